What follows belongs to an exercise in optimizing a design on an open flow for small area, a short achievable clock period and few clock cycles; a production flow would make more cautious choices. RTL that was checked went through simulation tests only; none was proved equivalent to the original. Order is by start time. A run may have started before the one above it ended, and the first run may already hold edits. Not every run is shown, and edits may drop behaviour that the tests do not exercise. No functional check of the RTL was part of run 3. The flow treats the clock pin as an ideal source, which a real chip does not have. Power and IR drop assume default switching activity.

$ cat flow/design.v
module rspf_deframer #(
    parameter MAX_FRAME   = 132,
    parameter MAX_PAYLOAD = 128
) (
    input  wire       clk,
    input  wire       rst,
    input  wire       in_valid,
    input  wire [7:0] in_data,
    output wire       in_ready,
    output reg        ev_valid,
    input  wire       ev_ready,
    output reg  [2:0] ev_kind,
    output reg  [7:0] ev_data
);
    localparam [2:0] EV_ACK = 3'd1, EV_NACK = 3'd2, EV_INT = 3'd3,
                     EV_REJECT = 3'd4, EV_PKT_BYTE = 3'd5, EV_PKT_END = 3'd6;
    localparam [2:0] S_HUNT = 3'd0, S_BODY = 3'd1, S_ESC = 3'd2, S_RLE = 3'd3,
                     S_CK1 = 3'd4, S_CK2 = 3'd5;
    localparam [2:0] C_OK = 3'd0, C_BAD_RLE = 3'd1, C_RAW_DOLLAR = 3'd2,
                     C_OVERSIZE = 3'd3, C_BAD_CK_DIGIT = 3'd4, C_CK_MISMATCH = 3'd5;
    localparam LW = 8;    
    reg [2:0]    rx_state;
    reg [7:0]    rx_sum;
    reg [LW-1:0] rx_len;       
    reg          rx_last_ok;
    reg [7:0]    rx_last;
    reg [2:0]    rx_bad;
    reg [LW-1:0] rx_wire_len;
    reg [3:0]    rx_ck_hi;
    reg          expanding;
    reg [6:0]    rle_rem;
    reg          dumping;
    reg [LW-1:0] dump_idx;
    reg [7:0] payload [0:MAX_PAYLOAD-1];
    assign in_ready = !ev_valid && !expanding && !dumping;
    wire accept = in_valid && in_ready;
    wire [7:0] b = in_data;
    reg       hex_ok;
    reg [3:0] hex_val;
    always @* begin
        hex_ok  = 1'b1;
        hex_val = 4'd0;
        if (b >= 8'h30 && b <= 8'h39)      hex_val = b[3:0];
        else if (b >= 8'h41 && b <= 8'h46) hex_val = b[3:0] + 4'd9;
        else if (b >= 8'h61 && b <= 8'h66) hex_val = b[3:0] + 4'd9;
        else                               hex_ok  = 1'b0;
    end
    reg [2:0]    n_state;
    reg [7:0]    n_sum;
    reg [LW-1:0] n_len;
    reg          n_last_ok;
    reg [7:0]    n_last;
    reg [2:0]    n_bad;
    reg [LW-1:0] n_wire;
    reg [3:0]    n_ck_hi;
    reg          n_expanding;
    reg [6:0]    n_rle_rem;
    reg          n_dumping;
    reg [LW-1:0] n_dump_idx;
    reg          ev_load;
    reg [2:0]    ev_k;
    reg [7:0]    ev_d;
    reg          wr_en;
    reg [LW-1:0] wr_addr;
    reg [7:0]    wr_data;
    reg          st_en;
    reg [7:0]    st_val;
    always @* begin
        n_state     = rx_state;
        n_sum       = rx_sum;
        n_len       = rx_len;
        n_last_ok   = rx_last_ok;
        n_last      = rx_last;
        n_bad       = rx_bad;
        n_wire      = rx_wire_len;
        n_ck_hi     = rx_ck_hi;
        n_expanding = expanding;
        n_rle_rem   = rle_rem;
        n_dumping   = dumping;
        n_dump_idx  = dump_idx;
        ev_load     = 1'b0;
        ev_k        = 3'd0;
        ev_d        = 8'd0;
        wr_en       = 1'b0;
        wr_addr     = rx_len;
        wr_data     = 8'd0;
        st_en       = 1'b0;
        st_val      = 8'd0;
        if (expanding) begin
            st_en  = 1'b1;
            st_val = rx_last;
            n_rle_rem = rle_rem - 7'd1;
            if (rle_rem == 7'd1)
                n_expanding = 1'b0;
        end else if (dumping) begin
            if (!ev_valid || ev_ready) begin
                ev_load = 1'b1;
                if (dump_idx < rx_len) begin
                    ev_k       = EV_PKT_BYTE;
                    ev_d       = payload[dump_idx];
                    n_dump_idx = dump_idx + 1'b1;
                end else begin
                    ev_k       = EV_PKT_END;
                    n_dumping  = 1'b0;
                    n_dump_idx = {LW{1'b0}};
                    n_len      = {LW{1'b0}};
                end
            end
        end else if (accept) begin
            if (rx_state == S_HUNT) begin
                case (b)
                    8'h24: begin    
                        n_sum     = 8'd0;
                        n_len     = {LW{1'b0}};
                        n_last_ok = 1'b0;
                        n_last    = 8'd0;
                        n_bad     = C_OK;
                        n_wire    = 1;
                        n_ck_hi   = 4'd0;
                        n_state   = S_BODY;
                    end
                    8'h2B: begin ev_load = 1'b1; ev_k = EV_ACK;  end
                    8'h2D: begin ev_load = 1'b1; ev_k = EV_NACK; end
                    8'h03: begin ev_load = 1'b1; ev_k = EV_INT;  end
                    default: ;      
                endcase
            end else if (rx_state != S_ESC && b == 8'h03) begin
                ev_load = 1'b1;
                ev_k    = EV_INT;
            end else begin
                if (rx_wire_len != MAX_FRAME + 1)
                    n_wire = rx_wire_len + 1'b1;
                if (n_wire > MAX_FRAME && n_bad == C_OK) begin
                    n_bad = C_OVERSIZE;
                    n_len = {LW{1'b0}};
                end
                case (rx_state)
                    S_ESC: begin
                        n_sum   = rx_sum + b;
                        st_en   = 1'b1;
                        st_val  = b ^ 8'h20;
                        n_state = S_BODY;
                    end
                    S_BODY: begin
                        case (b)
                            8'h7D: begin    
                                n_sum   = rx_sum + b;
                                n_state = S_ESC;
                            end
                            8'h2A: begin    
                                n_sum = rx_sum + b;
                                if (!rx_last_ok && n_bad == C_OK) begin
                                    n_bad = C_BAD_RLE;
                                    n_len = {LW{1'b0}};
                                end
                                n_state = S_RLE;
                            end
                            8'h24: begin    
                                n_sum = rx_sum + b;
                                if (n_bad == C_OK) begin
                                    n_bad = C_RAW_DOLLAR;
                                    n_len = {LW{1'b0}};
                                end
                            end
                            8'h23: begin    
                                n_state = S_CK1;
                            end
                            default: begin
                                n_sum  = rx_sum + b;
                                st_en  = 1'b1;
                                st_val = b;
                            end
                        endcase
                    end
                    S_RLE: begin
                        n_sum = rx_sum + b;
                        if (b >= 8'h20 && b <= 8'h7E) begin
                            if (rx_last_ok && n_bad == C_OK) begin
                                n_expanding = 1'b1;
                                n_rle_rem   = b[6:0] - 7'd29;
                            end
                        end else if (n_bad == C_OK) begin
                            n_bad = C_BAD_RLE;
                            n_len = {LW{1'b0}};
                        end
                        n_state = S_BODY;
                    end
                    S_CK1: begin
                        if (hex_ok)
                            n_ck_hi = hex_val;
                        else if (n_bad == C_OK) begin
                            n_bad = C_BAD_CK_DIGIT;
                            n_len = {LW{1'b0}};
                        end
                        n_state = S_CK2;
                    end
                    default: begin  
                        if (n_bad == C_OK) begin
                            if (!hex_ok) begin
                                n_bad = C_BAD_CK_DIGIT;
                                n_len = {LW{1'b0}};
                            end else if ({rx_ck_hi, hex_val} != rx_sum) begin
                                n_bad = C_CK_MISMATCH;
                                n_len = {LW{1'b0}};
                            end
                        end
                        if (n_bad == C_OK) begin
                            n_dumping  = 1'b1;
                            n_dump_idx = {LW{1'b0}};
                        end else begin
                            ev_load = 1'b1;
                            ev_k    = EV_REJECT;
                            ev_d    = {5'd0, n_bad};
                            n_len   = {LW{1'b0}};
                        end
                        n_sum     = 8'd0;
                        n_last_ok = 1'b0;
                        n_last    = 8'd0;
                        n_bad     = C_OK;
                        n_wire    = {LW{1'b0}};
                        n_ck_hi   = 4'd0;
                        n_state   = S_HUNT;
                    end
                endcase
            end
        end
        if (st_en) begin
            if (n_bad == C_OK) begin
                if (n_len >= MAX_PAYLOAD) begin
                    n_bad = C_OVERSIZE;
                    n_len = {LW{1'b0}};
                end else begin
                    wr_en   = 1'b1;
                    wr_addr = n_len;
                    wr_data = st_val;
                    n_len   = n_len + 1'b1;
                end
            end
            n_last_ok = 1'b1;
            n_last    = st_val;
            if (n_bad != C_OK)
                n_expanding = 1'b0;    
        end
    end
    always @(posedge clk) begin
        if (wr_en)
            payload[wr_addr] <= wr_data;
    end
    always @(posedge clk) begin
        if (rst) begin
            rx_state    <= S_HUNT;
            rx_sum      <= 8'd0;
            rx_len      <= {LW{1'b0}};
            rx_last_ok  <= 1'b0;
            rx_last     <= 8'd0;
            rx_bad      <= C_OK;
            rx_wire_len <= {LW{1'b0}};
            rx_ck_hi    <= 4'd0;
            expanding   <= 1'b0;
            rle_rem     <= 7'd0;
            dumping     <= 1'b0;
            dump_idx    <= {LW{1'b0}};
            ev_valid    <= 1'b0;
            ev_kind     <= 3'd0;
            ev_data     <= 8'd0;
        end else begin
            rx_state    <= n_state;
            rx_sum      <= n_sum;
            rx_len      <= n_len;
            rx_last_ok  <= n_last_ok;
            rx_last     <= n_last;
            rx_bad      <= n_bad;
            rx_wire_len <= n_wire;
            rx_ck_hi    <= n_ck_hi;
            expanding   <= n_expanding;
            rle_rem     <= n_rle_rem;
            dumping     <= n_dumping;
            dump_idx    <= n_dump_idx;
            if (ev_load) begin
                ev_valid <= 1'b1;
                ev_kind  <= ev_k;
                ev_data  <= ev_d;
            end else if (ev_ready) begin
                ev_valid <= 1'b0;
            end
        end
    end
endmodule
$ cat flow/config.mk
export PLATFORM = sky130hd
export DESIGN_NAME = rspf_deframer
export DESIGN_NICKNAME = rspf_deframer
export VERILOG_FILES = /design/flow/design.v
export SDC_FILE = /design/flow/constraint.sdc
export NUM_CORES = 4
export LEC_CHECK = 0
export CAP_MARGIN = 20
export CORE_MARGIN = 2
export CORE_UTILIZATION = 40
export PLACE_DENSITY = 0.6
export SLEW_MARGIN = 20
$ cat flow/run.sh
#!/bin/bash
# synth_recipe.tcl (not shown) runs the flow's synth.tcl, then flattens the netlist and writes it again
# the make line also repeats each setting of config.mk as NAME=value (left out here)
make -C /OpenROAD-flow-scripts/flow DESIGN_CONFIG=/design/flow/config.mk WORK_HOME=/design/flow/orfs CLKGATE_MAP_FILE= SYNTH_SCRIPT=/design/flow/synth_recipe.tcl finish
$ cat flow/constraint.sdc
create_clock -name core_clock -period 5.5 [get_ports {clk}]
set_input_delay 1.1000 -clock core_clock [delete_from_list [all_inputs] [get_ports {clk}]]
set_output_delay 1.1000 -clock core_clock [all_outputs]
set_load 0.01 [all_outputs]
==> metrics.cfg, run 1 <==
[run_status]
status=timing/DRC/antenna clean

[yosys]
ys_seq_area_frac=0.7225
ys_types=92
synth-seq-cells=1103
yosys_warnings=1
syn-num-nets=2346
synth_edf_count=1024
synth_flop_cell=edfxtp_1
syn_avg_cell_area_um2=19.40
async_flop_share=0
netlist_area_um2=44750
synthCells=2307

[floorplanning]
die_height_um=338.5
ioPinCount=25
core_um2=110800
dieArea_um2=114600
fp.dieW_um=338.5
start_util=0.4038
rows=122

[routing]
ant_nets=0
firstDrtPassIters=6
wl_um=106700
vias_per_cell=5.654
dr_total_vias=23270
drtIter0Drc=2459
drc=0
wl_per_cell_um=25.93

[global_route]
grt_max_degree=129
grt_antenna_before_repair=6
grt_pass1_wl_um=159200
grt_pass1_vias=23790
grtUsageTotal=0.1852
globalRoute.totalOverflow=0

[clocking]
postCtsSetupRepairBufs=0
holdBufCountCts=0
cts.sinks=1103
cts_resized=0
htree_levels=3
numCtsBuffers=113
cts_tree=built
clkTransAtPathRegs_ns=0.06
cts-root-buf=clkbuf_16
clock_latency_ns=0.70
cts_max_path_buffers=3

[sta]
hold_violations=0
tightest_slew_ns=0.9508
slew_headroom=0.3647
slew_viol_final=0
hold_slack_ns=0.4582
final.setup_skew_ns=0.04074
clock.fmax_ghz=0.2082
finalWorstSetupSlack_ns=0.6958
finalSetupViolations=0
final.period_utilization=0.8735
period_minus_slack_ns=4.804
setup_tns_ns=0
rsz0062_at_grt=false

[place]
portBuffers=24
place.gp.congestion=0.8699
dp_slack_ns=0.009940
placed_cell_area_um2=48270
hpwlAfterDp_um=67310

[worst_setup_path]
crit_required_ns=5.80
cp-start-kind=input pin
r2r-end=payload[83][0]
path_max_fanout=16
crit_start=in_data[1]
endpoint_kind=flip-flop
r2r-start=rx_wire_len[0]
cp_cell_sequence=clkdlybuf4s50_1 > inv_1 > ha_1 > or3b_4 > and4_2 > nor4_1 > a211oi_2 > nand2_2 > nor4_4 > buf_4 > o22ai_1 > nand3_2 > buf_12 > nor2_1
slowest_delay_ns=0.64
r2r_cells=11
cpMaxStageDelayCell=nor2_1
cpLargestDelayFamily=simple AND/OR/NAND/NOR gates
ff2ff_setup_slack_ns=0.92
arrival_ns=5.11
timing.critical_path.buf_inv=4
crit_type=in2reg

[layout]
fin_util=0.4699
antenna_cells=0
drive_above_1_share=0.2912
final_area_um2=52070
n_fill_cell=9217
areaGrowthSynthToFinish_pct=16.36
layout.nets=2570

[worst_hold_path]
holdPathEnd=rx_last[0]
hold_depth=2
min_from=rx_last[0]
hold_class=reg2reg

[power]
power_leakage_uw=0.01376
p_per_area_nw_per_um2=326.7
vdd_drop_max_v=0.0002299

[flow_run]
maxCapViolCount=0

==> synth_stat cells, types with 6 or more instances <==
cell type	instances	share of area
nand2_1	79	0.0066
xnor2_1	22	0.0043
nand4_1	13	0.0018
a31oi_1	7	0.00098
a21o_1	6	0.0010
edfxtp_1	1024	0.69
ha_1	26	0.0073
nand3_1	34	0.0038
or3_1	7	0.00098
nor4_1	14	0.0020
dfxtp_1	79	0.035
a21oi_1	72	0.0081
o21ai_0	36	0.0040
mux4_2	336	0.17
buf_2	22	0.0025
nor2_1	222	0.019
mux2i_1	11	0.0025
xor2_1	7	0.0014
nand2b_1	9	0.0013
inv_1	23	0.0019
a211oi_1	7	0.0012
nor3_1	21	0.0023
clkbuf_1	64	0.0054
o22ai_1	7	0.00098
buf_1	28	0.0023
==> flip-flops by register name, indices dropped and copies added (netlist names), named ones only <==
signal and count:
payload 1024, dump_idx 8, ev_data 8, rx_last 8
rx_len 8, rx_sum 8, rx_wire_len 8, rle_rem 7
rx_ck_hi 4, ev_kind 3, rx_bad 3, rx_state 3
dumping 1, ev_valid 1, expanding 1, rx_last_ok 1
==> stage by stage <==
stage | cells | total power [uW]
after floorplan | 2307 | 9386
after global placement | 3902 | 9476
after detailed placement | 3902 | 9478
after CTS | 4113 | 17160
after global routing | 4115 | 17500
final | 4115 | 17010
==> how the worst max path moves through the flow <==
stage | to | slack, ns | depth (start not counted)
5_1_grt | payload[42][6] | 0.47 | 14
4_1_cts | payload[41][1] | 0.69 | 14
6_report | payload[4][0] | 0.70 | 14
2_1_floorplan | payload[0][1] | -0.77 | 12
3_3_place_gp | payload[42][1] | 0.12 | 14
3_5_place_dp | payload[40][1] | 0.01 | 14
==> metal layers <==
metal	GRT usage	wire length, um
met1	0.2601	45410
met5	0	0
met4	0.04593	2088
met3	0.02933	6730
met2	0.3040	52450
==> cell families (layout without fill, tap and decap cells) <==
group | after synthesis | after routing | synth area share
compound gates | 190 | 190 | 0.02723
xor+xnor | 29 | 29 | 0.005676
fa+ha+maj | 27 | 27 | 0.007717
buf+inv | 146 | 466 | 0.01412
flops | 1103 | 1103 | 0.7225
mux | 347 | 347 | 0.1716
simple gates | 465 | 465 | 0.05120
==> final cells by class <==
type | count | area (um2) | area share
inverter | 23 | 86.33 | 0.001658
sequential | 1103 | 32350 | 0.6212
clock buffer | 125 | 2894 | 0.05558
clock inverter | 86 | 860.8 | 0.01653
multi-input combinational | 1058 | 11870 | 0.2280
tap | 1488 | 1862 | 0.03575
timing repair buffer | 232 | 2150 | 0.04128
==> worst reg2reg max path, cell delays in order, from the launching register on <==
cell	delay, ns
dfxtp_1	0.51
ha_1	0.31
and3_1	0.20
nand3_1	0.09
a2111o_1	0.43
o21ai_0	0.69
a311o_1	0.35
o211ai_1	0.33
nor2_8	0.25
nand4_4	0.42
nor2_1	0.46
buf_4	0.21
==> cell usage in the layout (no fill, tap or decap), types with 5 or more instances in the layout <==
master and n:
edfxtp_1 1024, nand4_1 13, ha_1 26, clkbuf_16 114, a21o_1 6, clkdlybuf4s50_1 23, xor2_1 7, a22oi_1 5
nand2b_1 9, or3_1 7, o21ai_0 36, nor2_1 221, clkinvlp_4 6, inv_1 23, clkbuf_1 11, a211oi_1 7
o22ai_1 7, clkinv_2 22, a31oi_1 7, buf_12 26, and2_1 5, o211ai_1 5, a21oi_1 65, buf_4 180
nand3_1 34, mux2i_1 11, xnor2_1 22, clkinv_1 31, bufinv_16 15, nand2_1 79, mux4_2 336, a21oi_4 7
dfxtp_1 75, nor4_1 14, and3_1 5, nor3_1 21
==> report_power, final <==
group          internal (uW)  total, uW  leakage [uW]  switching [uW]
clock                   4500       7700       0.00183            3210
sequential              9030       9050       0.00824            13.1
combinational           93.8        258       0.00368             164
Testbench counts, summed over its fixed seeds: cycles 21,739.
==> run 2: changes to the inputs <==
==> flow/design.v (replaced) <==
module rspf_deframer #(
    parameter MAX_FRAME   = 132,
    parameter MAX_PAYLOAD = 128
) (
    input  wire       clk,
    input  wire       rst,
    input  wire       in_valid,
    input  wire [7:0] in_data,
    output wire       in_ready,
    output reg        ev_valid,
    input  wire       ev_ready,
    output reg  [2:0] ev_kind,
    output reg  [7:0] ev_data
);
    localparam [2:0] EV_ACK = 3'd1, EV_NACK = 3'd2, EV_INT = 3'd3,
                     EV_REJECT = 3'd4, EV_PKT_BYTE = 3'd5, EV_PKT_END = 3'd6;
    localparam [2:0] S_HUNT = 3'd0, S_BODY = 3'd1, S_ESC = 3'd2, S_RLE = 3'd3,
                     S_CK1 = 3'd4, S_CK2 = 3'd5;
    localparam [2:0] C_OK = 3'd0, C_BAD_RLE = 3'd1, C_RAW_DOLLAR = 3'd2,
                     C_OVERSIZE = 3'd3, C_BAD_CK_DIGIT = 3'd4, C_CK_MISMATCH = 3'd5;
    localparam QD = 8;    
    localparam QW = 3;    
    reg [7:0] s0, s1;
    reg       s0v, s1v;
    wire      stall;
    wire      pop = s0v && !stall;
    wire      acc = in_valid && !s1v;
    assign in_ready = !s1v;
    always @(posedge clk) begin
        if (rst) begin
            s0v <= 1'b0;
            s1v <= 1'b0;
        end else if (pop) begin
            if (s1v) begin
                s0  <= s1;
                s1v <= 1'b0;
            end else begin
                s0  <= in_data;
                s0v <= acc;
            end
        end else if (!s0v) begin
            s0  <= in_data;
            s0v <= acc;
        end else if (acc) begin
            s1  <= in_data;
            s1v <= 1'b1;
        end
    end
    wire [7:0] b = s0;
    reg [7:0] payload [0:MAX_PAYLOAD-1];
    reg [7:0] wp;         
    reg [7:0] rp;         
    reg [6:0] w_lo;       
    reg       w_wrap;
    reg [8:0]   q [0:QD-1];    
    reg [QW:0]  qwp, qrp;
    wire        q_full  = (qwp[QW] != qrp[QW]) && (qwp[QW-1:0] == qrp[QW-1:0]);
    wire        q_empty = (qwp == qrp);
    reg [2:0] rx_state;
    reg [7:0] rx_sum;
    reg [7:0] rx_len;
    reg       rx_last_ok;
    reg [7:0] rx_last;
    reg [2:0] rx_bad;
    reg [7:0] rx_wire;
    reg [3:0] rx_ck_hi;
    reg       hex_ok;
    reg [3:0] hex_val;
    always @* begin
        hex_ok  = 1'b1;
        hex_val = 4'd0;
        if (b >= 8'h30 && b <= 8'h39)      hex_val = b[3:0];
        else if (b >= 8'h41 && b <= 8'h46) hex_val = b[3:0] + 4'd9;
        else if (b >= 8'h61 && b <= 8'h66) hex_val = b[3:0] + 4'd9;
        else                               hex_ok  = 1'b0;
    end
    reg [2:0] n_state;
    reg [7:0] n_sum;
    reg       n_last_ok;
    reg [7:0] n_last;
    reg [2:0] n_bad;
    reg [7:0] n_wire;
    reg [3:0] n_ck_hi;
    reg       push;
    reg [8:0]  push_d;
    reg       st_en;
    reg [7:0] st_val;
    reg [6:0] st_k;
    reg       do_store;
    reg       n_store;
    reg [7:0] n_len;
    reg [7:0] n_wp;
    reg [6:0] n_wlo;
    reg       n_wwrap;
    reg       need_space;
    reg [7:0] wp_k;
    reg       wp_c;
    reg [7:0] used_k;
    always @* begin
        n_state   = rx_state;
        n_sum     = rx_sum;
        n_last_ok = rx_last_ok;
        n_last    = rx_last;
        n_bad     = rx_bad;
        n_wire    = rx_wire;
        n_ck_hi   = rx_ck_hi;
        push      = 1'b0;
        push_d    = 9'd0;
        st_en     = 1'b0;
        st_val    = 8'd0;
        st_k      = 7'd1;
        if (rx_state == S_HUNT) begin
            case (b)
                8'h24: begin    
                    n_sum     = 8'd0;
                    n_last_ok = 1'b0;
                    n_last    = 8'd0;
                    n_bad     = C_OK;
                    n_wire    = 8'd1;
                    n_ck_hi   = 4'd0;
                    n_state   = S_BODY;
                end
                8'h2B: begin push = 1'b1; push_d = {1'b0, EV_ACK,  5'd0}; end
                8'h2D: begin push = 1'b1; push_d = {1'b0, EV_NACK, 5'd0}; end
                8'h03: begin push = 1'b1; push_d = {1'b0, EV_INT,  5'd0}; end
                default: ;      
            endcase
        end else if (rx_state != S_ESC && b == 8'h03) begin
            push   = 1'b1;
            push_d = {1'b0, EV_INT, 5'd0};
        end else begin
            if (rx_wire != MAX_FRAME + 1)
                n_wire = rx_wire + 1'b1;
            if (rx_wire >= MAX_FRAME && n_bad == C_OK)
                n_bad = C_OVERSIZE;
            case (rx_state)
                S_ESC: begin
                    n_sum   = rx_sum + b;
                    st_en   = 1'b1;
                    st_val  = b ^ 8'h20;
                    n_state = S_BODY;
                end
                S_BODY: begin
                    case (b)
                        8'h7D: begin    
                            n_sum   = rx_sum + b;
                            n_state = S_ESC;
                        end
                        8'h2A: begin    
                            n_sum = rx_sum + b;
                            if (!rx_last_ok && n_bad == C_OK)
                                n_bad = C_BAD_RLE;
                            n_state = S_RLE;
                        end
                        8'h24: begin    
                            n_sum = rx_sum + b;
                            if (n_bad == C_OK)
                                n_bad = C_RAW_DOLLAR;
                        end
                        8'h23: begin    
                            n_state = S_CK1;
                        end
                        default: begin
                            n_sum  = rx_sum + b;
                            st_en  = 1'b1;
                            st_val = b;
                        end
                    endcase
                end
                S_RLE: begin
                    n_sum = rx_sum + b;
                    if (b >= 8'h20 && b <= 8'h7E) begin
                        if (rx_last_ok) begin
                            st_en  = 1'b1;
                            st_val = rx_last;
                            st_k   = b[6:0] - 7'd29;
                        end
                    end else if (n_bad == C_OK) begin
                        n_bad = C_BAD_RLE;
                    end
                    n_state = S_BODY;
                end
                S_CK1: begin
                    if (hex_ok)
                        n_ck_hi = hex_val;
                    else if (n_bad == C_OK)
                        n_bad = C_BAD_CK_DIGIT;
                    n_state = S_CK2;
                end
                default: begin  
                    if (n_bad == C_OK) begin
                        if (!hex_ok)
                            n_bad = C_BAD_CK_DIGIT;
                        else if ({rx_ck_hi, hex_val} != rx_sum)
                            n_bad = C_CK_MISMATCH;
                    end
                    push = 1'b1;
                    if (n_bad == C_OK)
                        push_d = {1'b1, wp};
                    else
                        push_d = {1'b0, EV_REJECT, 2'd0, n_bad};
                    n_state = S_HUNT;
                end
            endcase
        end
        {wp_c, wp_k[6:0]} = {1'b0, wp[6:0]} + {1'b0, st_k};
        wp_k[7]      = wp[7] ^ wp_c;
        do_store     = 1'b0;
        if (st_en) begin
            if (n_bad == C_OK) begin
                if ({1'b0, rx_len} + {2'b0, st_k} > MAX_PAYLOAD)
                    n_bad = C_OVERSIZE;
                else
                    do_store = 1'b1;
            end
            n_last_ok = 1'b1;
            n_last    = st_val;
        end
        used_k     = wp_k - rp;
        need_space = do_store && (used_k > MAX_PAYLOAD);
        n_len   = rx_len;
        n_wp    = wp;
        n_wlo   = wp[6:0];
        n_wwrap = 1'b0;
        if (do_store) begin
            n_len   = rx_len + st_k;
            n_wp    = wp_k;
            n_wwrap = wp_c;
        end else if (n_bad != C_OK && rx_bad == C_OK) begin
            n_len = 8'd0;
            n_wp  = wp - rx_len;
            n_wlo = n_wp[6:0];
        end
        if (rx_state == S_CK2 && !(b == 8'h03)) begin
            n_sum     = 8'd0;
            n_last_ok = 1'b0;
            n_last    = 8'd0;
            n_bad     = C_OK;
            n_wire    = 8'd0;
            n_ck_hi   = 4'd0;
            n_len     = 8'd0;
        end
    end
    assign stall = need_space || (push && q_full);
    always @(posedge clk) begin
        if (rst) begin
            rx_state   <= S_HUNT;
            rx_sum     <= 8'd0;
            rx_len     <= 8'd0;
            rx_last_ok <= 1'b0;
            rx_last    <= 8'd0;
            rx_bad     <= C_OK;
            rx_wire    <= 8'd0;
            rx_ck_hi   <= 4'd0;
            wp         <= 8'd0;
            w_lo       <= 7'd0;
            w_wrap     <= 1'b0;
        end else begin
            if (pop) begin
                rx_state   <= n_state;
                rx_sum     <= n_sum;
                rx_len     <= n_len;
                rx_last_ok <= n_last_ok;
                rx_last    <= n_last;
                rx_bad     <= n_bad;
                rx_wire    <= n_wire;
                rx_ck_hi   <= n_ck_hi;
                wp         <= n_wp;
            end
            w_lo   <= pop ? n_wlo : wp[6:0];
            w_wrap <= pop && n_wwrap;
        end
    end
    wire [6:0] w_hi = wp[6:0];
    wire [127:0] ge_lo, ge_hi;
    genvar gi;
    generate
        for (gi = 0; gi < 128; gi = gi + 1) begin : g_ge
            assign ge_lo[gi] = (gi[6:4] > w_lo[6:4]) || (gi[6:4] == w_lo[6:4] && gi[3:0] >= w_lo[3:0]);
            assign ge_hi[gi] = (gi[6:4] > w_hi[6:4]) || (gi[6:4] == w_hi[6:4] && gi[3:0] >= w_hi[3:0]);
        end
        for (gi = 0; gi < MAX_PAYLOAD; gi = gi + 1) begin : g_pl
            always @(posedge clk)
                if ((ge_lo[gi] & !ge_hi[gi]) | (w_wrap & (ge_lo[gi] | !ge_hi[gi])))
                    payload[gi] <= rx_last;
        end
    endgenerate
    wire [8:0]  qh     = q[qrp[QW-1:0]];
    wire        ld     = !q_empty && (!ev_valid || ev_ready);
    wire        is_pkt = qh[8];
    wire        more   = is_pkt && (rp != qh[7:0]);
    always @(posedge clk) begin
        if (pop && push && !q_full)
            q[qwp[QW-1:0]] <= push_d;
    end
    always @(posedge clk) begin
        if (rst) begin
            qwp      <= {(QW+1){1'b0}};
            qrp      <= {(QW+1){1'b0}};
            rp       <= 8'd0;
            ev_valid <= 1'b0;
            ev_kind  <= 3'd0;
            ev_data  <= 8'd0;
        end else begin
            if (pop && push)
                qwp <= qwp + 1'b1;
            if (ld) begin
                ev_valid <= 1'b1;
                if (more) begin
                    ev_kind <= EV_PKT_BYTE;
                    ev_data <= payload[rp[6:0]];
                    rp      <= rp + 1'b1;
                end else begin
                    ev_kind <= is_pkt ? EV_PKT_END : qh[7:5];
                    ev_data <= is_pkt ? 8'd0 : {5'd0, qh[2:0]};
                    qrp     <= qrp + 1'b1;
                end
            end else if (ev_ready) begin
                ev_valid <= 1'b0;
            end
        end
    end
endmodule
==> run 2 against run 1 <==
Still clean on timing, DRC and antenna. Flip-flop and latch count rose by 101. Utilization is 0.60 points higher. Cell count rose by 35%. Cell area is 13% higher.
==> metrics.cfg, run 2 <==
[worst_setup_path]
crit_required_ns=6.22
cpLargestDelayFamily=simple AND/OR/NAND/NOR gates
crit_start=s0[1]
path_max_fanout=7
slowest_delay_ns=0.57
r2r-start=s0[1]
arrival_ns=5.98
cp-start-kind=flip-flop
cpMaxStageDelayCell=or4_1
endpoint_kind=flip-flop
cp_cell_sequence=nand3_1 > o221a_2 > nand4_1 > or2_2 > ha_1 > fa_1 > a21o_1 > a21oi_2 > xnor2_2 > ha_1 > and3_1 > a21oi_2 > nand2_1 > nor2_1 > xnor2_1 > or4_1 > and3_4 > buf_12 > or2_2 > or4_1 > a21oi_1
crit_type=reg2reg
timing.critical_path.buf_inv=1

[global_route]
globalRoute.totalOverflow=0
grt_antenna_before_repair=21
grtUsageTotal=0.3810
grt_max_degree=89
grt_pass1_wl_um=322300
grt_pass1_vias=35160

[yosys]
netlist_area_um2=50190
synth_flop_cell=edfxtp_1
syn_avg_cell_area_um2=14.34
ys_seq_area_frac=0.7020
yosys.cell_count.top_type=edfxtp_1
synth_top_area_frac=0.6653
syn-num-nets=3567
async_flop_share=0
yosys_warnings=2
yosysTopAreaCell=edfxtp_1
ys_types=87
yosys-top-cells-area=edfxtp_1, dfxtp_1, a22o_1
synthCells=3501
synth_common_cells=edfxtp_1, nor2_1, nand2_1
synth-seq-cells=1204
synth_edf_count=1112

[place]
hpwlAfterDp_um=169600
placedCellCount=5313
placed_cell_area_um2=54450
portBuffers=24
place.gp.congestion=1.136

[layout]
fin_util=0.4759
mostFrequentLayoutCells=edfxtp_1, buf_4, nor2_1
layout.nets=3880
final_common_cell=edfxtp_1
largest_reg_flops=1024
areaGrowthSynthToFinish_pct=17.68
finalNonFillerCells=5568
final_area_um2=59060
regMostFlops=payload
drive_above_1_share=0.1714
n_fill_cell=10700

[sta]
tightest_slew_ns=1.351
final.period_utilization=0.9560
finalSetupViolations=0
period_minus_slack_ns=5.258
final.setup_skew_ns=0.06002
hold_violations=0
slew_headroom=0.09809
clock.fmax_ghz=0.1902
slew_viol_final=0
rsz0062_at_grt=false

[routing]
dr_total_vias=38810
drc=0
wl_um=246600
ant_nets=0
wl_per_cell_um=44.29
vias_per_cell=6.970
drtIter0Drc=8705
firstDrtPassIters=9

[clocking]
cts.sinks=1204
clkTransAtPathRegs_ns=0.06
numCtsBuffers=132
htree_levels=4
postCtsSetupRepairBufs=0
cts_max_path_buffers=3
clock_latency_ns=0.82
cts-root-buf=clkbuf_16
cts_tree=built

[floorplanning]
rows=129
core_um2=124100
fp.dieW_um=358.2
dieArea_um2=128300
ioPinCount=25
start_util=0.4044
die_height_um=358.2

[worst_hold_path]
min_from=ev_data[7]
hold_class=reg2reg

[flow_run]
maxCapViolCount=0

[run_status]
status=timing/DRC/antenna clean

run 2: changes by cell type after synthesis, sizes merged, moves of 76 or more:
cell and change:
a21oi +99, a221oi +162, a22o +169, a22oi +174, edfxtp +88, maj3 +76, mux4 -318, nand2 +118
nor2 +88, o21ai +81
run 2: area by class of cell:
| class | count | area, um2 | area share |
|---|---|---|---|
| Clock inverter | 75 | 950.9 | 0.01610 |
| Sequential cell | 1204 | 35270 | 0.5971 |
| Clock buffer | 165 | 3467 | 0.05870 |
| Antenna cell | 11 | 27.53 | 0.0004660 |
| Tap cell | 1637 | 2048 | 0.03468 |
| Inverter | 51 | 191.4 | 0.003241 |
| Timing Repair Buffer | 323 | 2540 | 0.04300 |
| Multi-Input combinational cell | 2102 | 14570 | 0.2467 |
run 2: layer usage:
metal | wire length [um] | part of all wire | global-route usage | up-vias
met4 | 23020 | 0.093 | 0.2844 | 14
met5 | 159 | 0.00064 | 0.004074 | -
met3 | 39790 | 0.16 | 0.1744 | 911
li1 | - | - | - | 14810
met1 | 86390 | 0.35 | 0.4756 | 19440
met2 | 97260 | 0.39 | 0.5136 | 3631
run 2: cell families after synthesis:
kind of cell	share of synthesized area
buffers and inverters	0.01541
AND/OR/NAND/NOR	0.08448
flip-flops	0.7020
AO/OA/AOI/OAI	0.1419
XOR/XNOR	0.01030
multiplexers	0.01658
adder cells (fa/ha/maj)	0.02937
run 2: repair_timing:
action | in CTS | in global routing
gates resized for setup | 3 | 15
pin swaps | 0 | 3
gates cloned | 0 | 0
hold buffers | 0 | 0
endpoints found under the setup margin | 33 | 69
run 2: path summary, 6_finish.rpt:
check / endpoint / slack [ns] / cells after the start
worst max-delay path: rx_wire[0] / 0.24 / 21
worst min-delay path: ev_data[7] / 0.46 / 2
worst max register to register: rx_wire[0] / 0.24 / 21
worst min register to register: ev_data[7] / 0.46 / 2
run 2: worst register-to-register path: cells and delay by family (launching register included):
family | cells | cell delay, ns
XOR/XNOR | 2 | 0.17
adder cells (fa/ha/maj) | 3 | 1.01
flip-flops | 1 | 0.39
AO/OA/AOI/OAI | 5 | 0.89
buffers and inverters | 1 | 0.15
AND/OR/NAND/NOR | 10 | 2.57
run 2: stage by stage:
step	TNS [ns]	hold slack [ns]	setup slack, ns
finish	0	0.4609	0.2419
global route	0	0.4888	0.01006
CTS	0	0.4662	0.03947
detailed placement	-0.6475	0.4538	-0.05843
global placement	-0.3876	0.4402	-0.04057
floorplan	0	0.4433	0.0006977
Testbench counts for the RTL of run 2, summed over its fixed seeds: cycles 10,134.
Power of run 2 is not shown: the default activity estimate is doubtful for this run.
==> run 3: changes to the inputs <==
==> flow/design.v (replaced) <==
module rspf_deframer #(
    parameter MAX_FRAME   = 132,
    parameter MAX_PAYLOAD = 128
) (
    input  wire       clk,
    input  wire       rst,
    input  wire       in_valid,
    input  wire [7:0] in_data,
    output wire       in_ready,
    output reg        ev_valid,
    input  wire       ev_ready,
    output reg  [2:0] ev_kind,
    output reg  [7:0] ev_data
);
    localparam [2:0] EV_ACK = 3'd1, EV_NACK = 3'd2, EV_INT = 3'd3,
                     EV_REJECT = 3'd4, EV_PKT_BYTE = 3'd5, EV_PKT_END = 3'd6;
    localparam [2:0] C_OK = 3'd0, C_BAD_RLE = 3'd1, C_RAW_DOLLAR = 3'd2,
                     C_OVERSIZE = 3'd3, C_BAD_CK_DIGIT = 3'd4, C_CK_MISMATCH = 3'd5;
    localparam QD = 8;    
    localparam QW = 3;    
    reg [7:0] s0, s1;
    reg       s0v, s1v;
    wire      stall;
    wire      pop = s0v && !stall;
    wire      acc = in_valid && !s1v;
    assign in_ready = !s1v;
    always @(posedge clk) begin
        if (rst) begin
            s0v <= 1'b0;
            s1v <= 1'b0;
        end else if (pop) begin
            if (s1v) begin
                s0  <= s1;
                s1v <= 1'b0;
            end else begin
                s0  <= in_data;
                s0v <= acc;
            end
        end else if (!s0v) begin
            s0  <= in_data;
            s0v <= acc;
        end else if (acc) begin
            s1  <= in_data;
            s1v <= 1'b1;
        end
    end
    wire [7:0] b = s0;
    wire b_dollar = (b == 8'h24);
    wire b_hash   = (b == 8'h23);
    wire b_star   = (b == 8'h2A);
    wire b_brace  = (b == 8'h7D);
    wire b_int    = (b == 8'h03);
    wire b_plus   = (b == 8'h2B);
    wire b_minus  = (b == 8'h2D);
    wire b_rle    = (b >= 8'h20 && b <= 8'h7E);
    reg       hex_ok;
    reg [3:0] hex_val;
    always @* begin
        hex_ok  = 1'b1;
        hex_val = 4'd0;
        if (b >= 8'h30 && b <= 8'h39)      hex_val = b[3:0];
        else if (b >= 8'h41 && b <= 8'h46) hex_val = b[3:0] + 4'd9;
        else if (b >= 8'h61 && b <= 8'h66) hex_val = b[3:0] + 4'd9;
        else                               hex_ok  = 1'b0;
    end
    reg [7:0] payload [0:MAX_PAYLOAD-1];
    reg [7:0] wp;         
    reg [7:0] rp;         
    reg [7:0] avail29;    
    reg [6:0] w_lo;       
    reg       w_wrap;
    reg       w_en;
    reg [8:0]   q [0:QD-1];    
    reg [QW:0]  qwp, qrp;
    wire        q_full  = (qwp[QW] != qrp[QW]) && (qwp[QW-1:0] == qrp[QW-1:0]);
    wire        q_empty = (qwp == qrp);
    reg       st_hunt, st_body, st_esc, st_rle, st_ck1, st_ck2;
    reg [7:0] rx_sum;
    reg       rx_last_ok;
    reg [7:0] rx_last;
    reg [2:0] rx_bad;
    reg [7:0] rx_wire;
    reg       rx_hi_ok;    
    reg [7:0] room29;      
    wire good     = (rx_bad == C_OK);
    wire int_in   = !st_hunt && !st_esc && b_int;       
    wire counted  = !st_hunt && !int_in;
    wire c_over   = counted && (rx_wire == MAX_FRAME);
    wire frame_end = st_ck2 && !b_int;
    wire lit      = st_esc || (st_body && !b_brace && !b_star && !b_dollar && !b_hash && !b_int);
    wire run      = st_rle && b_rle && rx_last_ok;
    wire [7:0] room = room29 - 8'd29;
    wire st_over  = lit ? (room29 == 8'd29) : ({1'b0, b[6:0]} > room29);
    wire full     = (wp[6:0] == rp[6:0]) && (wp[7] != rp[7]);
    wire no_space = lit ? full : ({1'b0, b[6:0]} > avail29);
    reg [2:0] cause;
    always @* begin
        cause = C_OK;
        if (c_over)                                   cause = C_OVERSIZE;
        else if (st_body && b_star && !rx_last_ok)    cause = C_BAD_RLE;
        else if (st_body && b_dollar)                 cause = C_RAW_DOLLAR;
        else if (st_rle && !b_rle)                    cause = C_BAD_RLE;
        else if ((st_ck1 || st_ck2) && !hex_ok)       cause = C_BAD_CK_DIGIT;
        else if (st_ck2 && !(rx_hi_ok && hex_val == rx_sum[3:0]))
                                                      cause = C_CK_MISMATCH;
        else if ((lit || run) && st_over)             cause = C_OVERSIZE;
    end
    wire [2:0] n_bad    = good ? cause : rx_bad;
    wire       go_bad   = good && (cause != C_OK);
    wire       do_store = good && (cause == C_OK) && (lit || run);
    wire push = (st_hunt && (b_plus || b_minus || b_int)) || int_in || frame_end;
    reg [8:0] push_d;
    always @* begin
        if (frame_end && n_bad == C_OK) push_d = {1'b1, wp};
        else if (frame_end)             push_d = {1'b0, EV_REJECT, 2'd0, n_bad};
        else if (b_plus)                push_d = {1'b0, EV_ACK, 5'd0};
        else if (b_minus)               push_d = {1'b0, EV_NACK, 5'd0};
        else                            push_d = {1'b0, EV_INT, 5'd0};
    end
    assign stall = (push && q_full) ||
                   ((lit || run) && no_space && !st_over);
    wire [6:0] k     = run ? (b[6:0] - 7'd29) : 7'd1;
    wire [7:0] wp_st = wp + {1'b0, k};
    wire [7:0] wp_rb = wp + room - 8'd128;    
    wire       start = st_hunt && b_dollar;
    always @(posedge clk) begin
        if (rst) begin
            st_hunt    <= 1'b1;
            st_body    <= 1'b0;
            st_esc     <= 1'b0;
            st_rle     <= 1'b0;
            st_ck1     <= 1'b0;
            st_ck2     <= 1'b0;
            rx_sum     <= 8'd0;
            rx_last_ok <= 1'b0;
            rx_bad     <= C_OK;
            rx_wire    <= 8'd0;
            rx_hi_ok   <= 1'b0;
            room29     <= 8'd157;
            wp         <= 8'd0;
        end else if (pop && !int_in) begin
            st_hunt <= (st_hunt && !b_dollar) || st_ck2;
            st_body <= start || st_esc || st_rle || (st_body && !b_brace && !b_star && !b_hash);
            st_esc  <= st_body && b_brace;
            st_rle  <= st_body && b_star;
            st_ck1  <= st_body && b_hash;
            st_ck2  <= st_ck1;
            if (start) begin
                rx_sum     <= 8'd0;
                rx_last_ok <= 1'b0;
                rx_bad     <= C_OK;
                rx_wire    <= 8'd1;
                room29     <= 8'd157;
            end else if (frame_end) begin
                rx_bad     <= C_OK;
                room29     <= 8'd157;
            end else if (counted) begin
                if (rx_wire != MAX_FRAME)
                    rx_wire <= rx_wire + 1'b1;
                if (!st_ck1 && !(st_body && b_hash))
                    rx_sum <= rx_sum + b;
                if (lit || run)
                    rx_last_ok <= 1'b1;
                rx_bad <= n_bad;
                if (go_bad)
                    room29 <= 8'd157;
                else if (do_store)
                    room29 <= room29 - {1'b0, k};
            end
            if (st_ck1)
                rx_hi_ok <= hex_ok && (hex_val == rx_sum[7:4]);
            if (do_store)
                wp <= wp_st;
            else if (go_bad)
                wp <= wp_rb;
        end
    end
    always @(posedge clk) begin
        if (pop && lit)
            rx_last <= st_esc ? (b ^ 8'h20) : b;
    end
    always @(posedge clk) begin
        if (rst) begin
            w_en   <= 1'b0;
            w_lo   <= 7'd0;
            w_wrap <= 1'b0;
        end else begin
            w_en   <= pop && do_store;
            w_lo   <= wp[6:0];
            w_wrap <= wp_st[7] != wp[7];
        end
    end
    wire [6:0] w_hi = wp[6:0];
    genvar gi;
    generate
        for (gi = 0; gi < MAX_PAYLOAD; gi = gi + 1) begin : g_pl
            wire ge_lo = (gi[6:4] > w_lo[6:4]) || (gi[6:4] == w_lo[6:4] && gi[3:0] >= w_lo[3:0]);
            wire ge_hi = (gi[6:4] > w_hi[6:4]) || (gi[6:4] == w_hi[6:4] && gi[3:0] >= w_hi[3:0]);
            always @(posedge clk)
                if (w_en && ((ge_lo && !ge_hi) || (w_wrap && (ge_lo || !ge_hi))))
                    payload[gi] <= rx_last;
        end
    endgenerate
    wire [8:0]  qh     = q[qrp[QW-1:0]];
    wire        ld     = !q_empty && (!ev_valid || ev_ready);
    wire        is_pkt = qh[8];
    wire        more   = is_pkt && (rp != qh[7:0]);
    always @(posedge clk) begin
        if (pop && push && !q_full)
            q[qwp[QW-1:0]] <= push_d;
    end
    always @(posedge clk) begin
        if (rst)
            avail29 <= 8'd157;
        else
            avail29 <= 8'd157 - wp + rp;
    end
    always @(posedge clk) begin
        if (rst) begin
            qwp      <= {(QW+1){1'b0}};
            qrp      <= {(QW+1){1'b0}};
            rp       <= 8'd0;
            ev_valid <= 1'b0;
            ev_kind  <= 3'd0;
            ev_data  <= 8'd0;
        end else begin
            if (pop && push)
                qwp <= qwp + 1'b1;
            if (ld) begin
                ev_valid <= 1'b1;
                if (more) begin
                    ev_kind <= EV_PKT_BYTE;
                    ev_data <= payload[rp[6:0]];
                    rp      <= rp + 1'b1;
                end else begin
                    ev_kind <= is_pkt ? EV_PKT_END : qh[7:5];
                    ev_data <= is_pkt ? 8'd0 : {5'd0, qh[2:0]};
                    qrp     <= qrp + 1'b1;
                end
            end else if (ev_ready) begin
                ev_valid <= 1'b0;
            end
        end
    end
endmodule
--- a/flow/config.mk
+++ b/flow/config.mk
@@ -10,3 +10,5 @@
 export CORE_UTILIZATION = 40
 export PLACE_DENSITY = 0.6
+export SETUP_SLACK_MARGIN = 3.0
 export SLEW_MARGIN = 20
+export TNS_END_PERCENT = 100
==> run 3 against run 2 <==
Still clean. Sequential share of layout area decreased by 6.3 points. Routed wire length rose by 5.3%. Non-clock buffer count rose by 212. First-iteration DRC count increased by 2.3%. Global-route usage is 0.22 points higher. Via count grew 7.9%. Cell area rose by 13%. Flip-flop and latch count increased by 9. Cell count is 11% higher. Area after synthesis grew 3.7%. Fmax rose by 56%.
==> metrics.cfg, run 3 <==
[clocking]
cts-root-buf=clkbuf_16
clock_latency_ns=0.81
numCtsBuffers=132
htree_levels=4
clkTransAtPathRegs_ns=0.06
cts_tree=built
holdBufCountCts=0
cts.sinks=1213
cts_max_path_buffers=3

[floorplanning]
dieArea_um2=133000
ioPinCount=25
start_util=0.4024
rows=132
core_um2=129300
fp.dieW_um=364.7
die_height_um=364.7

[worst_setup_path]
r2r_cells=12
crit_type=reg2reg
r2r-end=q[1][3]
path_max_fanout=6
slowest_delay_ns=0.50
r2r-start=s0[0]
cp_cell_sequence=inv_4 > buf_4 > ha_4 > nand3_1 > a21oi_4 > o31a_1 > a2bb2oi_4 > o211a_4 > nand2_4 > or2_4 > nor4b_4 > buf_4
cp-start-kind=flip-flop
cpMaxStageDelayCell=edfxtp_1
arrival_ns=3.87
ff2ff_setup_slack_ns=2.12
endpoint_kind=flip-flop
crit_required_ns=5.99
crit_path_frequent_cell=buf_4

[place]
place.gp.congestion=1.137
hpwlAfterDp_um=174700
portBuffers=24

[worst_hold_path]
holdPathEnd=ev_data[5]
hold_class=reg2reg
hold_depth=2
min_from=ev_data[5]

[yosys]
synth_flop_cell=edfxtp_1
yosys-top-cells-area=edfxtp_1, a22oi_1, dfxtp_1
synth_edf_count=1120
synth_comb_area_leader=compound AO/OA/AOI/OAI gates
synth_adder_area_share=0.03241
synthCells=3840
synth_common_cells=edfxtp_1, a22oi_1, nand2_1
yosysTopAreaCell=edfxtp_1
async_flop_share=0
yosys_warnings=2
ys_types=98
synth-compound-area-share=0.1378
syn-num-nets=3931
ys_seq_area_frac=0.6820
synth-seq-cells=1213
synth_xor_area_frac=0.01077
synth-simple-area-share=0.1036
yosys.cell_count.top_type=edfxtp_1
yosys-mux-area-fraction=0.01447
synth_top_area_frac=0.6463
syn_avg_cell_area_um2=13.55
netlist_area_um2=52040

[routing]
ant_nets=0
drc=0
wl_um=259800
wl_per_cell_um=42.03
dr_total_vias=41880
firstDrtPassIters=13
drtIter0Drc=8908
vias_per_cell=6.775

[layout]
drive_above_1_share=0.3023
mostFrequentLayoutCells=edfxtp_1, a22oi_1, buf_4
n_fill_cell=10790
regMostFlops=payload
layout.nets=4430
final_common_cell=edfxtp_1
fin_util=0.5147
areaGrowthSynthToFinish_pct=27.91
largest_reg_flops=1024

[sta]
slew_viol_final=0
setup_tns_ns=0
tightest_slew_ns=1.270
rsz0062_at_grt=true
finalSetupViolations=0
clock.fmax_ghz=0.2959
final.period_utilization=0.6145
slew_headroom=0.1533
hold_violations=0
period_minus_slack_ns=3.380
final.setup_skew_ns=0.03887

[flow_run]
maxCapViolCount=0

[global_route]
grt_pass1_vias=38150
grt_pass1_wl_um=339700
grt_max_degree=129
globalRoute.totalOverflow=0
grtUsageTotal=0.3831
grt_antenna_before_repair=14

[run_status]
status=timing/DRC/antenna clean

-- run 3: cell types whose count changed after synthesis, moves of 24 or more --
cell and delta:
a22oi_1 +322, nand2_1 +122, and2_1 +85, inv_1 +34, nor3_1 +31, nor2_1 -43
a22o_1 -167, a221oi_1 -158, ha_1 +25, a21boi_0 +24
-- run 3: what timing repair did --
item,CTS,global route
setup buffers,228,70
gates resized for setup,657,240
setup endpoints to repair,1270,681
gates cloned,6,2
pin swaps,160,146
-- run 3: worst max-delay path: cells and delay by family, from the launching register on --
kind	cells	cell delay [ns]
compound gates	4	1.06
fa+ha+maj	1	0.13
buf+inv	3	0.53
flops	1	0.50
simple gates	4	0.84
-- run 3: worst max path at each step --
stage,depth (start not counted),from,slack [ns],endpoint
2_1_floorplan,10,s0[3],2.25,q[1][0]
3_3_place_gp,10,rp[4],0.87,ev_data[1]
3_5_place_dp,10,rp[3],1.07,ev_data[1]
4_1_cts,11,s0[1],2.19,q[4][7]
5_1_grt,12,s0[0],2.06,q[1][3]
6_report,12,s0[0],2.12,q[1][3]
-- run 3: per-layer routing --
| layer | track usage | share of wire | vias up |
|---|---|---|---|
| met5 | 0 | 0.0015 | - |
| met4 | 0.2520 | 0.084 | 24 |
| met3 | 0.1593 | 0.16 | 976 |
| met2 | 0.5328 | 0.40 | 3728 |
| met1 | 0.4877 | 0.35 | 21010 |
| li1 | - | - | 16140 |
-- run 3: per-stage QoR --
stage	hold WS [ns]	area, um2	instances	setup slack, ns
3_3_place_gp	0.4699	55920	5638	0.8738
6_report	0.5021	66570	6181	2.120
5_1_grt	0.5124	66550	6175	2.060
3_5_place_dp	0.4967	56020	5641	1.074
2_1_floorplan	0.4206	52500	3840	2.247
4_1_cts	0.5024	64860	6103	2.186
-- run 3: kinds of logic after synthesis --
logic type | after synthesis
xor gates and xnor gates | 64
adders and majority gates | 145
buffers and inverters | 252
and+or+nand+nor | 1086
muxes | 51
DFF | 1213
AOI/OAI and AO/OA | 1029
-- run 3: area by class of cell --
class | count | area [um2] | share of cell area
Clock buffer | 171 | 3502 | 0.05261
Sequential cell | 1213 | 35580 | 0.5346
Clock inverter | 57 | 554.3 | 0.008327
Timing Repair Buffer | 535 | 5351 | 0.08039
Inverter | 82 | 336.6 | 0.005056
Multi-Input combinational cell | 2375 | 19040 | 0.2861
Antenna cell | 6 | 15.01 | 0.0002256
Tap cell | 1742 | 2180 | 0.03274
Power of run 3 is not shown: the default activity estimate is doubtful for this run.
==> run 4: changes to the inputs <==
==> flow/design.v (replaced) <==
module rspf_deframer #(
    parameter MAX_FRAME   = 132,
    parameter MAX_PAYLOAD = 128
) (
    input  wire       clk,
    input  wire       rst,
    input  wire       in_valid,
    input  wire [7:0] in_data,
    output wire       in_ready,
    output reg        ev_valid,
    input  wire       ev_ready,
    output reg  [2:0] ev_kind,
    output reg  [7:0] ev_data
);
    localparam [2:0] EV_ACK = 3'd1, EV_NACK = 3'd2, EV_INT = 3'd3,
                     EV_REJECT = 3'd4, EV_PKT_BYTE = 3'd5, EV_PKT_END = 3'd6;
    localparam [2:0] C_OK = 3'd0, C_BAD_RLE = 3'd1, C_RAW_DOLLAR = 3'd2,
                     C_OVERSIZE = 3'd3, C_BAD_CK_DIGIT = 3'd4, C_CK_MISMATCH = 3'd5;
    localparam QD = 8;    
    localparam QW = 3;    
    reg [7:0] wp;         
    reg [7:0] rp;         
    reg [7:0] s0, s1;
    reg       s0v, s1v;
    reg       in_rdy;
    wire      stall;
    wire      pop = s0v && !stall;
    wire      acc = in_valid && in_rdy;
    assign in_ready = in_rdy;
    wire       ld_s0 = pop || !s0v;
    wire [7:0] nb    = s1v ? s1 : in_data;
    reg       b_dollar, b_hash, b_star, b_brace, b_int, b_plus, b_minus;
    reg       b_norm, b_rle, hex_ok;
    reg [3:0] hex_val;
    reg [6:0] b_k;
    reg       run_over;      
    reg       run_nospace;   
    wire [7:0] room29;
    wire [7:0] avail29 = 8'd157 - wp + rp;
    always @(posedge clk) begin
        run_nospace <= ld_s0 ? ({1'b0, nb[6:0]} > avail29) : ({1'b0, s0[6:0]} > avail29);
        if (ld_s0) begin
            run_over <= ({1'b0, nb[6:0]} > room29);
            s0       <= nb;
            b_dollar <= (nb == 8'h24);
            b_hash   <= (nb == 8'h23);
            b_star   <= (nb == 8'h2A);
            b_brace  <= (nb == 8'h7D);
            b_int    <= (nb == 8'h03);
            b_plus   <= (nb == 8'h2B);
            b_minus  <= (nb == 8'h2D);
            b_norm   <= !(nb == 8'h24 || nb == 8'h23 || nb == 8'h2A || nb == 8'h7D || nb == 8'h03);
            b_rle    <= (nb >= 8'h20 && nb <= 8'h7E);
            hex_ok   <= (nb >= 8'h30 && nb <= 8'h39) || (nb >= 8'h41 && nb <= 8'h46) ||
                        (nb >= 8'h61 && nb <= 8'h66);
            hex_val  <= nb[6] ? nb[3:0] + 4'd9 : nb[3:0];
            b_k      <= nb[6:0] - 7'd29;
        end
    end
    always @(posedge clk) begin
        if (rst) begin
            s0v    <= 1'b0;
            s1v    <= 1'b0;
            in_rdy <= 1'b0;
        end else begin
            if (ld_s0)
                s0v <= s1v || acc;
            if (ld_s0)
                s1v <= 1'b0;
            else if (acc)
                s1v <= 1'b1;
            in_rdy <= ld_s0 || !(s1v || acc);
        end
    end
    always @(posedge clk)
        if (!ld_s0 && acc)
            s1 <= in_data;
    wire [7:0] b = s0;
    reg [7:0] payload [0:MAX_PAYLOAD-1];
    reg [6:0] w_lo;       
    reg       w_wrap;
    reg       w_en;
    reg [8:0]   q [0:QD-1];    
    reg [QW:0]  qwp, qrp;
    wire        q_full  = (qwp[QW] != qrp[QW]) && (qwp[QW-1:0] == qrp[QW-1:0]);
    wire        q_empty = (qwp == qrp);
    reg       st_hunt, st_body, st_esc, st_rle, st_ck1, st_ck2;
    reg [7:0] rx_sum;
    reg       rx_last_ok;
    reg [7:0] rx_last;
    reg [2:0] rx_bad;
    reg [7:0] rx_wire;
    reg       rx_wire_max;   
    reg       rx_hi_ok;      
    reg [7:0] room29_q;      
    reg       room_zero;     
    assign room29 = room29_q;
    wire good      = (rx_bad == C_OK);
    wire int_in    = !st_hunt && !st_esc && b_int;       
    wire counted   = st_esc || (!st_hunt && !b_int);
    wire summed    = st_esc || st_rle || (st_body && !b_hash && !b_int);
    wire frame_end = st_ck2 && !b_int;
    wire start     = st_hunt && b_dollar;
    wire lit      = st_esc || (st_body && b_norm);
    wire run      = st_rle && b_rle && rx_last_ok;
    wire st       = lit || run;
    wire st_over  = lit ? room_zero : run_over;
    wire full     = (wp[6:0] == rp[6:0]) && (wp[7] != rp[7]);
    wire no_space = lit ? full : run_nospace;
    reg [2:0] cause;
    always @* begin
        cause = C_OK;
        if (rx_wire_max)                              cause = C_OVERSIZE;
        else if (st_body && b_star && !rx_last_ok)    cause = C_BAD_RLE;
        else if (st_body && b_dollar)                 cause = C_RAW_DOLLAR;
        else if (st_rle && !b_rle)                    cause = C_BAD_RLE;
        else if ((st_ck1 || st_ck2) && !hex_ok)       cause = C_BAD_CK_DIGIT;
        else if (st_ck2 && !(rx_hi_ok && hex_val == rx_sum[3:0]))
                                                      cause = C_CK_MISMATCH;
        else if (st && st_over)                       cause = C_OVERSIZE;
    end
    wire       go_bad   = good && counted && (cause != C_OK);
    wire       do_store = good && (cause == C_OK) && st;
    wire [2:0] end_bad  = good ? cause : rx_bad;
    wire push = (st_hunt && (b_plus || b_minus || b_int)) || int_in || frame_end;
    reg [8:0] push_d;
    always @* begin
        if (frame_end && end_bad == C_OK) push_d = {1'b1, wp};
        else if (frame_end)               push_d = {1'b0, EV_REJECT, 2'd0, end_bad};
        else if (b_plus)                  push_d = {1'b0, EV_ACK, 5'd0};
        else if (b_minus)                 push_d = {1'b0, EV_NACK, 5'd0};
        else                              push_d = {1'b0, EV_INT, 5'd0};
    end
    assign stall = (push && q_full) || (st && no_space && !st_over);
    wire [6:0] k     = run ? b_k : 7'd1;
    wire [7:0] wp_st = wp + {1'b0, k};
    wire [7:0] wp_rb = wp + room29 + 8'd99;    
    wire       adv   = pop && !int_in;
    always @(posedge clk) begin
        if (rst) begin
            st_hunt <= 1'b1;
            st_body <= 1'b0;
            st_esc  <= 1'b0;
            st_rle  <= 1'b0;
            st_ck1  <= 1'b0;
            st_ck2  <= 1'b0;
            wp      <= 8'd0;
        end else begin
            if (adv) begin
                st_hunt <= (st_hunt && !b_dollar) || st_ck2;
                st_body <= start || st_esc || st_rle || (st_body && !b_brace && !b_star && !b_hash);
                st_esc  <= st_body && b_brace;
                st_rle  <= st_body && b_star;
                st_ck1  <= st_body && b_hash;
                st_ck2  <= st_ck1;
            end
            if (pop && (do_store || go_bad))
                wp <= do_store ? wp_st : wp_rb;
        end
    end
    always @(posedge clk) begin
        if (pop && (start || (counted && summed)))
            rx_sum <= start ? 8'd0 : rx_sum + b;
        if (pop && (start || st))
            rx_last_ok <= !start;
        if (pop && lit)
            rx_last <= st_esc ? (b ^ 8'h20) : b;
        if (pop && (start || go_bad))
            rx_bad <= start ? C_OK : cause;
        if (pop && (start || counted)) begin
            rx_wire     <= start ? 8'd1 : rx_wire + 1'b1;
            rx_wire_max <= !start && (rx_wire_max || rx_wire == MAX_FRAME - 1);
        end
        if (pop && st_ck1 && !b_int)
            rx_hi_ok <= hex_ok && (hex_val == rx_sum[7:4]);
        if (pop && (start || do_store)) begin
            room29_q  <= start ? 8'd157 : room29 - {1'b0, k};
            room_zero <= !start && (room29 - {1'b0, k} == 8'd29);
        end
    end
    always @(posedge clk) begin
        if (rst)
            w_en <= 1'b0;
        else
            w_en <= pop && do_store;
        w_lo   <= wp[6:0];
        w_wrap <= wp_st[7] != wp[7];
    end
    wire [6:0] w_hi = wp[6:0];
    genvar gi;
    generate
        for (gi = 0; gi < MAX_PAYLOAD; gi = gi + 1) begin : g_pl
            wire ge_lo = (gi[6:4] > w_lo[6:4]) || (gi[6:4] == w_lo[6:4] && gi[3:0] >= w_lo[3:0]);
            wire ge_hi = (gi[6:4] > w_hi[6:4]) || (gi[6:4] == w_hi[6:4] && gi[3:0] >= w_hi[3:0]);
            always @(posedge clk)
                if (w_en && ((ge_lo && !ge_hi) || (w_wrap && (ge_lo || !ge_hi))))
                    payload[gi] <= rx_last;
        end
    endgenerate
    reg         hv;
    reg  [8:0]  qh;
    wire        ld     = hv && (!ev_valid || ev_ready);
    wire        is_pkt = qh[8];
    wire        more   = is_pkt && (rp != qh[7:0]);
    wire        h_take = !hv || (ld && !more);
    reg [7:0]  rl;
    reg [15:0] rm;
    reg [7:0]  rd;
    reg [7:0]  grp;
    integer    gj, gg;
    always @* begin
        rd = 8'd0;
        for (gg = 0; gg < 16; gg = gg + 1) begin
            grp = 8'd0;
            for (gj = 0; gj < 8; gj = gj + 1)
                grp = grp | (payload[gg*8+gj] & {8{rl[gj]}});
            rd = rd | (grp & {8{rm[gg]}});
        end
    end
    always @(posedge clk) begin
        if (pop && push)
            q[qwp[QW-1:0]] <= push_d;
    end
    always @(posedge clk) begin
        if (rst) begin
            qwp      <= {(QW+1){1'b0}};
            qrp      <= {(QW+1){1'b0}};
            hv       <= 1'b0;
            rp       <= 8'd0;
            rl       <= 8'd1;
            rm       <= 16'd1;
            ev_valid <= 1'b0;
        end else begin
            if (pop && push)
                qwp <= qwp + 1'b1;
            if (h_take) begin
                hv <= !q_empty;
                if (!q_empty)
                    qrp <= qrp + 1'b1;
            end
            if (ld) begin
                ev_valid <= 1'b1;
                if (more) begin
                    rp <= rp + 1'b1;
                    rl <= {rl[6:0], rl[7]};
                    if (rl[7])
                        rm <= {rm[14:0], rm[15]};
                end
            end else if (ev_ready) begin
                ev_valid <= 1'b0;
            end
        end
    end
    always @(posedge clk)
        if (h_take)
            qh <= q[qrp[QW-1:0]];
    always @(posedge clk) begin
        if (ld) begin
            ev_kind <= more ? EV_PKT_BYTE : is_pkt ? EV_PKT_END : qh[7:5];
            ev_data <= more ? rd : is_pkt ? 8'd0 : {5'd0, qh[2:0]};
        end
    end
endmodule
==> run 4 against run 3 <==
Die area rose by 0.46%. Critical path depth shrank 2. Utilization is 3.6 points lower. Flip-flop and latch count rose by 49. Routed wire length decreased by 38%. Synthesized cell count fell by 5.5%. Global-route usage fell by 15 points. Register-to-register slack gained 0.58 ns. Sequential share of layout area is 6.7 points higher. Hold slack improved by 0.020 ns.
==> metrics.cfg, run 4 <==
[run_status]
status=timing/DRC/antenna clean

[yosys]
netlist_area_um2=52280
ys_types=74
syn-num-nets=3722
synth_flop_cell=edfxtp_1
async_flop_share=0
syn_avg_cell_area_um2=14.41
synth_edf_count=1193
yosysTopAreaCell=edfxtp_1
yosys-top-cells-area=edfxtp_1, a22oi_1, dfxtp_1
synth_top_area_frac=0.6852
ys_seq_area_frac=0.7117
yosys.cell_count.top_type=edfxtp_1
synthCells=3628
yosys_warnings=2
synth_common_cells=edfxtp_1, a22oi_1, clkbuf_1
synth-seq-cells=1262

[flow_run]
maxCapViolCount=0

[clocking]
numCtsBuffers=131
clock_latency_ns=0.76
cts.sinks=1262
cts_tree=built
holdBufCountCts=0
clkTransAtPathRegs_ns=0.06
cts-root-buf=clkbuf_16
htree_levels=4
cts_max_path_buffers=3

[power]
p_per_area_nw_per_um2=314.6
switching_power_uw=3921
p_total_uw=19520
p_sw_frac=0.2009
vdd_drop_max_v=0.0003062
power_leakage_uw=0.01981
clockPowerShare=0.449
seqPwrFrac=0.534
p_comb_frac=0.017
internal_power_uw=15600

[layout]
n_fill_cell=11000
layout.nets=3881
mostFrequentLayoutCells=edfxtp_1, a22oi_1, nand2_1
drive_above_1_share=0.1986
fin_util=0.4785
regMostFlops=payload
final_common_cell=edfxtp_1
largest_reg_flops=1024
areaGrowthSynthToFinish_pct=18.67

[worst_setup_path]
crit_required_ns=6.11
r2r-start=hex_val[1]
cp-start-kind=flip-flop
crit_start=hex_val[1]
endpoint_kind=flip-flop
arrival_ns=3.41
path_max_fanout=6
crit_type=reg2reg

[floorplanning]
die_height_um=365.5
core_um2=129600
rows=132
ioPinCount=25
fp.dieW_um=365.5
start_util=0.4032
dieArea_um2=133600

[worst_hold_path]
min_from=s0[7]
hold_class=reg2reg

[sta]
rsz0062_at_grt=true
finalWorstSetupSlack_ns=2.702
hold_slack_ns=0.5220
period_minus_slack_ns=2.798
setup_tns_ns=0
slew_headroom=0.3323
hold_violations=0
final.period_utilization=0.5088
clock.fmax_ghz=0.3574
finalSetupViolations=0
final.setup_skew_ns=0.03680
slew_viol_final=0
tightest_slew_ns=1.000

[routing]
wl_um=161600
drc=0
vias_per_cell=6.027
drtIter0Drc=4742
firstDrtPassIters=6
wl_per_cell_um=28.69
ant_nets=0
dr_total_vias=33940

[place]
portBuffers=24
hpwlAfterDp_um=95350
place.gp.congestion=0.9272
dp_slack_ns=1.592

[global_route]
grtUsageTotal=0.2374
grt_pass1_vias=31960
grt_max_degree=90
grt_antenna_before_repair=3
grt_pass1_wl_um=229200
globalRoute.totalOverflow=0

[run 4: path summary, 6_finish.rpt]
path	endpoint	slack [ns]	cells after the start
max	wp[0]	2.70	10
min	rx_last[7]	0.52	0
max reg2reg	wp[0]	2.70	10
min reg2reg	rx_last[7]	0.52	0
[run 4: layout make-up]
cell class | count | area (um2) | share of cell area
inverter | 77 | 331.6 | 0.005344
antenna | 1 | 2.502 | 0.00004033
timing repair buffer | 272 | 2841 | 0.04580
clock buffer | 164 | 3506 | 0.05651
multi-input combinational | 2042 | 15180 | 0.2446
tap | 1742 | 2180 | 0.03513
timing repair inverter | 1 | 7.507 | 0.0001210
clock inverter | 70 | 700.7 | 0.01129
sequential | 1262 | 37300 | 0.6011
[run 4: what timing repair did]
item                        CTS  global route
gates cloned                  8             3
hold endpoints to repair      0             0
setup endpoints to repair  1135           733
pin swaps                    60            69
gates resized for setup     271           142
setup buffers                86            48
[run 4: logic make-up after synthesis]
kind of cell    after synthesis  synth area share
buf+inv                     328           0.02384
flops                      1262            0.7117
xor+xnor                     75           0.01256
mux                          52           0.01453
simple gates                763           0.07266
fa+ha+maj                   140           0.03145
compound gates             1008            0.1333
[run 4: power by group through the flow]
stage	Combinational [uW]	Clock (uW)	Sequential [uW]
floorplan	195	0	10600
global placement	300	0	10600
detailed placement	300	0	10600
CTS	324	8830	10400
global route	367	9180	10400
finish	341	8760	10400
[run 4: critical path, stage by stage, from the launching register on]
cell	delay (ns)
edfxtp_1	0.44
xnor2_2	0.19
nand3_2	0.14
o32a_1	0.34
o41a_1	0.41
and2_4	0.22
a2111oi_4	0.38
buf_4	0.19
buf_8	0.13
mux2i_1	0.19
nor2_1	0.05
[run 4: routing by layer]
layer / part of all wire / up-vias / global-route usage
li1: - / 14620 / -
met2: 0.45 / 1843 / 0.3629
met1: 0.41 / 17150 / 0.3363
met3: 0.098 / 322 / 0.04634
met5: 0.000062 / - / 0
met4: 0.036 / 2 / 0.08828
[run 4: through the flow]
stage / instances / instance area, um2
6_report: 5631 / 62040
5_1_grt: 5630 / 62040
4_1_cts: 5579 / 61010
3_5_place_dp: 5251 / 54890
3_3_place_gp: 5251 / 54880
2_1_floorplan: 3628 / 52550
Testbench counts for the RTL of run 4, summed over its fixed seeds: cycles 10,100.
==> run 5: changes to the inputs <==
--- a/flow/design.v
+++ b/flow/design.v
@@ -20,5 +20,7 @@
     localparam QW = 3;    
     reg [7:0] wp;         
+    reg [7:0] fs;         
     reg [7:0] rp;         
+    reg [7:0] room;       
     reg [7:0] s0, s1;
     reg       s0v, s1v;
@@ -30,16 +32,13 @@
     wire       ld_s0 = pop || !s0v;
     wire [7:0] nb    = s1v ? s1 : in_data;
-    reg       b_dollar, b_hash, b_star, b_brace, b_int, b_plus, b_minus;
+    wire [6:0] nb_k  = nb[6:0] - 7'd29;       
+    reg  [7:0] avail29;                       
+    reg       b_dollar, b_hash, b_star, b_brace, b_int, b_sig, b_plus, b_minus;
     reg       b_norm, b_rle, hex_ok;
     reg [3:0] hex_val;
     reg [6:0] b_k;
     reg       run_over;      
-    reg       run_nospace;   
-    wire [7:0] room29;
-    wire [7:0] avail29 = 8'd157 - wp + rp;
-    always @(posedge clk) begin
-        run_nospace <= ld_s0 ? ({1'b0, nb[6:0]} > avail29) : ({1'b0, s0[6:0]} > avail29);
+    always @(posedge clk) begin
         if (ld_s0) begin
-            run_over <= ({1'b0, nb[6:0]} > room29);
             s0       <= nb;
             b_dollar <= (nb == 8'h24);
@@ -50,4 +49,5 @@
             b_plus   <= (nb == 8'h2B);
             b_minus  <= (nb == 8'h2D);
+            b_sig    <= (nb == 8'h2B) || (nb == 8'h2D) || (nb == 8'h03);
             b_norm   <= !(nb == 8'h24 || nb == 8'h23 || nb == 8'h2A || nb == 8'h7D || nb == 8'h03);
             b_rle    <= (nb >= 8'h20 && nb <= 8'h7E);
@@ -55,5 +55,6 @@
                         (nb >= 8'h61 && nb <= 8'h66);
             hex_val  <= nb[6] ? nb[3:0] + 4'd9 : nb[3:0];
-            b_k      <= nb[6:0] - 7'd29;
+            b_k      <= nb_k;
+            run_over <= ({1'b0, nb_k} > room);
         end
     end
@@ -93,7 +94,5 @@
     reg       rx_wire_max;   
     reg       rx_hi_ok;      
-    reg [7:0] room29_q;      
     reg       room_zero;     
-    assign room29 = room29_q;
     wire good      = (rx_bad == C_OK);
     wire int_in    = !st_hunt && !st_esc && b_int;       
@@ -107,33 +106,45 @@
     wire st_over  = lit ? room_zero : run_over;
     wire full     = (wp[6:0] == rp[6:0]) && (wp[7] != rp[7]);
-    wire no_space = lit ? full : run_nospace;
+    wire run_nospace = ({1'b0, b[6:0]} > avail29);
+    wire ck_bad   = !hex_ok || !(rx_hi_ok && hex_val == rx_sum[3:0]);
+    wire bad_rle  = (st_body && b_star && !rx_last_ok) || (st_rle && !b_rle);
+    wire bad_dol  = st_body && b_dollar;
+    wire bad_dig  = (st_ck1 || st_ck2) && !hex_ok;
+    wire bad_mis  = st_ck2 && ck_bad;
+    wire bad_ovr  = rx_wire_max || (st && st_over);
+    wire go_bad   = good && counted && (bad_rle || bad_dol || bad_dig || bad_mis || bad_ovr);
     reg [2:0] cause;
     always @* begin
-        cause = C_OK;
-        if (rx_wire_max)                              cause = C_OVERSIZE;
-        else if (st_body && b_star && !rx_last_ok)    cause = C_BAD_RLE;
-        else if (st_body && b_dollar)                 cause = C_RAW_DOLLAR;
-        else if (st_rle && !b_rle)                    cause = C_BAD_RLE;
-        else if ((st_ck1 || st_ck2) && !hex_ok)       cause = C_BAD_CK_DIGIT;
-        else if (st_ck2 && !(rx_hi_ok && hex_val == rx_sum[3:0]))
-                                                      cause = C_CK_MISMATCH;
-        else if (st && st_over)                       cause = C_OVERSIZE;
-    end
-    wire       go_bad   = good && counted && (cause != C_OK);
-    wire       do_store = good && (cause == C_OK) && st;
-    wire [2:0] end_bad  = good ? cause : rx_bad;
-    wire push = (st_hunt && (b_plus || b_minus || b_int)) || int_in || frame_end;
+        if (rx_wire_max)   cause = C_OVERSIZE;
+        else if (bad_rle)  cause = C_BAD_RLE;
+        else if (bad_dol)  cause = C_RAW_DOLLAR;
+        else if (bad_dig)  cause = C_BAD_CK_DIGIT;
+        else if (bad_mis)  cause = C_CK_MISMATCH;
+        else               cause = C_OVERSIZE;
+    end
+    wire do_store = st && good && !rx_wire_max && !st_over;
+    reg [2:0] end_bad;
+    always @* begin
+        if (!good)              end_bad = rx_bad;
+        else if (rx_wire_max)   end_bad = C_OVERSIZE;
+        else if (!hex_ok)       end_bad = C_BAD_CK_DIGIT;
+        else if (ck_bad)        end_bad = C_CK_MISMATCH;
+        else                    end_bad = C_OK;
+    end
+    wire push = st_ck2 || (st_hunt && b_sig) || int_in;
     reg [8:0] push_d;
-    always @* begin
-        if (frame_end && end_bad == C_OK) push_d = {1'b1, wp};
-        else if (frame_end)               push_d = {1'b0, EV_REJECT, 2'd0, end_bad};
-        else if (b_plus)                  push_d = {1'b0, EV_ACK, 5'd0};
-        else if (b_minus)                 push_d = {1'b0, EV_NACK, 5'd0};
-        else                              push_d = {1'b0, EV_INT, 5'd0};
-    end
-    assign stall = (push && q_full) || (st && no_space && !st_over);
+    always @*
+        if (st_ck2 && !b_int)
+            push_d = (end_bad == C_OK) ? {1'b1, wp} : {1'b0, EV_REJECT, 2'd0, end_bad};
+        else if (st_hunt && b_plus)
+            push_d = {1'b0, EV_ACK, 5'd0};
+        else if (st_hunt && b_minus)
+            push_d = {1'b0, EV_NACK, 5'd0};
+        else
+            push_d = {1'b0, EV_INT, 5'd0};
+    assign stall = (push && q_full) ||
+                   (lit && full && !room_zero) || (run && run_nospace && !run_over);
     wire [6:0] k     = run ? b_k : 7'd1;
     wire [7:0] wp_st = wp + {1'b0, k};
-    wire [7:0] wp_rb = wp + room29 + 8'd99;    
     wire       adv   = pop && !int_in;
     always @(posedge clk) begin
@@ -156,8 +167,10 @@
             end
             if (pop && (do_store || go_bad))
-                wp <= do_store ? wp_st : wp_rb;
-        end
-    end
-    always @(posedge clk) begin
+                wp <= do_store ? wp_st : fs;
+        end
+    end
+    always @(posedge clk) begin
+        if (pop && start)
+            fs <= wp;
         if (pop && (start || (counted && summed)))
             rx_sum <= start ? 8'd0 : rx_sum + b;
@@ -175,6 +188,6 @@
             rx_hi_ok <= hex_ok && (hex_val == rx_sum[7:4]);
         if (pop && (start || do_store)) begin
-            room29_q  <= start ? 8'd157 : room29 - {1'b0, k};
-            room_zero <= !start && (room29 - {1'b0, k} == 8'd29);
+            room      <= start ? MAX_PAYLOAD : room - {1'b0, k};
+            room_zero <= !start && (run ? (room == {1'b0, b_k}) : (room == 8'd1));
         end
     end
@@ -198,4 +211,7 @@
         end
     endgenerate
+    always @(posedge clk)
+        if (push && !q_full)
+            q[qwp[QW-1:0]] <= push_d;
     reg         hv;
     reg  [8:0]  qh;
@@ -217,8 +233,4 @@
             rd = rd | (grp & {8{rm[gg]}});
         end
-    end
-    always @(posedge clk) begin
-        if (pop && push)
-            q[qwp[QW-1:0]] <= push_d;
     end
     always @(posedge clk) begin
@@ -255,4 +267,6 @@
         if (h_take)
             qh <= q[qrp[QW-1:0]];
+    always @(posedge clk)
+        avail29 <= rp - wp + 8'd157;
     always @(posedge clk) begin
         if (ld) begin
--- a/flow/config.mk
+++ b/flow/config.mk
@@ -9,6 +9,8 @@
 export CORE_MARGIN = 2
 export CORE_UTILIZATION = 40
+export CTS_CLUSTER_DIAMETER = 80
+export CTS_CLUSTER_SIZE = 22
 export PLACE_DENSITY = 0.6
-export SETUP_SLACK_MARGIN = 3.0
+export SETUP_SLACK_MARGIN = 2.7
 export SLEW_MARGIN = 20
 export TNS_END_PERCENT = 100
==> run 5 against run 4 <==
Register-to-register slack lost 0.04 ns. Critical endpoint is now ev_data[6]. Via count fell by 4.7%. Sequential power is essentially flat. Cell area shrank 7.4%. Cell count fell by 5.6%. Routed wire length down 6.6%.
==> metrics.cfg, run 5 <==
[run_status]
status=timing/DRC/antenna clean

[sta]
tightest_slew_ns=1.075
slew_viol_final=0
setup_tns_ns=0
final.period_utilization=0.5167
slew_headroom=0.2835
hold_violations=0
finalSetupViolations=0
period_minus_slack_ns=2.842
final.setup_skew_ns=0.02393
rsz0062_at_grt=true
clock.fmax_ghz=0.3519

[clocking]
cts-root-buf=clkbuf_16
htree_levels=3
cts_tree=built
clkTransAtPathRegs_ns=0.09
numCtsBuffers=70
cts_max_path_buffers=3
cts.sinks=1278
clock_latency_ns=0.68

[global_route]
grt_pass1_vias=30460
globalRoute.totalOverflow=0
grt_max_degree=89
grt_antenna_before_repair=1
grt_pass1_wl_um=216100
grtUsageTotal=0.2199

[power]
power_leakage_uw=0.01755
p_total_uw=16610
vdd_drop_max_v=0.0002752
p_per_area_nw_per_um2=288.9

[yosys]
syn_avg_cell_area_um2=14.71
synth_edf_count=1202
netlist_area_um2=52330
ys_types=73
yosysTopAreaCell=edfxtp_1
async_flop_share=0
synth_flop_cell=edfxtp_1
synth-seq-cells=1278
yosys_warnings=2
yosys.cell_count.top_type=edfxtp_1
synthCells=3557
synth_common_cells=edfxtp_1, a22oi_1, clkbuf_1
synth_top_area_frac=0.6898
syn-num-nets=3630
ys_seq_area_frac=0.7189
yosys-top-cells-area=edfxtp_1, a22oi_1, dfxtp_1

[floorplanning]
core_um2=129600
dieArea_um2=133700
fp.dieW_um=365.7
die_height_um=365.7
rows=132
start_util=0.4036
ioPinCount=25

[routing]
drc=0
vias_per_cell=6.087
wl_per_cell_um=28.39
ant_nets=0
wl_um=150900
firstDrtPassIters=6
dr_total_vias=32340
drtIter0Drc=4248

[layout]
final_area_um2=57480
final_common_cell=edfxtp_1
n_fill_cell=11400
areaGrowthSynthToFinish_pct=9.856
mostFrequentLayoutCells=edfxtp_1, a22oi_1, nor2_1
largest_reg_flops=1024
layout.nets=3606
finalNonFillerCells=5314
drive_above_1_share=0.1059
regMostFlops=payload

[flow_run]
maxCapViolCount=0

[place]
placedCellCount=5170
placed_cell_area_um2=54660
hpwlAfterDp_um=92200
portBuffers=24
place.gp.congestion=0.9718

[worst_setup_path]
path_max_fanout=65
arrival_ns=3.26
crit_type=reg2reg
ff2ff_setup_slack_ns=2.66
endpoint_kind=flip-flop
cp-start-kind=flip-flop
crit_required_ns=5.92

[worst_hold_path]
hold_class=reg2reg

==> run 5: cell types whose count changed after synthesis, moves of 8 or more <==
cell,before,now
and2_1,74,95
a21oi_1,126,114
maj3_1,58,77
ha_1,77,57
mux2i_1,23,41
nand2_1,184,128
nor2_1,190,182
edfxtp_1,1193,1202
xnor2_1,50,26
o21a_1,27,19
==> run 5: final timing paths <==
| kind | from | end | depth (start not counted) |
|---|---|---|---|
| setup / recovery | rl[0] | ev_data[6] | 7 |
| hold / removal | wp[0] | w_lo[0] | 0 |
| setup reg to reg | rl[0] | ev_data[6] | 7 |
| hold reg to reg | wp[0] | w_lo[0] | 0 |
==> run 5: cell type report <==
class / instances / area (um2) / area share
clock buffer: 96 / 1902 / 0.03309
multi-input combinational: 1963 / 13970 / 0.2430
sequential: 1278 / 37670 / 0.6553
antenna: 3 / 7.507 / 0.0001306
tap: 1742 / 2180 / 0.03792
inverter: 73 / 276.5 / 0.004810
timing repair buffer: 147 / 1360 / 0.02366
clock inverter: 12 / 116.4 / 0.002024
==> run 5: kinds of logic after synthesis <==
| group | after synthesis | synth area share |
|---|---|---|
| buf+inv | 316 | 0.02317 |
| xor+xnor | 57 | 0.009541 |
| fa+ha+maj | 138 | 0.02989 |
| mux | 72 | 0.01839 |
| simple gates | 732 | 0.07233 |
| flops | 1278 | 0.7189 |
| compound gates | 964 | 0.1278 |
==> run 5: layer usage <==
metal / track usage / vias to the layer above / wire [um]
met2: 0.3408 / 1631 / 68980
met5: 0 / - / 0
li1: - / 13960 / -
met3: 0.03357 / 224 / 12810
met4: 0.05818 / 0 / 4153
met1: 0.3235 / 16530 / 64910
==> run 5: report_power, final <==
group          leakage [uW]  internal, uW  switching (uW)  total, uW
combinational       0.00511           193             268        461
sequential           0.0115         10500            52.0      10600
clock              0.000978          2470            3110       5580
total                0.0176         13200            3430      16600
==> run 5: metrics by stage <==
stage	hold slack [ns]	setup slack, ns	util
2_1_floorplan	0.3639	2.611	-
3_3_place_gp	0.4869	1.866	0.4216
3_5_place_dp	0.4780	1.826	0.4216
4_1_cts	0.4949	2.675	0.4396
5_1_grt	0.5143	2.625	0.4433
6_report	0.4958	2.658	0.4434
==> run 5: repair_timing <==
action,in CTS,in global routing
resized for setup,64,62
setup buffers,10,22
pin swaps,5,12
endpoints found under the setup margin,598,523
hold buffers,0,0
cloned,0,1
==> run 5: critical path: stages (launching register included) <==
cell and delay, ns:
dfxtp_4 0.55, buf_12 0.33, a22oi_1 0.24, nand4_1 0.39, a22oi_2 0.39, nand4_1 0.15, nor2_2 0.36, nor2_1 0.08
Testbench counts for the RTL of run 5, summed over its fixed seeds: cycles 10,100.
==> run 6: changes to the inputs <==
--- a/flow/design.v
+++ b/flow/design.v
@@ -80,4 +80,5 @@
     reg [7:0] payload [0:MAX_PAYLOAD-1];
     reg [6:0] w_lo;       
+    reg [6:0] w_hi;
     reg       w_wrap;
     reg       w_en;
@@ -198,14 +199,30 @@
             w_en <= pop && do_store;
         w_lo   <= wp[6:0];
+        w_hi   <= wp_st[6:0];
         w_wrap <= wp_st[7] != wp[7];
     end
-    wire [6:0] w_hi = wp[6:0];
+    wire [3:0] glo = w_lo[6:3], ghi = w_hi[6:3];
+    wire       same = (glo == ghi) && !w_wrap;    
+    reg  [7:0] lo_ge, hi_lt;                       
+    reg [15:0] g_in, g_first, g_last, g_only;
+    integer    ii;
+    always @* begin
+        for (ii = 0; ii < 8; ii = ii + 1) begin
+            lo_ge[ii] = (ii >= w_lo[2:0]);
+            hi_lt[ii] = (ii < w_hi[2:0]);
+        end
+        for (ii = 0; ii < 16; ii = ii + 1) begin
+            g_in[ii]    = w_en && (w_wrap ? (ii > glo || ii < ghi) : (ii > glo && ii < ghi));
+            g_first[ii] = w_en && !same && (ii == glo);
+            g_last[ii]  = w_en && !same && (ii == ghi);
+            g_only[ii]  = w_en && same && (ii == glo);
+        end
+    end
     genvar gi;
     generate
         for (gi = 0; gi < MAX_PAYLOAD; gi = gi + 1) begin : g_pl
-            wire ge_lo = (gi[6:4] > w_lo[6:4]) || (gi[6:4] == w_lo[6:4] && gi[3:0] >= w_lo[3:0]);
-            wire ge_hi = (gi[6:4] > w_hi[6:4]) || (gi[6:4] == w_hi[6:4] && gi[3:0] >= w_hi[3:0]);
             always @(posedge clk)
-                if (w_en && ((ge_lo && !ge_hi) || (w_wrap && (ge_lo || !ge_hi))))
+                if (g_in[gi/8] || (g_first[gi/8] && lo_ge[gi%8]) || (g_last[gi/8] && hi_lt[gi%8]) ||
+                    (g_only[gi/8] && lo_ge[gi%8] && hi_lt[gi%8]))
                     payload[gi] <= rx_last;
         end
==> run 6 against run 5 <==
Still clean on timing, DRC and antenna. Die area decreased by 1.9%. Synthesized cell count decreased by 5.8%. Cell count decreased by 4.2%. Non-clock buffer count increased by 26. Largest cell class unchanged. Largest power group unchanged.
==> metrics.cfg, run 6 <==
[run_status]
status=timing/DRC/antenna clean

[layout]
antenna_cells=0
layout.nets=3460
n_fill_cell=10920
drive_above_1_share=0.1461
largest_reg_flops=1024
fin_util=0.4581
areaGrowthSynthToFinish_pct=13.72
mostFrequentLayoutCells=edfxtp_1, a22oi_1, nand4_1
final_common_cell=edfxtp_1
regMostFlops=payload
finalNonFillerCells=5091

[clocking]
clkTransAtPathRegs_ns=0.09
htree_levels=3
cts_max_path_buffers=3
holdBufCountCts=0
cts_tree=built
cts.sinks=1285
clock_latency_ns=0.68
cts-root-buf=clkbuf_16
numCtsBuffers=70

[worst_setup_path]
crit_path_frequent_cell=nand3_1
arrival_ns=3.12
crit_required_ns=5.71
cpLargestDelayFamily=simple AND/OR/NAND/NOR gates
cp-start-kind=flip-flop
timing.critical_path.buf_inv=0
cp_cell_sequence=xnor2_1 > nand3_1 > nor3_2 > a21oi_1 > nand3_1 > nand3_1
crit_type=reg2reg
slowest_delay_ns=0.51
cpMaxStageDelayCell=nor3_2
endpoint_kind=flip-flop
path_max_fanout=8

[power]
p_sw_frac=0.2061
power_leakage_uw=0.01799
clockPowerShare=0.337
vdd_drop_max_v=0.0002768
internal_power_uw=13260
p_per_area_nw_per_um2=286.2
p_comb_frac=0.027
seqPwrFrac=0.636
switching_power_uw=3442

[place]
place.gp.congestion=0.9682
hpwlAfterDp_um=95130
placedCellCount=4905
portBuffers=24
dp_slack_ns=1.719

[routing]
wl_per_cell_um=29.82
firstDrtPassIters=5
vias_per_cell=6.219
dr_total_vias=31660
wl_um=151800
ant_nets=0
drtIter0Drc=3823
drc=0

[yosys]
yosys.cell_count.top_type=edfxtp_1
synth_top_area_frac=0.7035
async_flop_share=0
syn_avg_cell_area_um2=15.31
ys_seq_area_frac=0.7359
synth_common_cells=edfxtp_1, a22oi_1, clkbuf_1
yosys-top-cells-area=edfxtp_1, a22oi_1, dfxtp_1
synth_edf_count=1202
synth-seq-cells=1285
yosysTopAreaCell=edfxtp_1
yosys_warnings=2
synth_flop_cell=edfxtp_1
netlist_area_um2=51300
syn-num-nets=3423
synthCells=3350
ys_types=77

[floorplanning]
core_um2=127400
die_height_um=362.1
dieArea_um2=131100
fp.dieW_um=362.1
ioPinCount=25
rows=131
start_util=0.4028

[global_route]
globalRoute.totalOverflow=0
grt_max_degree=129
grt_antenna_before_repair=3
grt_pass1_wl_um=217700
grt_pass1_vias=30370
grtUsageTotal=0.2265

[sta]
rsz0062_at_grt=true
hold_violations=0
clock.fmax_ghz=0.3439
finalSetupViolations=0
tightest_slew_ns=1.127
period_minus_slack_ns=2.908
final.period_utilization=0.5287
slew_headroom=0.2488
slew_viol_final=0
setup_tns_ns=0
finalWorstSetupSlack_ns=2.592
hold_slack_ns=0.4134
final.setup_skew_ns=0.03196

[flow_run]
maxCapViolCount=0

[worst_hold_path]
hold_class=reg2reg

-- run 6: final timing paths --
kind,cells past startpoint,slack (ns),startpoint,end
hold reg to reg,0,0.41,wp[0],w_lo[0]
hold / removal,0,0.41,wp[0],w_lo[0]
setup reg to reg,6,2.59,w_hi[3],payload[44][2]
setup / recovery,6,2.59,w_hi[3],payload[44][2]
-- run 6: metrics by stage --
stage | cell area, um2 | total power, uW
global route | 58340 | 17150
floorplan | 51340 | 11100
CTS | 57500 | 16750
detailed placement | 53610 | 11270
global placement | 53610 | 11270
finish | 58340 | 16700
-- run 6: metal layers --
layer	global-route usage	up-vias	wire (um)
li1	-	13560	-
met1	0.3200	16220	62000
met2	0.3555	1615	70600
met3	0.04233	268	13960
met4	0.07010	2	5224
met5	0	-	19
-- run 6: layout make-up --
class                      instances  area, um2  area share
sequential                      1285      37810      0.6480
multi-input combinational       1781      14220      0.2437
tap                             1662       2079     0.03564
clock buffer                     103       1939     0.03324
timing repair buffer             173       1901     0.03257
inverter                          76      290.3    0.004975
clock inverter                    11      108.9    0.001866
-- run 6: cells by family (layout without fill, tap and decap cells) --
family | count (synthesis) | in the layout | synth area share
buffers and inverters | 284 | 363 | 0.02161
flip-flops | 1285 | 1285 | 0.7359
AND/OR/NAND/NOR | 677 | 677 | 0.06875
XOR/XNOR | 61 | 61 | 0.01041
multiplexers | 72 | 72 | 0.01883
AO/OA/AOI/OAI | 900 | 900 | 0.1271
adder cells (fa/ha/maj) | 71 | 71 | 0.01741
-- run 6: power groups by stage --
stage                     Sequential [uW]  Clock [uW]  Combinational, uW
after floorplan                     10800           0                276
after global placement              10800           0                421
after detailed placement            10800           0                423
after CTS                           10600        5690                437
after global routing                10600        6030                491
final                               10600        5630                457
-- run 6: worst register-to-register path, stage by stage, from the launching register on --
cell and delay, ns:
dfxtp_1 0.46, xnor2_1 0.15, nand3_1 0.19, nor3_2 0.51, a21oi_1 0.43, nand3_1 0.20
nand3_1 0.50
-- run 6: timing repair --
action	in CTS	in global routing
pin swaps	32	37
gates resized for setup	212	76
setup buffers	39	33
setup endpoints to repair	1113	917
Testbench counts for the RTL of run 6, summed over its fixed seeds: cycles 10,100.
==> run 7: changes to the inputs <==
==> flow/flow/run.sh (new file) <==
#!/bin/bash
# The standard layout, with one more setup-repair pass after clock tree
# synthesis (ORFS's own pass there only resizes within a cell footprint and
# stops early). Each tool's output goes to a log of its own in this folder.
set -euo pipefail
R=orfs/results/${FLOW_PLATFORM}/rspf_deframer/base
bash standard.sh cts > flow_std_cts.log 2>&1
REPAIR_ODB=$R/4_cts.odb REPAIR_SDC=$R/4_cts.sdc REPAIR_MARGIN=3.0 \
    openroad -no_init -exit flow/repair.tcl > flow_repair.log 2>&1
bash standard.sh finish > flow_std_finish.log 2>&1
test -f out/final.def
==> flow/flow/repair.tcl (new file) <==
# One setup-repair pass on the clock-tree-synthesised layout, then legalise.
set plat $::env(FLOW_HOME)/platforms/$::env(FLOW_PLATFORM)
read_liberty $plat/lib/sky130_fd_sc_hd__tt_025C_1v80.lib
read_db $::env(REPAIR_ODB)
read_sdc $::env(REPAIR_SDC)
source $plat/setRC.tcl
set_dont_use [list sky130_fd_sc_hd__probe_p_8 sky130_fd_sc_hd__probec_p_8 sky130_fd_sc_hd__lpflow_*]
estimate_parasitics -placement
report_worst_slack
report_design_area
repair_timing -setup -setup_margin $::env(REPAIR_MARGIN) -repair_tns 100 -verbose
set_placement_padding -global -left 0 -right 0
detailed_placement
check_placement -verbose
estimate_parasitics -placement
report_worst_slack
report_design_area
write_db $::env(REPAIR_ODB)
==> flow/standard.sh (new file) <==
#!/bin/bash
# synth_recipe.tcl (not shown) runs the flow's synth.tcl, then flattens the netlist and writes it again
# the make line also repeats each setting of config.mk as NAME=value (left out here)
make -C /OpenROAD-flow-scripts/flow DESIGN_CONFIG=/design/flow/config.mk WORK_HOME=/design/flow/orfs CLKGATE_MAP_FILE= SYNTH_SCRIPT=/design/flow/synth_recipe.tcl "${@:-finish}"
removed: flow/run.sh
==> run 7 against run 6 <==
Combinational power grew 4.8%. Sequential share of layout area fell by 1.0 points. Largest cell class unchanged. Critical path depth increased by 2. Hold slack better by 0.032 ns. Cell count grew 1.1%. Register-to-register slack better by 0.20 ns. Global-route usage increased by 1.2 points. Count of clock-buffer cells in the layout stayed put. Largest power group unchanged. Non-clock buffer count grew 50. Clock power about the same. Critical endpoint is now ev_data[5]. Fmax rose by 7.2%.
==> metrics.cfg, run 7 <==
[run_status]
status=timing/DRC/antenna clean

[yosys]
synth-seq-cells=1285
syn_avg_cell_area_um2=15.31
ys_types=77
synth_flop_cell=edfxtp_1
syn-num-nets=3423
yosysTopAreaCell=edfxtp_1
ys_seq_area_frac=0.7359
synth_top_area_frac=0.7035
async_flop_share=0
netlist_area_um2=51300
synthCells=3350
yosys_warnings=2
synth_edf_count=1202
synth_common_cells=edfxtp_1, a22oi_1, clkbuf_1
yosys-top-cells-area=edfxtp_1, a22oi_1, dfxtp_1
yosys.cell_count.top_type=edfxtp_1

[place]
placed_cell_area_um2=53610
portBuffers=24
dp_slack_ns=1.719
hpwlAfterDp_um=95130
place.gp.congestion=0.9682
placedCellCount=4905

[floorplanning]
rows=131
ioPinCount=25
dieArea_um2=131100
die_height_um=362.1
start_util=0.4028
fp.dieW_um=362.1
core_um2=127400

[sta]
setup_tns_ns=0
finalWorstSetupSlack_ns=2.788
slew_headroom=0.2763
tightest_slew_ns=1.082
period_minus_slack_ns=2.712
finalSetupViolations=0
final.setup_skew_ns=0.02955
rsz0062_at_grt=false
slew_viol_final=0
hold_violations=0
clock.fmax_ghz=0.3687
final.period_utilization=0.4931

[power]
seqPwrFrac=0.635
p_per_area_nw_per_um2=281.9
p_comb_frac=0.029
switching_power_uw=3460
vdd_drop_max_v=0.0002775
power_leakage_uw=0.01867
internal_power_uw=13260
p_sw_frac=0.2069
clockPowerShare=0.337

[worst_setup_path]
cp-start-kind=flip-flop
cpLargestDelayFamily=compound AO/OA/AOI/OAI gates
endpoint_kind=flip-flop
cpMaxStageDelayCell=a22oi_1
timing.critical_path.buf_inv=2
arrival_ns=3.13
cp_cell_sequence=buf_4 > buf_12 > a22oi_1 > nand4_1 > a22oi_1 > nand4_1 > nor2_1 > nor2_1
path_max_fanout=14
crit_type=reg2reg
crit_required_ns=5.92
slowest_delay_ns=0.70

[layout]
mostFrequentLayoutCells=edfxtp_1, a22oi_1, nand4_1
areaGrowthSynthToFinish_pct=15.63
regMostFlops=payload
multi_input_area_um2=14550
n_fill_cell=10820
fin_util=0.4658
layout.nets=3511
final_area_um2=59320
finalNonFillerCells=5145
largest_reg_flops=1024
drive_above_1_share=0.1759
final_common_cell=edfxtp_1
register_area_um2=37830

[global_route]
grt_antenna_before_repair=3
grt_max_degree=129
grt_pass1_vias=31500
grt_pass1_wl_um=228000
grtUsageTotal=0.2389
globalRoute.totalOverflow=0

[routing]
dr_total_vias=32560
firstDrtPassIters=6
vias_per_cell=6.328
drtIter0Drc=4170
wl_per_cell_um=30.85
ant_nets=0
drc=0
wl_um=158700

[flow_run]
maxCapViolCount=0

[worst_hold_path]
hold_class=reg2reg

[clocking]
cts.sinks=1285
clock_latency_ns=0.67
cts-root-buf=clkbuf_16
cts_tree=built
htree_levels=3
numCtsBuffers=70
clkTransAtPathRegs_ns=0.09
cts_max_path_buffers=3

run 7: cell types whose count changed in the layout (fill, tap and decap cells not counted), moves of 8 or more:
| cell | delta |
|---|---|
| nand3_2 | +19 |
| buf_6 | +9 |
| clkdlybuf4s50_1 | -11 |
| nand3_1 | -19 |
| nand2_1 | -8 |
| a22oi_1 | -8 |
| dlymetal6s2s_1 | +11 |
| a22oi_2 | +8 |
| buf_4 | +27 |
run 7: logic make-up after synthesis:
kind of cell / after synthesis / share of synthesized area
XOR/XNOR: 61 / 0.01041
AO/OA/AOI/OAI: 900 / 0.1271
AND/OR/NAND/NOR: 677 / 0.06875
adder cells (fa/ha/maj): 71 / 0.01741
buffers and inverters: 284 / 0.02161
multiplexers: 72 / 0.01883
flip-flops: 1285 / 0.7359
run 7: area by class of cell:
class                      instances  share of cell area
clock inverter                    11            0.001835
timing repair buffer             223             0.04239
sequential                      1285              0.6377
antenna                            3           0.0001266
clock buffer                     103             0.03269
multi-input combinational       1782              0.2453
inverter                          76            0.004893
tap                             1662             0.03505
run 7: through the flow:
step                power [uW]  hold WS [ns]
finish                   16720        0.4451
global route             17160        0.4643
CTS                      16750        0.4084
detailed placement       11270        0.3962
global placement         11270        0.3852
floorplan                11100        0.3651
run 7: worst paths after layout:
check	start	to	slack (ns)	depth (start not counted)
max	rl[0]	ev_data[5]	2.79	8
max reg2reg	rl[0]	ev_data[5]	2.79	8
min	wp[0]	w_lo[0]	0.45	0
min reg2reg	wp[0]	w_lo[0]	0.45	0
run 7: power by group through the flow:
| stage | Clock [uW] | Combinational [uW] | Sequential (uW) |
|---|---|---|---|
| after floorplan | 0 | 276 | 10800 |
| after global placement | 0 | 421 | 10800 |
| after detailed placement | 0 | 423 | 10800 |
| after CTS | 5690 | 437 | 10600 |
| after global routing | 6030 | 510 | 10600 |
| final | 5630 | 479 | 10600 |
run 7: per-layer routing:
layer / routed length [um] / part of all wire / track usage / up-vias
met5: 28 / 0.00018 / 0 / -
met4: 5895 / 0.037 / 0.07819 / 4
met3: 15640 / 0.099 / 0.04553 / 315
met2: 73120 / 0.46 / 0.3728 / 1850
met1: 64020 / 0.40 / 0.3370 / 16710
li1: - / - / - / 13680
run 7: what timing repair did:
| item | CTS | global route |
|---|---|---|
| hold buffers | 0 | 0 |
| setup endpoints to repair | 1113 | 0 |
| setup buffers | 39 | 0 |
| gates resized for setup | 212 | 0 |
run 7: worst register-to-register path, stage by stage (launching register included):
cell and delay (ns):
dfxtp_4 0.48, buf_4 0.25, buf_12 0.19, a22oi_1 0.22, nand4_1 0.23, a22oi_1 0.70
nand4_1 0.18, nor2_1 0.15, nor2_1 0.05
==> run 8: changes to the inputs <==
--- a/flow/design.v
+++ b/flow/design.v
@@ -240,13 +240,13 @@
     reg [15:0] rm;
     reg [7:0]  rd;
-    reg [7:0]  grp;
+    reg [7:0]  col;
     integer    gj, gg;
     always @* begin
         rd = 8'd0;
-        for (gg = 0; gg < 16; gg = gg + 1) begin
-            grp = 8'd0;
-            for (gj = 0; gj < 8; gj = gj + 1)
-                grp = grp | (payload[gg*8+gj] & {8{rl[gj]}});
-            rd = rd | (grp & {8{rm[gg]}});
+        for (gj = 0; gj < 8; gj = gj + 1) begin
+            col = 8'd0;
+            for (gg = 0; gg < 16; gg = gg + 1)
+                col = col | (payload[gg*8+gj] & {8{rm[gg]}});
+            rd = rd | (col & {8{rl[gj]}});
         end
     end
==> flow/run.sh (new file) <==
#!/bin/bash
# synth_recipe.tcl (not shown) runs the flow's synth.tcl, then flattens the netlist and writes it again
# the make line also repeats each setting of config.mk as NAME=value (left out here)
make -C /OpenROAD-flow-scripts/flow DESIGN_CONFIG=/design/flow/config.mk WORK_HOME=/design/flow/orfs CLKGATE_MAP_FILE= SYNTH_SCRIPT=/design/flow/synth_recipe.tcl finish
removed: flow/flow/run.sh
removed: flow/flow/repair.tcl
removed: flow/standard.sh
==> run 8 against run 7 <==
Still clean on timing, DRC and antenna. Fmax decreased by 6.0%. Setup slack got worse by 0.17 ns. Critical path depth decreased by 3. Sequential power about the same. Flip-flop and latch count unchanged. Count of clock-buffer cells in the layout decreased by 7. Clock skew increased by 0.012 ns. Utilization decreased by 0.80 points. Non-clock buffer count increased by 14. First-iteration DRC count increased by 12%. Total power decreased by 0.83%. Largest cell class unchanged.
==> metrics.cfg, run 8 <==
[routing]
wl_per_cell_um=33.85
drc=0
firstDrtPassIters=7
ant_nets=0
drtIter0Drc=4682
vias_per_cell=6.487
dr_total_vias=32580
wl_um=170000

[sta]
setup_tns_ns=0
rsz0062_at_grt=true
final.setup_skew_ns=0.04130
slew_headroom=0.1934
clock.fmax_ghz=0.3467
final.period_utilization=0.5245
slew_viol_final=0
period_minus_slack_ns=2.885
tightest_slew_ns=1.205
finalSetupViolations=0
hold_violations=0

[layout]
final_common_cell=edfxtp_1
drive_above_1_share=0.1676
mostFrequentLayoutCells=edfxtp_1, a22o_1, a221oi_1
largest_reg_flops=1024
regMostFlops=payload
layout.nets=3394
areaGrowthSynthToFinish_pct=13.67

[floorplanning]
core_um2=127500
dieArea_um2=131300
ioPinCount=25
fp.dieW_um=362.3
rows=131
start_util=0.4028
die_height_um=362.3

[place]
hpwlAfterDp_um=103800
place.gp.congestion=1.047
portBuffers=24

[yosys]
synthCells=3223
ys_types=85
yosysTopAreaCell=edfxtp_1
yosys_warnings=2
synth-seq-cells=1285
synth_flop_cell=edfxtp_1
synth_edf_count=1202
ys_seq_area_frac=0.7351
async_flop_share=0
netlist_area_um2=51360
synth_common_cells=edfxtp_1, a22o_1, a221oi_1
yosys-top-cells-area=edfxtp_1, a22o_1, a221oi_1
syn-num-nets=3296
yosys.cell_count.top_type=edfxtp_1
syn_avg_cell_area_um2=15.94
synth_top_area_frac=0.7028

[global_route]
grt_max_degree=79
grt_pass1_vias=30780
grt_pass1_wl_um=235600
use_met2=0.3815
grt_antenna_before_repair=3
use_met1=0.3613
grtUsageTotal=0.2512
globalRoute.totalOverflow=0
use_met3=0.05561
grt-busiest-layer=met2

[clocking]
numCtsBuffers=70
cts_tree=built
clkTransAtPathRegs_ns=0.10
htree_levels=3
cts-root-buf=clkbuf_16
cts.sinks=1285
holdBufCountCts=0
cts_max_path_buffers=3
clock_latency_ns=0.69

[worst_setup_path]
crit_type=reg2reg
cp-start-kind=flip-flop
arrival_ns=3.19
endpoint_kind=flip-flop
crit_path_frequent_cell=nand2_1
crit_start=w_en
cpMaxStageDelayCell=o221ai_2
r2r-start=w_en
crit_required_ns=5.80
cp_cell_sequence=nand2_1 > or2_2 > nor2_1 > nand2_1 > o221ai_2
path_max_fanout=15
slowest_delay_ns=0.65

[power]
p_per_area_nw_per_um2=284.0
p_total_uw=16580
power_leakage_uw=0.01844
vdd_drop_max_v=0.0002543

[run_status]
status=timing/DRC/antenna clean

[worst_hold_path]
min_from=wp[0]
hold_class=reg2reg

[flow_run]
maxCapViolCount=0

[run 8: changes by cell type after synthesis, sizes merged, moves of 31 or more]
cell	delta
clkbuf	-31
a22oi	-556
a22o	+261
nand4	-73
buf	+35
nand3	-63
a221oi	+258
[run 8: final timing paths]
path / to / slack [ns] / cells past startpoint
worst min-delay path: w_lo[0] / 0.43 / 0
worst max register to register: payload[53][6] / 2.62 / 5
worst min register to register: w_lo[0] / 0.43 / 0
worst max-delay path: payload[53][6] / 2.62 / 5
[run 8: area by class of cell]
cell class                 instances  area, um2
fill                           11070      69140
multi-input combinational       1648      13710
clock inverter                    14      166.4
clock buffer                      96       1871
antenna                            1      2.502
timing repair buffer             237       2401
sequential                      1285      37850
inverter                          79      297.8
tap                             1662       2079
[run 8: cells by family after synthesis]
group / after synthesis / synth area share
flip-flops: 1285 / 0.7351
AO/OA/AOI/OAI: 911 / 0.1422
AND/OR/NAND/NOR: 534 / 0.05330
buffers and inverters: 291 / 0.02268
adder cells (fa/ha/maj): 74 / 0.01798
multiplexers: 70 / 0.01886
XOR/XNOR: 58 / 0.009891
[run 8: routing by layer]
layer,wire length [um],vias to the layer above,part of all wire
met4,5919,0,0.035
met1,69650,16920,0.41
met3,18780,292,0.11
met5,0,-,0
met2,75620,1903,0.44
li1,-,13460,-
[run 8: critical path: cells and delay by family (launching register included)]
family,cells,cell delay (ns)
flops,1,0.56
compound gates,1,0.65
simple gates,4,1.28
[run 8: per-stage QoR]
stage | setup slack [ns] | util | cell area [um2] | hold WS, ns | std cells
floorplan | 2.612 | - | 51400 | 0.3651 | 3223
global placement | 1.590 | 0.4227 | 53900 | 0.3885 | 4817
detailed placement | 1.606 | 0.4229 | 53930 | 0.3997 | 4819
CTS | 2.480 | 0.4500 | 57380 | 0.4171 | 4975
global route | 2.550 | 0.4578 | 58380 | 0.4302 | 5021
finish | 2.615 | 0.4578 | 58380 | 0.4272 | 5022
[run 8: power by group]
group | internal, uW | leakage [uW] | total (uW) | switching, uW
logic | 153 | 0.00591 | 347 | 194
clock network | 2440 | 0.000983 | 5620 | 3170
registers | 10600 | 0.0115 | 10600 | 38.8
[run 8: repair_timing]
item,4_1_cts,5_1_grt
gates resized for setup,163,93
setup buffers,46,44
endpoints found under the setup margin,1126,763
gates cloned,0,1
pin swaps,34,28
Testbench counts for the RTL of run 8, summed over its fixed seeds: cycles 10,100.
==> run 9: changes to the inputs <==
==> flow/flow/run.sh (new file) <==
#!/bin/bash
# The standard layout, with one more setup-repair pass after clock tree
# synthesis (ORFS's own pass there only resizes within a cell footprint and
# stops early). Each tool's output goes to a log of its own in this folder.
set -euo pipefail
R=orfs/results/${FLOW_PLATFORM}/rspf_deframer/base
bash standard.sh cts > flow_std_cts.log 2>&1
REPAIR_ODB=$R/4_cts.odb REPAIR_SDC=$R/4_cts.sdc REPAIR_MARGIN=3.0 \
    openroad -no_init -exit flow/repair.tcl > flow_repair.log 2>&1
bash standard.sh finish > flow_std_finish.log 2>&1
test -f out/final.def
==> flow/flow/repair.tcl (new file) <==
# One setup-repair pass on the clock-tree-synthesised layout, then legalise.
set plat $::env(FLOW_HOME)/platforms/$::env(FLOW_PLATFORM)
read_liberty $plat/lib/sky130_fd_sc_hd__tt_025C_1v80.lib
read_db $::env(REPAIR_ODB)
read_sdc $::env(REPAIR_SDC)
source $plat/setRC.tcl
set_dont_use [list sky130_fd_sc_hd__probe_p_8 sky130_fd_sc_hd__probec_p_8 sky130_fd_sc_hd__lpflow_*]
estimate_parasitics -placement
report_worst_slack
report_design_area
repair_timing -setup -setup_margin $::env(REPAIR_MARGIN) -repair_tns 100 -verbose
set_placement_padding -global -left 0 -right 0
detailed_placement
check_placement -verbose
estimate_parasitics -placement
report_worst_slack
report_design_area
write_db $::env(REPAIR_ODB)
==> flow/standard.sh (new file) <==
#!/bin/bash
# synth_recipe.tcl (not shown) runs the flow's synth.tcl, then flattens the netlist and writes it again
# the make line also repeats each setting of config.mk as NAME=value (left out here)
make -C /OpenROAD-flow-scripts/flow DESIGN_CONFIG=/design/flow/config.mk WORK_HOME=/design/flow/orfs CLKGATE_MAP_FILE= SYNTH_SCRIPT=/design/flow/synth_recipe.tcl "${@:-finish}"
removed: flow/run.sh
==> run 9 against run 8 <==
Sequential power about the same. Still clean. Flip-flop and latch count unchanged. Global-route usage up 1.1 points. Total power grew 0.23%. Combinational power increased by 8.9%. Register-to-register slack gained 0.13 ns. Fmax increased by 4.6%. Highest routed layer is now met5. Critical endpoint is now ev_data[4]. First-iteration DRC count up 1.8%. Setup slack gained 0.13 ns. Critical path depth increased by 2. Routed wire length increased by 3.0%.
==> metrics.cfg, run 9 <==
[run_status]
status=timing/DRC/antenna clean

[global_route]
grt_pass1_vias=31870
grtUsageTotal=0.2625
use_met1=0.3704
grt_max_degree=79
grt_pass1_wl_um=244800
globalRoute.totalOverflow=0
use_met3=0.07047
grt-busiest-layer=met2
use_met2=0.3946
grt_antenna_before_repair=5

[yosys]
syn_avg_cell_area_um2=15.94
ys_seq_area_frac=0.7351
yosys_warnings=2
async_flop_share=0
synth_edf_count=1202
synth_top_area_frac=0.7028
synth_common_cells=edfxtp_1, a22o_1, a221oi_1
synth_comb_area_leader=compound AO/OA/AOI/OAI gates
netlist_area_um2=51360
synth-simple-area-share=0.05330
synthCells=3223
synth-compound-area-share=0.1422
synth_adder_area_share=0.01798
synth_flop_cell=edfxtp_1
synth-seq-cells=1285
syn-num-nets=3296
yosys-mux-area-fraction=0.01886
yosys-top-cells-area=edfxtp_1, a22o_1, a221oi_1
ys_types=85
synth_xor_area_frac=0.009891
yosysTopAreaCell=edfxtp_1
yosys.cell_count.top_type=edfxtp_1

[sta]
period_minus_slack_ns=2.759
finalWorstSetupSlack_ns=2.741
final.period_utilization=0.5016
rsz0062_at_grt=false
hold_violations=0
slew_headroom=0.2472
final.setup_skew_ns=0.03851
setup_tns_ns=0
finalSetupViolations=0
slew_viol_final=0
tightest_slew_ns=1.125
clock.fmax_ghz=0.3625

[routing]
firstDrtPassIters=9
wl_per_cell_um=34.30
wl_um=175100
drtIter0Drc=4765
ant_nets=0
drc=0
vias_per_cell=6.494
dr_total_vias=33140

[place]
portBuffers=24
hpwlAfterDp_um=103800
place.gp.congestion=1.047
dp_slack_ns=1.606

[worst_setup_path]
slowest_delay_ns=0.46
cp_cell_sequence=buf_4 > buf_12 > a22o_1 > a221oi_1 > nand4_1 > a22oi_1 > a31oi_1
cpLargestDelayFamily=compound AO/OA/AOI/OAI gates
cpMaxStageDelayCell=a22oi_1
path_max_fanout=13
cp-start-kind=flip-flop
arrival_ns=3.12
crit_type=reg2reg
timing.critical_path.buf_inv=2
endpoint_kind=flip-flop
crit_required_ns=5.86

[floorplanning]
start_util=0.4028
rows=131
ioPinCount=25
fp.dieW_um=362.3
core_um2=127500
die_height_um=362.3
dieArea_um2=131300

[power]
internal_power_uw=13190
seqPwrFrac=0.639
p_sw_frac=0.2065
p_comb_frac=0.023
clockPowerShare=0.339
p_per_area_nw_per_um2=276.4
vdd_drop_max_v=0.0002550
switching_power_uw=3432
power_leakage_uw=0.01931

[layout]
areaGrowthSynthToFinish_pct=17.07
regMostFlops=payload
largest_reg_flops=1024
drive_above_1_share=0.2159
antenna_cells=0
mostFrequentLayoutCells=edfxtp_1, a22o_1, a221oi_1
final_common_cell=edfxtp_1
layout.nets=3477

[clocking]
cts_tree=built
cts_max_path_buffers=3
clock_latency_ns=0.69
numCtsBuffers=70
clkTransAtPathRegs_ns=0.09
cts-root-buf=clkbuf_16
htree_levels=3
cts.sinks=1285
holdBufCountCts=0

[worst_hold_path]
hold_class=reg2reg

[flow_run]
maxCapViolCount=0

## run 9: through the flow
step                      hold WS, ns  power, uW  instance area, um2  cells    util
after global routing           0.4322      17000               60120   5104  0.4715
after floorplan                0.3651      11060               51400   3223       -
after global placement         0.3885      11170               53900   4817  0.4227
after detailed placement       0.3997      11170               53930   4819  0.4229
final                          0.4223      16620               60120   5104  0.4715
after CTS                      0.4171      16640               57380   4975  0.4500
## run 9: final timing paths
| kind | start | cells after the start | to | slack (ns) |
|---|---|---|---|---|
| hold / removal | wp[6] | 0 | w_lo[6] | 0.42 |
| setup / recovery | rm[13] | 7 | ev_data[4] | 2.74 |
| setup reg to reg | rm[13] | 7 | ev_data[4] | 2.74 |
| hold reg to reg | wp[6] | 0 | w_lo[6] | 0.42 |
## run 9: cell type report
class                   instances  area, um2
well taps                    1662       2079
clock buffers                  96       1871
repair buffers                317       3438
multi-input cells            1651      14400
flip-flops and latches       1285      37870
inverters                      79      299.0
clock inverters                14      166.4
fillers                     10900      67400
## run 9: power groups by stage
| stage | Clock [uW] | Sequential [uW] | Combinational (uW) |
|---|---|---|---|
| 3_5_place_dp | 0 | 10800 | 332 |
| 3_3_place_gp | 0 | 10800 | 329 |
| 5_1_grt | 5970 | 10600 | 409 |
| 2_1_floorplan | 0 | 10800 | 211 |
| 4_1_cts | 5680 | 10600 | 345 |
| 6_report | 5630 | 10600 | 378 |
## run 9: per-layer routing
layer | part of all wire | up-vias
met1 | 0.41 | 17140
met4 | 0.036 | 6
li1 | - | 13660
met5 | 0.00023 | -
met2 | 0.44 | 2010
met3 | 0.12 | 330
## run 9: cells by family after synthesis
logic type | Yosys count
buffers and inverters | 291
AOI/OAI and AO/OA | 911
DFF | 1285
and+or+nand+nor | 534
xor gates and xnor gates | 58
muxes | 70
adders and majority gates | 74
## run 9: timing repair
item	4_1_cts	5_1_grt
gates resized for setup	163	0
setup buffers	46	0
endpoints found under the setup margin	1126	0
==> run 10: changes to the inputs <==
--- a/flow/design.v
+++ b/flow/design.v
@@ -22,5 +22,5 @@
     reg [7:0] fs;         
     reg [7:0] rp;         
-    reg [7:0] room;       
+    reg [7:0] room29;     
     reg [7:0] s0, s1;
     reg       s0v, s1v;
@@ -32,5 +32,4 @@
     wire       ld_s0 = pop || !s0v;
     wire [7:0] nb    = s1v ? s1 : in_data;
-    wire [6:0] nb_k  = nb[6:0] - 7'd29;       
     reg  [7:0] avail29;                       
     reg       b_dollar, b_hash, b_star, b_brace, b_int, b_sig, b_plus, b_minus;
@@ -55,6 +54,6 @@
                         (nb >= 8'h61 && nb <= 8'h66);
             hex_val  <= nb[6] ? nb[3:0] + 4'd9 : nb[3:0];
-            b_k      <= nb_k;
-            run_over <= ({1'b0, nb_k} > room);
+            b_k      <= nb[6:0] - 7'd29;
+            run_over <= ({1'b0, nb[6:0]} > room29);
         end
     end
@@ -79,8 +78,6 @@
     wire [7:0] b = s0;
     reg [7:0] payload [0:MAX_PAYLOAD-1];
-    reg [6:0] w_lo;       
-    reg [6:0] w_hi;
-    reg       w_wrap;
-    reg       w_en;
+    reg [15:0] w_in, w_first, w_last;
+    reg [7:0]  w_a, w_b;
     reg [8:0]   q [0:QD-1];    
     reg [QW:0]  qwp, qrp;
@@ -146,6 +143,9 @@
     assign stall = (push && q_full) ||
                    (lit && full && !room_zero) || (run && run_nospace && !run_over);
-    wire [6:0] k     = run ? b_k : 7'd1;
-    wire [7:0] wp_st = wp + {1'b0, k};
+    wire [7:0] wp_k  = wp + {1'b0, b_k};
+    wire [7:0] wp_1  = wp + 8'd1;
+    wire [7:0] wp_st = run ? wp_k : wp_1;
+    wire [7:0] rm_k  = room29 - {1'b0, b_k};
+    wire [7:0] rm_1  = room29 - 8'd1;
     wire       adv   = pop && !int_in;
     always @(posedge clk) begin
@@ -189,32 +189,28 @@
             rx_hi_ok <= hex_ok && (hex_val == rx_sum[7:4]);
         if (pop && (start || do_store)) begin
-            room      <= start ? MAX_PAYLOAD : room - {1'b0, k};
-            room_zero <= !start && (run ? (room == {1'b0, b_k}) : (room == 8'd1));
-        end
-    end
-    always @(posedge clk) begin
-        if (rst)
-            w_en <= 1'b0;
-        else
-            w_en <= pop && do_store;
-        w_lo   <= wp[6:0];
-        w_hi   <= wp_st[6:0];
-        w_wrap <= wp_st[7] != wp[7];
-    end
-    wire [3:0] glo = w_lo[6:3], ghi = w_hi[6:3];
-    wire       same = (glo == ghi) && !w_wrap;    
-    reg  [7:0] lo_ge, hi_lt;                       
-    reg [15:0] g_in, g_first, g_last, g_only;
+            room29    <= start ? 8'd157 : run ? rm_k : rm_1;
+            room_zero <= !start && (run ? (room29 == {1'b0, b[6:0]}) : (room29 == 8'd30));
+        end
+    end
+    wire [3:0] glo  = wp[6:3], ghi = wp_k[6:3];
+    wire       wrap = wp_k[7] != wp[7];
+    wire [3:0] lo_sum = {1'b0, wp[2:0]} + {1'b0, b_k[2:0]};
+    wire       same = (b_k[6:3] == 4'd0) && !lo_sum[3];
+    wire       w_go = pop && do_store;
     integer    ii;
-    always @* begin
+    always @(posedge clk) begin
+        for (ii = 0; ii < 16; ii = ii + 1) begin
+            w_in[ii]    <= w_go && run && (wrap ? (ii > glo || ii < ghi) : (ii > glo && ii < ghi));
+            w_first[ii] <= w_go && (ii == glo);
+            w_last[ii]  <= w_go && run && !same && (ii == ghi);
+        end
         for (ii = 0; ii < 8; ii = ii + 1) begin
-            lo_ge[ii] = (ii >= w_lo[2:0]);
-            hi_lt[ii] = (ii < w_hi[2:0]);
-        end
-        for (ii = 0; ii < 16; ii = ii + 1) begin
-            g_in[ii]    = w_en && (w_wrap ? (ii > glo || ii < ghi) : (ii > glo && ii < ghi));
-            g_first[ii] = w_en && !same && (ii == glo);
-            g_last[ii]  = w_en && !same && (ii == ghi);
-            g_only[ii]  = w_en && same && (ii == glo);
+            w_a[ii] <= run ? (ii >= wp[2:0]) && (!same || ii < wp_k[2:0]) : (ii == wp[2:0]);
+            w_b[ii] <= (ii < wp_k[2:0]);
+        end
+        if (rst) begin
+            w_in    <= 16'd0;
+            w_first <= 16'd0;
+            w_last  <= 16'd0;
         end
     end
@@ -223,6 +219,5 @@
         for (gi = 0; gi < MAX_PAYLOAD; gi = gi + 1) begin : g_pl
             always @(posedge clk)
-                if (g_in[gi/8] || (g_first[gi/8] && lo_ge[gi%8]) || (g_last[gi/8] && hi_lt[gi%8]) ||
-                    (g_only[gi/8] && lo_ge[gi%8] && hi_lt[gi%8]))
+                if (w_in[gi/8] || (w_first[gi/8] && w_a[gi%8]) || (w_last[gi/8] && w_b[gi%8]))
                     payload[gi] <= rx_last;
         end
==> run 10 against run 9 <==
Clock skew is 0.0073 ns lower. Fmax increased by 1.1%. Synthesized cell count shrank 1.0%. Hold slack improved by 0.081 ns. Area after synthesis grew 1.2%. Global-route usage is 3.1 points lower. Die area up 1.2%. Clock power grew 2%. Register-to-register slack gained 0.03 ns. Critical endpoint unchanged.
==> metrics.cfg, run 10 <==
[place]
place.gp.congestion=0.8771
portBuffers=24
hpwlAfterDp_um=89590
placedCellCount=4770

[power]
vdd_drop_max_v=0.0002389
p_total_uw=17180
p_per_area_nw_per_um2=298.6
power_leakage_uw=0.01810

[layout]
finalNonFillerCells=4944
areaGrowthSynthToFinish_pct=10.70
largest_reg_flops=1024
mostFrequentLayoutCells=edfxtp_1, a22o_1, a221oi_1
drive_above_1_share=0.1069
fin_util=0.4455
regMostFlops=payload
layout.nets=3238
final_common_cell=edfxtp_1

[yosys]
netlist_area_um2=51980
synth_common_cells=edfxtp_1, a22o_1, a221oi_1
synth-simple-area-share=0.04528
synth_flop_cell=edfxtp_1
ys_seq_area_frac=0.7445
synth_comb_area_leader=compound AO/OA/AOI/OAI gates
synth-compound-area-share=0.1430
ys_types=76
synth_top_area_frac=0.6944
syn_avg_cell_area_um2=16.29
yosys.cell_count.top_type=edfxtp_1
async_flop_share=0
synth_edf_count=1202
synth_xor_area_frac=0.01062
yosys-top-cells-area=edfxtp_1, dfxtp_1, a22o_1
synth-seq-cells=1332
yosys-mux-area-fraction=0.01680
synth_adder_area_share=0.01719
synthCells=3190
yosys_warnings=2
syn-num-nets=3267
yosysTopAreaCell=edfxtp_1

[clocking]
numCtsBuffers=71
holdBufCountCts=0
clock_latency_ns=0.67
cts-root-buf=clkbuf_16
clkTransAtPathRegs_ns=0.10
htree_levels=3
cts_max_path_buffers=3
cts_tree=built
cts.sinks=1332

[worst_setup_path]
ff2ff_setup_slack_ns=2.77
cpMaxStageDelayCell=dfxtp_4
crit_type=reg2reg
cp_cell_sequence=buf_6 > a22o_1 > a221oi_1 > nand4_1 > a22o_1 > a221oi_1 > a31oi_1
arrival_ns=3.08
cp-start-kind=flip-flop
path_max_fanout=19
endpoint_kind=flip-flop
slowest_delay_ns=0.49
crit_required_ns=5.85

[sta]
final.period_utilization=0.4960
setup_tns_ns=0
slew_headroom=0.3269
finalSetupViolations=0
final.setup_skew_ns=0.03121
slew_viol_final=0
rsz0062_at_grt=false
clock.fmax_ghz=0.3666
hold_slack_ns=0.5029
hold_violations=0
tightest_slew_ns=1.008
period_minus_slack_ns=2.728

[global_route]
globalRoute.totalOverflow=0
grtUsageTotal=0.2311
grt_pass1_vias=30060
grt_antenna_before_repair=3
grt_pass1_wl_um=220400
grt_max_degree=81

[floorplanning]
die_height_um=364.5
dieArea_um2=132800
core_um2=129200
rows=132
ioPinCount=25
start_util=0.4024
fp.dieW_um=364.5

[routing]
wl_per_cell_um=31.70
dr_total_vias=31470
firstDrtPassIters=9
vias_per_cell=6.364
ant_nets=0
drtIter0Drc=4312
wl_um=156700
drc=0

[flow_run]
maxCapViolCount=0

[run_status]
status=timing/DRC/antenna clean

[worst_hold_path]
hold_class=reg2reg

## run 10: changes by cell type in the layout (fill, tap and decap cells not counted), moves of 35 or more
| cell | delta |
|---|---|
| buf_4 | -138 |
| a221o_1 | +109 |
| dfxtp_1 | +60 |
| a221oi_1 | +46 |
| a221oi_2 | -44 |
| buf_12 | -35 |
## run 10: cell type report
| class | count | area (um2) |
|---|---|---|
| antenna | 2 | 5.005 |
| clock buffer | 106 | 2003 |
| clock inverter | 6 | 66.31 |
| fill | 11310 | 71620 |
| inverter | 65 | 246.5 |
| multi-input combinational | 1559 | 12650 |
| sequential | 1332 | 38780 |
| tap | 1742 | 2180 |
| timing repair buffer | 132 | 1608 |
## run 10: repair_timing
item | 4_1_cts | 5_1_grt
setup buffers | 8 | 0
gates resized for setup | 45 | 1
endpoints found under the setup margin | 240 | 1
pin swaps | 3 | 1
cloned | 0 | 0
## run 10: metal layers
layer | up-vias | track usage | wire length [um]
met5 | - | 0.001089 | 68
met4 | 4 | 0.06911 | 5556
met3 | 361 | 0.05839 | 15950
met2 | 1727 | 0.3713 | 72780
met1 | 16300 | 0.3097 | 62350
li1 | 13070 | - | -
## run 10: critical path: cells and delay by family (launching register included)
family | cells | cell delay [ns]
compound gates | 5 | 1.29
flops | 1 | 0.49
simple gates | 1 | 0.36
buf+inv | 1 | 0.25
## run 10: where the power goes
group / total [uW] / leakage (uW) / internal [uW] / switching [uW]
sequential: 11000 / 0.0119 / 10900 / 68.9
combinational: 433 / 0.00518 / 177 / 256
clock: 5760 / 0.00100 / 2560 / 3200
## run 10: worst paths after layout
| kind | start | depth (start not counted) | endpoint |
|---|---|---|---|
| worst min register to register | qrp[3] | 2 | qrp[3] |
| worst max register to register | rm[12] | 7 | ev_data[4] |
| worst max-delay path | rm[12] | 7 | ev_data[4] |
| worst min-delay path | qrp[3] | 2 | qrp[3] |
## run 10: logic make-up (layout without fill, tap and decap cells)
kind of cell,count (synthesis),after routing
AO/OA/AOI/OAI,897,898
XOR/XNOR,63,63
adder cells (fa/ha/maj),70,70
buffers and inverters,301,309
flip-flops,1332,1332
multiplexers,63,63
other,0,2
AND/OR/NAND/NOR,464,465
## run 10: per-stage QoR
stage               area, um2  setup WS, ns
finish                  57540         2.772
floorplan               52000         2.766
detailed placement      53950         1.842
global placement        53950         1.950
CTS                     56380         2.646
global route            57530         2.736
Testbench counts for the RTL of run 10, summed over its fixed seeds: cycles 10,100.
==> run 11: changes to the inputs <==
==> flow/run.sh (new file) <==
#!/bin/bash
# synth_recipe.tcl (not shown) runs the flow's synth.tcl, then flattens the netlist and writes it again
# the make line also repeats each setting of config.mk as NAME=value (left out here)
make -C /OpenROAD-flow-scripts/flow DESIGN_CONFIG=/design/flow/config.mk WORK_HOME=/design/flow/orfs CLKGATE_MAP_FILE= SYNTH_SCRIPT=/design/flow/synth_recipe.tcl finish
removed: flow/flow/run.sh
removed: flow/flow/repair.tcl
removed: flow/standard.sh
==> run 11 against run 10 <==
Cell area shrank 1.3%. Global-route usage is 0.72 points lower. Cell count fell by 0.79%. Combinational power fell by 4%. Fmax is 0.66% lower. First-iteration DRC count grew 2.2%. Utilization decreased by 0.57 points. Total power decreased by 0.16%. Non-clock buffer count shrank 36. Register-to-register slack got worse by 0.02 ns. Count of clock-buffer cells in the layout unchanged. Clock skew down 0.0027 ns. Critical endpoint is now ev_data[0].
==> metrics.cfg, run 11 <==
[yosys]
async_flop_share=0
synth-seq-cells=1332
syn_avg_cell_area_um2=16.29
yosys.cell_count.top_type=edfxtp_1
ys_types=76
syn-num-nets=3267
yosys_warnings=2
synth_edf_count=1202
synthCells=3190
synth_common_cells=edfxtp_1, a22o_1, a221oi_1
synth_top_area_frac=0.6944
yosys-top-cells-area=edfxtp_1, dfxtp_1, a22o_1
netlist_area_um2=51980
ys_seq_area_frac=0.7445
yosysTopAreaCell=edfxtp_1
synth_flop_cell=edfxtp_1

[layout]
finalNonFillerCells=4905
largest_reg_flops=1024
n_fill_cell=11390
areaGrowthSynthToFinish_pct=9.282
layout.nets=3201
mostFrequentLayoutCells=edfxtp_1, a22o_1, a221oi_1
multi_input_area_um2=12460
final_common_cell=edfxtp_1
register_area_um2=38770
antenna_cells=0
drive_above_1_share=0.08821
regMostFlops=payload

[sta]
final.period_utilization=0.4993
setup_tns_ns=0
hold_violations=0
clock.fmax_ghz=0.3641
period_minus_slack_ns=2.746
slew_viol_final=0
slew_headroom=0.2908
hold_slack_ns=0.5084
rsz0062_at_grt=true
finalSetupViolations=0
finalWorstSetupSlack_ns=2.754
final.setup_skew_ns=0.02849
tightest_slew_ns=1.060

[floorplanning]
start_util=0.4024
core_um2=129200
fp.dieW_um=364.5
dieArea_um2=132800
ioPinCount=25
die_height_um=364.5
rows=132

[clocking]
cts.sinks=1332
holdBufCountCts=0
clock_latency_ns=0.67
numCtsBuffers=71
cts_tree=built
cts-root-buf=clkbuf_16
clkTransAtPathRegs_ns=0.10
cts_max_path_buffers=3
htree_levels=3

[worst_setup_path]
cp-start-kind=flip-flop
endpoint_kind=flip-flop
slowest_delay_ns=0.40
cpLargestDelayFamily=compound AO/OA/AOI/OAI gates
cpMaxStageDelayCell=a221oi_1
path_max_fanout=31
crit_required_ns=5.90
r2r_cells=7
ff2ff_setup_slack_ns=2.75
crit_start=rm[0]
r2r-end=ev_data[0]
timing.critical_path.buf_inv=1
cp_cell_sequence=buf_4 > a22o_1 > a221oi_1 > nand4_1 > a22oi_2 > and4_4 > o22ai_1
r2r-start=rm[0]
crit_type=reg2reg
arrival_ns=3.14

[power]
seqPwrFrac=0.641
power_leakage_uw=0.01765
p_per_area_nw_per_um2=301.9
internal_power_uw=13650
p_comb_frac=0.024
switching_power_uw=3501
clockPowerShare=0.335
vdd_drop_max_v=0.0002394
p_sw_frac=0.2042

[routing]
firstDrtPassIters=7
ant_nets=0
dr_total_vias=31100
wl_per_cell_um=31.35
drtIter0Drc=4406
wl_um=153800
vias_per_cell=6.341
drc=0

[global_route]
grt_pass1_wl_um=214700
grt_pass1_vias=29640
globalRoute.totalOverflow=0
grt_max_degree=81
grtUsageTotal=0.2238
grt_antenna_before_repair=1

[worst_hold_path]
hold_depth=2
hold_class=reg2reg
holdPathEnd=qrp[3]
min_from=qrp[3]

[place]
hpwlAfterDp_um=89590
place.gp.congestion=0.8771
portBuffers=24
placedCellCount=4770
dp_slack_ns=1.842

[flow_run]
maxCapViolCount=0

[run_status]
status=timing/DRC/antenna clean

## run 11: power groups by stage
stage	combinational, uW	clock [uW]	sequential (uW)
after detailed placement	400	0	11200
after CTS	408	5810	11000
after floorplan	278	0	11200
after global routing	454	6110	11000
final	417	5740	11000
after global placement	396	0	11200
## run 11: worst reg2reg max path: stages (launching register included)
cell and delay [ns]:
dfxtp_2 0.33, buf_4 0.32, a22o_1 0.31, a221oi_1 0.40, nand4_1 0.26, a22oi_2 0.39
and4_4 0.37, o22ai_1 0.09
## run 11: what timing repair did
| action | CTS | global route |
|---|---|---|
| resized for setup | 45 | 51 |
| pin swaps | 3 | 10 |
| setup endpoints to repair | 240 | 196 |
| setup buffers | 8 | 14 |
| cloned | 0 | 1 |
## run 11: how the worst max path moves through the flow
stage	to	cells past startpoint
global route	q[2][7]	5
CTS	q[6][3]	4
global placement	s1[0]	7
finish	ev_data[0]	7
detailed placement	w_in[0]	9
floorplan	run_over	8
## run 11: layout make-up
cell class              instances  share of cell area
clock buffers                 106             0.03527
inverters                      65            0.004339
clock inverters                 6            0.001167
well taps                    1742             0.03837
repair buffers                 96             0.01903
flip-flops and latches       1332              0.6825
multi-input cells            1558              0.2193
## run 11: cell families after synthesis
kind of cell,Yosys count,synth area share
adder cells (fa/ha/maj),70,0.01719
buffers and inverters,301,0.02260
flip-flops,1332,0.7445
AND/OR/NAND/NOR,464,0.04528
XOR/XNOR,63,0.01062
multiplexers,63,0.01680
AO/OA/AOI/OAI,897,0.1430
## run 11: layer usage
metal	wire length (um)	vias up	track usage
met4	5102	0	0.06336
met1	61660	16080	0.3044
met5	0	-	0
li1	-	12990	-
met3	15480	330	0.05174
met2	71530	1705	0.3601
## run 11: metrics by stage
| step | utilization | total power (uW) | area [um2] |
|---|---|---|---|
| global placement | 0.4177 | 11620 | 53950 |
| finish | 0.4398 | 17150 | 56800 |
| floorplan | - | 11480 | 52000 |
| CTS | 0.4365 | 17210 | 56380 |
| detailed placement | 0.4177 | 11630 | 53950 |
| global route | 0.4398 | 17570 | 56800 |
==> run 12: changes to the inputs <==
--- a/flow/design.v
+++ b/flow/design.v
@@ -178,5 +178,5 @@
         if (pop && (start || st))
             rx_last_ok <= !start;
-        if (pop && lit)
+        if (s0v && lit)
             rx_last <= st_esc ? (b ^ 8'h20) : b;
         if (pop && (start || go_bad))
@@ -224,5 +224,5 @@
     endgenerate
     always @(posedge clk)
-        if (push && !q_full)
+        if (!q_full)
             q[qwp[QW-1:0]] <= push_d;
     reg         hv;
==> run 12 against run 11 <==
Still clean on timing, DRC and antenna. Hold slack gained 0.0011 ns. Routed wire length rose by 2.5%. Count of clock-buffer cells in the layout up 1. Total power grew 0.88%. Global-route usage increased by 0.67 points. Flip-flop and latch count unchanged. Die area increased by 0.19%. Critical path depth unchanged. Combinational power shrank 11%. Synthesized cell count is the same. Register-to-register slack lost 0.12 ns. Highest routed layer is now met5.
==> metrics.cfg, run 12 <==
[worst_setup_path]
arrival_ns=3.25
crit_required_ns=5.88
slowest_delay_ns=0.49
endpoint_kind=flip-flop
r2r_cells=7
cpMaxStageDelayCell=dfxtp_4
cp-start-kind=flip-flop
crit_type=reg2reg
ff2ff_setup_slack_ns=2.64
path_max_fanout=23
cp_cell_sequence=buf_6 > a22o_1 > a221oi_1 > nand4_1 > a22o_1 > a221oi_1 > a31oi_1
r2r-end=ev_data[5]
r2r-start=rm[1]

[layout]
areaGrowthSynthToFinish_pct=9.613
register_area_um2=38760
mostFrequentLayoutCells=edfxtp_1, a22o_1, a221oi_1
drive_above_1_share=0.09654
multi_input_area_um2=12550
regMostFlops=payload
n_fill_cell=11190
largest_reg_flops=1024
final_area_um2=57080
fin_util=0.4414
layout.nets=3216
final_common_cell=edfxtp_1

[routing]
firstDrtPassIters=8
top_layer_used=met5
wl_met2_um=72840
drc=0
route.met3.wl_um=16530
wl_um=157700
wl_met1_um=63280
wl_per_cell_um=32.02
ant_nets=0
vias_per_cell=6.347
drtIter0Drc=4263
dr_total_vias=31250

[global_route]
grt_max_degree=95
globalRoute.totalOverflow=0
grt_antenna_before_repair=5
grt_pass1_wl_um=220600
grtUsageTotal=0.2306
grt_pass1_vias=29570

[floorplanning]
dieArea_um2=133100
rows=132
start_util=0.4027
die_height_um=364.8
fp.dieW_um=364.8
core_um2=129300
ioPinCount=25

[worst_hold_path]
hold_depth=2
hold_class=reg2reg
holdPathEnd=ev_valid
min_from=hv

[place]
placed_cell_area_um2=54120
dp_slack_ns=1.961
place.gp.congestion=0.8964
hpwlAfterDp_um=93710
portBuffers=24

[yosys]
ys_seq_area_frac=0.7431
ys_types=84
async_flop_share=0
synth_edf_count=1202
yosysTopAreaCell=edfxtp_1
synth_common_cells=edfxtp_1, a22o_1, a221oi_1
synthCells=3190
syn_avg_cell_area_um2=16.32
netlist_area_um2=52070
synth_top_area_frac=0.6931
synth_flop_cell=edfxtp_1
synth-seq-cells=1332
yosys-top-cells-area=edfxtp_1, dfxtp_1, a22o_1
yosys_warnings=2
yosys.cell_count.top_type=edfxtp_1
syn-num-nets=3267

[power]
vdd_drop_max_v=0.0002267
p_per_area_nw_per_um2=303.1
power_leakage_uw=0.01784
p_total_uw=17300

[sta]
final.period_utilization=0.5207
slew_viol_final=0
period_minus_slack_ns=2.864
clock.fmax_ghz=0.3492
hold_violations=0
setup_tns_ns=0
final.setup_skew_ns=0.03494
slew_headroom=0.2396
finalWorstSetupSlack_ns=2.636
rsz0062_at_grt=true
finalSetupViolations=0
tightest_slew_ns=1.141

[clocking]
numCtsBuffers=73
clock_latency_ns=0.68
cts_max_path_buffers=3
clkTransAtPathRegs_ns=0.09
cts-root-buf=clkbuf_16
cts_tree=built
cts.sinks=1332
htree_levels=3

[run_status]
status=timing/DRC/antenna clean

[flow_run]
maxCapViolCount=0

run 12: cell count changes in the layout (fill, tap and decap cells not counted), sizes merged, moves of 5 or more:
cell | before | now
a21oi | 73 | 65
and2 | 14 | 9
buf | 73 | 83
inv | 66 | 76
nand2 | 77 | 64
nand2b | 9 | 14
nor2 | 139 | 132
nor3 | 39 | 55
nor4 | 14 | 23
or3 | 13 | 7
run 12: timing repair:
action                     CTS  global route
pin swaps                    8            10
setup endpoints to repair  144           144
setup buffers               10            12
hold buffers                 0             0
gates cloned                 0             1
resized for setup           52            49
run 12: worst max-delay path by stage:
stage / from / endpoint / slack (ns) / cells after the start
2_1_floorplan: in_data[2] / run_over / 2.70 / 9
3_3_place_gp: ev_ready / rm[0] / 1.95 / 8
3_5_place_dp: ev_ready / rm[6] / 1.96 / 8
4_1_cts: wp[2] / w_a[6] / 2.66 / 5
5_1_grt: rm[4] / ev_data[3] / 2.64 / 7
6_report: rm[1] / ev_data[5] / 2.64 / 7
run 12: power by group:
part | switching (uW) | leakage (uW) | internal, uW
logic | 217 | 0.00485 | 156
clock network | 3240 | 0.00107 | 2700
registers | 65.3 | 0.0119 | 10900
run 12: final cells by class:
type	count	share of cell area
diodes	2	0.00008768
clock buffers	107	0.03685
clock inverters	9	0.001732
inverters	71	0.004669
multi-input cells	1554	0.2199
flip-flops and latches	1332	0.6790
well taps	1742	0.03818
repair buffers	107	0.01962
run 12: routing by layer:
| layer | GRT usage | vias up |
|---|---|---|
| met4 | 0.06603 | 4 |
| met1 | 0.3205 | 16140 |
| met2 | 0.3609 | 1759 |
| li1 | - | 13040 |
| met3 | 0.05531 | 311 |
| met5 | 0 | - |
run 12: logic make-up (layout without fill, tap and decap cells):
logic type / Yosys count / in the layout / share of synthesized area
xor gates and xnor gates: 58 / 58 / 0.009755
adders and majority gates: 74 / 74 / 0.01792
other: 0 / 2 / 0
DFF: 1332 / 1332 / 0.7431
AOI/OAI and AO/OA: 878 / 878 / 0.1408
and+or+nand+nor: 477 / 477 / 0.04767
muxes: 67 / 67 / 0.01792
buffers and inverters: 304 / 294 / 0.02285
run 12: per-stage QoR:
| step | hold slack [ns] | cells |
|---|---|---|
| after floorplan | 0.4323 | 3190 |
| after detailed placement | 0.4881 | 4783 |
| after global routing | 0.5329 | 4922 |
| after CTS | 0.5082 | 4909 |
| after global placement | 0.4767 | 4783 |
| final | 0.5095 | 4924 |
run 12: critical path: cells and delay by family, from the launching register on:
| kind | cells | cell delay (ns) |
|---|---|---|
| compound gates | 5 | 1.49 |
| flops | 1 | 0.49 |
| simple gates | 1 | 0.33 |
| buf+inv | 1 | 0.25 |
Testbench counts for the RTL of run 12, summed over its fixed seeds: cycles 10,100.
==> run 13: changes to the inputs <==
==> flow/flow/run.sh (new file) <==
#!/bin/bash
# The standard layout, with one more setup-repair pass after clock tree
# synthesis (ORFS's own pass there only resizes within a cell footprint and
# stops early). Each tool's output goes to a log of its own in this folder.
set -euo pipefail
R=orfs/results/${FLOW_PLATFORM}/rspf_deframer/base
bash standard.sh cts > flow_std_cts.log 2>&1
REPAIR_ODB=$R/4_cts.odb REPAIR_SDC=$R/4_cts.sdc REPAIR_MARGIN=3.0 \
    openroad -no_init -exit flow/repair.tcl > flow_repair.log 2>&1
bash standard.sh finish > flow_std_finish.log 2>&1
test -f out/final.def
==> flow/flow/repair.tcl (new file) <==
# One setup-repair pass on the clock-tree-synthesised layout, then legalise.
set plat $::env(FLOW_HOME)/platforms/$::env(FLOW_PLATFORM)
read_liberty $plat/lib/sky130_fd_sc_hd__tt_025C_1v80.lib
read_db $::env(REPAIR_ODB)
read_sdc $::env(REPAIR_SDC)
source $plat/setRC.tcl
set_dont_use [list sky130_fd_sc_hd__probe_p_8 sky130_fd_sc_hd__probec_p_8 sky130_fd_sc_hd__lpflow_*]
estimate_parasitics -placement
report_worst_slack
report_design_area
repair_timing -setup -setup_margin $::env(REPAIR_MARGIN) -repair_tns 100 -verbose
set_placement_padding -global -left 0 -right 0
detailed_placement
check_placement -verbose
estimate_parasitics -placement
report_worst_slack
report_design_area
write_db $::env(REPAIR_ODB)
==> flow/standard.sh (new file) <==
#!/bin/bash
# synth_recipe.tcl (not shown) runs the flow's synth.tcl, then flattens the netlist and writes it again
# the make line also repeats each setting of config.mk as NAME=value (left out here)
make -C /OpenROAD-flow-scripts/flow DESIGN_CONFIG=/design/flow/config.mk WORK_HOME=/design/flow/orfs CLKGATE_MAP_FILE= SYNTH_SCRIPT=/design/flow/synth_recipe.tcl "${@:-finish}"
removed: flow/run.sh
==> run 13 against run 12 <==
Flip-flop and latch count unchanged. Fmax grew 6.3%. Global-route usage up 0.99 points. Non-clock buffer count is 46 higher. Critical endpoint is now w_a[6].
==> metrics.cfg, run 13 <==
[run_status]
status=timing/DRC/antenna clean

[layout]
multi_input_area_um2=12780
antenna_cells=0
final_common_cell=edfxtp_1
n_fill_cell=11110
fin_util=0.4479
largest_reg_flops=1024
register_area_um2=38760
mostFrequentLayoutCells=edfxtp_1, a22o_1, a221oi_1
drive_above_1_share=0.1224
regMostFlops=payload
final_area_um2=57920
areaGrowthSynthToFinish_pct=11.22
layout.nets=3262

[global_route]
globalRoute.totalOverflow=0
grt_pass1_vias=30220
grt_max_degree=95
grt_antenna_before_repair=6
grtUsageTotal=0.2405
grt_pass1_wl_um=228200

[routing]
wl_um=161900
vias_per_cell=6.408
drc=0
drtIter0Drc=4527
ant_nets=0
dr_total_vias=31830
wl_per_cell_um=32.60
firstDrtPassIters=9

[worst_setup_path]
slowest_delay_ns=0.49
cpMaxStageDelayCell=edfxtp_1
critical_path_depth=6
crit_required_ns=6.03
cp-start-kind=flip-flop
path_max_fanout=7
crit_type=reg2reg
cpLargestDelayFamily=adder cells
r2r_cells=6
timing.critical_path.buf_inv=0
r2r-start=b_k[0]
cp_cell_sequence=ha_4 > fa_2 > xor2_2 > and2_1 > nand2_1 > a221oi_4
arrival_ns=3.22
crit_start=b_k[0]
endpoint_kind=flip-flop

[clocking]
cts_max_path_buffers=3
cts_tree=built
cts-root-buf=clkbuf_16
clkTransAtPathRegs_ns=0.09
htree_levels=3
numCtsBuffers=73
cts.sinks=1332
clock_latency_ns=0.69
holdBufCountCts=0

[sta]
rsz0062_at_grt=false
finalSetupViolations=0
setup_tns_ns=0
clock.fmax_ghz=0.3712
hold_slack_ns=0.5095
tightest_slew_ns=1.123
final.setup_skew_ns=0.04129
final.period_utilization=0.4899
slew_headroom=0.2515
hold_violations=0
period_minus_slack_ns=2.694
slew_viol_final=0

[floorplanning]
fp.dieW_um=364.8
die_height_um=364.8
ioPinCount=25
rows=132
core_um2=129300
dieArea_um2=133100
start_util=0.4027

[yosys]
yosys.cell_count.top_type=edfxtp_1
synth_flop_cell=edfxtp_1
ys_seq_area_frac=0.7431
yosys_warnings=2
synth_edf_count=1202
netlist_area_um2=52070
syn_avg_cell_area_um2=16.32
async_flop_share=0
syn-num-nets=3267
synthCells=3190
synth-seq-cells=1332
ys_types=84
yosys-top-cells-area=edfxtp_1, dfxtp_1, a22o_1
synth_top_area_frac=0.6931
yosysTopAreaCell=edfxtp_1
synth_common_cells=edfxtp_1, a22o_1, a221oi_1

[place]
place.gp.congestion=0.8964
portBuffers=24
hpwlAfterDp_um=93710
placed_cell_area_um2=54120

[worst_hold_path]
hold_class=reg2reg
hold_depth=2
min_from=hv

[power]
p_per_area_nw_per_um2=299.5
p_comb_frac=0.023
internal_power_uw=13790
vdd_drop_max_v=0.0002278
p_total_uw=17340
p_sw_frac=0.2050
clockPowerShare=0.344
power_leakage_uw=0.01831
seqPwrFrac=0.633
switching_power_uw=3555

[flow_run]
maxCapViolCount=0

-- run 13: timing repair --
action                     in CTS  in global routing
setup endpoints to repair     144                  1
gates cloned                    0                  0
setup buffers                  10                  0
gates resized for setup        52                  1
pin swaps                       8                  0
-- run 13: worst paths after layout --
path	end	slack [ns]
worst min register to register	ev_valid	0.51
worst min-delay path	ev_valid	0.51
worst max-delay path	w_a[6]	2.81
worst max register to register	w_a[6]	2.81
-- run 13: cells by family (layout without fill, tap and decap cells) --
group / count (synthesis) / in the layout / synth area share
xor+xnor: 58 / 58 / 0.009755
compound gates: 878 / 878 / 0.1408
flops: 1332 / 1332 / 0.7431
buf+inv: 304 / 340 / 0.02285
simple gates: 477 / 477 / 0.04767
fa+ha+maj: 74 / 74 / 0.01792
mux: 67 / 67 / 0.01792
-- run 13: layout make-up --
class,instances,share of cell area
well taps,1742,0.03763
multi-input cells,1554,0.2207
clock buffers,107,0.03632
clock inverters,9,0.001707
repair buffers,153,0.02977
flip-flops and latches,1332,0.6693
inverters,71,0.004602
-- run 13: layer usage --
metal	share of wire	wire length [um]	vias to the layer above	GRT usage
met5	0.00050	81	-	0.005447
met4	0.038	6117	4	0.07948
met3	0.11	17820	356	0.06250
met2	0.45	73660	1886	0.3706
met1	0.40	64260	16460	0.3313
li1	-	-	13130	-
-- run 13: through the flow --
| step | instances | worst slack [ns] |
|---|---|---|
| final | 4968 | 2.806 |
| after global routing | 4968 | 2.768 |
| after CTS | 4909 | 2.655 |
| after detailed placement | 4783 | 1.961 |
| after global placement | 4783 | 1.950 |
| after floorplan | 3190 | 2.704 |
-- run 13: power groups by stage --
stage / Clock (uW) / Sequential (uW) / Combinational (uW)
floorplan: 0 / 11200 / 257
global placement: 0 / 11200 / 351
global route: 6340 / 11000 / 443
CTS: 6020 / 11000 / 363
finish: 5960 / 11000 / 401
detailed placement: 0 / 11200 / 352
-- run 13: worst reg2reg max path: stages (launching register included) --
cell	delay (ns)
edfxtp_1	0.49
ha_4	0.22
fa_2	0.41
xor2_2	0.34
and2_1	0.32
nand2_1	0.27
a221oi_4	0.49
==> run 14: changes to the inputs <==
==> flow/flow/run.sh (replaced) <==
#!/bin/bash
# The standard layout, with one more setup-repair pass after clock tree
# synthesis (ORFS's own pass there only resizes within a cell footprint and
# stops early), and global routing's repair free to resize across footprints
# too. Each tool's output goes to a log of its own in this folder.
set -euo pipefail
R=orfs/results/${FLOW_PLATFORM}/rspf_deframer/base
bash standard.sh cts > flow_std_cts.log 2>&1
REPAIR_ODB=$R/4_cts.odb REPAIR_SDC=$R/4_cts.sdc REPAIR_MARGIN=3.0 \
    openroad -no_init -exit flow/repair.tcl > flow_repair.log 2>&1
bash standard.sh MATCH_CELL_FOOTPRINT=0 finish > flow_std_finish.log 2>&1
test -f out/final.def
==> run 14 against run 13 <==
Die area did not move. Still clean on timing, DRC and antenna. Synthesized cell count unchanged. Critical endpoint unchanged. Count of clock-buffer cells in the layout stayed put. Fmax unchanged. Critical path type unchanged.
==> metrics.cfg, run 14 <==
[routing]
vias_per_cell=6.408
dr_total_vias=31830
ant_nets=0
wl_um=161900
drtIter0Drc=4527
wl_per_cell_um=32.60
drc=0
firstDrtPassIters=9

[worst_hold_path]
hold_class=reg2reg
holdPathEnd=ev_valid
min_from=hv
hold_depth=2

[yosys]
yosys_warnings=2
synth_flop_cell=edfxtp_1
ys_seq_area_frac=0.7431
netlist_area_um2=52070
syn-num-nets=3267
async_flop_share=0
synth_edf_count=1202
synth_common_cells=edfxtp_1, a22o_1, a221oi_1
synthCells=3190
synth_top_area_frac=0.6931
synth-seq-cells=1332
yosys.cell_count.top_type=edfxtp_1
yosysTopAreaCell=edfxtp_1
syn_avg_cell_area_um2=16.32
yosys-top-cells-area=edfxtp_1, dfxtp_1, a22o_1
ys_types=84

[worst_setup_path]
slowest_delay_ns=0.49
arrival_ns=3.22
r2r-start=b_k[0]
ff2ff_setup_slack_ns=2.81
r2r_cells=6
crit_type=reg2reg
crit_required_ns=6.03
cp-start-kind=flip-flop
cp_cell_sequence=ha_4 > fa_2 > xor2_2 > and2_1 > nand2_1 > a221oi_4
endpoint_kind=flip-flop
path_max_fanout=7
timing.critical_path.buf_inv=0
cpMaxStageDelayCell=edfxtp_1
r2r-end=w_a[6]
cpLargestDelayFamily=adder cells

[sta]
clock.fmax_ghz=0.3712
period_minus_slack_ns=2.694
final.setup_skew_ns=0.04129
finalSetupViolations=0
slew_viol_final=0
slew_headroom=0.2515
setup_tns_ns=0
final.period_utilization=0.4899
tightest_slew_ns=1.123
hold_slack_ns=0.5095
rsz0062_at_grt=false
hold_violations=0

[power]
vdd_drop_max_v=0.0002278
p_per_area_nw_per_um2=299.5
power_leakage_uw=0.01831

[floorplanning]
core_um2=129300
rows=132
fp.dieW_um=364.8
ioPinCount=25
dieArea_um2=133100
die_height_um=364.8
start_util=0.4027

[global_route]
grtUsageTotal=0.2405
grt_antenna_before_repair=6
grt_pass1_wl_um=228200
grt_pass1_vias=30220
grt_max_degree=95
globalRoute.totalOverflow=0

[layout]
drive_above_1_share=0.1224
layout.nets=3262
multi_input_area_um2=12780
mostFrequentLayoutCells=edfxtp_1, a22o_1, a221oi_1
areaGrowthSynthToFinish_pct=11.22
regMostFlops=payload
fin_util=0.4479
register_area_um2=38760
final_common_cell=edfxtp_1
antenna_cells=0
n_fill_cell=11110
largest_reg_flops=1024

[clocking]
cts_max_path_buffers=3
cts.sinks=1332
htree_levels=3
cts-root-buf=clkbuf_16
cts_tree=built
clkTransAtPathRegs_ns=0.09
numCtsBuffers=73
clock_latency_ns=0.69
holdBufCountCts=0

[place]
hpwlAfterDp_um=93710
portBuffers=24
place.gp.congestion=0.8964

[flow_run]
maxCapViolCount=0

[run_status]
status=timing/DRC/antenna clean

[run 14: cell counts after synthesis]
No cell type changed its count.
[run 14: per-layer routing]
metal,share of wire,routed length [um],global-route usage,vias up
li1,-,-,-,13130
met1,0.40,64260,0.3313,16460
met2,0.45,73660,0.3706,1886
met3,0.11,17820,0.06250,356
met4,0.038,6117,0.07948,4
met5,0.00050,81,0.005447,-
[run 14: how the worst max path moves through the flow]
stage	start	to	slack [ns]	depth (start not counted)
2_1_floorplan	in_data[2]	run_over	2.70	9
3_3_place_gp	ev_ready	rm[0]	1.95	8
3_5_place_dp	ev_ready	rm[6]	1.96	8
4_1_cts	wp[2]	w_a[6]	2.66	5
5_1_grt	b_k[2]	wp[3]	2.77	7
6_report	b_k[0]	w_a[6]	2.81	6
[run 14: cell type report]
type / count / share of cell area
Tap cell: 1742 / 0.03763
Clock buffer: 107 / 0.03632
Clock inverter: 9 / 0.001707
Timing Repair Buffer: 153 / 0.02977
Multi-Input combinational cell: 1554 / 0.2207
Sequential cell: 1332 / 0.6693
Inverter: 71 / 0.004602
[run 14: stage by stage]
stage / cells / power (uW) / cell area, um2 / setup slack, ns
after floorplan: 3190 / 11440 / 52110 / 2.704
after global placement: 4783 / 11560 / 54120 / 1.950
after detailed placement: 4783 / 11560 / 54120 / 1.961
after CTS: 4909 / 17360 / 56680 / 2.655
after global routing: 4968 / 17760 / 57920 / 2.768
final: 4968 / 17340 / 57920 / 2.806
[run 14: logic make-up (layout without fill, tap and decap cells)]
kind of cell / Yosys count / in the layout / share of synthesized area
buffers and inverters: 304 / 340 / 0.02285
xor gates and xnor gates: 58 / 58 / 0.009755
adders and majority gates: 74 / 74 / 0.01792
and+or+nand+nor: 477 / 477 / 0.04767
muxes: 67 / 67 / 0.01792
DFF: 1332 / 1332 / 0.7431
AOI/OAI and AO/OA: 878 / 878 / 0.1408
[run 14: what timing repair did]
action / 4_1_cts / 5_1_grt
setup buffers: 10 / 0
setup endpoints to repair: 144 / 1
pin swaps: 8 / 0
gates resized for setup: 52 / 1
[run 14: worst min-delay path: stages, from the launching register on]
cell	delay, ns
dfxtp_1	0.33
inv_1	0.08
a21oi_1	0.06
[run 14: power breakdown]
| group | internal, uW | leakage, uW | switching, uW |
|---|---|---|---|
| clock network | 2700 | 0.00107 | 3260 |
| logic | 173 | 0.00532 | 228 |
| registers | 10900 | 0.0119 | 65.5 |
==> run 15: changes to the inputs <==
==> flow/flow/run.sh (replaced) <==
#!/bin/bash
# The standard layout, with one more setup-repair pass after clock tree
# synthesis (ORFS's own pass there only resizes within a cell footprint and
# stops early). Each tool's output goes to a log of its own in this folder.
set -euo pipefail
R=orfs/results/${FLOW_PLATFORM}/rspf_deframer/base
bash standard.sh cts > flow_std_cts.log 2>&1
REPAIR_ODB=$R/4_cts.odb REPAIR_SDC=$R/4_cts.sdc REPAIR_MARGIN=3.0 \
    openroad -no_init -exit flow/repair.tcl > flow_repair.log 2>&1
bash standard.sh finish > flow_std_finish.log 2>&1
test -f out/final.def
--- a/flow/config.mk
+++ b/flow/config.mk
@@ -9,6 +9,6 @@
 export CORE_MARGIN = 2
 export CORE_UTILIZATION = 40
-export CTS_CLUSTER_DIAMETER = 80
-export CTS_CLUSTER_SIZE = 22
+export CTS_CLUSTER_DIAMETER = 90
+export CTS_CLUSTER_SIZE = 26
 export PLACE_DENSITY = 0.6
 export SETUP_SLACK_MARGIN = 2.7
==> run 15 against run 14 <==
Count of clock-buffer cells in the layout down 3. Setup slack better by 0.0091 ns. Clock skew down 0.012 ns. Die area unchanged. Cell area down 0.73%. Largest power group unchanged. Global-route usage down 0.19 points. Register-to-register slack about the same.
==> metrics.cfg, run 15 <==
[run_status]
status=timing/DRC/antenna clean

[floorplanning]
fp.dieW_um=364.8
dieArea_um2=133100
core_um2=129300
start_util=0.4027
die_height_um=364.8
rows=132
ioPinCount=25

[yosys]
netlist_area_um2=52070
synth_edf_count=1202
synth_flop_cell=edfxtp_1
synth_common_cells=edfxtp_1, a22o_1, a221oi_1
yosys_warnings=2
syn_avg_cell_area_um2=16.32
ys_seq_area_frac=0.7431
syn-num-nets=3267
yosysTopAreaCell=edfxtp_1
synth-seq-cells=1332
synth_top_area_frac=0.6931
yosys.cell_count.top_type=edfxtp_1
yosys-top-cells-area=edfxtp_1, dfxtp_1, a22o_1
ys_types=84
async_flop_share=0
synthCells=3190

[worst_hold_path]
holdPathEnd=ev_valid
min_from=hv
hold_depth=2
hold_class=reg2reg

[clocking]
htree_levels=2
clock_latency_ns=0.71
holdBufCountCts=0
cts-root-buf=clkbuf_16
cts_tree=built
cts_max_path_buffers=3
numCtsBuffers=59
clkTransAtPathRegs_ns=0.11
cts.sinks=1332

[place]
hpwlAfterDp_um=93710
placedCellCount=4783
place.gp.congestion=0.8964
portBuffers=24

[flow_run]
maxCapViolCount=0

[sta]
hold_violations=0
final.period_utilization=0.4882
tightest_slew_ns=1.140
clock.fmax_ghz=0.3724
finalSetupViolations=0
final.setup_skew_ns=0.02917
slew_headroom=0.2398
rsz0062_at_grt=false
period_minus_slack_ns=2.685
hold_slack_ns=0.5113
slew_viol_final=0
setup_tns_ns=0

[routing]
drc=0
wl_um=161300
ant_nets=0
firstDrtPassIters=8
wl_met1_um=64550
dr_total_vias=31640
wl_met2_um=73170
top_layer_used=met5
vias_per_cell=6.375
drtIter0Drc=4553
route.met3.wl_um=17540
wl_per_cell_um=32.51

[worst_setup_path]
slowest_delay_ns=0.42
endpoint_kind=flip-flop
crit_required_ns=5.94
cp-start-kind=flip-flop
r2r-start=rm[11]
path_max_fanout=14
cpMaxStageDelayCell=nand4_1
cpLargestDelayFamily=compound AO/OA/AOI/OAI gates
cp_cell_sequence=buf_4 > a22o_1 > a221oi_1 > nand4_1 > a22oi_1 > and4_4 > o22ai_1
ff2ff_setup_slack_ns=2.81
r2r-end=ev_data[1]
crit_start=rm[11]
timing.critical_path.buf_inv=1
crit_type=reg2reg
r2r_cells=7
arrival_ns=3.13

[layout]
layout.nets=3246
n_fill_cell=11190
mostFrequentLayoutCells=edfxtp_1, a22o_1, a221oi_1
largest_reg_flops=1024
regMostFlops=payload
finalNonFillerCells=4963
drive_above_1_share=0.1146
final_common_cell=edfxtp_1
areaGrowthSynthToFinish_pct=10.41

[power]
power_leakage_uw=0.01807
vdd_drop_max_v=0.0003004
p_per_area_nw_per_um2=290.8

[global_route]
globalRoute.totalOverflow=0
grt_antenna_before_repair=2
grtUsageTotal=0.2385
grt_pass1_vias=29980
grt_max_degree=95
grt_pass1_wl_um=227200

[run 15: cell families after synthesis]
| logic type | Yosys count | synth area share |
|---|---|---|
| XOR/XNOR | 58 | 0.009755 |
| buffers and inverters | 304 | 0.02285 |
| flip-flops | 1332 | 0.7431 |
| multiplexers | 67 | 0.01792 |
| AND/OR/NAND/NOR | 477 | 0.04767 |
| AO/OA/AOI/OAI | 878 | 0.1408 |
| adder cells (fa/ha/maj) | 74 | 0.01792 |
[run 15: worst register-to-register path: stages, from the launching register on]
cell and delay [ns]:
dfxtp_4 0.39, buf_4 0.25, a22o_1 0.25, a221oi_1 0.24, nand4_1 0.42, a22oi_1 0.41
and4_4 0.34, o22ai_1 0.11
[run 15: layout make-up]
cell class                 instances  area [um2]  share of cell area
antenna                            1       2.502          0.00004352
clock buffer                     104        1667             0.02899
clock inverter                     8       138.9            0.002416
inverter                          71       266.5            0.004635
multi-input combinational       1554       12790              0.2224
sequential                      1332       38770              0.6743
tap                             1742        2180             0.03791
timing repair buffer             151        1685             0.02931
[run 15: per-stage QoR]
stage	power, uW	instance area, um2	utilization	setup slack, ns
2_1_floorplan	11440	52110	-	2.704
3_3_place_gp	11560	54120	0.4185	1.950
3_5_place_dp	11560	54120	0.4185	1.961
4_1_cts	16710	56290	0.4353	2.654
5_1_grt	17110	57490	0.4446	2.701
6_report	16720	57490	0.4446	2.815
[run 15: worst max path at each step]
| stage | slack (ns) | cells past startpoint | to |
|---|---|---|---|
| after floorplan | 2.70 | 9 | run_over |
| after global routing | 2.70 | 9 | w_in[14] |
| after global placement | 1.95 | 8 | rm[0] |
| final | 2.81 | 7 | ev_data[1] |
| after detailed placement | 1.96 | 8 | rm[6] |
| after CTS | 2.65 | 8 | w_in[11] |
[run 15: what timing repair did]
action,in CTS,in global routing
setup endpoints to repair,134,1
gates resized for setup,50,1
gates cloned,0,0
pin swaps,8,0
setup buffers,10,0
[run 15: layer usage]
layer / GRT usage / up-vias
met5: 0.001816 / -
met4: 0.07746 / 2
met3: 0.05463 / 349
met2: 0.3708 / 1856
met1: 0.3316 / 16340
li1: - / 13090
[run 15: power breakdown]
group          switching (uW)  internal [uW]
Clock                    3180           2160
Sequential               64.8          10900
Combinational             228            174
Total                    3470          13300
==> run 16: changes to the inputs <==
==> flow/flow/run.sh (replaced) <==
#!/bin/bash
# The standard layout, with one more setup-repair pass after clock tree
# synthesis (ORFS's own pass there only resizes within a cell footprint and
# stops early), and global routing's repair, which sees the routed wires,
# free to resize across footprints and aiming at the same margin as that
# pass. Each tool's output goes to a log of its own in this folder.
set -euo pipefail
R=orfs/results/${FLOW_PLATFORM}/rspf_deframer/base
bash standard.sh cts > flow_std_cts.log 2>&1
REPAIR_ODB=$R/4_cts.odb REPAIR_SDC=$R/4_cts.sdc REPAIR_MARGIN=3.0 \
    openroad -no_init -exit flow/repair.tcl > flow_repair.log 2>&1
bash standard.sh MATCH_CELL_FOOTPRINT=0 SETUP_SLACK_MARGIN=3.0 finish > flow_std_finish.log 2>&1
test -f out/final.def
==> run 16 against run 15 <==
Setup slack worse by 0.028 ns. Die area unchanged. First-iteration DRC count shrank 0.26%. Sequential share of layout area decreased by 1.4 points. Largest power group unchanged. Register-to-register slack worse by 0.03 ns. Highest routed layer unchanged. Flip-flop and latch count is the same.
==> metrics.cfg, run 16 <==
[run_status]
status=timing/DRC/antenna clean

[yosys]
syn_avg_cell_area_um2=16.32
synthCells=3190
synth_xor_area_frac=0.009755
yosys-mux-area-fraction=0.01792
synth_edf_count=1202
ys_types=84
yosysTopAreaCell=edfxtp_1
synth-simple-area-share=0.04767
yosys_warnings=2
async_flop_share=0
synth-seq-cells=1332
synth_adder_area_share=0.01792
synth_flop_cell=edfxtp_1
synth_comb_area_leader=compound AO/OA/AOI/OAI gates
syn-num-nets=3267
synth_common_cells=edfxtp_1, a22o_1, a221oi_1
synth-compound-area-share=0.1408
netlist_area_um2=52070
yosys-top-cells-area=edfxtp_1, dfxtp_1, a22o_1
yosys.cell_count.top_type=edfxtp_1
synth_top_area_frac=0.6931
ys_seq_area_frac=0.7431

[floorplanning]
ioPinCount=25
core_um2=129300
dieArea_um2=133100
rows=132
fp.dieW_um=364.8
die_height_um=364.8
start_util=0.4027

[clocking]
clock_latency_ns=0.72
holdBufCountCts=0
clkTransAtPathRegs_ns=0.11
cts-root-buf=clkbuf_16
htree_levels=2
numCtsBuffers=59
cts_tree=built
cts.sinks=1332
cts_max_path_buffers=3

[global_route]
grt_pass1_vias=29980
grt_pass1_wl_um=227200
grtUsageTotal=0.2385
globalRoute.totalOverflow=0
grt_antenna_before_repair=4
grt_max_degree=95

[sta]
slew_viol_final=0
rsz0062_at_grt=true
finalSetupViolations=0
period_minus_slack_ns=2.714
slew_headroom=0.2488
setup_tns_ns=0
final.setup_skew_ns=0.03548
hold_violations=0
tightest_slew_ns=1.127
final.period_utilization=0.4934
clock.fmax_ghz=0.3685

[routing]
ant_nets=0
drc=0
vias_per_cell=6.366
drtIter0Drc=4541
wl_per_cell_um=32.65
dr_total_vias=31970
firstDrtPassIters=9
wl_um=164000

[layout]
areaGrowthSynthToFinish_pct=12.84
mostFrequentLayoutCells=edfxtp_1, a22o_1, a221oi_1
fin_util=0.4544
drive_above_1_share=0.1594
regMostFlops=payload
final_common_cell=edfxtp_1
largest_reg_flops=1024
antenna_cells=0
layout.nets=3307

[place]
place.gp.congestion=0.8964
portBuffers=24
hpwlAfterDp_um=93710

[power]
p_per_area_nw_per_um2=285.1
vdd_drop_max_v=0.0003008
power_leakage_uw=0.01865

[flow_run]
maxCapViolCount=0

[worst_setup_path]
path_max_fanout=7
crit_required_ns=6.09
arrival_ns=3.30
endpoint_kind=flip-flop
cp-start-kind=flip-flop
r2r_cells=10
crit_type=reg2reg

[worst_hold_path]
hold_class=reg2reg
hold_depth=2

run 16: kinds of logic (layout without fill, tap and decap cells):
family          Yosys count  after routing
compound gates          878            879
fa+ha+maj                74             74
flops                  1332           1332
mux                      67             67
xor+xnor                 58             58
simple gates            477            477
buf+inv                 304            394
run 16: critical path, cell delays in order, from the launching register on:
cell and delay [ns]:
edfxtp_1 0.50, ha_4 0.21, fa_2 0.41, a211oi_4 0.35
buf_4 0.18, buf_6 0.08, o21ba_4 0.16, nor2_4 0.07
o211ai_1 0.22, a21oi_1 0.11, mux2_4 0.30
run 16: what timing repair did:
item / 4_1_cts / 5_1_grt
setup buffers: 10 / 57
endpoints found under the hold margin: 0 / 0
setup endpoints to repair: 134 / 133
cloned: 0 / 4
pin swaps: 8 / 67
gates resized for setup: 50 / 143
run 16: path summary, 6_finish.rpt:
kind,end,slack [ns],from
max reg2reg,wp[4],2.79,b_k[0]
min,ev_valid,0.51,hv
min reg2reg,ev_valid,0.51,hv
max,wp[4],2.79,b_k[0]
run 16: cell type report:
cell class / instances / area (um2)
Multi-Input combinational cell: 1555 / 13330
Clock inverter: 8 / 138.9
Timing Repair Buffer: 211 / 2387
Clock buffer: 104 / 1667
Sequential cell: 1332 / 38780
Tap cell: 1742 / 2180
Inverter: 71 / 274.0
Fill cell: 11060 / 70560
run 16: power breakdown:
part / total, uW / internal [uW] / switching, uW
sequential: 11000 / 10900 / 66.4
combinational: 440 / 192 / 248
clock: 5340 / 2160 / 3170
total: 16800 / 13300 / 3490
run 16: routing by layer:
metal | up-vias | wire [um] | track usage
met5 | - | 116 | 0.001816
met2 | 1789 | 74620 | 0.3708
li1 | 13230 | - | -
met3 | 396 | 17310 | 0.05463
met1 | 16550 | 65410 | 0.3316
met4 | 10 | 6563 | 0.07746
run 16: metrics by stage:
step,worst slack [ns],power (uW),std cells,hold slack (ns),area [um2]
after CTS,2.654,16710,4905,0.5104,56290
after detailed placement,1.961,11560,4783,0.4881,54120
after global placement,1.950,11560,4783,0.4767,54120
after global routing,2.755,17140,5023,0.5354,58760
final,2.786,16750,5023,0.5104,58760
after floorplan,2.704,11440,3190,0.4323,52110
==> run 17: changes to the inputs <==
==> flow/run.sh (new file) <==
#!/bin/bash
# synth_recipe.tcl (not shown) runs the flow's synth.tcl, then flattens the netlist and writes it again
# the make line also repeats each setting of config.mk as NAME=value (left out here)
make -C /OpenROAD-flow-scripts/flow DESIGN_CONFIG=/design/flow/config.mk WORK_HOME=/design/flow/orfs CLKGATE_MAP_FILE= SYNTH_SCRIPT=/design/flow/synth_recipe.tcl finish
removed: flow/flow/run.sh
removed: flow/flow/repair.tcl
removed: flow/standard.sh
==> run 17 against run 16 <==
Routed wire length down 3.7%. Via count shrank 2.0%. Combinational power shrank 15%. Highest routed layer unchanged. Global-route usage decreased by 0.87 points. Cell count fell by 2.1%. First-iteration DRC count down 6.5%. Largest power group unchanged. Still clean on timing, DRC and antenna. Sequential share of layout area grew 2.4 points. Register-to-register slack worse by 0.12 ns. Total power down 0.40%.
==> metrics.cfg, run 17 <==
[yosys]
yosys_warnings=2
synth_common_cells=edfxtp_1, a22o_1, a221oi_1
ys_seq_area_frac=0.7431
netlist_area_um2=52070
synth_flop_cell=edfxtp_1
yosys.cell_count.top_type=edfxtp_1
syn_avg_cell_area_um2=16.32
syn-num-nets=3267
synth-seq-cells=1332
async_flop_share=0
yosysTopAreaCell=edfxtp_1
yosys-top-cells-area=edfxtp_1, dfxtp_1, a22o_1
ys_types=84
synth_top_area_frac=0.6931
synthCells=3190
synth_edf_count=1202

[layout]
final_common_cell=edfxtp_1
finalNonFillerCells=4918
regMostFlops=payload
areaGrowthSynthToFinish_pct=8.866
layout.nets=3201
drive_above_1_share=0.08976
mostFrequentLayoutCells=edfxtp_1, a22o_1, a221oi_1
fin_util=0.4384
largest_reg_flops=1024

[floorplanning]
die_height_um=364.8
rows=132
dieArea_um2=133100
start_util=0.4027
fp.dieW_um=364.8
ioPinCount=25
core_um2=129300

[place]
hpwlAfterDp_um=93710
placedCellCount=4783
portBuffers=24
place.gp.congestion=0.8964

[power]
internal_power_uw=13230
seqPwrFrac=0.658
clockPowerShare=0.320
p_sw_frac=0.2069
p_per_area_nw_per_um2=294.3
p_comb_frac=0.022
power_leakage_uw=0.01764
switching_power_uw=3453
vdd_drop_max_v=0.0003004

[run_status]
status=timing/DRC/antenna clean

[sta]
slew_headroom=0.2903
rsz0062_at_grt=true
slew_viol_final=0
tightest_slew_ns=1.061
clock.fmax_ghz=0.3534
final.period_utilization=0.5144
setup_tns_ns=0
finalSetupViolations=0
hold_slack_ns=0.5118
final.setup_skew_ns=0.02876
period_minus_slack_ns=2.829
hold_violations=0

[worst_setup_path]
cp-start-kind=flip-flop
crit_type=reg2reg
crit_required_ns=5.94
path_max_fanout=23
arrival_ns=3.27
endpoint_kind=flip-flop

[global_route]
grtUsageTotal=0.2298
grt_max_degree=95
grt_pass1_vias=29510
globalRoute.totalOverflow=0
grt_pass1_wl_um=220500
grt_antenna_before_repair=4

[routing]
drtIter0Drc=4248
vias_per_cell=6.369
drc=0
firstDrtPassIters=6
wl_um=158000
wl_per_cell_um=32.12
dr_total_vias=31320
ant_nets=0

[clocking]
htree_levels=2
cts-root-buf=clkbuf_16
cts_tree=built
numCtsBuffers=59
clkTransAtPathRegs_ns=0.11
cts_max_path_buffers=3
clock_latency_ns=0.71
cts.sinks=1332
holdBufCountCts=0

[worst_hold_path]
hold_class=reg2reg

[flow_run]
maxCapViolCount=0

-- run 17: cell counts after synthesis --
Identical to the previous run, type by type.
-- run 17: critical path, cell delays in order (launching register included) --
cell and delay [ns]:
dfxtp_4 0.50, buf_6 0.25, a22o_1 0.22, a221oi_1 0.33, nand4_1 0.33, a22o_1 0.39, a221oi_1 0.30, a31oi_1 0.20
-- run 17: cells by family (layout without fill, tap and decap cells) --
family                   count (synthesis)  after routing  synth area share
buffers and inverters                  304            289           0.02285
multiplexers                            67             67           0.01792
other                                    0              1                 0
adder cells (fa/ha/maj)                 74             74           0.01792
AND/OR/NAND/NOR                        477            477           0.04767
flip-flops                            1332           1332            0.7431
XOR/XNOR                                58             58          0.009755
AO/OA/AOI/OAI                          878            878            0.1408
-- run 17: what timing repair did --
| action | CTS | global route |
|---|---|---|
| setup buffers | 10 | 12 |
| gates resized for setup | 50 | 51 |
| pin swaps | 8 | 9 |
| endpoints found under the setup margin | 134 | 160 |
-- run 17: final timing paths --
kind                              endpoint   from  slack (ns)  cells past startpoint
worst max-delay path            ev_data[5]  rm[1]        2.67                      7
worst min-delay path              ev_valid     hv        0.51                      2
worst max register to register  ev_data[5]  rm[1]        2.67                      7
worst min register to register    ev_valid     hv        0.51                      2
-- run 17: power by group through the flow --
stage | combinational, uW | clock, uW | sequential [uW]
floorplan | 257 | 0 | 11200
detailed placement | 352 | 0 | 11200
global route | 412 | 5680 | 11000
global placement | 351 | 0 | 11200
finish | 372 | 5330 | 11000
CTS | 362 | 5370 | 11000
-- run 17: final cells by class --
type                    instances  area [um2]
fillers                     11230       72630
flip-flops and latches       1332       38760
multi-input cells            1554       12540
well taps                    1742        2180
clock buffers                 104        1667
repair buffers                106        1139
inverters                      71       266.5
clock inverters                 8       138.9
diodes                          1       2.502
-- run 17: through the flow --
step / worst slack (ns) / instance area (um2) / power (uW)
after floorplan: 2.704 / 52110 / 11440
after global placement: 1.950 / 54120 / 11560
after detailed placement: 1.961 / 54120 / 11560
after CTS: 2.654 / 56290 / 16710
after global routing: 2.654 / 56690 / 17080
final: 2.671 / 56690 / 16690
-- run 17: per-layer routing --
metal / vias up / track usage / wire [um]
met5: - / 0.008351 / 136
met4: 4 / 0.06547 / 5152
met3: 308 / 0.04978 / 16490
met2: 1757 / 0.3601 / 72470
met1: 16260 / 0.3219 / 63740
li1: 13000 / - / -

[re-timing with driven ports]
No port has a modelled driver above. Below, the same layouts with a new extraction and two added sets of constraints.
Step 1, drivers: a clkbuf_16 drives clk and a buf_2 each remaining input, both assumed.
Step 2 times the ports against the registers' clock, not the clock port: input delays grow and output delays shrink by t, the midpoint of the rising clock arrivals with the driver on.
Slacks: no drivers / after step 1 / after step 2; pairs: no drivers / after step 1.
| run | t, ns | setup slack, ns | worst hold slack (ns) | worst setup path after step 2 | clock arrival spread, ns |
|---|---|---|---|---|---|
| run 1 | 0.755 | 0.696 / 0.735 / -0.020 | 0.458 / 0.458 / 0.458 | input to register | 0.041 / 0.040 |
| run 2 | 0.869 | 0.242 / 0.242 / 0.242 | 0.461 / 0.461 / 0.461 | register to register | 0.069 / 0.069 |
| run 3 | 0.881 | 2.120 / 2.120 / 2.120 | 0.502 / 0.502 / 0.502 | register to register | 0.041 / 0.041 |
| run 4 | 0.818 | 2.702 / 2.702 / 2.361 | 0.522 / 0.522 / 0.522 | input to register | 0.038 / 0.039 |
| run 5 | 0.741 | 2.658 / 2.658 / 2.123 | 0.496 / 0.496 / 0.496 | input to register | 0.026 / 0.026 |
| run 6 | 0.730 | 2.592 / 2.592 / 2.086 | 0.413 / 0.413 / 0.413 | input to register | 0.038 / 0.038 |
| run 7 | 0.730 | 2.788 / 2.788 / 2.283 | 0.445 / 0.445 / 0.445 | input to register | 0.035 / 0.035 |
| run 8 | 0.742 | 2.615 / 2.615 / 2.135 | 0.427 / 0.427 / 0.427 | input to register | 0.044 / 0.044 |
| run 9 | 0.747 | 2.741 / 2.741 / 2.257 | 0.422 / 0.422 / 0.422 | input to register | 0.044 / 0.044 |
| run 10 | 0.730 | 2.772 / 2.772 / 2.243 | 0.503 / 0.503 / 0.503 | input to register | 0.032 / 0.032 |
| run 11 | 0.726 | 2.754 / 2.687 / 2.123 | 0.508 / 0.508 / 0.508 | input to register | 0.032 / 0.031 |
| run 12 | 0.733 | 2.636 / 2.636 / 2.116 | 0.510 / 0.510 / 0.510 | input to register | 0.038 / 0.038 |
| run 13 | 0.736 | 2.806 / 2.806 / 2.259 | 0.509 / 0.509 / 0.509 | input to register | 0.043 / 0.043 |
| run 14 | 0.736 | 2.806 / 2.806 / 2.259 | 0.509 / 0.509 / 0.509 | input to register | 0.043 / 0.043 |
| run 15 | 0.769 | 2.815 / 2.815 / 2.200 | 0.511 / 0.511 / 0.511 | input to register | 0.039 / 0.040 |
| run 16 | 0.772 | 2.786 / 2.786 / 2.348 | 0.510 / 0.510 / 0.510 | input to register | 0.047 / 0.047 |
| run 17 | 0.776 | 2.671 / 2.666 / 2.106 | 0.512 / 0.512 / 0.512 | input to register | 0.041 / 0.041 |
Met with ideal ports but missed after step 2: setup timing in run 1. For run 1, which loses most, drivers alone change the setup slack by +0.039 ns; drivers and shift together by -0.716 ns.
